Source: an optimization exercise on an open RTL-to-GDS flow (aim: small area, a short achievable clock period and few clock cycles). Production flows keep margins and buffers that such runs may drop.
RTL that was checked went through simulation tests only; none was proved equivalent to the original.
Order is by start time. A run may have started before the one above it ended, and the first run may already hold edits.
Not every run is shown, and edits may drop behaviour that the tests do not exercise.
Function not checked in runs 6 to 8, 10 and 12 to 16: the RTL went through the layout flow alone.
No activity file was given, so power comes from the tool's default toggle rates.

**design.v**
```verilog
module hl_rx_core (
    input  wire        clk,
    input  wire        rst,           
    input  wire        cmd_valid,
    input  wire [31:0] cmd_word,
    output wire        cmd_ready,
    output reg         rsp_valid,
    output reg  [7:0]  rsp_status,
    output reg  [31:0] rsp_value,
    output reg  [7:0]  rsp_flags,
    output reg         frm_valid,
    output reg  [7:0]  frm_data
);
    localparam [7:0] OP_CRC_INIT    = 8'h01;
    localparam [7:0] OP_CRC_FEED    = 8'h02;
    localparam [7:0] OP_CRC_READ    = 8'h03;
    localparam [7:0] OP_RX_START    = 8'h20;
    localparam [7:0] OP_RX_APPEND   = 8'h21;
    localparam [7:0] OP_RX_SCAN     = 8'h22;
    localparam [7:0] OP_STATUS_READ = 8'h30;
    localparam [7:0] ST_OK          = 8'd0;
    localparam [7:0] ST_RX_OVERFLOW = 8'd6;
    localparam [7:0] ST_ILLEGAL_OP  = 8'd7;
    localparam [7:0] ST_RX_DONE     = 8'd9;
    localparam [2:0] S_IDLE = 3'd0;
    localparam [2:0] S_TEST = 3'd1;    
    localparam [2:0] S_CRC  = 3'd2;    
    localparam [2:0] S_EMIT = 3'd3;    
    localparam [2:0] S_DONE = 3'd4;    
    function [15:0] crc_byte;
        input [15:0] r;
        input [7:0]  b;
        integer k;
        reg [15:0] c;
        reg [7:0]  d;
        begin
            c = r;
            d = b;
            for (k = 0; k < 8; k = k + 1) begin
                if ((c[0] ^ d[0]) == 1'b1)
                    c = (c >> 1) ^ 16'hA001;
                else
                    c = c >> 1;
                d = d >> 1;
            end
            crc_byte = c;
        end
    endfunction
    reg [15:0] crc_reg;
    reg [7:0]  rxbuf [0:255];        
    reg [7:0]  head;                 
    reg [8:0]  len;                  
    reg        loop_mode;
    reg        found;
    reg        done;
    reg        rxf_present;
    reg [9:1]  err_sticky;
    reg [2:0]  state;
    reg [6:0]  idx;                  
    reg [15:0] scan_crc;
    reg [7:0]  cks_lo;
    reg [7:0]  discarded;            
    reg        pass_found;
    assign cmd_ready = (state == S_IDLE) && !rsp_valid;
    wire       accept = cmd_valid && cmd_ready;
    wire [7:0] op     = cmd_word[7:0];
    wire [7:0] arg    = cmd_word[31:24];
    reg legal;
    always @(*) begin
        legal = 1'b0;
        if (cmd_word[23:8] == 16'h0000) begin
            case (op)
                OP_CRC_INIT, OP_CRC_READ, OP_RX_SCAN, OP_STATUS_READ:
                    legal = (arg == 8'h00);
                OP_CRC_FEED, OP_RX_APPEND:
                    legal = 1'b1;
                OP_RX_START:
                    legal = (arg[7:1] == 7'h00);
                default:
                    legal = 1'b0;
            endcase
        end
    end
    wire [7:0] rd_addr = head + {1'b0, idx};
    wire [7:0] rd_byte = rxbuf[rd_addr];
    wire [7:0] wr_addr = head + len[7:0];
    wire [31:0] status_word = {err_sticky, 1'b0, 2'b00, rxf_present, 1'b0,
                               loop_mode, done, found, len};
    always @(posedge clk) begin
        if (!rst && accept && legal && op == OP_RX_APPEND && !done && len != 9'd256)
            rxbuf[wr_addr] <= arg;
    end
    always @(posedge clk) begin
        if (rst) begin
            crc_reg     <= 16'h0000;
            head        <= 8'h00;
            len         <= 9'd0;
            loop_mode   <= 1'b0;
            found       <= 1'b0;
            done        <= 1'b0;
            rxf_present <= 1'b0;
            err_sticky  <= 9'h000;
            state       <= S_IDLE;
            idx         <= 7'd0;
            scan_crc    <= 16'h0000;
            cks_lo      <= 8'h00;
            discarded   <= 8'h00;
            pass_found  <= 1'b0;
            rsp_valid   <= 1'b0;
            rsp_status  <= 8'h00;
            rsp_value   <= 32'h0;
            rsp_flags   <= 8'h00;
            frm_valid   <= 1'b0;
            frm_data    <= 8'h00;
        end else begin
            rsp_valid <= 1'b0;
            frm_valid <= 1'b0;
            case (state)
            S_IDLE: begin
                if (accept) begin
                    rsp_valid  <= 1'b1;
                    rsp_status <= ST_OK;
                    rsp_value  <= 32'h0;
                    rsp_flags  <= 8'h00;
                    if (!legal) begin
                        rsp_status <= ST_ILLEGAL_OP;
                        rsp_value  <= cmd_word;
                        err_sticky[7] <= 1'b1;
                    end else begin
                        case (op)
                        OP_CRC_INIT: crc_reg <= 16'h0000;
                        OP_CRC_FEED: crc_reg <= crc_byte(crc_reg, arg);
                        OP_CRC_READ: rsp_value <= {16'h0000, ~crc_reg};
                        OP_RX_START: begin
                            head        <= 8'h00;
                            len         <= 9'd0;
                            loop_mode   <= arg[0];
                            found       <= 1'b0;
                            done        <= 1'b0;
                            rxf_present <= 1'b0;
                        end
                        OP_RX_APPEND: begin
                            if (done) begin
                                rsp_status <= ST_RX_DONE;
                                err_sticky[9] <= 1'b1;
                            end else if (len == 9'd256) begin
                                rsp_status <= ST_RX_OVERFLOW;
                                rsp_value  <= 32'd257;
                                err_sticky[6] <= 1'b1;
                            end else begin
                                len       <= len + 9'd1;
                                rsp_value <= {23'h0, len + 9'd1};
                            end
                        end
                        OP_RX_SCAN: begin
                            if (done) begin
                                rsp_status <= ST_RX_DONE;
                                err_sticky[9] <= 1'b1;
                            end else begin
                                rsp_valid  <= 1'b0;
                                discarded  <= 8'h00;
                                pass_found <= 1'b0;
                                state      <= S_TEST;
                            end
                        end
                        OP_STATUS_READ: rsp_value <= status_word;
                        default: ;
                        endcase
                    end
                end
            end
            S_TEST: begin
                idx      <= 7'd0;
                scan_crc <= 16'h0000;
                if (len >= 9'd128)
                    state <= S_CRC;
                else
                    state <= S_DONE;
            end
            S_CRC: begin
                idx <= idx + 7'd1;
                if (idx < 7'd126) begin
                    scan_crc <= crc_byte(scan_crc, rd_byte);
                end else if (idx == 7'd126) begin
                    cks_lo <= rd_byte;
                end else begin
                    idx <= 7'd0;
                    if ({rd_byte, cks_lo} == ~scan_crc) begin
                        state <= S_EMIT;
                    end else begin
                        head      <= head + 8'd1;
                        len       <= len - 9'd1;
                        discarded <= discarded + 8'd1;
                        state     <= S_TEST;
                    end
                end
            end
            S_EMIT: begin
                frm_valid <= 1'b1;
                frm_data  <= rd_byte;
                idx       <= idx + 7'd1;
                if (idx == 7'd127) begin
                    head        <= head + 8'd128;
                    len         <= len - 9'd128;
                    pass_found  <= 1'b1;
                    rxf_present <= 1'b1;
                    state       <= S_TEST;
                end
            end
            S_DONE: begin
                found      <= pass_found;
                if (!loop_mode && pass_found)
                    done <= 1'b1;
                rsp_valid  <= 1'b1;
                rsp_status <= ST_OK;
                rsp_value  <= {24'h0, discarded};
                rsp_flags  <= {6'h00, (!loop_mode && pass_found) | done, pass_found};
                state      <= S_IDLE;
            end
            default: state <= S_IDLE;
            endcase
        end
    end
endmodule
```
**config.mk**
```make
export PLATFORM = sky130hd
export DESIGN_NAME = hl_rx_core
export DESIGN_NICKNAME = hl_rx_core
export VERILOG_FILES = /design/flow/design.v
export SDC_FILE = /design/flow/constraint.sdc
export NUM_CORES = 4
export LEC_CHECK = 0
export CAP_MARGIN = 20
export CORE_MARGIN = 2
export CORE_UTILIZATION = 40
export PLACE_DENSITY = 0.6
export SLEW_MARGIN = 20
```
**run.sh**
```bash
#!/bin/bash
# synth_recipe.tcl (not shown) runs the flow's synth.tcl, then flattens the netlist and writes it again
# the make line also repeats each setting of config.mk as NAME=value (left out here)
make -C /OpenROAD-flow-scripts/flow DESIGN_CONFIG=/design/flow/config.mk WORK_HOME=/design/flow/orfs CLKGATE_MAP_FILE= SYNTH_SCRIPT=/design/flow/synth_recipe.tcl finish
```
**constraint.sdc**
```tcl
create_clock -name core_clock -period 10.0 [get_ports {clk}]
set_input_delay 2.0000 -clock core_clock [delete_from_list [all_inputs] [get_ports {clk}]]
set_output_delay 2.0000 -clock core_clock [all_outputs]
set_load 0.01 [all_outputs]
```
==> results of run 1 <==
## critical path, stage by stage, from the launching register on
cell and delay, ns:
dfxtp_1 0.50, ha_4 0.19, inv_1 0.05, fa_4 1.26, buf_12 0.47, mux4_2 0.45
mux4_2 0.53, mux2i_1 0.38, a32o_1 0.42, o21ai_0 0.16, o211a_1 0.15, a2111oi_1 0.81
nand4b_1 0.20, o21bai_2 0.76, or3_1 0.25, mux2i_1 0.19
## layout by cell type, fill, tap and decap left out, types with 58 or more instances in the layout
cell	n
nand3_1	63
nor2_1	422
clkinv_1	58
clkbuf_16	211
mux4_2	571
mux2i_1	90
a21oi_1	93
clkdlybuf4s50_1	74
dfxtp_1	130
edfxtp_1	2048
buf_4	94
nand2_1	228
## power by group through the flow
stage,registers (mW),clock network (mW),logic [mW]
6_report,9.97,7.90,0.258
5_1_grt,9.97,8.35,0.277
4_1_cts,9.97,8.00,0.260
3_5_place_dp,10.2,0,0.261
3_3_place_gp,10.2,0,0.254
2_1_floorplan,10.2,0,0.0472
## cells by family (layout without fill, tap and decap cells)
group,after synthesis,count (layout),synth area share [%]
mux,672,672,15.88
simple gates,883,883,4.377
buf+inv,292,600,1.983
other cells,1,14,0.004288
fa+ha+maj,23,23,0.3462
xor+xnor,79,79,0.8785
flops,2178,2178,73.30
compound gates,395,395,3.235
## metal layers
metal  GRT usage [%]  part of all wire (%)  up-vias
met1           30.33                    42    24400
met3           4.379                   8.3      348
met2           32.45                    46     2150
li1                -                     -    18760
met4           7.088                   3.3        0
met5               0                     0        -
## layout make-up
type,instances,area share [%]
tap,2854,3.635
antenna,4,0.01019
multi-input combinational,2062,22.14
clock inverter,132,1.392
clock buffer,257,5.571
inverter,18,0.06878
sequential,2178,65.25
timing repair buffer,193,1.931
## how the worst max path moves through the flow
stage	from	endpoint	slack, ns
2_1_floorplan	cmd_word[6]	rxbuf[114][0]$_DFFE_PP_	4.92
3_5_place_dp	cmd_word[6]	rxbuf[152][5]$_DFFE_PP_	2.44
4_1_cts	idx[0]$_SDFFE_PP0P_	head[6]$_SDFFE_PP0P_	3.01
6_report	idx[0]$_SDFFE_PP0P_	head[6]$_SDFFE_PP0P_	2.93
3_3_place_gp	cmd_word[6]	rxbuf[152][6]$_DFFE_PP_	2.33
5_1_grt	head[1]$_SDFFE_PP0P_	head[6]$_SDFFE_PP0P_	2.65
## metrics by stage
stage / util, % / hold slack, ns / instances / area, µm²
6_report: 45.24 / 0.4586 / 7698 / 98240
5_1_grt: 45.23 / 0.4782 / 7694 / 98230
4_1_cts: 45.23 / 0.4647 / 7694 / 98220
3_5_place_dp: 42.08 / 0.4560 / 7305 / 91380
3_3_place_gp: 42.08 / 0.4469 / 7305 / 91380
2_1_floorplan: - / 0.4366 / 4532 / 87490
==> flow_summary.json, run 1 <==
{
  "status": "timing/DRC/antenna clean",
  "port-buffer-count": 83,
  "drive_gt1_share_pct": 21.24,
  "tightestPinTransition_ns": 1.137,
  "switching_share_pct": 20.31,
  "die_w_um": 471.6,
  "cp-start-kind": "flop",
  "largest_register_ff_count": 2048,
  "synthToLayoutAreaGrowth_pct": 12.33,
  "fmax_mhz": 141.5,
  "synth-edff-count": 2048,
  "place_ws_ns": 2.441,
  "regArea_um2": 64100,
  "grt_pass1_vias": 45220,
  "ant_nets": 0,
  "hold_violations": 0,
  "cts.sink_count": 2178,
  "p_seq_share_pct": 55.0,
  "wl_per_cell_um": 30.89,
  "synth_area_um2": 87450,
  "setup_tns_ns": 0,
  "root_buffer": "clkbuf_16",
  "crit_required_ns": 10.78,
  "gr-usage-all-layers_pct": 21.19,
  "viasPerCell": 5.930,
  "wl_mm": 237.8,
  "row_count": 171,
  "synth_top_area_share_pct": 70.32,
  "synth_common_cells": "edfxtp_1 (2048), mux4_2 (571), nor2_1 (425)",
  "clkSlewWorstSetupHoldPaths_ns": 0.06,
  "num_vias": 45650,
  "antenna_found_initial": 2,
  "yosys_warnings": 1,
  "grt_max_degree": 90,
  "insertion_delay_ns": 0.87,
  "syn_area_per_cell_um2": 19.33,
  "r2r_end": "head[6]$_SDFFE_PP0P_",
  "yosys.area.top_type": "edfxtp_1",
  "yosysSeqAreaShare_pct": 73.30,
  "relSlewSlack_pct": 23.57,
  "fp.coreArea_um2": 217200,
  "cts_tree": "built",
  "power_mw": 18.13,
  "hold_start": "frm_data[3]$_SDFFE_PP0P_",
  "grt-ovfl-total": 0,
  "p_clk_share_pct": 43.6,
  "slew_viol_final": 0,
  "synth_cell_types": 95,
  "critPathArrivalTime_ns": 7.84,
  "gp_congestion": 0.8818,
  "crit_type": "flop to flop",
  "rr_worst_depth": 15,
  "die_y_um": 471.6,
  "post-cts-setup-buffers": 0,
  "hpwl_mm": 147.6,
  "ys_ff_latch": 2178,
  "nNetsFinal": 4720,
  "r2r_slack_ns": 2.93,
  "drt_iter0_markers": 6273,
  "initial_utilization_pct": 40.27,
  "period_needed_ns": 7.066,
  "cellLeakagePower_nw": 30.51,
  "h-tree-depth": 4,
  "min_to": "frm_data[3]$_SDFFE_PP0P_",
  "grt_pass1_wl_mm": 339.2,
  "internal-power_mw": 14.45,
  "fin_skew_ns": 0.04166,
  "drt_pre_antenna_iters": 6,
  "peakVddDrop_mv": 0.1463,
  "yosysMostFrequentCell": "edfxtp_1",
  "crit_path_max_fanout": 88,
  "die_area_um2": 222400,
  "r2r-start": "idx[0]$_SDFFE_PP0P_",
  "setup_viol": 0,
  "synth_cells": 4523,
  "cts-resized-gates": 0,
  "fin_ws_ns": 2.934,
  "cts_hold_buf": 0,
  "reg.largest.list": "rxbuf x2048, rsp_value x32",
  "p_comb_share_pct": 1.4,
  "min_path_cells": 2,
  "synth_area_leaders": "edfxtp_1 (70%), mux4_2 (15%), dfxtp_1 (3.0%)",
  "min_period_over_period_pct": 70.66,
  "p_switching_mw": 3.683,
  "largest-register": "rxbuf",
  "multiInputGateArea_um2": 21750,
  "numCtsBuffers": 209,
  "p_per_area_nw_per_um2": 184.6,
  "drv_cap": 0,
  "async_flop_share_pct": 0,
  "cts_buffer_depth": 3,
  "rsz0062_at_grt": "false",
  "hp-class": "flop to flop",
  "end_kind": "flop",
  "drc_errors": 0,
  "nFillCells": 18210,
  "io_pins": 94,
  "synthFlopType": "edfxtp_1"
}
Testbench counts, summed over its fixed seeds: cycles 1,080,057.
==> run 2: changes to the inputs <==
==> design.v (replaced) <==
module hl_rx_core (
    input  wire        clk,
    input  wire        rst,           
    input  wire        cmd_valid,
    input  wire [31:0] cmd_word,
    output wire        cmd_ready,
    output reg         rsp_valid,
    output reg  [7:0]  rsp_status,
    output reg  [31:0] rsp_value,
    output reg  [7:0]  rsp_flags,
    output reg         frm_valid,
    output wire [7:0]  frm_data
);
    localparam [7:0] OP_CRC_INIT    = 8'h01;
    localparam [7:0] OP_CRC_FEED    = 8'h02;
    localparam [7:0] OP_CRC_READ    = 8'h03;
    localparam [7:0] OP_RX_START    = 8'h20;
    localparam [7:0] OP_RX_APPEND   = 8'h21;
    localparam [7:0] OP_RX_SCAN     = 8'h22;
    localparam [7:0] OP_STATUS_READ = 8'h30;
    localparam [7:0] ST_OK          = 8'd0;
    localparam [7:0] ST_RX_OVERFLOW = 8'd6;
    localparam [7:0] ST_ILLEGAL_OP  = 8'd7;
    localparam [7:0] ST_RX_DONE     = 8'd9;
    function [15:0] crc_byte;
        input [15:0] r;
        input [7:0]  b;
        integer k;
        reg [15:0] c;
        reg [7:0]  d;
        begin
            c = r;
            d = b;
            for (k = 0; k < 8; k = k + 1) begin
                if ((c[0] ^ d[0]) == 1'b1)
                    c = (c >> 1) ^ 16'hA001;
                else
                    c = c >> 1;
                d = d >> 1;
            end
            crc_byte = c;
        end
    endfunction
    function [15:0] crc_drop;
        input [7:0] b;
        begin
            crc_drop = {8'h00, b} << 4 ^ {8'h00, b} << 6 ^ {8'h00, b} << 7;
        end
    endfunction
    reg [15:0] crc_reg;
    reg [8:0]  len;                  
    reg        loop_mode;
    reg        found;
    reg        done;
    reg        rxf_present;
    reg [9:1]  err_sticky;
    reg [7:0]  bank0 [0:127];
    reg [7:0]  bank1 [0:127];
    reg        act;                  
    reg [6:0]  und;                  
    reg [15:0] rcrc;                 
    reg [1:0]  nfr;                  
    reg [7:0]  pdisc;                
    reg        busy;
    reg        eb;                   
    reg [7:0]  ecnt;                 
    assign cmd_ready = !busy;
    wire       accept = cmd_valid && !busy;
    wire [7:0] op     = cmd_word[7:0];
    wire [7:0] arg    = cmd_word[31:24];
    reg legal;
    always @(*) begin
        legal = 1'b0;
        if (cmd_word[23:8] == 16'h0000) begin
            case (op)
                OP_CRC_INIT, OP_CRC_READ, OP_RX_SCAN, OP_STATUS_READ:
                    legal = (arg == 8'h00);
                OP_CRC_FEED, OP_RX_APPEND:
                    legal = 1'b1;
                OP_RX_START:
                    legal = (arg[7:1] == 7'h00);
                default:
                    legal = 1'b0;
            endcase
        end
    end
    wire do_app  = accept && legal && op == OP_RX_APPEND && !done && len != 9'd256;
    wire [7:0] a_new  = act ? bank1[0]   : bank0[0];      
    wire [7:0] a_old  = act ? bank1[126] : bank0[126];    
    wire [15:0] rstep = crc_byte(rcrc, a_new);
    wire       full   = (und == 7'd127);
    wire       win_ok = full && ({arg, a_new} == ~rcrc);
    assign frm_data = eb ? bank1[127] : bank0[127];
    wire sh0 = (do_app && !act) || (frm_valid && !eb);
    wire sh1 = (do_app &&  act) || (frm_valid &&  eb);
    integer i;
    always @(posedge clk) begin
        if (sh0) begin
            for (i = 127; i > 0; i = i - 1) bank0[i] <= bank0[i-1];
            bank0[0] <= arg;
        end
        if (sh1) begin
            for (i = 127; i > 0; i = i - 1) bank1[i] <= bank1[i-1];
            bank1[0] <= arg;
        end
    end
    wire [31:0] status_word = {err_sticky, 1'b0, 2'b00, rxf_present, 1'b0,
                               loop_mode, done, found, len};
    wire        nz = (nfr != 2'd0);
    always @(posedge clk) begin
        if (rst) begin
            crc_reg     <= 16'h0000;
            len         <= 9'd0;
            loop_mode   <= 1'b0;
            found       <= 1'b0;
            done        <= 1'b0;
            rxf_present <= 1'b0;
            err_sticky  <= 9'h000;
            act         <= 1'b0;
            und         <= 7'd0;
            nfr         <= 2'd0;
            pdisc       <= 8'h00;
            busy        <= 1'b0;
            eb          <= 1'b0;
            ecnt        <= 8'h00;
            rsp_valid   <= 1'b0;
            rsp_status  <= 8'h00;
            rsp_value   <= 32'h0;
            rsp_flags   <= 8'h00;
            frm_valid   <= 1'b0;
        end else begin
            rsp_valid <= 1'b0;
            if (frm_valid) begin
                ecnt <= ecnt - 8'd1;
                if (ecnt == 8'd128)
                    eb <= !eb;
                if (ecnt == 8'd1) begin
                    rsp_valid <= 1'b1;
                    busy      <= 1'b0;
                end
                if (ecnt == 8'd0)
                    frm_valid <= 1'b0;
            end
            if (do_app) begin
                und <= und + 7'd1;
                if (und == 7'd0)
                    rcrc <= 16'h0000;
                else
                    rcrc <= rstep;
                if (full) begin
                    if (win_ok) begin
                        und <= 7'd0;
                        nfr <= nfr + 2'd1;
                        act <= !act;
                    end else begin
                        und   <= 7'd127;
                        pdisc <= pdisc + 8'd1;
                        rcrc  <= rstep ^ crc_drop(a_old);
                    end
                end
            end
            if (accept) begin
                rsp_valid  <= 1'b1;
                rsp_status <= ST_OK;
                rsp_value  <= 32'h0;
                rsp_flags  <= 8'h00;
                if (!legal) begin
                    rsp_status <= ST_ILLEGAL_OP;
                    rsp_value  <= cmd_word;
                    err_sticky[7] <= 1'b1;
                end else begin
                    case (op)
                    OP_CRC_INIT: crc_reg <= 16'h0000;
                    OP_CRC_FEED: crc_reg <= crc_byte(crc_reg, arg);
                    OP_CRC_READ: rsp_value <= {16'h0000, ~crc_reg};
                    OP_RX_START: begin
                        len         <= 9'd0;
                        und         <= 7'd0;
                        nfr         <= 2'd0;
                        pdisc       <= 8'h00;
                        loop_mode   <= arg[0];
                        found       <= 1'b0;
                        done        <= 1'b0;
                        rxf_present <= 1'b0;
                    end
                    OP_RX_APPEND: begin
                        if (done) begin
                            rsp_status <= ST_RX_DONE;
                            err_sticky[9] <= 1'b1;
                        end else if (len == 9'd256) begin
                            rsp_status <= ST_RX_OVERFLOW;
                            rsp_value  <= 32'd257;
                            err_sticky[6] <= 1'b1;
                        end else begin
                            len       <= len + 9'd1;
                            rsp_value <= {23'h0, len + 9'd1};
                        end
                    end
                    OP_RX_SCAN: begin
                        if (done) begin
                            rsp_status <= ST_RX_DONE;
                            err_sticky[9] <= 1'b1;
                        end else begin
                            rsp_value <= {24'h0, pdisc};
                            rsp_flags <= {6'h00, (!loop_mode && nz) | done, nz};
                            found     <= nz;
                            if (!loop_mode && nz)
                                done <= 1'b1;
                            if (nz)
                                rxf_present <= 1'b1;
                            len   <= {2'b00, und};
                            pdisc <= 8'h00;
                            nfr   <= 2'd0;
                            if (nz) begin
                                rsp_valid <= 1'b0;
                                busy      <= 1'b1;
                                frm_valid <= 1'b1;
                                eb        <= (nfr == 2'd2) ? act : !act;
                                ecnt      <= (nfr == 2'd2) ? 8'd255 : 8'd127;
                            end
                        end
                    end
                    OP_STATUS_READ: rsp_value <= status_word;
                    default: ;
                    endcase
                end
            end
        end
    end
endmodule
==> run 2 against run 1 <==
Against the previous run:
- still clean
- register-to-register slack better by 3.0 ns
- cell area is 21% lower
- via count is 44% lower
- critical endpoint is now bank1[127][0]$_DFFE_PP_
- largest cell class unchanged
- largest power group unchanged
- highest routed layer unchanged
==> flow_summary.json, run 2 <==
{
  "synth_top_area_share_pct": 90.76,
  "grt_max_degree": 175,
  "clkSlewWorstSetupHoldPaths_ns": 0.07,
  "crit_type": "input pin to flop",
  "final_common_cell": "edfxtp_1",
  "gr-usage-met3_pct": 2.606,
  "crit_buf_inv": 2,
  "grt_use_met1_pct": 16.70,
  "crit_path_max_fanout": 174,
  "min_period_over_period_pct": 56.32,
  "synth_comb_area_leader": "simple AND/OR/NAND/NOR gates",
  "wl_mm": 92.08,
  "layout_common_cells": "edfxtp_1 (2064), clkbuf_16 (197), nand2_1 (99)",
  "hpwl_mm": 48.58,
  "synthSimpleGateAreaFrac_pct": 2.025,
  "synthFlopType": "edfxtp_1",
  "drc_errors": 0,
  "crit_required_ns": 10.41,
  "fin_skew_ns": 0.02760,
  "p_per_area_nw_per_um2": 215.7,
  "ant_nets": 0,
  "viasPerCell": 4.629,
  "rsz0062_at_grt": "false",
  "gp_congestion": 0.7915,
  "cp_cell_sequence": "clkdlybuf4s50_1 > nor4_1 > and4_1 > nand2_4 > nor4b_4 > a22o_4 > buf_12",
  "hp-class": "flop to flop",
  "synth_xor_area_share_pct": 1.449,
  "status": "timing/DRC/antenna clean",
  "synth_area_um2": 68290,
  "async_flop_share_pct": 0,
  "synthToLayoutAreaGrowth_pct": 14.36,
  "cts.sink_count": 2163,
  "critPathMaxStageDelay_ns": 0.77,
  "insertion_delay_ns": 0.80,
  "critPathSlowestCell": "a22o_4",
  "critPathArrivalTime_ns": 6.04,
  "grt-busiest-layer": "met1",
  "synth_cell_types": 74,
  "h-tree-depth": 4,
  "synth_common_cells": "edfxtp_1 (2064), nand2_1 (100), dfxtp_1 (99)",
  "root_buffer": "clkbuf_16",
  "fp.coreArea_um2": 169500,
  "synth_cells": 2830,
  "port-buffer-count": 83,
  "syn_area_per_cell_um2": 24.13,
  "drv_cap": 0,
  "yosys.area.top_type": "edfxtp_1",
  "cts_tree": "built",
  "relSlewSlack_pct": 20.14,
  "io_pins": 94,
  "final_core_util_pct": 46.08,
  "antenna_found_initial": 0,
  "yosys_warnings": 3,
  "drt_pre_antenna_iters": 5,
  "fmax_mhz": 177.6,
  "cp-start-kind": "input pin",
  "drive_gt1_share_pct": 10.54,
  "reg.largest.list": "bank0 x1024, bank1 x1024, rsp_value x32",
  "yosysSeqAreaShare_pct": 93.66,
  "num_vias": 25390,
  "cts-resized-gates": 0,
  "die_area_um2": 174000,
  "setup_tns_ns": 0,
  "grt-ovfl-total": 0,
  "synth_area_leaders": "edfxtp_1 (91%), dfxtp_1 (2.9%), xnor2_1 (0.78%)",
  "tightestPinTransition_ns": 1.198,
  "grtUsageMet2_pct": 13.58,
  "drt_iter0_markers": 2714,
  "wl_per_cell_um": 16.79,
  "cellLeakagePower_nw": 21.96,
  "ys_ff_latch": 2163,
  "synth-compound-area-share_pct": 1.744,
  "cts_buffer_depth": 3,
  "synthMuxAreaShare_pct": 0.4196,
  "row_count": 151,
  "grt_pass1_vias": 24250,
  "end_kind": "flop",
  "grt_pass1_wl_mm": 141.5,
  "post-cts-setup-buffers": 0,
  "nNetsFinal": 3151,
  "setup_viol": 0,
  "yosysMostFrequentCell": "edfxtp_1",
  "die_w_um": 417.2,
  "peakVddDrop_mv": 0.1475,
  "hold_violations": 0,
  "path_delay_family": "simple AND/OR/NAND/NOR gates",
  "power_mw": 16.85,
  "period_needed_ns": 5.632,
  "synthAdderAreaFrac_pct": 0.1832,
  "numCtsBuffers": 196,
  "synth-edff-count": 2064,
  "initial_utilization_pct": 40.30,
  "cts_hold_buf": 0,
  "die_y_um": 417.2,
  "slew_viol_final": 0,
  "gr-usage-all-layers_pct": 10.45
}
==> run 2: final cells by class <==
type | count | area, µm²
Clock buffer | 254 | 5164
Inverter | 17 | 63.81
Timing Repair Buffer | 124 | 1262
Multi-Input combinational cell | 604 | 4081
Clock inverter | 102 | 783.3
Sequential cell | 2163 | 63960
Fill cell | 13750 | 91370
Tap cell | 2218 | 2775
Antenna cell | 2 | 5.005
==> run 2: final timing paths <==
| check | start | endpoint | slack [ns] | depth (start not counted) |
|---|---|---|---|---|
| setup / recovery | cmd_word[19] | bank1[127][0]$_DFFE_PP_ | 4.37 | 7 |
| hold / removal | bank0[81][2]$_DFFE_PP_ | bank0[82][2]$_DFFE_PP_ | 0.40 | 0 |
| setup reg to reg | len[0]$_SDFFE_PP0P_ | bank0[119][0]$_DFFE_PP_ | 5.97 | 9 |
| hold reg to reg | bank0[81][2]$_DFFE_PP_ | bank0[82][2]$_DFFE_PP_ | 0.40 | 0 |
==> run 2: logic make-up (layout without fill, tap and decap cells) <==
kind of cell / Yosys count / in the layout
flip-flops: 2163 / 2163
AND/OR/NAND/NOR: 278 / 278
AO/OA/AOI/OAI: 180 / 180
XOR/XNOR: 100 / 100
buffers and inverters: 72 / 497
multiplexers: 26 / 26
adder cells (fa/ha/maj): 10 / 10
other: 1 / 12
==> run 2: layer usage <==
layer / vias up / share of wire, %
met5: - / 0
met2: 486 / 41
met4: 0 / 2.7
met1: 12970 / 51
met3: 185 / 5.2
li1: 11740 / -
==> run 2: power by group <==
| part | total, mW | internal, mW | switching, mW |
|---|---|---|---|
| clock network | 6.96 | 3.85 | 3.11 |
| logic | 0.106 | 0.0454 | 0.0607 |
| registers | 9.78 | 9.77 | 0.00580 |
| total | 16.8 | 13.7 | 3.18 |
==> run 2: per-stage QoR <==
step | hold WS (ns) | setup slack, ns | instances | cell area, µm²
CTS | 0.3909 | 4.501 | 5482 | 78080
detailed placement | 0.4045 | 3.602 | 5126 | 72140
floorplan | 0.4003 | -10.28 | 2839 | 68410
finish | 0.3981 | 4.368 | 5484 | 78100
global route | 0.4100 | 4.268 | 5482 | 78090
global placement | 0.4000 | 3.680 | 5126 | 72140
==> run 2: worst register-to-register path, cell delays in order, from the launching register on <==
cell	delay, ns
dfxtp_1	0.45
inv_1	0.12
ha_1	0.21
nor4b_1	0.14
and4_1	0.35
nor3_4	0.29
nand2_2	0.22
o22ai_4	0.35
buf_12	0.44
buf_4	1.02
Testbench counts for the RTL of run 2, summed over its fixed seeds: cycles 51,888.
==> run 3: changes to the inputs <==
--- a/design.v
+++ b/design.v
@@ -62,9 +62,11 @@
     reg [1:0]  nfr;                  
     reg [7:0]  pdisc;                
-    reg        busy;
+    reg        app_p;
+    reg [7:0]  stg;                  
     reg        eb;                   
     reg [7:0]  ecnt;                 
-    assign cmd_ready = !busy;
-    wire       accept = cmd_valid && !busy;
+    reg        rdy;
+    assign cmd_ready = rdy;
+    wire       accept = cmd_valid && rdy;
     wire [7:0] op     = cmd_word[7:0];
     wire [7:0] arg    = cmd_word[31:24];
@@ -86,26 +88,32 @@
     end
     wire do_app  = accept && legal && op == OP_RX_APPEND && !done && len != 9'd256;
-    wire [7:0] a_new  = act ? bank1[0]   : bank0[0];      
-    wire [7:0] a_old  = act ? bank1[126] : bank0[126];    
-    wire [15:0] rstep = crc_byte(rcrc, a_new);
-    wire       full   = (und == 7'd127);
-    wire       win_ok = full && ({arg, a_new} == ~rcrc);
+    wire [7:0]  a_new  = act ? bank1[0]   : bank0[0];     
+    wire [7:0]  a_old  = act ? bank1[126] : bank0[126];   
+    wire [15:0] rstep  = crc_byte(rcrc, a_new);
+    wire        full   = (und == 7'd127);
+    wire        win_ok = full && ({stg, a_new} == ~rcrc);
+    wire        dec_f  = app_p && win_ok;                 
+    wire        dec_d  = app_p && full && !win_ok;        
+    wire [6:0]  und_n  = !app_p ? und : dec_f ? 7'd0 : dec_d ? 7'd127 : und + 7'd1;
+    wire [1:0]  nfr_n  = nfr + {1'b0, dec_f};
+    wire        act_n  = act ^ dec_f;
+    wire [7:0]  pdisc_n = pdisc + {7'h00, dec_d};
     assign frm_data = eb ? bank1[127] : bank0[127];
-    wire sh0 = (do_app && !act) || (frm_valid && !eb);
-    wire sh1 = (do_app &&  act) || (frm_valid &&  eb);
+    wire sh0 = (app_p && !act) || (frm_valid && !eb);
+    wire sh1 = (app_p &&  act) || (frm_valid &&  eb);
     integer i;
     always @(posedge clk) begin
         if (sh0) begin
             for (i = 127; i > 0; i = i - 1) bank0[i] <= bank0[i-1];
-            bank0[0] <= arg;
+            bank0[0] <= stg;
         end
         if (sh1) begin
             for (i = 127; i > 0; i = i - 1) bank1[i] <= bank1[i-1];
-            bank1[0] <= arg;
+            bank1[0] <= stg;
         end
     end
     wire [31:0] status_word = {err_sticky, 1'b0, 2'b00, rxf_present, 1'b0,
                                loop_mode, done, found, len};
-    wire        nz = (nfr != 2'd0);
+    wire        nz = (nfr_n != 2'd0);
     always @(posedge clk) begin
         if (rst) begin
@@ -121,5 +129,6 @@
             nfr         <= 2'd0;
             pdisc       <= 8'h00;
-            busy        <= 1'b0;
+            rdy         <= 1'b1;
+            app_p       <= 1'b0;
             eb          <= 1'b0;
             ecnt        <= 8'h00;
@@ -137,26 +146,23 @@
                 if (ecnt == 8'd1) begin
                     rsp_valid <= 1'b1;
-                    busy      <= 1'b0;
+                    rdy       <= 1'b1;
                 end
                 if (ecnt == 8'd0)
                     frm_valid <= 1'b0;
             end
-            if (do_app) begin
-                und <= und + 7'd1;
+            app_p <= do_app;
+            if (do_app)
+                stg <= arg;
+            und   <= und_n;
+            nfr   <= nfr_n;
+            act   <= act_n;
+            pdisc <= pdisc_n;
+            if (app_p) begin
                 if (und == 7'd0)
                     rcrc <= 16'h0000;
+                else if (dec_d)
+                    rcrc <= rstep ^ crc_drop(a_old);
                 else
                     rcrc <= rstep;
-                if (full) begin
-                    if (win_ok) begin
-                        und <= 7'd0;
-                        nfr <= nfr + 2'd1;
-                        act <= !act;
-                    end else begin
-                        und   <= 7'd127;
-                        pdisc <= pdisc + 8'd1;
-                        rcrc  <= rstep ^ crc_drop(a_old);
-                    end
-                end
             end
             if (accept) begin
@@ -202,5 +208,5 @@
                             err_sticky[9] <= 1'b1;
                         end else begin
-                            rsp_value <= {24'h0, pdisc};
+                            rsp_value <= {24'h0, pdisc_n};
                             rsp_flags <= {6'h00, (!loop_mode && nz) | done, nz};
                             found     <= nz;
@@ -209,13 +215,13 @@
                             if (nz)
                                 rxf_present <= 1'b1;
-                            len   <= {2'b00, und};
+                            len   <= {2'b00, und_n};
                             pdisc <= 8'h00;
                             nfr   <= 2'd0;
                             if (nz) begin
                                 rsp_valid <= 1'b0;
-                                busy      <= 1'b1;
+                                rdy       <= 1'b0;
                                 frm_valid <= 1'b1;
-                                eb        <= (nfr == 2'd2) ? act : !act;
-                                ecnt      <= (nfr == 2'd2) ? 8'd255 : 8'd127;
+                                eb        <= (nfr_n == 2'd2) ? act_n : !act_n;
+                                ecnt      <= (nfr_n == 2'd2) ? 8'd255 : 8'd127;
                             end
                         end
==> run 3 against run 2 <==
Against the previous run:
- clock skew rose by 0.0058 ns
- highest routed layer unchanged
- core utilization rose by 0.12 points
- maximum frequency rose by 0.56%
- register-to-register slack got worse by 0.34 ns
- via count fell by 0.45%
==> flow_summary.json, run 3 <==
{
  "status": "timing/DRC/antenna clean",
  "drive_gt1_share_pct": 10.90,
  "setup_viol": 0,
  "gr-usage-all-layers_pct": 10.27,
  "port-buffer-count": 83,
  "end_kind": "flop",
  "synthMuxAreaShare_pct": 0.4296,
  "h-tree-depth": 4,
  "post-cts-setup-buffers": 0,
  "fin_skew_ns": 0.03344,
  "holdWs_ns": 0.3943,
  "synthAdderAreaFrac_pct": 0.1828,
  "nFillCells": 13840,
  "cts_tree": "built",
  "synth_cells": 2830,
  "synth_comb_area_leader": "simple AND/OR/NAND/NOR gates",
  "grt-ovfl-total": 0,
  "period_needed_ns": 5.600,
  "p_per_area_nw_per_um2": 218.1,
  "tightestPinTransition_ns": 1.126,
  "slew_viol_final": 0,
  "critPathArrivalTime_ns": 6.30,
  "r2r-start": "act$_SDFF_PP0_",
  "async_flop_share_pct": 0,
  "rr_worst_depth": 14,
  "relSlewSlack_pct": 24.97,
  "fmax_mhz": 178.6,
  "synth_top_area_share_pct": 90.91,
  "cts.sink_count": 2172,
  "ys_ff_latch": 2172,
  "insertion_delay_ns": 0.80,
  "rsz0062_at_grt": "false",
  "min_period_over_period_pct": 56.00,
  "synthFlopType": "edfxtp_1",
  "min_path_cells": 0,
  "grt_pass1_wl_mm": 141.7,
  "row_count": 151,
  "cp-start-kind": "input pin",
  "drv_cap": 0,
  "hpwl_mm": 44.49,
  "fp.coreArea_um2": 169700,
  "fin_ws_ns": 4.400,
  "peakVddDrop_mv": 0.1455,
  "crit_path_max_fanout": 20,
  "ant_nets": 0,
  "cts_buffer_depth": 3,
  "syn_area_per_cell_um2": 24.18,
  "nNetsFinal": 3137,
  "gp_congestion": 0.7877,
  "final_core_util_pct": 46.21,
  "grt_pass1_vias": 24630,
  "cp_cell_sequence": "clkdlybuf4s50_1 > nor4_1 > nand3_1 > a311o_1 > a211oi_2 > or4b_1 > o22ai_1",
  "viasPerCell": 4.616,
  "final_common_cell": "edfxtp_1",
  "synth_xor_area_share_pct": 1.300,
  "cp_num_cells": 7,
  "crit_required_ns": 10.70,
  "r2r_slack_ns": 5.63,
  "synthSimpleGateAreaFrac_pct": 2.018,
  "synth_area_leaders": "edfxtp_1 (91%), dfxtp_1 (2.9%), xnor2_1 (0.81%)",
  "numCtsBuffers": 198,
  "hold_start": "bank1[74][2]$_DFFE_PP_",
  "wl_mm": 89.68,
  "cts-resized-gates": 0,
  "synthToLayoutAreaGrowth_pct": 14.55,
  "drc_errors": 0,
  "r2r_end": "rsp_value[6]$_SDFFE_PP0P_",
  "die_area_um2": 174400,
  "yosys.area.top_type": "edfxtp_1",
  "drt_iter0_markers": 2606,
  "synth_cell_types": 70,
  "drt_pre_antenna_iters": 5,
  "synth_area_um2": 68440,
  "min_to": "bank1[75][2]$_DFFE_PP_",
  "path_delay_family": "simple AND/OR/NAND/NOR gates",
  "critPathSlowestCell": "a211oi_2",
  "setup_tns_ns": 0,
  "die_w_um": 417.6,
  "hp-class": "flop to flop",
  "synth-compound-area-share_pct": 1.733,
  "initial_utilization_pct": 40.34,
  "grt_max_degree": 205,
  "wl_per_cell_um": 16.38,
  "num_vias": 25270,
  "die_y_um": 417.6,
  "crit_type": "input pin to flop",
  "layout_common_cells": "edfxtp_1 (2072), clkbuf_16 (198), dfxtp_1 (98)",
  "yosys_warnings": 3,
  "synth-edff-count": 2072,
  "antenna_found_initial": 3,
  "synth_common_cells": "edfxtp_1 (2072), dfxtp_1 (100), nor2_1 (96)",
  "io_pins": 94,
  "reg.largest.list": "bank0 x1024, bank1 x1024, rsp_value x32",
  "clkSlewWorstSetupHoldPaths_ns": 0.06,
  "cellLeakagePower_nw": 24.15,
  "place_ws_ns": 3.701,
  "yosysSeqAreaShare_pct": 93.84,
  "root_buffer": "clkbuf_16",
  "crit_buf_inv": 1,
  "yosysMostFrequentCell": "edfxtp_1",
  "cts_hold_buf": 0,
  "hold_violations": 0,
  "critPathMaxStageDelay_ns": 0.85
}
==> run 3: cell types whose count changed in the layout (fill, tap and decap cells not counted), sizes merged, moves of 6 or more <==
cell    before   now
edfxtp    2064  2072
xor2        28    36
xnor2       69    63
a22o        17     1
o31ai        8     1
nor2        64    96
nand4        5    18
o21ai       38    30
nand2      101    47
clkinv      80   107
buf         42    31
clkbuf     254   231
a31oi       14     6
a22oi       11    47
==> run 3: logic make-up after synthesis <==
group / Yosys count
DFF: 2172
buffers and inverters: 73
AOI/OAI and AO/OA: 174
muxes: 28
other: 1
xor gates and xnor gates: 100
adders and majority gates: 10
and+or+nand+nor: 272
==> run 3: worst max path at each step <==
stage | from | to | slack (ns)
final | cmd_word[1] | len[3]$_SDFFE_PP0P_ | 4.40
after global routing | cmd_word[1] | len[3]$_SDFFE_PP0P_ | 4.18
after CTS | cmd_word[1] | len[3]$_SDFFE_PP0P_ | 4.56
after detailed placement | cmd_word[1] | len[4]$_SDFFE_PP0P_ | 3.70
after global placement | cmd_word[1] | len[4]$_SDFFE_PP0P_ | 3.82
after floorplan | frm_valid$_SDFF_PP0_ | bank0[0][0]$_DFFE_PP_ | -7.81
==> run 3: cell type report <==
type                       count  area [µm²]  share of cell area [%]
clock inverter               133        1164                   1.484
tap                         2218        2775                   3.540
inverter                      13       51.30                 0.06544
multi-input combinational    594        3940                   5.026
clock buffer                 231        5079                   6.478
antenna                        1       2.502                0.003192
sequential                  2172       64220                   81.93
timing repair buffer         113        1157                   1.476
==> run 3: where the power goes <==
group,internal (mW),total [mW],switching (mW)
Combinational,0.0409,0.0886,0.0476
Clock,3.97,7.19,3.22
Sequential,9.81,9.82,0.00520
==> run 3: per-layer routing <==
layer	global-route usage [%]	vias to the layer above	part of all wire, %
met5	0	-	0
met4	4.308	0	2.8
met3	2.851	189	5.4
met2	12.90	493	40
met1	16.48	12860	52
li1	-	11730	-
==> run 3: through the flow <==
step,std cells,power [mW],area [µm²]
finish,5475,17.10,78390
global route,5475,17.71,78390
global placement,5109,10.10,72110
CTS,5473,17.35,78350
floorplan,2839,10.06,68500
detailed placement,5109,10.10,72110
Testbench counts for the RTL of run 3, summed over its fixed seeds: cycles 51,888.
==> run 4: changes to the inputs <==
--- a/config.mk
+++ b/config.mk
@@ -8,5 +8,7 @@
 export CAP_MARGIN = 20
 export CORE_MARGIN = 2
-export CORE_UTILIZATION = 40
-export PLACE_DENSITY = 0.6
+export CORE_UTILIZATION = 60
+export CTS_CLUSTER_DIAMETER = 100
+export CTS_CLUSTER_SIZE = 30
+export PLACE_DENSITY = 0.7
 export SLEW_MARGIN = 20
==> run 4 against run 3 <==
Against the previous run:
- maximum frequency is 0.19% higher
- cell count shrank 18%
- area after synthesis did not move
- register-to-register slack gained 0.11 ns
- sequential power about the same
- critical endpoint is now len[4]$_SDFFE_PP0P_
- largest cell class unchanged
==> flow_summary.json, run 4 <==
{
  "insertion_delay_ns": 0.70,
  "end_kind": "flop",
  "synth_cell_types": 70,
  "hpwl_mm": 45.44,
  "num_vias": 24420,
  "post-cts-setup-buffers": 0,
  "cts-resized-gates": 0,
  "critPathSlowestCell": "a211oi_2",
  "ant_nets": 0,
  "status": "timing/DRC/antenna clean",
  "wl_mm": 87.80,
  "die_w_um": 341.7,
  "drt_iter0_markers": 2199,
  "yosysSeqAreaShare_pct": 93.84,
  "critPathMaxStageDelay_ns": 0.80,
  "cts_tree": "built",
  "drc_errors": 0,
  "synth_area_um2": 68440,
  "yosys_warnings": 3,
  "crit_required_ns": 10.60,
  "synth_area_leaders": "edfxtp_1 (91%), dfxtp_1 (2.9%), xnor2_1 (0.81%)",
  "hp-class": "flop to flop",
  "gr-usage-all-layers_pct": 15.10,
  "yosys.area.top_type": "edfxtp_1",
  "critPathArrivalTime_ns": 6.19,
  "grt_pass1_vias": 23840,
  "yosysMostFrequentCell": "edfxtp_1",
  "cts_hold_buf": 0,
  "setup_viol": 0,
  "syn_area_per_cell_um2": 24.18,
  "num_antenna_cells": 0,
  "initial_utilization_pct": 60.67,
  "tightestPinTransition_ns": 1.116,
  "h-tree-depth": 3,
  "slew_viol_final": 0,
  "p_per_area_nw_per_um2": 189.1,
  "period_needed_ns": 5.590,
  "fmax_mhz": 178.9,
  "io_pins": 94,
  "cp_cell_sequence": "clkdlybuf4s50_1 > nor4_1 > nand3_1 > a311o_1 > a211oi_2 > or4b_1 > o22ai_1",
  "crit_type": "input pin to flop",
  "cp-start-kind": "input pin",
  "synth_top_area_share_pct": 90.91,
  "synth-edff-count": 2072,
  "nNetsFinal": 3020,
  "reg.largest.list": "bank0 x1024, bank1 x1024, rsp_value x32",
  "wl_per_cell_um": 19.50,
  "drive_gt1_share_pct": 5.530,
  "grt-ovfl-total": 0,
  "rsz0062_at_grt": "false",
  "clkSlewWorstSetupHoldPaths_ns": 0.11,
  "crit_path_max_fanout": 20,
  "ys_ff_latch": 2172,
  "cts.sink_count": 2172,
  "setup_tns_ns": 0,
  "viasPerCell": 5.424,
  "synthToLayoutAreaGrowth_pct": 7.562,
  "cellLeakagePower_nw": 22.22,
  "path_delay_family": "simple AND/OR/NAND/NOR gates",
  "synth_common_cells": "edfxtp_1 (2072), dfxtp_1 (100), nor2_1 (96)",
  "cts_buffer_depth": 3,
  "grt_max_degree": 214,
  "die_area_um2": 116800,
  "antenna_found_initial": 4,
  "gp_congestion": 0.8199,
  "layout_common_cells": "edfxtp_1 (2072), dfxtp_1 (98), nor2_1 (95)",
  "final_common_cell": "edfxtp_1",
  "fin_skew_ns": 0.02729,
  "synth_cells": 2830,
  "numCtsBuffers": 83,
  "hold_violations": 0,
  "row_count": 123,
  "dp_cells": 4387,
  "drv_cap": 0,
  "root_buffer": "clkbuf_16",
  "synthFlopType": "edfxtp_1",
  "drt_pre_antenna_iters": 7,
  "peakVddDrop_mv": 0.1605,
  "port-buffer-count": 83,
  "fp.coreArea_um2": 112800,
  "async_flop_share_pct": 0,
  "grt_pass1_wl_mm": 137.5,
  "min_period_over_period_pct": 55.90,
  "relSlewSlack_pct": 24.81,
  "die_y_um": 341.7,
  "crit_buf_inv": 1,
  "layoutNonFillerInstCount": 4502
}
-- run 4: cell counts after synthesis --
Identical to the previous run, type by type.
-- run 4: cell families (layout without fill, tap and decap cells) --
logic type	count (synthesis)	after routing	synth area share, %
flip-flops	2172	2172	93.84
AND/OR/NAND/NOR	272	272	2.018
AO/OA/AOI/OAI	174	174	1.733
XOR/XNOR	100	100	1.300
buffers and inverters	73	236	0.4918
multiplexers	28	28	0.4296
adder cells (fa/ha/maj)	10	10	0.1828
other	1	10	0.005479
-- run 4: stage by stage --
step           power [mW]  setup slack [ns]  hold slack (ns)  instance area [µm²]  utilization (%)
6_report            13.92             4.410           0.4114                73610            65.26
5_1_grt             14.37             4.098           0.4230                73610            65.26
4_1_cts             14.08             4.556           0.4164                73520            65.17
3_5_place_dp        10.10             3.784           0.4045                71180            63.10
3_3_place_gp        10.10             3.889           0.4007                71170            63.09
2_1_floorplan       10.06            -7.813           0.4003                68500                -
-- run 4: final cells by class --
type	instances	area, µm²
Clock buffer	104	2220
Clock inverter	8	115.1
Fill cell	7008	39190
Inverter	13	51.30
Multi-Input combinational cell	594	3960
Sequential cell	2172	64220
Tap cell	1500	1877
Timing Repair Buffer	111	1166
-- run 4: where the power goes --
| group | switching, mW | internal, mW |
|---|---|---|
| sequential | 0.00558 | 9.80 |
| combinational | 0.0478 | 0.0409 |
| clock | 2.43 | 1.60 |
| total | 2.48 | 11.4 |
-- run 4: final timing paths --
path                     startpoint                   endpoint  slack (ns)  depth (start not counted)
min reg2reg  bank0[11][7]$_DFFE_PP_     bank0[12][7]$_DFFE_PP_        0.41                          0
max                     cmd_word[1]        len[4]$_SDFFE_PP0P_        4.41                          7
min          bank0[11][7]$_DFFE_PP_     bank0[12][7]$_DFFE_PP_        0.41                          0
max reg2reg          act$_SDFF_PP0_  rsp_value[6]$_SDFFE_PP0P_        5.74                         14
-- run 4: layer usage --
layer  up-vias  GRT usage [%]  wire length [µm]
met1     12500          23.22             41980
met4         0          4.763              2453
met5         -              0                 0
li1      11330              -                 -
met2       430          22.26             39540
met3       157          3.089              3835
==> run 5: changes to the inputs <==
--- a/config.mk
+++ b/config.mk
@@ -6,5 +6,5 @@
 export NUM_CORES = 4
 export LEC_CHECK = 0
-export CAP_MARGIN = 20
+export CAP_MARGIN = 50
 export CORE_MARGIN = 2
 export CORE_UTILIZATION = 60
@@ -12,3 +12,4 @@
 export CTS_CLUSTER_SIZE = 30
 export PLACE_DENSITY = 0.7
-export SLEW_MARGIN = 20
+export SETUP_SLACK_MARGIN = 5
+export SLEW_MARGIN = 70
==> run 5 against run 4 <==
Against the previous run:
- largest cell class unchanged
- register-to-register slack gained 0.35 ns
- maximum frequency up 26%
- routed wire length rose by 6.4%
- critical path depth up 2
==> flow_summary.json, run 5 <==
{
  "crit_path_max_fanout": 20,
  "p_per_area_nw_per_um2": 185.7,
  "clkSlewWorstSetupHoldPaths_ns": 0.11,
  "critPathArrivalTime_ns": 5.07,
  "setup_viol": 0,
  "dpl-instance-area_um2": 72500,
  "synth_common_cells": "edfxtp_1 (2072), dfxtp_1 (100), nor2_1 (96)",
  "h-tree-depth": 3,
  "fin_area_um2": 74940,
  "ant_nets": 0,
  "viasPerCell": 5.450,
  "synthToLayoutAreaGrowth_pct": 9.499,
  "crit_type": "input pin to flop",
  "drive_gt1_share_pct": 8.331,
  "rsz0062_at_grt": "false",
  "hold_violations": 0,
  "gr-usage-all-layers_pct": 16.03,
  "cts.sink_count": 2172,
  "power_mw": 13.91,
  "crit_required_ns": 10.64,
  "final_common_cell": "edfxtp_1",
  "hpwl_mm": 50.72,
  "cts_tree": "built",
  "setup_tns_ns": 0,
  "fmax_mhz": 225.8,
  "place_ws_ns": 4.673,
  "cts_buffer_depth": 3,
  "min_period_over_period_pct": 44.28,
  "status": "timing/DRC/antenna clean",
  "post-cts-setup-buffers": 0,
  "ys_ff_latch": 2172,
  "numCtsBuffers": 83,
  "synth_top_area_share_pct": 90.91,
  "synth_area_leaders": "edfxtp_1 (91%), dfxtp_1 (2.9%), xnor2_1 (0.81%)",
  "yosysMostFrequentCell": "edfxtp_1",
  "row_count": 123,
  "yosysSeqAreaShare_pct": 93.84,
  "fin_ws_ns": 5.572,
  "die_area_um2": 116800,
  "grt_max_degree": 67,
  "root_buffer": "clkbuf_16",
  "yosys.area.top_type": "edfxtp_1",
  "period_needed_ns": 4.428,
  "drt_pre_antenna_iters": 6,
  "fp.coreArea_um2": 112800,
  "cts-resized-gates": 0,
  "wl_mm": 93.45,
  "antenna_found_initial": 1,
  "slew_viol_final": 0,
  "grt_pass1_vias": 24670,
  "initial_utilization_pct": 60.67,
  "port-buffer-count": 83,
  "synthFlopType": "edfxtp_1",
  "cellLeakagePower_nw": 22.77,
  "end_kind": "flop",
  "peakVddDrop_mv": 0.1370,
  "num_vias": 24860,
  "async_flop_share_pct": 0,
  "nFillCells": 6811,
  "die_y_um": 341.7,
  "synth_area_um2": 68440,
  "drc_errors": 0,
  "reg.largest.list": "bank0 x1024, bank1 x1024, rsp_value x32",
  "hp-class": "flop to flop",
  "synth-edff-count": 2072,
  "synth_cells": 2830,
  "cp-start-kind": "input pin",
  "yosys_warnings": 3,
  "insertion_delay_ns": 0.69,
  "syn_area_per_cell_um2": 24.18,
  "gp_congestion": 0.8257,
  "wl_per_cell_um": 20.49,
  "cts_hold_buf": 0,
  "drv_cap": 0,
  "die_w_um": 341.7,
  "grt-ovfl-total": 0,
  "num_antenna_cells": 0,
  "synth_cell_types": 70,
  "nNetsFinal": 3080,
  "layout_common_cells": "edfxtp_1 (2072), dfxtp_1 (95), nor2_1 (93)",
  "fin_skew_ns": 0.03049,
  "io_pins": 94,
  "drt_iter0_markers": 2122,
  "final_core_util_pct": 66.43,
  "grt_pass1_wl_mm": 144.9
}
-- run 5: cell counts after synthesis --
No cell type changed its count.
-- run 5: layer usage --
metal | share of wire, % | up-vias | global-route usage [%] | wire [µm]
met4 | 1.9 | 0 | 4.231 | 1757
met3 | 4.2 | 131 | 2.306 | 3897
li1 | - | 11460 | - | -
met5 | 0 | - | 0 | 0
met2 | 47 | 437 | 24.74 | 43710
met1 | 47 | 12840 | 24.63 | 44090
-- run 5: cell families (layout without fill, tap and decap cells) --
| group | count (synthesis) | after routing | synth area share [%] |
|---|---|---|---|
| other | 1 | 10 | 0.005479 |
| flip-flops | 2172 | 2172 | 93.84 |
| buffers and inverters | 73 | 295 | 0.4918 |
| XOR/XNOR | 100 | 100 | 1.300 |
| AND/OR/NAND/NOR | 272 | 272 | 2.018 |
| multiplexers | 28 | 28 | 0.4296 |
| adder cells (fa/ha/maj) | 10 | 10 | 0.1828 |
| AO/OA/AOI/OAI | 174 | 174 | 1.733 |
-- run 5: area by class of cell --
class | count | area, µm² | share of cell area [%]
Clock buffer | 104 | 2198 | 2.934
Clock inverter | 7 | 78.83 | 0.1052
Inverter | 13 | 51.30 | 0.06845
Multi-Input combinational cell | 594 | 4217 | 5.627
Sequential cell | 2172 | 64230 | 85.71
Tap cell | 1500 | 1877 | 2.504
Timing Repair Buffer | 171 | 2287 | 3.052
-- run 5: stage by stage --
stage	instances	hold slack (ns)
4_1_cts	4556	0.4192
2_1_floorplan	2839	0.4003
6_report	4561	0.4141
3_5_place_dp	4445	0.4045
3_3_place_gp	4390	0.4016
5_1_grt	4561	0.4312
-- run 5: path summary, 6_finish.rpt --
| kind | start | end | slack [ns] | cells past startpoint |
|---|---|---|---|---|
| max | cmd_word[7] | len[2]$_SDFFE_PP0P_ | 5.57 | 9 |
| min | bank0[85][7]$_DFFE_PP_ | bank0[86][7]$_DFFE_PP_ | 0.41 | 0 |
| max reg2reg | act$_SDFF_PP0_ | rsp_value[6]$_SDFFE_PP0P_ | 6.09 | 14 |
| min reg2reg | bank0[85][7]$_DFFE_PP_ | bank0[86][7]$_DFFE_PP_ | 0.41 | 0 |
-- run 5: power by group --
part	internal [mW]	total (mW)	switching, mW
registers	9.80	9.80	0.00629
logic	0.0425	0.0928	0.0504
clock network	1.58	4.02	2.43
-- run 5: critical path: stages --
cell and delay, ns:
clkdlybuf4s50_1 0.51, nor4_2 0.37, buf_1 0.21, nand3_4 0.25, a311o_1 0.47, a211oi_4 0.40
buf_2 0.27, or4b_1 0.46, a21oi_1 0.13
==> run 6: changes to the inputs <==
==> design.v (replaced) <==
module hl_rx_core (
    input  wire        clk,
    input  wire        rst,           
    input  wire        cmd_valid,
    input  wire [31:0] cmd_word,
    output wire        cmd_ready,
    output reg         rsp_valid,
    output reg  [7:0]  rsp_status,
    output reg  [31:0] rsp_value,
    output reg  [7:0]  rsp_flags,
    output reg         frm_valid,
    output reg  [7:0]  frm_data
);
    localparam [7:0] OP_CRC_INIT    = 8'h01;
    localparam [7:0] OP_CRC_FEED    = 8'h02;
    localparam [7:0] OP_CRC_READ    = 8'h03;
    localparam [7:0] OP_RX_START    = 8'h20;
    localparam [7:0] OP_RX_APPEND   = 8'h21;
    localparam [7:0] OP_RX_SCAN     = 8'h22;
    localparam [7:0] OP_STATUS_READ = 8'h30;
    localparam [7:0] ST_OK          = 8'd0;
    localparam [7:0] ST_RX_OVERFLOW = 8'd6;
    localparam [7:0] ST_ILLEGAL_OP  = 8'd7;
    localparam [7:0] ST_RX_DONE     = 8'd9;
    function [15:0] crc_byte;
        input [15:0] r;
        input [7:0]  b;
        integer k;
        reg [15:0] c;
        reg [7:0]  d;
        begin
            c = r;
            d = b;
            for (k = 0; k < 8; k = k + 1) begin
                if ((c[0] ^ d[0]) == 1'b1)
                    c = (c >> 1) ^ 16'hA001;
                else
                    c = c >> 1;
                d = d >> 1;
            end
            crc_byte = c;
        end
    endfunction
    function [15:0] crc_drop;
        input [7:0] b;
        begin
            crc_drop = {8'h00, b} << 4 ^ {8'h00, b} << 6 ^ {8'h00, b} << 7;
        end
    endfunction
    reg [15:0] crc_reg;
    reg [8:0]  len;                  
    reg        loop_mode;
    reg        found;
    reg        done;
    reg        rxf_present;
    reg [9:1]  err_sticky;
    reg [7:0]  bank0 [0:127];
    reg [7:0]  bank1 [0:127];
    reg        act;                  
    reg [6:0]  und;                  
    reg [15:0] rcrc;                 
    reg [1:0]  nfr;                  
    reg [7:0]  pdisc;                
    reg [7:0]  stg;                  
    reg        app_p;                
    reg        feed_p;               
    reg        rdy;
    reg        eb;                   
    reg [7:0]  ecnt;                 
    assign cmd_ready = rdy;
    wire       accept = cmd_valid && rdy;
    wire [7:0] op     = cmd_word[7:0];
    wire [7:0] arg    = cmd_word[31:24];
    wire z16   = (cmd_word[23:8] == 16'h0000);
    wire is_01 = (op == OP_CRC_INIT);
    wire is_02 = (op == OP_CRC_FEED);
    wire is_03 = (op == OP_CRC_READ);
    wire is_20 = (op == OP_RX_START);
    wire is_21 = (op == OP_RX_APPEND);
    wire is_22 = (op == OP_RX_SCAN);
    wire is_30 = (op == OP_STATUS_READ);
    wire legal = z16 && (((is_01 || is_03 || is_22 || is_30) && arg == 8'h00) ||
                         is_02 || is_21 || (is_20 && arg[7:1] == 7'h00));
    wire l_crc  = !op[5];                        
    wire l_rx   = op[5] && !op[4];               
    wire l_stat = op[4];                         
    wire l_init = l_crc && !op[1];
    wire l_feed = l_crc && op[1] && !op[0];
    wire l_read = l_crc && op[1] && op[0];
    wire l_start = l_rx && !op[1] && !op[0];
    wire l_app   = l_rx && op[0];
    wire l_scan  = l_rx && op[1];
    wire acc_ok  = accept && legal;
    wire full_buf = (len == 9'd256);
    wire do_app  = acc_ok && l_app && !done && !full_buf;
    wire [7:0]  a_new  = act ? bank1[0]   : bank0[0];     
    wire [7:0]  a_old  = act ? bank1[126] : bank0[126];   
    wire [15:0] rstep  = crc_byte(rcrc, a_new);
    wire        full   = (und == 7'd127);
    wire        win_ok = full && ({stg, a_new} == ~rcrc);
    wire        dec_f  = app_p && win_ok;                 
    wire        dec_d  = app_p && full && !win_ok;        
    wire [6:0]  und_n   = !app_p ? und : dec_f ? 7'd0 : dec_d ? 7'd127 : und + 7'd1;
    wire [1:0]  nfr_n   = nfr + {1'b0, dec_f};
    wire        act_n   = act ^ dec_f;
    wire [7:0]  pdisc_n = pdisc + {7'h00, dec_d};
    wire        nz      = (nfr_n != 2'd0);
    wire [15:0] crc_n   = feed_p ? crc_byte(crc_reg, stg) : crc_reg;
    wire        ebn   = (nfr_n == 2'd2) ? act_n : !act_n;
    wire        lag   = dec_f && (nfr == 2'd0);
    wire [7:0]  fb    = ebn ? (lag ? bank1[126] : bank1[127])
                            : (lag ? bank0[126] : bank0[127]);
    wire sh0 = (app_p && !act) || (frm_valid && !eb);
    wire sh1 = (app_p &&  act) || (frm_valid &&  eb);
    integer i;
    always @(posedge clk) begin
        if (sh0) begin
            for (i = 127; i > 0; i = i - 1) bank0[i] <= bank0[i-1];
            bank0[0] <= stg;
        end
        if (sh1) begin
            for (i = 127; i > 0; i = i - 1) bank1[i] <= bank1[i-1];
            bank1[0] <= stg;
        end
    end
    always @(posedge clk) begin
        stg <= arg;
        if (frm_valid && ecnt != 8'd128)
            frm_data <= eb ? bank1[126] : bank0[126];
        else if (frm_valid)
            frm_data <= eb ? bank0[127] : bank1[127];
        else
            frm_data <= fb;
    end
    wire [31:0] status_word = {err_sticky, 1'b0, 2'b00, rxf_present, 1'b0,
                               loop_mode, done, found, len};
    always @(posedge clk) begin
        if (app_p) begin
            if (und == 7'd0)
                rcrc <= 16'h0000;
            else if (dec_d)
                rcrc <= rstep ^ crc_drop(a_old);
            else
                rcrc <= rstep;
        end
    end
    always @(posedge clk) begin
        if (rst) begin
            crc_reg     <= 16'h0000;
            len         <= 9'd0;
            loop_mode   <= 1'b0;
            found       <= 1'b0;
            done        <= 1'b0;
            rxf_present <= 1'b0;
            err_sticky  <= 9'h000;
            act         <= 1'b0;
            und         <= 7'd0;
            nfr         <= 2'd0;
            pdisc       <= 8'h00;
            app_p       <= 1'b0;
            feed_p      <= 1'b0;
            rdy         <= 1'b1;
            eb          <= 1'b0;
            ecnt        <= 8'h00;
            rsp_valid   <= 1'b0;
            frm_valid   <= 1'b0;
        end else begin
            rsp_valid <= 1'b0;
            app_p     <= do_app;
            feed_p    <= acc_ok && l_feed;
            crc_reg   <= crc_n;
            und       <= und_n;
            nfr       <= nfr_n;
            act       <= act_n;
            pdisc     <= pdisc_n;
            if (frm_valid) begin
                ecnt <= ecnt - 8'd1;
                if (ecnt == 8'd128)
                    eb <= !eb;
                if (ecnt == 8'd1) begin
                    rsp_valid <= 1'b1;
                    rdy       <= 1'b1;
                end
                if (ecnt == 8'd0)
                    frm_valid <= 1'b0;
            end
            if (accept) begin
                rsp_valid <= 1'b1;
                if (!legal) begin
                    err_sticky[7] <= 1'b1;
                end else if (l_init) begin
                    crc_reg <= 16'h0000;
                end else if (l_start) begin
                    len         <= 9'd0;
                    und         <= 7'd0;
                    nfr         <= 2'd0;
                    pdisc       <= 8'h00;
                    loop_mode   <= arg[0];
                    found       <= 1'b0;
                    done        <= 1'b0;
                    rxf_present <= 1'b0;
                end else if (l_app) begin
                    if (done)
                        err_sticky[9] <= 1'b1;
                    else if (full_buf)
                        err_sticky[6] <= 1'b1;
                    else
                        len <= len + 9'd1;
                end else if (l_scan) begin
                    if (done) begin
                        err_sticky[9] <= 1'b1;
                    end else begin
                        found <= nz;
                        if (!loop_mode && nz)
                            done <= 1'b1;
                        if (nz)
                            rxf_present <= 1'b1;
                        len   <= {2'b00, und_n};
                        pdisc <= 8'h00;
                        nfr   <= 2'd0;
                        if (nz) begin
                            rsp_valid <= 1'b0;
                            rdy       <= 1'b0;
                            frm_valid <= 1'b1;
                            eb        <= ebn;
                            ecnt      <= (nfr_n == 2'd2) ? 8'd255 : 8'd127;
                        end
                    end
                end
            end
        end
    end
    always @(posedge clk) begin
        if (accept) begin
            rsp_status <= ST_OK;
            rsp_value  <= 32'h0;
            rsp_flags  <= 8'h00;
            if (!legal) begin
                rsp_status <= ST_ILLEGAL_OP;
                rsp_value  <= cmd_word;
            end else if (l_read) begin
                rsp_value  <= {16'h0000, ~crc_n};
            end else if (l_stat) begin
                rsp_value  <= status_word;
            end else if (l_app) begin
                if (done) begin
                    rsp_status <= ST_RX_DONE;
                end else if (full_buf) begin
                    rsp_status <= ST_RX_OVERFLOW;
                    rsp_value  <= 32'd257;
                end else begin
                    rsp_value  <= {23'h0, len + 9'd1};
                end
            end else if (l_scan) begin
                if (done) begin
                    rsp_status <= ST_RX_DONE;
                end else begin
                    rsp_value  <= {24'h0, pdisc_n};
                    rsp_flags  <= {6'h00, (!loop_mode && nz) | done, nz};
                end
            end
        end
    end
endmodule
==> run 6 against run 5 <==
Against the previous run:
- clock skew down 0.0029 ns
- register-to-register slack worse by 0.76 ns
- clock-buffer cell count up 15
- critical path depth up 5
- non-clock buffer count down 15
- synthesized cell count about the same
- global-route usage down 0.42 points
- core utilization down 0.52 points
- highest routed layer unchanged
==> flow_summary.json, run 6 <==
{
  "status": "timing/DRC/antenna clean",
  "crit_start": "act$_SDFF_PP0_",
  "viasPerCell": 5.387,
  "synth_cell_types": 70,
  "cts_buffer_depth": 3,
  "ant_nets": 0,
  "hp-class": "flop to flop",
  "setup_tns_ns": 0,
  "fmax_mhz": 214.1,
  "holdWs_ns": 0.4112,
  "cellLeakagePower_nw": 23.04,
  "path_delay_family": "simple AND/OR/NAND/NOR gates",
  "synthFlopType": "edfxtp_1",
  "r2r_slack_ns": 5.33,
  "hold_start": "bank0[77][2]$_DFFE_PP_",
  "drive_gt1_share_pct": 7.697,
  "multiInputGateArea_um2": 4126,
  "insertion_delay_ns": 0.68,
  "yosys.area.top_type": "edfxtp_1",
  "async_flop_share_pct": 0,
  "cp_cell_sequence": "buf_6 > mux2i_1 > xnor2_2 > nand3_1 > or4_2 > clkinvlp_4 > ha_1 > xnor2_1 > nor2_1 > xnor2_1 > buf_4 > mux2_2 > nor2_1 > o41ai_1",
  "critPathSlowestCell": "or4_2",
  "fin_area_um2": 75260,
  "synth_area_leaders": "edfxtp_1 (92%), dfxtp_1 (2.3%), xnor2_1 (0.84%)",
  "syn_area_per_cell_um2": 24.36,
  "synthToLayoutAreaGrowth_pct": 9.199,
  "die_w_um": 342.9,
  "synth_common_cells": "edfxtp_1 (2101), nor2_1 (100), dfxtp_1 (80)",
  "synth_area_um2": 68920,
  "cts_tree": "built",
  "final_core_util_pct": 65.91,
  "synth_top_area_share_pct": 91.54,
  "crit_type": "flop to flop",
  "h-tree-depth": 3,
  "r2r-start": "act$_SDFF_PP0_",
  "num_antenna_cells": 0,
  "drv_cap": 0,
  "layout_common_cells": "edfxtp_1 (2101), nor2_1 (99), clkbuf_16 (86)",
  "numCtsBuffers": 83,
  "yosysMostFrequentCell": "edfxtp_1",
  "dpl-instance-area_um2": 72780,
  "cts.sink_count": 2181,
  "gp_congestion": 0.8149,
  "slew_viol_final": 0,
  "crit_buf_inv": 3,
  "yosys_warnings": 3,
  "layoutNonFillerInstCount": 4578,
  "setup_viol": 0,
  "num_vias": 24660,
  "root_buffer": "clkbuf_16",
  "p_per_area_nw_per_um2": 186.4,
  "critPathArrivalTime_ns": 5.25,
  "final_common_cell": "edfxtp_1",
  "peakVddDrop_mv": 0.1186,
  "cp-start-kind": "flop",
  "row_count": 124,
  "nFillCells": 7212,
  "hold_violations": 0,
  "drc_errors": 0,
  "nNetsFinal": 3067,
  "yosysSeqAreaShare_pct": 93.86,
  "reg.largest.list": "bank0 x1024, bank1 x1024, rsp_value x32",
  "rsz0062_at_grt": "false",
  "ys_ff_latch": 2181,
  "io_pins": 94,
  "hpwl_mm": 49.51,
  "port-buffer-count": 83,
  "gr-usage-all-layers_pct": 15.61,
  "grt_max_degree": 65,
  "critPathMaxStageDelay_ns": 0.90,
  "die_y_um": 342.9,
  "die_area_um2": 117600,
  "clkSlewWorstSetupHoldPaths_ns": 0.11,
  "initial_utilization_pct": 60.36,
  "synth-edff-count": 2101,
  "antenna_found_initial": 0,
  "wl_per_cell_um": 19.64,
  "min_period_over_period_pct": 46.70,
  "fin_skew_ns": 0.02764,
  "period_needed_ns": 4.670,
  "drt_pre_antenna_iters": 6,
  "grt-ovfl-total": 0,
  "drt_iter0_markers": 1958,
  "wl_mm": 89.92,
  "regArea_um2": 64720,
  "cts_hold_buf": 0,
  "end_kind": "flop",
  "fp.coreArea_um2": 114200,
  "crit_path_max_fanout": 26,
  "synth_cells": 2829,
  "grt_pass1_wl_mm": 142.1,
  "crit_required_ns": 10.58,
  "grt_pass1_vias": 24330,
  "dp_cells": 4449
}
## run 6: cell types whose count changed in the layout (fill, tap and decap cells not counted), moves of 7 or more
| cell | previous run | this run |
|---|---|---|
| a22oi_1 | 39 | 1 |
| a22oi_2 | 8 | 0 |
| and3_1 | 10 | 20 |
| buf_12 | 31 | 24 |
| buf_8 | 21 | 11 |
| clkbuf_1 | 19 | 32 |
| dfxtp_1 | 95 | 68 |
| edfxtp_1 | 2072 | 2101 |
| mux2_2 | 11 | 1 |
| mux2i_1 | 14 | 27 |
| mux4_2 | 0 | 8 |
| nand4_1 | 17 | 6 |
| o21ai_0 | 18 | 27 |
| xor2_1 | 36 | 29 |
## run 6: cell families (layout without fill, tap and decap cells)
| kind of cell | Yosys count | in the layout | synth area share (%) |
|---|---|---|---|
| flip-flops | 2181 | 2181 | 93.86 |
| AND/OR/NAND/NOR | 273 | 273 | 1.904 |
| AO/OA/AOI/OAI | 148 | 148 | 1.420 |
| XOR/XNOR | 102 | 102 | 1.421 |
| buffers and inverters | 75 | 303 | 0.4920 |
| multiplexers | 39 | 39 | 0.7134 |
| adder cells (fa/ha/maj) | 10 | 10 | 0.1815 |
| other | 1 | 10 | 0.005441 |
## run 6: area by class of cell
class                   instances  share of cell area [%]
multi-input cells             582                   5.483
inverters                      18                 0.09808
clock buffers                 119                   3.037
clock inverters                10                  0.1430
flip-flops and latches       2181                   85.99
well taps                    1512                   2.514
repair buffers                156                   2.736
## run 6: what timing repair did
action,CTS,global route
endpoints found under the setup margin,0,9
resized for setup,0,3
setup buffers,0,0
## run 6: report_power, final
group / switching, mW / internal [mW]
clock network: 2.44 / 1.63
logic: 0.0477 / 0.0446
registers: 0.00989 / 9.85
total: 2.50 / 11.5
## run 6: path summary, 6_finish.rpt
path         depth (start not counted)                     end
max                                 14     frm_data[0]$_DFF_P_
min                                  0  bank0[78][2]$_DFFE_PP_
max reg2reg                         14     frm_data[0]$_DFF_P_
min reg2reg                          0  bank0[78][2]$_DFFE_PP_
## run 6: stage by stage
stage | setup slack, ns | power [mW]
2_1_floorplan | -7.802 | 10.12
3_5_place_dp | 4.646 | 10.16
4_1_cts | 5.064 | 14.21
6_report | 5.330 | 14.03
5_1_grt | 5.065 | 14.50
3_3_place_gp | 4.425 | 10.16
## run 6: per-layer routing
layer  up-vias  part of all wire [%]  global-route usage, %
li1      11440                     -                      -
met1     12700                    51                  26.21
met2       411                    43                  21.41
met3       117                   4.2                  2.770
met4         0                   2.0                  4.294
met5         -                     0                      0
==> run 7: changes to the inputs <==
==> flow/run.sh (new file) <==
#!/bin/bash
set -euo pipefail
bash standard.sh SETUP_SLACK_MARGIN=6.5 finish > standard.log 2>&1
==> standard.sh (new file) <==
#!/bin/bash
# synth_recipe.tcl (not shown) runs the flow's synth.tcl, then flattens the netlist and writes it again
# the make line also repeats each setting of config.mk as NAME=value (left out here)
make -C /OpenROAD-flow-scripts/flow DESIGN_CONFIG=/design/flow/config.mk WORK_HOME=/design/flow/orfs CLKGATE_MAP_FILE= SYNTH_SCRIPT=/design/flow/synth_recipe.tcl "${@:-finish}"
--- a/config.mk
+++ b/config.mk
@@ -12,4 +12,3 @@
 export CTS_CLUSTER_SIZE = 30
 export PLACE_DENSITY = 0.7
-export SETUP_SLACK_MARGIN = 5
 export SLEW_MARGIN = 70
removed: run.sh
==> run 7 against run 6 <==
Against the previous run:
- hold slack got worse by 0.0029 ns
- clock power about the same
- clock skew increased by 0.00088 ns
- area after synthesis unchanged
- critical path depth decreased by 5
- critical path type is now input pin to flop
- critical endpoint is now und[0]$_SDFF_PP0_
==> flow_summary.json, run 7 <==
{
  "status": "timing/DRC/antenna clean",
  "critPathMaxStageDelay_ns": 0.46,
  "num_vias": 24950,
  "async_flop_share_pct": 0,
  "die_w_um": 342.9,
  "period_needed_ns": 3.748,
  "synth_xor_area_share_pct": 1.421,
  "root_buffer": "clkbuf_16",
  "drv_cap": 0,
  "synth-edff-count": 2101,
  "grt_pass1_vias": 24540,
  "hpwl_mm": 49.51,
  "layout_common_cells": "edfxtp_1 (2101), clkbuf_16 (87), nor2_1 (86)",
  "antenna_found_initial": 3,
  "cts_buffer_depth": 3,
  "setup_tns_ns": 0,
  "gp_congestion": 0.8149,
  "drive_gt1_share_pct": 11.75,
  "syn_area_per_cell_um2": 24.36,
  "cp_cell_sequence": "clkdlybuf4s50_1 > nor4_1 > and3_1 > nand4_1 > buf_4 > a21o_4 > or3_4 > o21ai_4 > o21ba_4",
  "insertion_delay_ns": 0.68,
  "crit_buf_inv": 2,
  "viasPerCell": 5.392,
  "final_common_cell": "edfxtp_1",
  "ys_ff_latch": 2181,
  "synth_area_leaders": "edfxtp_1 (92%), dfxtp_1 (2.3%), xnor2_1 (0.84%)",
  "yosys.area.top_type": "edfxtp_1",
  "grt-ovfl-total": 0,
  "wl_mm": 91.77,
  "crit_path_max_fanout": 6,
  "crit_required_ns": 10.59,
  "hp-class": "flop to flop",
  "cts.sink_count": 2181,
  "rsz0062_at_grt": "true",
  "setup_viol": 0,
  "cp-start-kind": "input pin",
  "synth_comb_area_leader": "simple AND/OR/NAND/NOR gates",
  "cts_hold_buf": 0,
  "synth_top_area_share_pct": 91.54,
  "grt_max_degree": 65,
  "tightestPinTransition_ns": 0.5111,
  "synth_area_um2": 68920,
  "port-buffer-count": 83,
  "peakVddDrop_mv": 0.1188,
  "yosysMostFrequentCell": "edfxtp_1",
  "slew_viol_final": 0,
  "path_delay_family": "simple AND/OR/NAND/NOR gates",
  "cts_tree": "built",
  "synthSimpleGateAreaFrac_pct": 1.904,
  "yosysSeqAreaShare_pct": 93.86,
  "synthAdderAreaFrac_pct": 0.1815,
  "fp.coreArea_um2": 114200,
  "crit_type": "input pin to flop",
  "cellLeakagePower_nw": 23.55,
  "reg.largest.list": "bank0 x1024, bank1 x1024, rsp_value x32",
  "wl_per_cell_um": 19.83,
  "io_pins": 94,
  "synth_cells": 2829,
  "p_per_area_nw_per_um2": 184.0,
  "gr-usage-all-layers_pct": 15.81,
  "relSlewSlack_pct": 65.80,
  "synthFlopType": "edfxtp_1",
  "drc_errors": 0,
  "min_period_over_period_pct": 37.48,
  "ant_nets": 0,
  "drt_pre_antenna_iters": 5,
  "initial_utilization_pct": 60.36,
  "die_area_um2": 117600,
  "drt_iter0_markers": 2016,
  "grt_pass1_wl_mm": 143.6,
  "synth-compound-area-share_pct": 1.420,
  "synth_common_cells": "edfxtp_1 (2101), nor2_1 (100), dfxtp_1 (80)",
  "clkSlewWorstSetupHoldPaths_ns": 0.11,
  "row_count": 124,
  "hold_violations": 0,
  "die_y_um": 342.9,
  "numCtsBuffers": 83,
  "synth_cell_types": 70,
  "synthMuxAreaShare_pct": 0.7134,
  "fin_skew_ns": 0.02851,
  "power_mw": 14.03,
  "fmax_mhz": 266.8,
  "synthToLayoutAreaGrowth_pct": 10.65,
  "yosys_warnings": 3,
  "h-tree-depth": 3,
  "end_kind": "flop",
  "nNetsFinal": 3116,
  "critPathSlowestCell": "or3_4",
  "critPathArrivalTime_ns": 4.34
}
[run 7: final timing paths]
path / end / cells past startpoint / startpoint / slack, ns
min: bank0[124][3]$_DFFE_PP_ / 0 / bank0[123][3]$_DFFE_PP_ / 0.41
max reg2reg: eb$_SDFF_PP0_ / 12 / act$_SDFF_PP0_ / 6.51
max: und[0]$_SDFF_PP0_ / 9 / cmd_word[9] / 6.25
min reg2reg: bank0[124][3]$_DFFE_PP_ / 0 / bank0[123][3]$_DFFE_PP_ / 0.41
[run 7: worst register-to-register path, delay by kind of cell, from the launching register on]
kind / cells / cell delay [ns]
XOR/XNOR: 2 / 0.26
adder cells (fa/ha/maj): 1 / 0.16
buffers and inverters: 2 / 0.30
AND/OR/NAND/NOR: 5 / 1.94
multiplexers: 1 / 0.27
AO/OA/AOI/OAI: 1 / 0.05
flip-flops: 1 / 0.40
[run 7: logic make-up (layout without fill, tap and decap cells)]
family	count (synthesis)	count (layout)
DFF	2181	2181
and+or+nand+nor	273	273
AOI/OAI and AO/OA	148	150
xor gates and xnor gates	102	102
buffers and inverters	75	350
muxes	39	39
adders and majority gates	10	10
other	1	11
[run 7: per-stage QoR]
stage	std cells	hold WS [ns]	util [%]	area [µm²]	setup WS [ns]
detailed placement	4449	0.4045	63.74	72780	4.646
finish	4628	0.4084	66.79	76260	6.252
floorplan	2838	0.4003	-	69040	-7.802
CTS	4609	0.4093	66.32	75730	6.296
global route	4627	0.4238	66.78	76260	6.188
global placement	4401	0.4030	62.78	71690	4.425
[run 7: what timing repair did]
action                                  4_1_cts  5_1_grt
gates resized for setup                     151       64
pin swaps                                    22       29
endpoints found under the setup margin      147       80
setup buffers                                29       14
cloned                                        2        3
[run 7: cell type report]
type	count	area (µm²)
fillers	7141	37930
multi-input cells	584	4647
repair buffers	203	2526
inverters	18	73.82
well taps	1512	1892
diodes	1	2.502
flip-flops and latches	2181	64730
clock buffers	119	2286
clock inverters	10	107.6
[run 7: per-layer routing]
metal	global-route usage [%]	vias to the layer above	wire, µm
li1	-	11550	-
met1	26.52	12870	46260
met2	21.80	404	39670
met3	2.660	122	3976
met4	4.349	0	1866
met5	0	-	0
[run 7: power by group]
group          leakage (nW)  switching, mW  internal (mW)  total (mW)
sequential             19.6        0.00955           9.85        9.86
combinational          2.84         0.0522         0.0424      0.0947
clock                  1.15           2.44           1.63        4.07
==> run 8: changes to the inputs <==
==> flow/run.sh (replaced) <==
#!/bin/bash
set -euo pipefail
bash standard.sh SETUP_SLACK_MARGIN=6.0 finish > standard.log 2>&1
==> run 8 against run 7 <==
Against the previous run:
- area after synthesis did not move
- die area unchanged
- sequential share of layout area increased by 0.80 points
- cell count down 0.69%
- via count shrank 0.68%
- total power is essentially flat
- worst setup slack got worse by 0.16 ns
- clock power about the same
- register-to-register slack lost 0.30 ns
- routed wire length decreased by 1.4%
- critical endpoint is now len[3]$_SDFFE_PP0P_
==> flow_summary.json, run 8 <==
{
  "yosys.area.top_type": "edfxtp_1",
  "nFillCells": 7185,
  "synthToLayoutAreaGrowth_pct": 9.600,
  "grt-ovfl-total": 0,
  "synth_area_leaders": "edfxtp_1 (92%), dfxtp_1 (2.3%), xnor2_1 (0.84%)",
  "numCtsBuffers": 83,
  "layout_common_cells": "edfxtp_1 (2101), nor2_1 (98), clkbuf_16 (86)",
  "final_common_cell": "edfxtp_1",
  "crit_start": "cmd_word[1]",
  "drv_cap": 0,
  "yosysMostFrequentCell": "edfxtp_1",
  "die_y_um": 342.9,
  "wl_per_cell_um": 19.69,
  "cp-start-kind": "input pin",
  "cts_buffer_depth": 3,
  "critPathArrivalTime_ns": 4.52,
  "crit_type": "input pin to flop",
  "drive_gt1_share_pct": 8.690,
  "power_mw": 14.03,
  "port-buffer-count": 83,
  "period_needed_ns": 3.905,
  "hold_violations": 0,
  "clkSlewWorstSetupHoldPaths_ns": 0.11,
  "reg.largest.list": "bank0 x1024, bank1 x1024, rsp_value x32",
  "initial_utilization_pct": 60.36,
  "grt_max_degree": 65,
  "num_vias": 24780,
  "antenna_found_initial": 0,
  "ant_nets": 0,
  "io_pins": 94,
  "synth-edff-count": 2101,
  "crit_required_ns": 10.62,
  "wl_mm": 90.48,
  "drc_errors": 0,
  "synth_area_um2": 68920,
  "setup_tns_ns": 0,
  "cts_hold_buf": 0,
  "synth_cell_types": 70,
  "end_kind": "flop",
  "min_period_over_period_pct": 39.05,
  "gr-usage-all-layers_pct": 15.72,
  "ys_ff_latch": 2181,
  "nNetsFinal": 3085,
  "viasPerCell": 5.392,
  "peakVddDrop_mv": 0.1185,
  "hpwl_mm": 49.51,
  "die_area_um2": 117600,
  "synth_cells": 2829,
  "hp-class": "flop to flop",
  "slew_viol_final": 0,
  "drt_iter0_markers": 2006,
  "dp_cells": 4449,
  "fin_skew_ns": 0.02931,
  "syn_area_per_cell_um2": 24.36,
  "status": "timing/DRC/antenna clean",
  "cellLeakagePower_nw": 23.19,
  "r2r-start": "act$_SDFF_PP0_",
  "insertion_delay_ns": 0.68,
  "place_ws_ns": 4.646,
  "grt_pass1_vias": 24470,
  "fp.coreArea_um2": 114200,
  "yosysSeqAreaShare_pct": 93.86,
  "crit_path_max_fanout": 8,
  "cts_tree": "built",
  "num_antenna_cells": 0,
  "rsz0062_at_grt": "false",
  "fmax_mhz": 256.1,
  "fin_ws_ns": 6.095,
  "yosys_warnings": 3,
  "root_buffer": "clkbuf_16",
  "p_per_area_nw_per_um2": 185.7,
  "drt_pre_antenna_iters": 5,
  "die_w_um": 342.9,
  "hold_start": "bank0[77][2]$_DFFE_PP_",
  "synth_common_cells": "edfxtp_1 (2101), nor2_1 (100), dfxtp_1 (80)",
  "h-tree-depth": 3,
  "gp_congestion": 0.8149,
  "setup_viol": 0,
  "row_count": 124,
  "synth_top_area_share_pct": 91.54,
  "cts.sink_count": 2181,
  "grt_pass1_wl_mm": 143.0,
  "layoutNonFillerInstCount": 4596,
  "async_flop_share_pct": 0,
  "synthFlopType": "edfxtp_1"
}
run 8: cell counts after synthesis:
No cell type changed its count.
run 8: per-layer routing:
metal,vias up,wire [µm],track usage (%)
li1,11480,-,-
met1,12770,45660,26.32
met2,414,39100,21.61
met3,123,3858,2.754
met4,0,1868,4.412
met5,-,0,0
run 8: final timing paths:
kind | to | slack [ns] | depth (start not counted)
worst max-delay path | len[3]$_SDFFE_PP0P_ | 6.10 | 8
worst min-delay path | bank0[78][2]$_DFFE_PP_ | 0.41 | 0
worst min register to register | bank0[78][2]$_DFFE_PP_ | 0.41 | 0
worst max register to register | frm_data[0]$_DFF_P_ | 6.21 | 14
run 8: cells by family after synthesis:
| family | Yosys count | synth area share (%) |
|---|---|---|
| AND/OR/NAND/NOR | 273 | 1.904 |
| flip-flops | 2181 | 93.86 |
| adder cells (fa/ha/maj) | 10 | 0.1815 |
| multiplexers | 39 | 0.7134 |
| other | 1 | 0.005441 |
| buffers and inverters | 75 | 0.4920 |
| AO/OA/AOI/OAI | 148 | 1.420 |
| XOR/XNOR | 102 | 1.421 |
run 8: stage by stage:
stage	hold slack (ns)	util, %	area [µm²]
2_1_floorplan	0.4003	-	69040
5_1_grt	0.4238	66.15	75540
4_1_cts	0.4093	66.02	75380
3_5_place_dp	0.4045	63.74	72780
3_3_place_gp	0.4030	62.78	71690
6_report	0.4110	66.15	75540
run 8: report_power, final:
part           internal, mW  total [mW]  switching (mW)
logic                0.0451      0.0937          0.0486
registers              9.85        9.86         0.00978
clock network          1.63        4.07            2.44
total                  11.5        14.0            2.50
run 8: final cells by class:
type                            instances  area [µm²]  share of cell area [%]
Multi-Input combinational cell        583        4244                   5.618
Tap cell                             1512        1892                   2.504
Sequential cell                      2181       64720                   85.68
Clock inverter                         10       107.6                  0.1424
Inverter                               18       73.82                 0.09773
Clock buffer                          119        2286                   3.026
Timing Repair Buffer                  173        2217                   2.935
run 8: repair_timing:
action	CTS	global route
endpoints found under the hold margin	0	0
cloned	1	0
setup buffers	15	2
pin swaps	5	3
setup endpoints to repair	68	43
resized for setup	20	14
run 8: worst max-delay path: stages:
cell             delay (ns)
clkdlybuf4s50_1        0.71
nand2b_1               0.26
mux2i_1                0.18
o21bai_1               0.18
a21o_4                 0.28
or3_4                  0.39
or3_1                  0.38
a21oi_1                0.14
==> run 9: changes to the inputs <==
==> design.v (replaced) <==
module hl_rx_core (
    input  wire        clk,
    input  wire        rst,           
    input  wire        cmd_valid,
    input  wire [31:0] cmd_word,
    output wire        cmd_ready,
    output reg         rsp_valid,
    output reg  [7:0]  rsp_status,
    output reg  [31:0] rsp_value,
    output reg  [7:0]  rsp_flags,
    output reg         frm_valid,
    output reg  [7:0]  frm_data
);
    localparam [7:0] OP_CRC_INIT    = 8'h01;
    localparam [7:0] OP_CRC_FEED    = 8'h02;
    localparam [7:0] OP_CRC_READ    = 8'h03;
    localparam [7:0] OP_RX_START    = 8'h20;
    localparam [7:0] OP_RX_APPEND   = 8'h21;
    localparam [7:0] OP_RX_SCAN     = 8'h22;
    localparam [7:0] OP_STATUS_READ = 8'h30;
    localparam [7:0] ST_OK          = 8'd0;
    localparam [7:0] ST_RX_OVERFLOW = 8'd6;
    localparam [7:0] ST_ILLEGAL_OP  = 8'd7;
    localparam [7:0] ST_RX_DONE     = 8'd9;
    function [15:0] crc_byte;
        input [15:0] r;
        input [7:0]  b;
        integer k;
        reg [15:0] c;
        reg [7:0]  d;
        begin
            c = r;
            d = b;
            for (k = 0; k < 8; k = k + 1) begin
                if ((c[0] ^ d[0]) == 1'b1)
                    c = (c >> 1) ^ 16'hA001;
                else
                    c = c >> 1;
                d = d >> 1;
            end
            crc_byte = c;
        end
    endfunction
    function [15:0] crc_drop;
        input [7:0] b;
        begin
            crc_drop = {8'h00, b} << 4 ^ {8'h00, b} << 6 ^ {8'h00, b} << 7;
        end
    endfunction
    reg [15:0] crc_reg;
    reg [8:0]  len;                  
    reg        loop_mode;
    reg        found;
    reg        done;
    reg        rxf_present;
    reg [9:1]  err_sticky;
    reg [7:0]  bank0 [0:127];
    reg [7:0]  bank1 [0:127];
    reg        act;                  
    reg [6:0]  und;                  
    reg [15:0] rcrc;                 
    reg [1:0]  nfr;                  
    reg [7:0]  pdisc;                
    reg [7:0]  stg;                  
    reg        app_p;                
    reg        feed_p;               
    reg        rdy;
    reg        eb;                   
    reg [6:0]  ecnt;                 
    assign cmd_ready = rdy;
    wire       accept = cmd_valid && rdy;
    wire [7:0] op     = cmd_word[7:0];
    wire [7:0] arg    = cmd_word[31:24];
    wire z16   = (cmd_word[23:8] == 16'h0000);
    wire a0    = (arg == 8'h00);
    wire a71   = (arg[7:1] == 7'h00);
    wire m_01  = (op == OP_CRC_INIT);
    wire m_02  = (op == OP_CRC_FEED);
    wire m_03  = (op == OP_CRC_READ);
    wire m_20  = (op == OP_RX_START);
    wire m_21  = (op == OP_RX_APPEND);
    wire m_22  = (op == OP_RX_SCAN);
    wire m_30  = (op == OP_STATUS_READ);
    wire legal = z16 && (((m_01 || m_03 || m_22 || m_30) && a0) ||
                         m_02 || m_21 || (m_20 && a71));
    wire c_ill   = accept && !legal;
    wire c_init  = accept && z16 && m_01 && a0;
    wire c_feed  = accept && z16 && m_02;
    wire c_read  = accept && z16 && m_03 && a0;
    wire c_start = accept && z16 && m_20 && a71;
    wire c_app   = accept && z16 && m_21;
    wire c_scan  = accept && z16 && m_22 && a0;
    wire c_stat  = accept && z16 && m_30 && a0;
    wire full_buf  = (len == 9'd256);
    wire c_app_ok  = c_app && !done && !full_buf;
    wire c_app_ovf = c_app && !done && full_buf;
    wire c_scan_ok = c_scan && !done;
    wire c_rxdone  = (c_app || c_scan) && done;
    wire [7:0]  a_new  = act ? bank1[0]   : bank0[0];     
    wire [7:0]  a_old  = act ? bank1[126] : bank0[126];   
    wire [15:0] rstep  = crc_byte(rcrc, a_new);
    wire        full   = (und == 7'd127);
    wire        win_ok = full && ({stg, a_new} == ~rcrc);
    wire        dec_f  = app_p && win_ok;                 
    wire        dec_d  = app_p && full && !win_ok;        
    wire [6:0]  und_p1  = und + 7'd1;
    wire [6:0]  und_n   = !app_p ? und : !full ? und_p1 : win_ok ? 7'd0 : 7'd127;
    wire [1:0]  nfr_n   = dec_f ? nfr + 2'd1 : nfr;
    wire        act_n   = act ^ dec_f;
    wire [7:0]  pdisc_p1 = pdisc + 8'd1;
    wire [7:0]  pdisc_n = dec_d ? pdisc_p1 : pdisc;
    wire        nz      = (nfr != 2'd0) || dec_f;
    wire [15:0] crc_n   = feed_p ? crc_byte(crc_reg, stg) : crc_reg;
    wire [8:0]  len_p1  = len + 9'd1;
    wire        ebn = (nfr == 2'd1) ? !act : act;
    wire [7:0]  fb  = (nfr == 2'd1) ? (act ? bank0[127] : bank1[127]) :
                      (nfr == 2'd2) ? (act ? bank1[127] : bank0[127]) :
                                      (act ? bank1[126] : bank0[126]);
    wire sh0 = (app_p && !act) || (frm_valid && !eb);
    wire sh1 = (app_p &&  act) || (frm_valid &&  eb);
    integer i;
    always @(posedge clk) begin
        if (sh0) begin
            for (i = 127; i > 0; i = i - 1) bank0[i] <= bank0[i-1];
            bank0[0] <= stg;
        end
        if (sh1) begin
            for (i = 127; i > 0; i = i - 1) bank1[i] <= bank1[i-1];
            bank1[0] <= stg;
        end
    end
    wire last_fr = (nfr == 2'd1);
    always @(posedge clk) begin
        stg <= arg;
        if (!frm_valid) begin
            frm_data <= fb;
            eb       <= ebn;
            ecnt     <= 7'd127;
        end else begin
            ecnt <= ecnt - 7'd1;
            if (ecnt == 7'd0) begin
                frm_data <= eb ? bank0[127] : bank1[127];
                eb       <= !eb;
            end else begin
                frm_data <= eb ? bank1[126] : bank0[126];
            end
        end
    end
    always @(posedge clk) begin
        if (app_p) begin
            if (und == 7'd0)
                rcrc <= 16'h0000;
            else if (dec_d)
                rcrc <= rstep ^ crc_drop(a_old);
            else
                rcrc <= rstep;
        end
    end
    wire [31:0] status_word = {err_sticky, 1'b0, 2'b00, rxf_present, 1'b0,
                               loop_mode, done, found, len};
    always @(posedge clk) begin
        if (rst) begin
            crc_reg     <= 16'h0000;
            len         <= 9'd0;
            loop_mode   <= 1'b0;
            found       <= 1'b0;
            done        <= 1'b0;
            rxf_present <= 1'b0;
            err_sticky  <= 9'h000;
            act         <= 1'b0;
            und         <= 7'd0;
            nfr         <= 2'd0;
            pdisc       <= 8'h00;
            app_p       <= 1'b0;
            feed_p      <= 1'b0;
            rdy         <= 1'b1;
            rsp_valid   <= 1'b0;
            frm_valid   <= 1'b0;
        end else begin
            app_p  <= c_app_ok;
            feed_p <= c_feed;
            act    <= act_n;
            crc_reg <= c_init ? 16'h0000 : crc_n;
            und     <= c_start ? 7'd0 : und_n;
            pdisc   <= (c_start || c_scan_ok) ? 8'h00 : pdisc_n;
            if (c_start)
                len <= 9'd0;
            else if (c_app_ok)
                len <= len_p1;
            else if (c_scan_ok)
                len <= {2'b00, und_n};
            if (c_start) begin
                loop_mode   <= arg[0];
                found       <= 1'b0;
                done        <= 1'b0;
                rxf_present <= 1'b0;
            end else if (c_scan_ok) begin
                found <= nz;
                if (!loop_mode && nz)
                    done <= 1'b1;
                if (nz)
                    rxf_present <= 1'b1;
            end
            if (c_ill)
                err_sticky[7] <= 1'b1;
            if (c_rxdone)
                err_sticky[9] <= 1'b1;
            if (c_app_ovf)
                err_sticky[6] <= 1'b1;
            if (!frm_valid || nfr == 2'd0) begin
                nfr       <= c_start ? 2'd0 : nfr_n;
                frm_valid <= c_scan_ok && nz;
                rdy       <= !(c_scan_ok && nz);
                rsp_valid <= accept && !(c_scan_ok && nz);
            end else begin
                if (ecnt == 7'd1)
                    nfr <= nfr - 2'd1;
                rdy       <= (ecnt == 7'd1 && last_fr);
                rsp_valid <= (ecnt == 7'd1 && last_fr);
            end
        end
    end
    always @(posedge clk) begin
        if (accept) begin
            rsp_status <= c_ill ? ST_ILLEGAL_OP : c_rxdone ? ST_RX_DONE :
                          c_app_ovf ? ST_RX_OVERFLOW : ST_OK;
            rsp_flags  <= {6'h00, c_scan_ok && !loop_mode && nz, c_scan_ok && nz};
            rsp_value  <= ({32{c_ill}}     & cmd_word) |
                          ({32{c_read}}    & {16'h0000, ~crc_n}) |
                          ({32{c_stat}}    & status_word) |
                          ({32{c_app_ok}}  & {23'h0, len_p1}) |
                          ({32{c_app_ovf}} & 32'd257) |
                          ({32{c_scan_ok}} & {24'h0, pdisc_n});
        end
    end
endmodule
==> flow/run.sh (replaced) <==
#!/bin/bash
set -euo pipefail
bash standard.sh SETUP_SLACK_MARGIN=6.5 'BUFFER_PORTS_ARGS=-buffer_cell sky130_fd_sc_hd__buf_4' finish > standard.log 2>&1
==> run 9 against run 8 <==
Against the previous run:
- largest power group unchanged
- cell area shrank 0.32%
- worst setup slack gained 0.38 ns
- critical path depth is the same
- total power grew 0.15%
- clock-buffer cell count shrank 4
- first-iteration DRC count grew 5.0%
- hold slack gained 0.0043 ns
- still clean
- clock skew grew 0.0027 ns
- register-to-register slack gained 0.52 ns
- clock power is essentially flat
- maximum frequency grew 11%
==> flow_summary.json, run 9 <==
{
  "status": "timing/DRC/antenna clean",
  "layout_common_cells": "edfxtp_1 (2102), buf_4 (90), clkbuf_16 (85)",
  "wl_per_cell_um": 19.77,
  "ant_nets": 0,
  "critPathArrivalTime_ns": 4.07,
  "wl_met1_mm": 46.05,
  "cts_tree": "built",
  "place_ws_ns": 5.588,
  "dr_wl_met2_mm": 38.01,
  "r2r_slack_ns": 6.73,
  "cp-start-kind": "input pin",
  "num_vias": 24800,
  "grt_pass1_vias": 24270,
  "viasPerCell": 5.413,
  "reg.largest.list": "bank0 x1024, bank1 x1024, rsp_value x32",
  "dp_cells": 4452,
  "clkSlewWorstSetupHoldPaths_ns": 0.11,
  "min_path_cells": 0,
  "yosys.area.top_type": "edfxtp_1",
  "fp.coreArea_um2": 114200,
  "yosys_warnings": 3,
  "crit_required_ns": 10.55,
  "hpwl_mm": 50.68,
  "crit_path_max_fanout": 9,
  "synth-edff-count": 2102,
  "grt_pass1_wl_mm": 141.0,
  "r2r_end": "bank0[18][5]$_DFFE_PP_",
  "initial_utilization_pct": 60.47,
  "power_mw": 14.05,
  "setup_tns_ns": 0,
  "yosysSeqAreaShare_pct": 93.68,
  "rr_worst_depth": 9,
  "drt_iter0_markers": 2107,
  "grt_max_degree": 65,
  "synth_cell_types": 76,
  "die_w_um": 343.2,
  "h-tree-depth": 3,
  "synthToLayoutAreaGrowth_pct": 9.051,
  "wl_mm": 90.58,
  "final_common_cell": "edfxtp_1",
  "hp-class": "flop to flop",
  "synth_area_leaders": "edfxtp_1 (91%), dfxtp_1 (2.3%), xnor2_1 (0.84%)",
  "grt-ovfl-total": 0,
  "drt_pre_antenna_iters": 5,
  "synth_cells": 2826,
  "async_flop_share_pct": 0,
  "fin_area_um2": 75300,
  "die_y_um": 343.2,
  "holdWs_ns": 0.4153,
  "insertion_delay_ns": 0.70,
  "antenna_found_initial": 1,
  "cts_hold_buf": 0,
  "synth_area_um2": 69050,
  "drv_cap": 0,
  "synth_top_area_share_pct": 91.41,
  "root_buffer": "clkbuf_16",
  "peakVddDrop_mv": 0.1369,
  "cellLeakagePower_nw": 20.99,
  "hold_start": "bank0[18][5]$_DFFE_PP_",
  "yosysMostFrequentCell": "edfxtp_1",
  "synth_common_cells": "edfxtp_1 (2102), nor2_1 (88), dfxtp_1 (78)",
  "drc_errors": 0,
  "critPathSlowestCell": "or4b_4",
  "final_core_util_pct": 65.94,
  "numCtsBuffers": 83,
  "p_per_area_nw_per_um2": 186.5,
  "fin_skew_ns": 0.03196,
  "maxUsedRoutingLayer": "met4",
  "min_to": "bank0[19][5]$_DFFE_PP_",
  "r2r-start": "app_p$_SDFF_PP0_",
  "gr-usage-all-layers_pct": 15.46,
  "row_count": 124,
  "syn_area_per_cell_um2": 24.43,
  "num_antenna_cells": 0,
  "tightestPinTransition_ns": 0.5681,
  "die_area_um2": 117800,
  "path_delay_family": "simple AND/OR/NAND/NOR gates",
  "dpl-instance-area_um2": 72750,
  "crit_buf_inv": 1,
  "gp_congestion": 0.8520,
  "relSlewSlack_pct": 61.78,
  "min_period_over_period_pct": 35.24,
  "cp_cell_sequence": "buf_4 > nor4_2 > nand3_1 > or4b_4 > or3b_4 > o211ai_2 > a211oi_1 > o21ai_1",
  "layoutNonFillerInstCount": 4581,
  "slew_viol_final": 0,
  "crit_type": "input pin to flop",
  "drive_gt1_share_pct": 11.01,
  "period_needed_ns": 3.524,
  "synthFlopType": "edfxtp_1",
  "hold_violations": 0,
  "ys_ff_latch": 2180,
  "fin_ws_ns": 6.476,
  "critPathMaxStageDelay_ns": 0.66,
  "wl_met3_mm": 4.715,
  "fmax_mhz": 283.8,
  "setup_viol": 0,
  "end_kind": "flop",
  "io_pins": 94,
  "cts.sink_count": 2180,
  "port-buffer-count": 83,
  "nNetsFinal": 3075,
  "rsz0062_at_grt": "true",
  "cts_buffer_depth": 3
}
-- run 9: cell types whose count changed after synthesis, sizes merged, moves of 7 or more --
cell / previous run / this run
clkbuf: 35 / 20
nor2: 100 / 89
xor2: 29 / 15
o221ai: 0 / 10
nor4: 12 / 22
nand2: 50 / 74
a21oi: 45 / 20
a21o: 7 / 0
o41ai: 9 / 0
nand3: 16 / 23
and3: 20 / 12
a22o: 1 / 8
-- run 9: per-layer routing --
layer / track usage, % / vias up
li1: - / 11470
met1: 25.93 / 12790
met2: 21.05 / 429
met3: 2.923 / 109
met4: 4.358 / 0
met5: 0 / -
-- run 9: worst max-delay path by stage --
| stage | cells after the start | endpoint | slack (ns) | startpoint |
|---|---|---|---|---|
| floorplan | 2 | bank0[0][0]$_DFFE_PP_ | -7.90 | eb$_DFFE_PP_ |
| global placement | 9 | pdisc[5]$_SDFF_PP0_ | 5.56 | cmd_valid |
| global route | 8 | rsp_value[5]$_DFFE_PP_ | 6.44 | cmd_word[2] |
| finish | 8 | rsp_value[5]$_DFFE_PP_ | 6.48 | cmd_word[2] |
| CTS | 8 | len[3]$_SDFFE_PP0P_ | 6.43 | cmd_word[2] |
| detailed placement | 8 | len[3]$_SDFFE_PP0P_ | 5.59 | cmd_word[2] |
-- run 9: power breakdown --
group / switching (mW) / leakage [nW] / internal [mW]
clock network: 2.43 / 1.14 / 1.63
registers: 0.0116 / 17.4 / 9.86
logic: 0.0680 / 2.44 / 0.0476
-- run 9: cells by family (layout without fill, tap and decap cells) --
family | after synthesis | count (layout) | synth area share (%)
compound gates | 128 | 128 | 1.252
fa+ha+maj | 11 | 11 | 0.1993
other cells | 1 | 10 | 0.005431
mux | 37 | 37 | 0.6813
flops | 2180 | 2180 | 93.68
buf+inv | 68 | 302 | 0.4911
simple gates | 311 | 311 | 2.428
xor+xnor | 90 | 90 | 1.267
-- run 9: area by class of cell --
class | count | area (µm²)
sequential | 2180 | 64690
fill | 7204 | 38890
multi-input combinational | 587 | 4405
clock buffer | 115 | 2240
tap | 1512 | 1892
timing repair buffer | 152 | 1838
clock inverter | 10 | 138.9
inverter | 25 | 95.09
-- run 9: repair_timing --
item	4_1_cts	5_1_grt
endpoints found under the setup margin	12	23
pin swaps	0	1
setup buffers	1	0
resized for setup	5	13
Testbench counts for the RTL of run 9, summed over its fixed seeds: cycles 51,888.
==> run 10: changes to the inputs <==
--- a/design.v
+++ b/design.v
@@ -131,4 +131,6 @@
     end
     wire last_fr = (nfr == 2'd1);
+    wire strm    = frm_valid && (nfr != 2'd0);              
+    wire rsp_end = strm && ecnt == 7'd1 && last_fr;          
     always @(posedge clk) begin
         stg <= arg;
@@ -183,5 +185,8 @@
             crc_reg <= c_init ? 16'h0000 : crc_n;
             und     <= c_start ? 7'd0 : und_n;
-            pdisc   <= (c_start || c_scan_ok) ? 8'h00 : pdisc_n;
+            if (c_start || (c_scan_ok && !nz) || rsp_end)
+                pdisc <= 8'h00;
+            else
+                pdisc <= pdisc_n;
             if (c_start)
                 len <= 9'd0;
@@ -216,20 +221,26 @@
                 if (ecnt == 7'd1)
                     nfr <= nfr - 2'd1;
-                rdy       <= (ecnt == 7'd1 && last_fr);
-                rsp_valid <= (ecnt == 7'd1 && last_fr);
-            end
-        end
-    end
-    always @(posedge clk) begin
-        if (accept) begin
-            rsp_status <= c_ill ? ST_ILLEGAL_OP : c_rxdone ? ST_RX_DONE :
-                          c_app_ovf ? ST_RX_OVERFLOW : ST_OK;
-            rsp_flags  <= {6'h00, c_scan_ok && !loop_mode && nz, c_scan_ok && nz};
-            rsp_value  <= ({32{c_ill}}     & cmd_word) |
-                          ({32{c_read}}    & {16'h0000, ~crc_n}) |
-                          ({32{c_stat}}    & status_word) |
-                          ({32{c_app_ok}}  & {23'h0, len_p1}) |
-                          ({32{c_app_ovf}} & 32'd257) |
-                          ({32{c_scan_ok}} & {24'h0, pdisc_n});
+                rdy       <= rsp_end;
+                rsp_valid <= rsp_end;
+            end
+        end
+    end
+    wire ill = !legal;
+    always @(posedge clk) begin
+        if (strm) begin
+            rsp_status <= ST_OK;
+            rsp_flags  <= {6'h00, !loop_mode, 1'b1};
+            rsp_value  <= {24'h0, pdisc};
+        end else begin
+            rsp_status <= ill ? ST_ILLEGAL_OP :
+                          ((m_21 || m_22) && done) ? ST_RX_DONE :
+                          (m_21 && full_buf) ? ST_RX_OVERFLOW : ST_OK;
+            rsp_flags  <= {6'h00, !ill && m_22 && !done && !loop_mode && nz,
+                                  !ill && m_22 && !done && nz};
+            rsp_value  <= ill ? cmd_word :
+                          (({32{m_03}} & {16'h0000, ~crc_n}) |
+                           ({32{m_30}} & status_word) |
+                           ({32{m_21 && !done}} & (full_buf ? 32'd257 : {23'h0, len_p1})) |
+                           ({32{m_22 && !done}} & {24'h0, pdisc_n}));
         end
     end
==> flow/run.sh (replaced) <==
#!/bin/bash
set -euo pipefail
bash standard.sh SETUP_SLACK_MARGIN=6.8 'BUFFER_PORTS_ARGS=-buffer_cell sky130_fd_sc_hd__buf_4' finish > standard.log 2>&1
==> run 10 against run 9 <==
Against the previous run:
- non-clock buffer count grew 50
- total power up 0.30%
- die area shrank 0.67%
- largest power group unchanged
- area after synthesis down 0.68%
- global-route usage rose by 1.6 points
- sequential power about the same
- highest routed layer is now met5
- core utilization rose by 0.96 points
- largest cell class unchanged
- routed wire length is 10% higher
- hold slack lost 0.0022 ns
- cell area is 1.2% higher
==> flow_summary.json, run 10 <==
{
  "drt_iter0_markers": 2301,
  "fin_skew_ns": 0.02948,
  "clkSlewWorstSetupHoldPaths_ns": 0.11,
  "min_period_over_period_pct": 34.87,
  "relSlewSlack_pct": 64.26,
  "root_buffer": "clkbuf_16",
  "drv_cap": 0,
  "drc_errors": 0,
  "antenna_found_initial": 3,
  "holdWs_ns": 0.4131,
  "multiInputGateArea_um2": 4691,
  "p_per_area_nw_per_um2": 184.9,
  "cellLeakagePower_nw": 19.30,
  "cts_hold_buf": 0,
  "drt_pre_antenna_iters": 5,
  "numCtsBuffers": 83,
  "io_pins": 94,
  "gp_congestion": 0.8607,
  "gr-usage-all-layers_pct": 17.07,
  "final_core_util_pct": 66.90,
  "fmax_mhz": 286.8,
  "h-tree-depth": 3,
  "synthFlopType": "edfxtp_1",
  "die_w_um": 342.1,
  "grt_pass1_vias": 24980,
  "grt_max_degree": 66,
  "synth-edff-count": 2065,
  "power_mw": 14.09,
  "synth_area_leaders": "edfxtp_1 (90%), dfxtp_1 (3.4%), xnor2_1 (0.55%)",
  "regArea_um2": 64420,
  "synthToLayoutAreaGrowth_pct": 11.09,
  "nFillCells": 7074,
  "synth_cells": 2846,
  "wl_mm": 99.67,
  "cp-start-kind": "input pin",
  "hpwl_mm": 56.51,
  "peakVddDrop_mv": 0.1775,
  "synth_top_area_share_pct": 90.42,
  "yosys.area.top_type": "edfxtp_1",
  "fp.coreArea_um2": 113900,
  "syn_area_per_cell_um2": 24.10,
  "end_kind": "flop",
  "grt_pass1_wl_mm": 151.6,
  "cts_buffer_depth": 3,
  "drive_gt1_share_pct": 14.54,
  "reg.largest.list": "bank0 x1024, bank1 x1024, rsp_value x32",
  "setup_viol": 0,
  "critPathSlowestCell": "or4b_4",
  "layout_common_cells": "edfxtp_1 (2065), clkbuf_16 (88), nand2_1 (73)",
  "status": "timing/DRC/antenna clean",
  "insertion_delay_ns": 0.69,
  "final_common_cell": "edfxtp_1",
  "cts_tree": "built",
  "port-buffer-count": 83,
  "ys_ff_latch": 2180,
  "synth_common_cells": "edfxtp_1 (2065), dfxtp_1 (115), nor2_1 (80)",
  "row_count": 124,
  "yosysSeqAreaShare_pct": 93.78,
  "initial_utilization_pct": 60.22,
  "slew_viol_final": 0,
  "wl_per_cell_um": 21.41,
  "tightestPinTransition_ns": 0.5212,
  "hold_violations": 0,
  "viasPerCell": 5.450,
  "grt-ovfl-total": 0,
  "setup_tns_ns": 0,
  "crit_required_ns": 10.63,
  "crit_type": "input pin to flop",
  "die_area_um2": 117000,
  "critPathArrivalTime_ns": 4.11,
  "synth_cell_types": 62,
  "period_needed_ns": 3.487,
  "yosysMostFrequentCell": "edfxtp_1",
  "synth_area_um2": 68580,
  "critPathMaxStageDelay_ns": 0.55,
  "hp-class": "flop to flop",
  "cts.sink_count": 2180,
  "nNetsFinal": 3135,
  "die_y_um": 342.1,
  "crit_path_max_fanout": 6,
  "async_flop_share_pct": 0,
  "ant_nets": 0,
  "cp_cell_sequence": "buf_4 > or4b_4 > a2111o_2 > buf_4 > buf_6 > buf_6 > o21bai_1 > a21oi_1 > o32a_1 > o21ai_2",
  "rsz0062_at_grt": "true",
  "num_vias": 25380,
  "yosys_warnings": 3
}
[run 10: layout make-up]
type | count | share of cell area (%)
Timing Repair Buffer | 202 | 3.460
Multi-Input combinational cell | 606 | 6.157
Tap cell | 1512 | 2.483
Inverter | 16 | 0.08376
Antenna cell | 2 | 0.006569
Clock inverter | 8 | 0.1659
Sequential cell | 2180 | 84.56
Clock buffer | 130 | 3.083
[run 10: worst paths after layout]
kind / from / end / slack (ns) / cells past startpoint
max: cmd_word[7] / rsp_value[3]$_DFF_P_ / 6.51 / 10
min: bank1[31][2]$_DFFE_PP_ / bank1[32][2]$_DFFE_PP_ / 0.41 / 0
max reg2reg: frm_valid$_SDFFE_PP0N_ / bank1[90][3]$_DFFE_PP_ / 6.98 / 9
min reg2reg: bank1[31][2]$_DFFE_PP_ / bank1[32][2]$_DFFE_PP_ / 0.41 / 0
[run 10: metal layers]
metal	GRT usage [%]	wire [µm]	vias to the layer above	part of all wire, %
met4	4.304	2202	2	2.2
met3	4.011	6487	134	6.5
met1	27.07	47060	13080	47
li1	-	-	11620	-
met2	24.43	43910	538	44
met5	0	13	-	0.013
[run 10: worst max-delay path: cells and delay by family]
family                 cells  cell delay [ns]
AO/OA/AOI/OAI              5             0.98
buffers and inverters      4             0.57
AND/OR/NAND/NOR            1             0.55
[run 10: cells by family (layout without fill, tap and decap cells)]
family / count (synthesis) / after routing / share of synthesized area, %
AND/OR/NAND/NOR: 307 / 308 / 2.250
AO/OA/AOI/OAI: 153 / 153 / 1.432
other: 1 / 12 / 0.005468
XOR/XNOR: 86 / 86 / 1.179
adder cells (fa/ha/maj): 11 / 11 / 0.2007
multiplexers: 38 / 38 / 0.7024
buffers and inverters: 70 / 356 / 0.4525
flip-flops: 2180 / 2180 / 93.78
[run 10: power by group]
group	switching [mW]	leakage (nW)	total, mW	internal (mW)
Sequential	0.0130	15.2	9.84	9.82
Combinational	0.0457	2.93	0.0900	0.0443
Clock	2.47	1.19	4.16	1.69
[run 10: what timing repair did]
action	CTS	global route
pin swaps	36	25
cloned	3	1
setup buffers	39	8
resized for setup	151	77
endpoints found under the setup margin	145	369
endpoints found under the hold margin	0	0
[run 10: metrics by stage]
step,cells,area (µm²),setup WS [ns]
after floorplan,2855,68640,-7.896
after global placement,4421,71210,4.747
after detailed placement,4465,72410,5.265
after CTS,4645,75720,6.607
after global routing,4654,76180,6.487
final,4656,76180,6.513
==> run 11: changes to the inputs <==
==> design.v: back to that of run 9 <==
==> run 11 against run 10 <==
Against the previous run:
- still clean
- total power is 0.11% lower
- routed wire length is 6.7% lower
- sequential power hardly changed
- die area is 0.68% higher
- area after synthesis is 0.69% higher
- maximum frequency is 1.6% higher
- largest cell class unchanged
- largest power group unchanged
- highest routed layer unchanged
==> flow_summary.json, run 11 <==
{
  "end_kind": "output port",
  "yosysSeqAreaShare_pct": 93.68,
  "path_delay_family": "flip-flops",
  "gr-usage-all-layers_pct": 15.67,
  "reg.largest.list": "bank0 x1024, bank1 x1024, rsp_value x32",
  "grt-busiest-layer": "met1",
  "grt-ovfl-total": 0,
  "setup_tns_ns": 0,
  "cts_buffer_depth": 3,
  "nNetsFinal": 3111,
  "drt_iter0_markers": 2113,
  "drive_gt1_share_pct": 13.33,
  "insertion_delay_ns": 0.70,
  "h-tree-depth": 3,
  "critPathArrivalTime_ns": 1.43,
  "layout_common_cells": "edfxtp_1 (2102), clkbuf_16 (91), nor2_1 (78)",
  "synthToLayoutAreaGrowth_pct": 10.52,
  "synth_cells": 2826,
  "power_mw": 14.07,
  "num_antenna_cells": 0,
  "syn_area_per_cell_um2": 24.43,
  "crit_buf_inv": 1,
  "rsz0062_at_grt": "true",
  "status": "timing/DRC/antenna clean",
  "fmax_mhz": 291.3,
  "setup_viol": 0,
  "async_flop_share_pct": 0,
  "grt_max_degree": 65,
  "cts_tree": "built",
  "cts.sink_count": 2180,
  "num_vias": 25150,
  "gp_congestion": 0.8520,
  "row_count": 124,
  "grt_pass1_wl_mm": 142.5,
  "peakVddDrop_mv": 0.1365,
  "synth-edff-count": 2102,
  "drc_errors": 0,
  "synth_area_um2": 69050,
  "root_buffer": "clkbuf_16",
  "initial_utilization_pct": 60.47,
  "hpwl_mm": 50.68,
  "final_common_cell": "edfxtp_1",
  "synthFlopType": "edfxtp_1",
  "cp_cell_sequence": "buf_6",
  "viasPerCell": 5.448,
  "critPathMaxStageDelay_ns": 0.54,
  "crit_path_max_fanout": 1,
  "fin_area_um2": 76310,
  "synth_top_area_share_pct": 91.41,
  "period_needed_ns": 3.433,
  "critPathSlowestCell": "edfxtp_1",
  "die_area_um2": 117800,
  "die_w_um": 343.2,
  "fin_skew_ns": 0.03008,
  "synth_area_leaders": "edfxtp_1 (91%), dfxtp_1 (2.3%), xnor2_1 (0.84%)",
  "cellLeakagePower_nw": 21.39,
  "numCtsBuffers": 83,
  "grt_pass1_vias": 24520,
  "crit_type": "flop to output port",
  "synth_cell_types": 76,
  "dpl-instance-area_um2": 72750,
  "yosysMostFrequentCell": "edfxtp_1",
  "die_y_um": 343.2,
  "hold_violations": 0,
  "clkSlewWorstSetupHoldPaths_ns": 0.12,
  "hp-class": "flop to flop",
  "port-buffer-count": 83,
  "grtUsageMet2_pct": 21.32,
  "slew_viol_final": 0,
  "ys_ff_latch": 2180,
  "cp-start-kind": "flop",
  "p_per_area_nw_per_um2": 184.4,
  "drv_cap": 0,
  "wl_mm": 93.00,
  "antenna_found_initial": 2,
  "synth_common_cells": "edfxtp_1 (2102), nor2_1 (88), dfxtp_1 (78)",
  "grt_use_met1_pct": 26.26,
  "wl_per_cell_um": 20.14,
  "io_pins": 94,
  "min_period_over_period_pct": 34.33,
  "drt_pre_antenna_iters": 6,
  "gr-usage-met3_pct": 2.874,
  "yosys.area.top_type": "edfxtp_1",
  "yosys_warnings": 3,
  "ant_nets": 0,
  "fp.coreArea_um2": 114200,
  "crit_required_ns": 8.00
}
-- run 11: changes by cell type after synthesis, moves of 9 or more --
cell / change
dfxtp_1: -37
edfxtp_1: +37
xor2_1: -24
xnor2_1: +23
and3_1: -22
clkbuf_1: -18
a21oi_1: -16
and2_1: +9
or3_1: -9
-- run 11: logic make-up after synthesis --
| logic type | synth area share [%] |
|---|---|
| flops | 93.68 |
| simple gates | 2.428 |
| compound gates | 1.252 |
| xor+xnor | 1.267 |
| buf+inv | 0.4911 |
| mux | 0.6813 |
| fa+ha+maj | 0.1993 |
| other cells | 0.005431 |
-- run 11: area by class of cell --
cell class | instances | area (µm²)
Tap cell | 1512 | 1892
Clock inverter | 10 | 138.9
Clock buffer | 115 | 2240
Inverter | 25 | 95.09
Multi-Input combinational cell | 587 | 4644
Sequential cell | 2180 | 64700
Timing Repair Buffer | 188 | 2604
Fill cell | 7124 | 37880
-- run 11: metal layers --
| metal | wire length (µm) | up-vias | part of all wire, % |
|---|---|---|---|
| met5 | 62 | - | 0.067 |
| met4 | 1912 | 4 | 2.1 |
| met3 | 5243 | 121 | 5.6 |
| met2 | 39260 | 485 | 42 |
| met1 | 46520 | 12980 | 50 |
| li1 | - | 11560 | - |
-- run 11: power breakdown --
part	total (mW)	switching (mW)	internal (mW)
Sequential	9.87	0.0135	9.86
Combinational	0.136	0.0731	0.0629
Clock	4.07	2.44	1.63
Total	14.1	2.53	11.5
-- run 11: repair_timing --
item	4_1_cts	5_1_grt
endpoints found under the setup margin	188	304
hold buffers	0	0
cloned	3	6
setup buffers	17	13
pin swaps	34	36
gates resized for setup	109	54
-- run 11: per-stage QoR --
step | instances | util, % | worst slack, ns | hold WS, ns
6_report | 4617 | 66.83 | 6.567 | 0.4029
2_1_floorplan | 2835 | - | -7.896 | 0.4003
4_1_cts | 4597 | 66.36 | 6.434 | 0.4115
3_3_place_gp | 4409 | 62.76 | 5.560 | 0.4015
3_5_place_dp | 4452 | 63.71 | 5.588 | 0.4045
5_1_grt | 4617 | 66.83 | 6.535 | 0.4148
-- run 11: path summary, 6_finish.rpt --
path | startpoint | to | slack, ns | cells after the start
max reg2reg | act$_SDFF_PP0_ | rsp_value[0]$_DFFE_PP_ | 6.84 | 9
max | rsp_value[3]$_DFFE_PP_ | rsp_value[3] | 6.57 | 1
min reg2reg | bank0[52][2]$_DFFE_PP_ | bank0[53][2]$_DFFE_PP_ | 0.40 | 0
min | bank0[52][2]$_DFFE_PP_ | bank0[53][2]$_DFFE_PP_ | 0.40 | 0
-- run 11: worst register-to-register path: cells and delay by family, from the launching register on --
family          cells  cell delay [ns]
compound gates      1             0.31
mux                 1             0.49
buf+inv             2             0.66
simple gates        4             0.85
flops               1             0.37
xor+xnor            1             0.22
Testbench counts for the RTL of run 11, summed over its fixed seeds: cycles 51,888.
==> run 12: changes to the inputs <==
--- a/design.v
+++ b/design.v
@@ -84,12 +84,20 @@
     wire legal = z16 && (((m_01 || m_03 || m_22 || m_30) && a0) ||
                          m_02 || m_21 || (m_20 && a71));
+    wire l_crc   = !op[5];                       
+    wire l_rx    = op[5] && !op[4];              
+    wire l_stat  = op[4];                        
+    wire l_init  = l_crc && !op[1];
+    wire l_feed  = l_crc && op[1] && !op[0];
+    wire l_read  = l_crc && op[1] && op[0];
+    wire l_start = l_rx && !op[1] && !op[0];
+    wire l_app   = l_rx && op[0];
+    wire l_scan  = l_rx && op[1];
+    wire acc_ok  = accept && legal;
     wire c_ill   = accept && !legal;
-    wire c_init  = accept && z16 && m_01 && a0;
-    wire c_feed  = accept && z16 && m_02;
-    wire c_read  = accept && z16 && m_03 && a0;
-    wire c_start = accept && z16 && m_20 && a71;
-    wire c_app   = accept && z16 && m_21;
-    wire c_scan  = accept && z16 && m_22 && a0;
-    wire c_stat  = accept && z16 && m_30 && a0;
+    wire c_init  = acc_ok && l_init;
+    wire c_feed  = acc_ok && l_feed;
+    wire c_start = acc_ok && l_start;
+    wire c_app   = acc_ok && l_app;
+    wire c_scan  = acc_ok && l_scan;
     wire full_buf  = (len == 9'd256);
     wire c_app_ok  = c_app && !done && !full_buf;
@@ -131,4 +139,6 @@
     end
     wire last_fr = (nfr == 2'd1);
+    wire strm    = frm_valid && (nfr != 2'd0);              
+    wire rsp_end = strm && ecnt == 7'd1 && last_fr;          
     always @(posedge clk) begin
         stg <= arg;
@@ -183,5 +193,8 @@
             crc_reg <= c_init ? 16'h0000 : crc_n;
             und     <= c_start ? 7'd0 : und_n;
-            pdisc   <= (c_start || c_scan_ok) ? 8'h00 : pdisc_n;
+            if (c_start || (c_scan_ok && !nz) || rsp_end)
+                pdisc <= 8'h00;
+            else
+                pdisc <= pdisc_n;
             if (c_start)
                 len <= 9'd0;
@@ -216,20 +229,26 @@
                 if (ecnt == 7'd1)
                     nfr <= nfr - 2'd1;
-                rdy       <= (ecnt == 7'd1 && last_fr);
-                rsp_valid <= (ecnt == 7'd1 && last_fr);
-            end
-        end
-    end
-    always @(posedge clk) begin
-        if (accept) begin
-            rsp_status <= c_ill ? ST_ILLEGAL_OP : c_rxdone ? ST_RX_DONE :
-                          c_app_ovf ? ST_RX_OVERFLOW : ST_OK;
-            rsp_flags  <= {6'h00, c_scan_ok && !loop_mode && nz, c_scan_ok && nz};
-            rsp_value  <= ({32{c_ill}}     & cmd_word) |
-                          ({32{c_read}}    & {16'h0000, ~crc_n}) |
-                          ({32{c_stat}}    & status_word) |
-                          ({32{c_app_ok}}  & {23'h0, len_p1}) |
-                          ({32{c_app_ovf}} & 32'd257) |
-                          ({32{c_scan_ok}} & {24'h0, pdisc_n});
+                rdy       <= rsp_end;
+                rsp_valid <= rsp_end;
+            end
+        end
+    end
+    wire ill = !legal;
+    always @(posedge clk) begin
+        if (strm) begin
+            rsp_status <= ST_OK;
+            rsp_flags  <= {6'h00, !loop_mode, 1'b1};
+            rsp_value  <= {24'h0, pdisc};
+        end else begin
+            rsp_status <= ill ? ST_ILLEGAL_OP :
+                          ((l_app || l_scan) && done) ? ST_RX_DONE :
+                          (l_app && full_buf) ? ST_RX_OVERFLOW : ST_OK;
+            rsp_flags  <= {6'h00, !ill && l_scan && !done && !loop_mode && nz,
+                                  !ill && l_scan && !done && nz};
+            rsp_value  <= ill ? cmd_word :
+                          (({32{l_read}} & {16'h0000, ~crc_n}) |
+                           ({32{l_stat}} & status_word) |
+                           ({32{l_app && !done}} & (full_buf ? 32'd257 : {23'h0, len_p1})) |
+                           ({32{l_scan && !done}} & {24'h0, pdisc_n}));
         end
     end
==> run 12 against run 11 <==
Against the previous run:
- still clean
- die area is 0.55% lower
- sequential cell count unchanged
- critical path depth grew 9
- non-clock buffer count rose by 13
- maximum frequency down 1.2%
- sequential share of layout area is 0.093 points lower
- core utilization down 0.067 points
- critical path type is now input pin to flop
- highest routed layer is now met4
==> flow_summary.json, run 12 <==
{
  "synth_common_cells": "edfxtp_1 (2065), dfxtp_1 (115), nor2_1 (80)",
  "rr_worst_depth": 9,
  "cp_num_cells": 10,
  "async_flop_share_pct": 0,
  "wl_per_cell_um": 20.20,
  "grt_pass1_wl_mm": 143.7,
  "layout_common_cells": "edfxtp_1 (2065), clkbuf_16 (88), buf_4 (69)",
  "synthToLayoutAreaGrowth_pct": 10.72,
  "synth_cells": 2829,
  "end_kind": "flop",
  "die_y_um": 342.3,
  "rsz0062_at_grt": "true",
  "cp_cell_sequence": "buf_6 > or4_4 > o41ai_4 > nor3b_4 > buf_4 > buf_6 > nand2_4 > a211o_1 > a21oi_2 > o2bb2ai_1",
  "crit_type": "input pin to flop",
  "cellLeakagePower_nw": 19.26,
  "crit_buf_inv": 3,
  "fmax_mhz": 287.9,
  "period_needed_ns": 3.474,
  "synth_area_leaders": "edfxtp_1 (90%), dfxtp_1 (3.4%), xnor2_1 (0.68%)",
  "yosys.area.top_type": "edfxtp_1",
  "r2r_end": "rsp_value[1]$_DFF_P_",
  "hold_violations": 0,
  "drt_iter0_markers": 2323,
  "reg.largest.list": "bank0 x1024, bank1 x1024, rsp_value x32",
  "status": "timing/DRC/antenna clean",
  "synth_top_area_share_pct": 90.31,
  "hpwl_mm": 51.78,
  "setup_viol": 0,
  "cpMostUsedCell": "buf_6",
  "ys_ff_latch": 2180,
  "critPathSlowestCell": "or4_4",
  "r2r_slack_ns": 6.99,
  "synth_area_um2": 68660,
  "p_switching_mw": 2.503,
  "cp-start-kind": "input pin",
  "grt_pass1_vias": 24420,
  "yosysSeqAreaShare_pct": 93.66,
  "p_per_area_nw_per_um2": 184.6,
  "initial_utilization_pct": 60.29,
  "peakVddDrop_mv": 0.1433,
  "row_count": 124,
  "port-buffer-count": 83,
  "dp_cells": 4461,
  "synth-edff-count": 2065,
  "numCtsBuffers": 83,
  "layoutNonFillerInstCount": 4639,
  "synthFlopType": "edfxtp_1",
  "slew_viol_final": 0,
  "crit_start": "cmd_word[31]",
  "hold_start": "bank0[24][3]$_DFFE_PP_",
  "grt-ovfl-total": 0,
  "viasPerCell": 5.417,
  "nNetsFinal": 3124,
  "die_w_um": 342.3,
  "switching_share_pct": 17.83,
  "h-tree-depth": 3,
  "critPathCapture": "rsp_value[3]$_DFF_P_",
  "syn_area_per_cell_um2": 24.27,
  "insertion_delay_ns": 0.71,
  "cts_tree": "built",
  "die_area_um2": 117200,
  "final_common_cell": "edfxtp_1",
  "p_clk_share_pct": 29.2,
  "p_comb_share_pct": 0.7,
  "antenna_found_initial": 1,
  "clkSlewWorstSetupHoldPaths_ns": 0.11,
  "yosys_warnings": 3,
  "root_buffer": "clkbuf_16",
  "r2r-start": "act$_SDFF_PP0_",
  "grt_max_degree": 66,
  "cts_hold_buf": 0,
  "hp-class": "flop to flop",
  "drt_pre_antenna_iters": 5,
  "min_period_over_period_pct": 34.74,
  "synth_cell_types": 77,
  "num_vias": 25130,
  "yosysMostFrequentCell": "edfxtp_1",
  "gr-usage-all-layers_pct": 15.96,
  "ant_nets": 0,
  "internal-power_mw": 11.53,
  "cts_buffer_depth": 3,
  "critPathArrivalTime_ns": 4.06,
  "crit_required_ns": 10.59,
  "nFillCells": 7060,
  "wl_mm": 93.70,
  "critPathMaxStageDelay_ns": 0.54,
  "drv_cap": 0,
  "gp_congestion": 0.8363,
  "cts.sink_count": 2180,
  "drc_errors": 0,
  "setup_tns_ns": 0,
  "fin_skew_ns": 0.02999,
  "p_seq_share_pct": 70.1,
  "fp.coreArea_um2": 113900,
  "io_pins": 94,
  "drive_gt1_share_pct": 15.04,
  "crit_path_max_fanout": 5,
  "path_delay_family": "simple AND/OR/NAND/NOR gates"
}
-- run 12: worst min-delay path by stage --
stage	depth (start not counted)	slack, ns	endpoint
3_5_place_dp	0	0.40	bank0[108][6]$_DFFE_PP_
4_1_cts	0	0.40	bank0[108][7]$_DFFE_PP_
6_report	0	0.41	bank0[25][3]$_DFFE_PP_
3_3_place_gp	1	0.40	ecnt[0]$_SDFF_PN1_
2_1_floorplan	1	0.39	ecnt[0]$_SDFF_PN1_
5_1_grt	0	0.41	bank0[13][4]$_DFFE_PP_
-- run 12: final cells by class --
type / count / area, µm² / share of cell area, %
Inverter: 18 / 71.32 / 0.09381
Sequential cell: 2180 / 64390 / 84.69
Clock buffer: 124 / 2295 / 3.018
Tap cell: 1512 / 1892 / 2.488
Clock inverter: 8 / 130.1 / 0.1712
Timing Repair Buffer: 201 / 2517 / 3.311
Multi-Input combinational cell: 595 / 4733 / 6.226
Antenna cell: 1 / 2.502 / 0.003291
-- run 12: power groups by stage --
stage	combinational, mW	clock (mW)	sequential, mW
after global placement	0.0796	0	10.0
after floorplan	0.0446	0	10.0
after global routing	0.110	4.52	9.84
final	0.104	4.10	9.84
after detailed placement	0.0858	0	10.0
after CTS	0.0948	4.26	9.84
-- run 12: what timing repair did --
item | 4_1_cts | 5_1_grt
resized for setup | 119 | 63
pin swaps | 21 | 30
cloned | 1 | 6
setup buffers | 24 | 13
setup endpoints to repair | 254 | 172
-- run 12: stage by stage --
step                      hold WS (ns)  utilization [%]  instance area, µm²  setup WS (ns)  total power, mW
after floorplan                 0.3914                -               68720         -7.896            10.09
after global placement          0.3998            62.55               71230          4.276            10.13
after detailed placement        0.4045            63.71               72550          5.467            10.13
after CTS                       0.3973            66.35               75560          6.490            14.20
after global routing            0.4109            66.76               76020          6.467            14.47
final                           0.4077            66.76               76030          6.526            14.04
-- run 12: metal layers --
metal	share of wire (%)	wire [µm]	up-vias	GRT usage [%]
met5	0	0	-	0
met4	2.6	2450	0	5.163
met3	4.8	4533	133	2.902
met2	44	40920	455	22.42
met1	49	45800	12950	25.81
li1	-	-	11590	-
-- run 12: kinds of logic after synthesis --
logic type,share of synthesized area (%)
simple gates,2.207
fa+ha+maj,0.1822
buf+inv,0.4774
compound gates,1.589
mux,0.7161
other cells,0.005461
xor+xnor,1.161
flops,93.66
==> run 13: changes to the inputs <==
--- a/config.mk
+++ b/config.mk
@@ -8,7 +8,7 @@
 export CAP_MARGIN = 50
 export CORE_MARGIN = 2
-export CORE_UTILIZATION = 60
+export CORE_UTILIZATION = 70
 export CTS_CLUSTER_DIAMETER = 100
 export CTS_CLUSTER_SIZE = 30
-export PLACE_DENSITY = 0.7
+export PLACE_DENSITY = 0.8
 export SLEW_MARGIN = 70
==> run 13 against run 12 <==
Against the previous run:
- critical endpoint is now rdy$_SDFF_PP1_
- via count rose by 4.4%
- highest routed layer is now met5
- largest power group unchanged
- clock-buffer cell count rose by 22
- worst setup slack improved by 0.056 ns
- cell area fell by 0.27%
==> flow_summary.json, run 13 <==
{
  "status": "timing/DRC/antenna clean",
  "cellLeakagePower_nw": 19.29,
  "row_count": 114,
  "wl_met3_mm": 7.317,
  "hpwl_mm": 57.92,
  "crit_type": "input pin to flop",
  "hold_start": "bank0[65][2]$_DFFE_PP_",
  "yosys.area.top_type": "edfxtp_1",
  "period_needed_ns": 3.418,
  "synthSimpleGateAreaFrac_pct": 2.207,
  "setup_viol": 0,
  "insertion_delay_ns": 0.69,
  "wl_per_cell_um": 25.30,
  "layoutNonFillerInstCount": 4434,
  "io_pins": 94,
  "fmax_mhz": 292.5,
  "r2r_slack_ns": 7.01,
  "antenna_found_initial": 1,
  "die_y_um": 317.2,
  "h-tree-depth": 3,
  "synth-compound-area-share_pct": 1.589,
  "r2r_end": "bank0[40][6]$_DFFE_PP_",
  "layout_common_cells": "edfxtp_1 (2065), clkbuf_16 (86), buf_4 (77)",
  "dp_cells": 4221,
  "viasPerCell": 5.918,
  "synthFlopType": "edfxtp_1",
  "hp-class": "flop to flop",
  "die_area_um2": 100600,
  "crit_required_ns": 10.59,
  "drv_cap": 0,
  "p_switching_mw": 2.587,
  "nNetsFinal": 3133,
  "num_antenna_cells": 0,
  "switching_share_pct": 18.37,
  "slew_viol_final": 0,
  "yosys_warnings": 3,
  "fin_skew_ns": 0.03186,
  "grt_pass1_wl_mm": 164.7,
  "min_to": "bank0[66][2]$_DFFE_PP_",
  "synth_cell_types": 77,
  "dr_wl_met2_mm": 54.03,
  "internal-power_mw": 11.50,
  "p_seq_share_pct": 69.9,
  "cts_buffer_depth": 3,
  "synth_xor_area_share_pct": 1.161,
  "ys_ff_latch": 2180,
  "p_clk_share_pct": 29.4,
  "peakVddDrop_mv": 0.1936,
  "grt_max_degree": 66,
  "final_core_util_pct": 78.17,
  "grt-ovfl-total": 0,
  "critPathMaxStageDelay_ns": 0.53,
  "gp_congestion": 0.8612,
  "synth_cells": 2829,
  "async_flop_share_pct": 0,
  "synth_area_leaders": "edfxtp_1 (90%), dfxtp_1 (3.4%), xnor2_1 (0.68%)",
  "drive_gt1_share_pct": 15.39,
  "cp_cell_sequence": "buf_8 > or4_4 > o41ai_4 > buf_4 > buf_6 > and3_4 > o2111a_2 > nor2_4 > a211o_1",
  "num_vias": 26240,
  "synth_area_um2": 68660,
  "reg.largest.list": "bank0 x1024, bank1 x1024, rsp_value x32",
  "p_per_area_nw_per_um2": 185.8,
  "min_period_over_period_pct": 34.18,
  "gr-usage-all-layers_pct": 22.29,
  "drc_errors": 0,
  "power_mw": 14.08,
  "ant_nets": 0,
  "synthToLayoutAreaGrowth_pct": 10.42,
  "wl_mm": 112.2,
  "final_common_cell": "edfxtp_1",
  "cts_tree": "built",
  "clkSlewWorstSetupHoldPaths_ns": 0.11,
  "setup_tns_ns": 0,
  "min_path_cells": 0,
  "port-buffer-count": 83,
  "syn_area_per_cell_um2": 24.27,
  "wl_met1_mm": 48.28,
  "yosysMostFrequentCell": "edfxtp_1",
  "synth_common_cells": "edfxtp_1 (2065), dfxtp_1 (115), nor2_1 (80)",
  "critPathSlowestCell": "or4_4",
  "critPathArrivalTime_ns": 4.01,
  "rsz0062_at_grt": "true",
  "drt_iter0_markers": 2652,
  "cts.sink_count": 2180,
  "maxUsedRoutingLayer": "met5",
  "root_buffer": "clkbuf_16",
  "fp.coreArea_um2": 96990,
  "synth_top_area_share_pct": 90.31,
  "numCtsBuffers": 82,
  "drt_pre_antenna_iters": 6,
  "synth_comb_area_leader": "simple AND/OR/NAND/NOR gates",
  "synthAdderAreaFrac_pct": 0.1822,
  "end_kind": "flop",
  "cp-start-kind": "input pin",
  "die_w_um": 317.2,
  "grt_pass1_vias": 26320,
  "p_comb_share_pct": 0.8,
  "hold_violations": 0,
  "synthMuxAreaShare_pct": 0.7161,
  "cts_hold_buf": 0,
  "yosysSeqAreaShare_pct": 93.66,
  "initial_utilization_pct": 70.79,
  "synth-edff-count": 2065,
  "crit_path_max_fanout": 8,
  "r2r-start": "frm_valid$_SDFFE_PP0N_",
  "rr_worst_depth": 9
}
[run 13: cell types whose count changed in the layout (fill, tap and decap cells not counted), moves of 5 or more]
| cell | previous run | this run |
|---|---|---|
| a21oi_1 | 40 | 31 |
| a21oi_2 | 4 | 13 |
| buf_4 | 69 | 77 |
| buf_8 | 13 | 20 |
| clkbuf_1 | 38 | 63 |
| dfxtp_2 | 47 | 41 |
| inv_6 | 1 | 6 |
[run 13: logic make-up (layout without fill, tap and decap cells)]
group / Yosys count / in the layout
flip-flops: 2180 / 2180
AND/OR/NAND/NOR: 289 / 291
AO/OA/AOI/OAI: 160 / 161
XOR/XNOR: 83 / 83
buffers and inverters: 67 / 384
multiplexers: 39 / 39
adder cells (fa/ha/maj): 10 / 10
other: 1 / 10
[run 13: worst max path at each step]
stage	slack, ns	from	depth (start not counted)	to
2_1_floorplan	-7.90	eb$_DFFE_PP_	2	bank0[0][0]$_DFFE_PP_
3_3_place_gp	5.27	cmd_word[0]	9	crc_reg[8]$_SDFF_PP0_
3_5_place_dp	5.48	cmd_word[0]	9	crc_reg[13]$_SDFF_PP0_
4_1_cts	6.58	cmd_word[31]	9	done$_SDFFE_PP0P_
5_1_grt	6.54	cmd_word[31]	9	rdy$_SDFF_PP1_
6_report	6.58	cmd_word[31]	9	rdy$_SDFF_PP1_
[run 13: per-stage QoR]
stage | hold slack, ns | area, µm² | setup WS, ns
detailed placement | 0.4045 | 72070 | 5.478
global placement | 0.3991 | 70950 | 5.271
floorplan | 0.3914 | 68720 | -7.896
finish | 0.4115 | 75820 | 6.582
global route | 0.4144 | 75820 | 6.544
CTS | 0.4041 | 75290 | 6.583
[run 13: critical path, delay by kind of cell]
kind                   cells  cell delay [ns]
AO/OA/AOI/OAI              3             0.79
buffers and inverters      3             0.35
AND/OR/NAND/NOR            3             0.86
[run 13: final cells by class]
class / instances / area (µm²)
timing repair buffer: 212 / 2663
clock inverter: 8 / 76.32
sequential: 2180 / 64390
multi-input combinational: 594 / 4717
inverter: 18 / 70.07
fill: 4703 / 21170
tap: 1276 / 1597
clock buffer: 146 / 2313
[run 13: routing by layer]
metal	vias to the layer above	track usage [%]
li1	11630	-
met1	13580	32.82
met2	858	35.05
met3	170	5.048
met4	2	5.548
met5	-	0
[run 13: what timing repair did]
action	CTS	global route
cloned	4	3
resized for setup	141	64
endpoints found under the setup margin	99	367
pin swaps	51	15
endpoints found under the hold margin	0	0
setup buffers	33	15
[run 13: power groups by stage]
stage          sequential, mW  combinational (mW)  clock (mW)
2_1_floorplan            10.0              0.0446           0
3_3_place_gp             10.0              0.0822           0
3_5_place_dp             10.0              0.0852           0
4_1_cts                  9.84               0.102        4.23
5_1_grt                  9.84               0.115        4.50
6_report                 9.84               0.108        4.14
==> run 14: changes to the inputs <==
--- a/design.v
+++ b/design.v
@@ -72,25 +72,10 @@
     wire [7:0] op     = cmd_word[7:0];
     wire [7:0] arg    = cmd_word[31:24];
-    wire z16   = (cmd_word[23:8] == 16'h0000);
-    wire a0    = (arg == 8'h00);
-    wire a71   = (arg[7:1] == 7'h00);
-    wire m_01  = (op == OP_CRC_INIT);
-    wire m_02  = (op == OP_CRC_FEED);
-    wire m_03  = (op == OP_CRC_READ);
-    wire m_20  = (op == OP_RX_START);
-    wire m_21  = (op == OP_RX_APPEND);
-    wire m_22  = (op == OP_RX_SCAN);
-    wire m_30  = (op == OP_STATUS_READ);
-    wire legal = z16 && (((m_01 || m_03 || m_22 || m_30) && a0) ||
-                         m_02 || m_21 || (m_20 && a71));
-    wire l_crc   = !op[5];                       
-    wire l_rx    = op[5] && !op[4];              
-    wire l_stat  = op[4];                        
-    wire l_init  = l_crc && !op[1];
-    wire l_feed  = l_crc && op[1] && !op[0];
-    wire l_read  = l_crc && op[1] && op[0];
-    wire l_start = l_rx && !op[1] && !op[0];
-    wire l_app   = l_rx && op[0];
-    wire l_scan  = l_rx && op[1];
+    wire legal, l_init, l_feed, l_read, l_start, l_app, l_scan, l_stat;
+    hl_rx_dec u_dec (
+        .w(cmd_word), .legal(legal), .l_init(l_init), .l_feed(l_feed),
+        .l_read(l_read), .l_start(l_start), .l_app(l_app), .l_scan(l_scan),
+        .l_stat(l_stat)
+    );
     wire acc_ok  = accept && legal;
     wire c_ill   = accept && !legal;
@@ -254,2 +239,37 @@
     end
 endmodule
+module hl_rx_dec (
+    input  wire [31:0] w,
+    output wire        legal,
+    output wire        l_init,
+    output wire        l_feed,
+    output wire        l_read,
+    output wire        l_start,
+    output wire        l_app,
+    output wire        l_scan,
+    output wire        l_stat
+);
+    wire [7:0] op  = w[7:0];
+    wire [7:0] arg = w[31:24];
+    wire z16  = (w[23:8] == 16'h0000);
+    wire a0   = (arg == 8'h00);
+    wire a71  = (arg[7:1] == 7'h00);
+    wire m_01 = (op == 8'h01);
+    wire m_02 = (op == 8'h02);
+    wire m_03 = (op == 8'h03);
+    wire m_20 = (op == 8'h20);
+    wire m_21 = (op == 8'h21);
+    wire m_22 = (op == 8'h22);
+    wire m_30 = (op == 8'h30);
+    assign legal = z16 && (((m_01 || m_03 || m_22 || m_30) && a0) ||
+                           m_02 || m_21 || (m_20 && a71));
+    wire l_crc = !op[5];                         
+    wire l_rx  = op[5] && !op[4];                
+    assign l_stat  = op[4];                      
+    assign l_init  = l_crc && !op[1];
+    assign l_feed  = l_crc && op[1] && !op[0];
+    assign l_read  = l_crc && op[1] && op[0];
+    assign l_start = l_rx && !op[1] && !op[0];
+    assign l_app   = l_rx && op[0];
+    assign l_scan  = l_rx && op[1];
+endmodule
--- a/config.mk
+++ b/config.mk
@@ -8,7 +8,9 @@
 export CAP_MARGIN = 50
 export CORE_MARGIN = 2
-export CORE_UTILIZATION = 70
+export CORE_UTILIZATION = 60
 export CTS_CLUSTER_DIAMETER = 100
 export CTS_CLUSTER_SIZE = 30
-export PLACE_DENSITY = 0.8
+export PLACE_DENSITY = 0.7
 export SLEW_MARGIN = 70
+export SYNTH_HIERARCHICAL = 1
+export SYNTH_MINIMUM_KEEP_SIZE = 0
==> run 14 against run 13 <==
Against the previous run:
- sequential share of layout area fell by 0.58 points
- critical path depth rose by 1
- non-clock buffer count fell by 1
- sequential power barely moved
- cell area rose by 0.69%
- routed wire length fell by 15%
- synthesized cell count did not move
- clock power fell by 1%
- worst setup slack got worse by 0.16 ns
- critical path type unchanged
==> flow_summary.json, run 14 <==
{
  "cp_cell_sequence": "buf_6 > or4_4 > nor4_4 > o21ai_2 > a21oi_4 > buf_6 > and3_4 > nand2_8 > or3_4 > a221oi_2",
  "tightestPinTransition_ns": 0.4634,
  "synth-edff-count": 2065,
  "wl_per_cell_um": 20.58,
  "dp_cells": 4445,
  "cellLeakagePower_nw": 19.31,
  "fin_skew_ns": 0.02933,
  "fmax_mhz": 279.8,
  "synth_cells": 2829,
  "fp.coreArea_um2": 113900,
  "num_vias": 24970,
  "path_delay_family": "simple AND/OR/NAND/NOR gates",
  "synthFlopType": "edfxtp_1",
  "synth_area_um2": 68700,
  "drive_gt1_share_pct": 15.87,
  "hp-class": "flop to flop",
  "dr_wl_met2_mm": 41.06,
  "synth_common_cells": "edfxtp_1 (2065), dfxtp_1 (115), nor2_1 (84)",
  "antenna_found_initial": 1,
  "reg.largest.list": "bank0 x1024, bank1 x1024, rsp_value x32",
  "status": "timing/DRC/antenna clean",
  "setup_tns_ns": 0,
  "cts.sink_count": 2180,
  "period_needed_ns": 3.574,
  "synth_top_area_share_pct": 90.27,
  "synth_area_leaders": "edfxtp_1 (90%), dfxtp_1 (3.4%), xnor2_1 (0.64%)",
  "drv_cap": 0,
  "layout_common_cells": "edfxtp_1 (2065), clkbuf_16 (90), dfxtp_1 (70)",
  "die_y_um": 342.4,
  "synthToLayoutAreaGrowth_pct": 11.13,
  "grt_max_degree": 68,
  "port-buffer-count": 83,
  "yosysMostFrequentCell": "edfxtp_1",
  "wl_mm": 95.34,
  "hpwl_mm": 53.34,
  "numCtsBuffers": 83,
  "peakVddDrop_mv": 0.1339,
  "gp_congestion": 0.8278,
  "place_ws_ns": 4.990,
  "crit_buf_inv": 2,
  "cpMostUsedCell": "buf_6",
  "drt_iter0_markers": 2120,
  "critPathSlowestCell": "or4_4",
  "grt-ovfl-total": 0,
  "gr-usage-all-layers_pct": 16.20,
  "io_pins": 94,
  "yosysSeqAreaShare_pct": 93.62,
  "wl_met3_mm": 6.142,
  "hold_violations": 0,
  "cts_tree": "built",
  "critPathArrivalTime_ns": 4.19,
  "setup_viol": 0,
  "final_common_cell": "edfxtp_1",
  "synth_cell_types": 68,
  "insertion_delay_ns": 0.71,
  "viasPerCell": 5.389,
  "drt_pre_antenna_iters": 5,
  "holdWs_ns": 0.4144,
  "nNetsFinal": 3129,
  "slew_viol_final": 0,
  "critPathMaxStageDelay_ns": 0.54,
  "cts_buffer_depth": 3,
  "clkSlewWorstSetupHoldPaths_ns": 0.11,
  "wl_met1_mm": 46.50,
  "root_buffer": "clkbuf_16",
  "cp-start-kind": "input pin",
  "ys_ff_latch": 2180,
  "drc_errors": 0,
  "end_kind": "flop",
  "syn_area_per_cell_um2": 24.28,
  "fin_ws_ns": 6.426,
  "grt_pass1_vias": 24160,
  "yosys_warnings": 9,
  "die_w_um": 342.4,
  "min_period_over_period_pct": 35.74,
  "relSlewSlack_pct": 68.22,
  "crit_required_ns": 10.62,
  "maxUsedRoutingLayer": "met4",
  "h-tree-depth": 3,
  "ant_nets": 0,
  "yosys.area.top_type": "edfxtp_1",
  "die_area_um2": 117200,
  "grt_pass1_wl_mm": 144.9,
  "async_flop_share_pct": 0,
  "crit_path_max_fanout": 5,
  "rsz0062_at_grt": "true",
  "crit_type": "input pin to flop",
  "nFillCells": 7057,
  "layoutNonFillerInstCount": 4633,
  "row_count": 124,
  "final_core_util_pct": 67.04,
  "initial_utilization_pct": 60.32,
  "p_per_area_nw_per_um2": 183.8
}
run 14: cell count changes after synthesis, sizes merged, moves of 7 or more:
cell    delta
a211oi    +12
a21oi     +20
a22oi      +9
buf        -7
clkbuf    +10
mux2       +8
nand2     -30
nor2b     +12
o221ai     -8
o22ai     -11
or3        +7
run 14: per-stage QoR:
step / total power, mW / area (µm²)
final: 14.03 / 76350
after detailed placement: 10.12 / 72390
after floorplan: 10.08 / 68780
after CTS: 14.19 / 75660
after global routing: 14.46 / 76340
after global placement: 10.12 / 71250
run 14: cell type report:
type	instances	area, µm²	area share [%]
diodes	2	5.005	0.006555
clock buffers	111	2246	2.942
clock inverters	10	148.9	0.1950
inverters	12	53.80	0.07047
multi-input cells	595	4856	6.360
flip-flops and latches	2180	64390	84.34
well taps	1512	1892	2.478
repair buffers	211	2754	3.607
run 14: worst paths after layout:
| path | from | to | slack [ns] | cells after the start |
|---|---|---|---|---|
| worst max-delay path | cmd_word[25] | len[5]$_SDFFE_PP0P_ | 6.43 | 10 |
| worst min register to register | bank0[69][3]$_DFFE_PP_ | bank0[70][3]$_DFFE_PP_ | 0.41 | 0 |
| worst min-delay path | bank0[69][3]$_DFFE_PP_ | bank0[70][3]$_DFFE_PP_ | 0.41 | 0 |
| worst max register to register | frm_valid$_SDFFE_PP0N_ | bank0[78][6]$_DFFE_PP_ | 6.95 | 9 |
run 14: per-module statistics from Yosys, one instance, submodules excluded:
module	flip-flops and latches	cells	cell area [µm²]
hl_rx_core	2180	2803	68520
hl_rx_dec	0	26	178.9
run 14: power breakdown:
group / total, mW / internal [mW] / leakage, nW / switching [mW]
clock network: 4.10 / 1.65 / 1.16 / 2.45
logic: 0.0954 / 0.0472 / 2.95 / 0.0482
registers: 9.84 / 9.83 / 15.2 / 0.0101
run 14: metal layers:
layer	global-route usage (%)	vias up
li1	-	11590
met5	0	-
met2	22.23	387
met3	3.906	99
met4	4.203	0
met1	26.45	12890
run 14: repair_timing:
item                       in CTS  in global routing
setup endpoints to repair     396                204
gates cloned                    3                  4
gates resized for setup       155                 71
setup buffers                  35                 19
pin swaps                      27                 37
hold buffers                    0                  0
run 14: cell families (layout without fill, tap and decap cells):
group / after synthesis / count (layout) / synth area share, %
AOI/OAI and AO/OA: 170 / 171 / 1.546
xor gates and xnor gates: 82 / 82 / 1.204
adders and majority gates: 11 / 11 / 0.2003
buffers and inverters: 64 / 344 / 0.4498
DFF: 2180 / 2180 / 93.62
muxes: 51 / 51 / 0.9052
other: 1 / 12 / 0.005459
and+or+nand+nor: 270 / 270 / 2.073
==> run 15: changes to the inputs <==
==> design.v: back to that of run 12 <==
==> config.mk (replaced) <==
export PLATFORM = sky130hd
export DESIGN_NAME = hl_rx_core
export DESIGN_NICKNAME = hl_rx_core
export VERILOG_FILES = /design/flow/design.v
export SDC_FILE = /design/flow/constraint.sdc
export NUM_CORES = 4
export LEC_CHECK = 0
export CAP_MARGIN = 50
export CORE_MARGIN = 2
export CORE_UTILIZATION = 65
export CTS_CLUSTER_DIAMETER = 60
export CTS_CLUSTER_SIZE = 40
export PLACE_DENSITY = 0.75
export SLEW_MARGIN = 70
==> run 15 against run 14 <==
Against the previous run:
- still clean on timing, DRC and antenna
- critical path depth unchanged
- maximum frequency increased by 3.4%
- cell area grew 1.9%
- cell count shrank 0.67%
- non-clock buffer count shrank 10
- die area fell by 7.6%
- via count grew 4.0%
- core utilization rose by 7.0 points
- routed wire length is 12% higher
- first-iteration DRC count is 4.2% higher
- clock skew rose by 0.016 ns
- register-to-register slack got worse by 0.04 ns
==> flow_summary.json, run 15 <==
{
  "nNetsFinal": 3157,
  "row_count": 119,
  "rsz0062_at_grt": "true",
  "die_area_um2": 108300,
  "layout_common_cells": "edfxtp_1 (2065), clkbuf_16 (120), buf_6 (68)",
  "yosysSeqAreaShare_pct": 93.66,
  "gr-usage-all-layers_pct": 19.74,
  "die_y_um": 329.0,
  "nFillCells": 5551,
  "synth_common_cells": "edfxtp_1 (2065), dfxtp_1 (115), nor2_1 (80)",
  "r2r_slack_ns": 6.91,
  "cts.sink_count": 2180,
  "fmax_mhz": 289.4,
  "synthFlopType": "edfxtp_1",
  "num_antenna_cells": 0,
  "synth-edff-count": 2065,
  "period_needed_ns": 3.455,
  "initial_utilization_pct": 65.41,
  "cp-start-kind": "input pin",
  "final_core_util_pct": 74.08,
  "root_buffer": "clkbuf_16",
  "min_period_over_period_pct": 34.55,
  "dr_wl_met2_mm": 50.39,
  "r2r-start": "act$_SDFF_PP0_",
  "yosys.area.top_type": "edfxtp_1",
  "viasPerCell": 5.643,
  "ant_nets": 0,
  "place_ws_ns": 5.471,
  "final_common_cell": "edfxtp_1",
  "critPathArrivalTime_ns": 4.04,
  "synth_cells": 2829,
  "numCtsBuffers": 118,
  "fin_area_um2": 77770,
  "reg.largest.list": "bank0 x1024, bank1 x1024, rsp_value x32",
  "synth_cell_types": 77,
  "crit_start": "cmd_word[31]",
  "rr_worst_depth": 9,
  "cts_tree": "built",
  "holdWs_ns": 0.3961,
  "crit_type": "input pin to flop",
  "port-buffer-count": 83,
  "synthToLayoutAreaGrowth_pct": 13.26,
  "yosys_warnings": 3,
  "drc_errors": 0,
  "slew_viol_final": 0,
  "synth_top_area_share_pct": 90.31,
  "p_per_area_nw_per_um2": 201.4,
  "grt_pass1_vias": 26190,
  "antenna_found_initial": 1,
  "num_vias": 25970,
  "ys_ff_latch": 2180,
  "clkSlewWorstSetupHoldPaths_ns": 0.11,
  "peakVddDrop_mv": 0.2712,
  "fp.coreArea_um2": 105000,
  "min_path_cells": 0,
  "io_pins": 94,
  "crit_required_ns": 10.59,
  "insertion_delay_ns": 0.74,
  "die_w_um": 329.0,
  "grt_pass1_wl_mm": 159.7,
  "setup_tns_ns": 0,
  "syn_area_per_cell_um2": 24.27,
  "drt_pre_antenna_iters": 5,
  "async_flop_share_pct": 0,
  "hp-class": "flop to flop",
  "cellLeakagePower_nw": 20.16,
  "wl_met1_mm": 47.90,
  "wl_met3_mm": 6.633,
  "crit_path_max_fanout": 7,
  "cts_hold_buf": 0,
  "drt_iter0_markers": 2208,
  "r2r_end": "rsp_value[0]$_DFF_P_",
  "wl_mm": 106.8,
  "h-tree-depth": 3,
  "fin_skew_ns": 0.04568,
  "drive_gt1_share_pct": 18.28,
  "hold_start": "bank1[55][1]$_DFFE_PP_",
  "cts_buffer_depth": 3,
  "synth_area_leaders": "edfxtp_1 (90%), dfxtp_1 (3.4%), xnor2_1 (0.68%)",
  "end_kind": "flop",
  "synth_area_um2": 68660,
  "drv_cap": 0,
  "min_to": "bank1[56][1]$_DFFE_PP_",
  "fin_ws_ns": 6.545,
  "yosysMostFrequentCell": "edfxtp_1",
  "grt_max_degree": 70,
  "grt-ovfl-total": 0,
  "maxUsedRoutingLayer": "met4",
  "dpl-instance-area_um2": 72210,
  "wl_per_cell_um": 23.20,
  "status": "timing/DRC/antenna clean",
  "hold_violations": 0,
  "setup_viol": 0,
  "hpwl_mm": 53.91,
  "gp_congestion": 0.8457
}
run 15: cell families (layout without fill, tap and decap cells):
group,Yosys count,count (layout),share of synthesized area [%]
multiplexers,39,39,0.7161
other,1,10,0.005461
XOR/XNOR,83,83,1.161
adder cells (fa/ha/maj),10,10,0.1822
flip-flops,2180,2180,93.66
AND/OR/NAND/NOR,289,290,2.207
buffers and inverters,67,438,0.4774
AO/OA/AOI/OAI,160,161,1.589
run 15: how the worst max path moves through the flow:
stage                       endpoint  slack [ns]
2_1_floorplan  bank0[0][0]$_DFFE_PP_       -7.90
3_3_place_gp   crc_reg[8]$_SDFF_PP0_        4.99
3_5_place_dp       done$_SDFFE_PP0P_        5.47
4_1_cts          len[6]$_SDFFE_PP0P_        6.57
5_1_grt          len[6]$_SDFFE_PP0P_        6.50
6_report         len[5]$_SDFFE_PP0P_        6.54
run 15: power breakdown:
group	leakage [nW]	internal, mW	switching (mW)
clock network	2.08	2.59	3.13
logic	2.89	0.0539	0.0523
registers	15.2	9.83	0.0151
total	20.2	12.5	3.19
run 15: layer usage:
metal	vias to the layer above	global-route usage (%)
met4	0	4.169
met3	148	4.426
met2	651	29.89
met5	-	0
met1	13420	30.42
li1	11750	-
run 15: area by class of cell:
type	instances	area [µm²]	share of cell area (%)
repair buffers	201	2547	3.276
inverters	18	70.07	0.09010
flip-flops and latches	2180	64400	82.81
clock buffers	123	3014	3.876
clock inverters	96	1329	1.709
multi-input cells	593	4668	6.003
well taps	1391	1740	2.238
run 15: what timing repair did:
item | 4_1_cts | 5_1_grt
endpoints found under the hold margin | 0 | 0
setup buffers | 30 | 14
gates resized for setup | 137 | 61
endpoints found under the setup margin | 121 | 268
pin swaps | 33 | 28
gates cloned | 2 | 0
run 15: stage by stage:
step                cells  power (mW)
finish               4602       15.66
global route         4602       16.07
CTS                  4582       15.79
detailed placement   4331       10.13
global placement     4286       10.13
floorplan            2838       10.09
run 15: critical path, stage by stage:
cell,delay (ns)
buf_6,0.09
or4_4,0.53
o41ai_4,0.21
buf_4,0.17
nor3b_4,0.22
buf_12,0.16
and4_4,0.25
or2_4,0.18
buf_6,0.15
o22ai_2,0.08
==> run 16: changes to the inputs <==
--- a/config.mk
+++ b/config.mk
@@ -10,5 +10,5 @@
 export CORE_UTILIZATION = 65
 export CTS_CLUSTER_DIAMETER = 60
-export CTS_CLUSTER_SIZE = 40
+export CTS_CLUSTER_SIZE = 24
 export PLACE_DENSITY = 0.75
 export SLEW_MARGIN = 70
==> run 16 against run 15 <==
Against the previous run:
- still clean on timing, DRC and antenna
- sequential power barely moved
- clock power fell by 4.2%
- first-iteration DRC count rose by 18%
==> flow_summary.json, run 16 <==
{
  "status": "timing/DRC/antenna clean",
  "grt_pass1_vias": 26180,
  "hold_violations": 0,
  "critPathArrivalTime_ns": 3.99,
  "holdWs_ns": 0.3994,
  "cts_hold_buf": 0,
  "yosysSeqAreaShare_pct": 93.66,
  "synth_common_cells": "edfxtp_1 (2065), dfxtp_1 (115), nor2_1 (80)",
  "wl_per_cell_um": 23.12,
  "async_flop_share_pct": 0,
  "rr_worst_depth": 8,
  "nFillCells": 5660,
  "gr-usage-all-layers_pct": 19.93,
  "hold_start": "bank1[12][2]$_DFFE_PP_",
  "hp-class": "flop to flop",
  "synthAdderAreaFrac_pct": 0.1822,
  "r2r-start": "frm_valid$_SDFFE_PP0N_",
  "synth_area_um2": 68660,
  "die_area_um2": 108300,
  "synth_comb_area_leader": "simple AND/OR/NAND/NOR gates",
  "fp.coreArea_um2": 105000,
  "min_path_cells": 0,
  "cts_tree": "built",
  "p_per_area_nw_per_um2": 199.4,
  "fmax_mhz": 293.8,
  "peakVddDrop_mv": 0.2107,
  "setup_tns_ns": 0,
  "cts.sink_count": 2180,
  "synthSimpleGateAreaFrac_pct": 2.207,
  "synthFlopType": "edfxtp_1",
  "layout_common_cells": "edfxtp_1 (2065), clkbuf_16 (123), nor2_1 (69)",
  "port-buffer-count": 83,
  "die_y_um": 329.0,
  "ant_nets": 0,
  "synth_area_leaders": "edfxtp_1 (90%), dfxtp_1 (3.4%), xnor2_1 (0.68%)",
  "clkSlewWorstSetupHoldPaths_ns": 0.09,
  "io_pins": 94,
  "nNetsFinal": 3159,
  "setup_viol": 0,
  "hpwl_mm": 53.91,
  "crit_required_ns": 10.59,
  "fin_ws_ns": 6.597,
  "initial_utilization_pct": 65.41,
  "yosys_warnings": 3,
  "cts_buffer_depth": 3,
  "synth_cell_types": 77,
  "final_core_util_pct": 73.67,
  "min_to": "bank1[13][2]$_DFFE_PP_",
  "h-tree-depth": 3,
  "reg.largest.list": "bank0 x1024, bank1 x1024, rsp_value x32",
  "cellLeakagePower_nw": 20.02,
  "synth-edff-count": 2065,
  "drt_pre_antenna_iters": 5,
  "numCtsBuffers": 121,
  "cp-start-kind": "input pin",
  "final_common_cell": "edfxtp_1",
  "grt_max_degree": 70,
  "fin_skew_ns": 0.04186,
  "viasPerCell": 5.646,
  "synth_cells": 2829,
  "ys_ff_latch": 2180,
  "synthToLayoutAreaGrowth_pct": 12.62,
  "antenna_found_initial": 0,
  "crit_path_max_fanout": 7,
  "period_needed_ns": 3.403,
  "end_kind": "flop",
  "multiInputGateArea_um2": 4578,
  "rsz0062_at_grt": "true",
  "place_ws_ns": 5.471,
  "crit_type": "input pin to flop",
  "grt-ovfl-total": 0,
  "drt_iter0_markers": 2615,
  "root_buffer": "clkbuf_16",
  "synth_top_area_share_pct": 90.31,
  "slew_viol_final": 0,
  "r2r_slack_ns": 6.89,
  "r2r_end": "bank0[99][6]$_DFFE_PP_",
  "yosys.area.top_type": "edfxtp_1",
  "layoutNonFillerInstCount": 4596,
  "row_count": 119,
  "yosysMostFrequentCell": "edfxtp_1",
  "num_antenna_cells": 0,
  "grt_pass1_wl_mm": 161.3,
  "min_period_over_period_pct": 34.03,
  "syn_area_per_cell_um2": 24.27,
  "drv_cap": 0,
  "wl_mm": 106.3,
  "synth_xor_area_share_pct": 1.161,
  "dp_cells": 4331,
  "drive_gt1_share_pct": 16.88,
  "drc_errors": 0,
  "synth-compound-area-share_pct": 1.589,
  "synthMuxAreaShare_pct": 0.7161,
  "die_w_um": 329.0,
  "insertion_delay_ns": 0.74,
  "gp_congestion": 0.8457,
  "num_vias": 25950,
  "regArea_um2": 64400
}
-- run 16: final cells by class --
type / instances / area share [%]
inverters: 18 / 0.09061
repair buffers: 201 / 3.280
clock buffers: 138 / 4.053
well taps: 1391 / 2.251
flip-flops and latches: 2180 / 83.28
multi-input cells: 592 / 5.920
clock inverters: 76 / 1.129
-- run 16: metal layers --
metal | GRT usage, % | part of all wire, %
met2 | 30.38 | 47
met5 | 0 | 0
met3 | 3.710 | 5.9
met1 | 30.83 | 45
met4 | 4.804 | 1.8
-- run 16: how the worst max path moves through the flow --
stage,start,endpoint,cells past startpoint
final,cmd_word[31],len[5]$_SDFFE_PP0P_,9
after global routing,cmd_word[31],len[6]$_SDFFE_PP0P_,9
after CTS,cmd_word[31],len[6]$_SDFFE_PP0P_,9
after detailed placement,cmd_word[28],done$_SDFFE_PP0P_,8
after global placement,cmd_word[0],crc_reg[8]$_SDFF_PP0_,8
after floorplan,eb$_DFFE_PP_,bank0[0][0]$_DFFE_PP_,2
-- run 16: critical path, cell delays in order --
cell and delay [ns]:
buf_6 0.09, or4_4 0.53, o41ai_4 0.27, nor3b_4 0.29, buf_12 0.16, and4_4 0.23, or2_4 0.18, buf_6 0.15
o22ai_2 0.07
-- run 16: logic make-up (layout without fill, tap and decap cells) --
kind of cell,after synthesis,in the layout
fa+ha+maj,10,10
xor+xnor,83,83
buf+inv,67,433
compound gates,160,160
flops,2180,2180
mux,39,39
simple gates,289,290
other cells,1,10
-- run 16: per-stage QoR --
| step | cell area, µm² | total power, mW |
|---|---|---|
| 3_3_place_gp | 71070 | 10.13 |
| 4_1_cts | 76880 | 15.57 |
| 3_5_place_dp | 72210 | 10.13 |
| 2_1_floorplan | 68720 | 10.09 |
| 5_1_grt | 77330 | 15.84 |
| 6_report | 77330 | 15.42 |
-- run 16: timing repair --
item                       4_1_cts  5_1_grt
resized for setup              137       34
setup endpoints to repair      123      304
pin swaps                       27       25
gates cloned                     1        0
setup buffers                   27       16
-- run 16: power by group --
group          switching, mW  internal (mW)  total [mW]
registers             0.0147           9.83        9.84
clock network           2.92           2.55        5.47
logic                 0.0503         0.0520       0.102
==> run 17: changes to the inputs <==
--- a/design.v
+++ b/design.v
@@ -65,4 +65,11 @@
     reg        app_p;                
     reg        feed_p;               
+    reg        p_start;              
+    reg        p_scan;               
+    reg        p_scanf;              
+    reg        p_init;               
+    reg        p_ill;                
+    reg        p_rxdone;             
+    reg        p_ovf;                
     reg        rdy;
     reg        eb;                   
@@ -100,9 +107,18 @@
     wire c_app   = acc_ok && l_app;
     wire c_scan  = acc_ok && l_scan;
-    wire full_buf  = (len == 9'd256);
-    wire c_app_ok  = c_app && !done && !full_buf;
-    wire c_app_ovf = c_app && !done && full_buf;
-    wire c_scan_ok = c_scan && !done;
-    wire c_rxdone  = (c_app || c_scan) && done;
+    wire [15:0] crc_n   = feed_p ? crc_byte(crc_reg, stg) : crc_reg;
+    wire [15:0] crc_e   = p_init ? 16'h0000 : crc_n;
+    wire [9:1]  err_e   = err_sticky | {p_rxdone, 1'b0, p_ill, p_ovf, 5'h00};
+    wire        loop_e  = p_start ? stg[0] : loop_mode;
+    wire        found_e = p_start ? 1'b0 : p_scan ? p_scanf : found;
+    wire        done_e  = p_start ? 1'b0 : (p_scanf && !loop_mode) ? 1'b1 : done;
+    wire        rxf_e   = p_start ? 1'b0 : p_scanf ? 1'b1 : rxf_present;
+    wire [8:0]  len_e   = p_start ? 9'd0 : app_p ? len + 9'd1 :
+                          p_scan ? {2'b00, und} : len;
+    wire full_buf  = (len_e == 9'd256);
+    wire c_app_ok  = c_app && !done_e && !full_buf;
+    wire c_app_ovf = c_app && !done_e && full_buf;
+    wire c_scan_ok = c_scan && !done_e;
+    wire c_rxdone  = (c_app || c_scan) && done_e;
     wire [7:0]  a_new  = act ? bank1[0]   : bank0[0];     
     wire [7:0]  a_old  = act ? bank1[126] : bank0[126];   
@@ -113,12 +129,13 @@
     wire        dec_d  = app_p && full && !win_ok;        
     wire [6:0]  und_p1  = und + 7'd1;
-    wire [6:0]  und_n   = !app_p ? und : !full ? und_p1 : win_ok ? 7'd0 : 7'd127;
-    wire [1:0]  nfr_n   = dec_f ? nfr + 2'd1 : nfr;
+    wire [6:0]  und_n   = p_start ? 7'd0 : !app_p ? und : !full ? und_p1 :
+                          win_ok ? 7'd0 : 7'd127;
+    wire [1:0]  nfr_n   = p_start ? 2'd0 : dec_f ? nfr + 2'd1 : nfr;
     wire        act_n   = act ^ dec_f;
     wire [7:0]  pdisc_p1 = pdisc + 8'd1;
-    wire [7:0]  pdisc_n = dec_d ? pdisc_p1 : pdisc;
-    wire        nz      = (nfr != 2'd0) || dec_f;
-    wire [15:0] crc_n   = feed_p ? crc_byte(crc_reg, stg) : crc_reg;
-    wire [8:0]  len_p1  = len + 9'd1;
+    wire [7:0]  pdisc_n = (p_start || (p_scan && !p_scanf)) ? 8'h00 :
+                          dec_d ? pdisc_p1 : pdisc;
+    wire        nz      = !p_start && ((nfr != 2'd0) || dec_f);
+    wire [8:0]  len_p1  = len_e + 9'd1;
     wire        ebn = (nfr == 2'd1) ? !act : act;
     wire [7:0]  fb  = (nfr == 2'd1) ? (act ? bank0[127] : bank1[127]) :
@@ -167,6 +184,6 @@
         end
     end
-    wire [31:0] status_word = {err_sticky, 1'b0, 2'b00, rxf_present, 1'b0,
-                               loop_mode, done, found, len};
+    wire [31:0] status_word = {err_e, 1'b0, 2'b00, rxf_e, 1'b0,
+                               loop_e, done_e, found_e, len_e};
     always @(posedge clk) begin
         if (rst) begin
@@ -184,4 +201,11 @@
             app_p       <= 1'b0;
             feed_p      <= 1'b0;
+            p_start     <= 1'b0;
+            p_scan      <= 1'b0;
+            p_scanf     <= 1'b0;
+            p_init      <= 1'b0;
+            p_ill       <= 1'b0;
+            p_rxdone    <= 1'b0;
+            p_ovf       <= 1'b0;
             rdy         <= 1'b1;
             rsp_valid   <= 1'b0;
@@ -191,36 +215,22 @@
             feed_p <= c_feed;
             act    <= act_n;
-            crc_reg <= c_init ? 16'h0000 : crc_n;
-            und     <= c_start ? 7'd0 : und_n;
-            if (c_start || (c_scan_ok && !nz) || rsp_end)
-                pdisc <= 8'h00;
-            else
-                pdisc <= pdisc_n;
-            if (c_start)
-                len <= 9'd0;
-            else if (c_app_ok)
-                len <= len_p1;
-            else if (c_scan_ok)
-                len <= {2'b00, und_n};
-            if (c_start) begin
-                loop_mode   <= arg[0];
-                found       <= 1'b0;
-                done        <= 1'b0;
-                rxf_present <= 1'b0;
-            end else if (c_scan_ok) begin
-                found <= nz;
-                if (!loop_mode && nz)
-                    done <= 1'b1;
-                if (nz)
-                    rxf_present <= 1'b1;
-            end
-            if (c_ill)
-                err_sticky[7] <= 1'b1;
-            if (c_rxdone)
-                err_sticky[9] <= 1'b1;
-            if (c_app_ovf)
-                err_sticky[6] <= 1'b1;
+            p_start  <= c_start;
+            p_scan   <= c_scan_ok;
+            p_scanf  <= c_scan_ok && nz;
+            p_init   <= c_init;
+            p_ill    <= c_ill;
+            p_rxdone <= c_rxdone;
+            p_ovf    <= c_app_ovf;
+            crc_reg     <= crc_e;
+            err_sticky  <= err_e;
+            loop_mode   <= loop_e;
+            found       <= found_e;
+            done        <= done_e;
+            rxf_present <= rxf_e;
+            len         <= len_e;
+            und         <= und_n;
+            pdisc <= rsp_end ? 8'h00 : pdisc_n;
             if (!frm_valid || nfr == 2'd0) begin
-                nfr       <= c_start ? 2'd0 : nfr_n;
+                nfr       <= nfr_n;
                 frm_valid <= c_scan_ok && nz;
                 rdy       <= !(c_scan_ok && nz);
@@ -242,13 +252,13 @@
         end else begin
             rsp_status <= ill ? ST_ILLEGAL_OP :
-                          ((l_app || l_scan) && done) ? ST_RX_DONE :
+                          ((l_app || l_scan) && done_e) ? ST_RX_DONE :
                           (l_app && full_buf) ? ST_RX_OVERFLOW : ST_OK;
-            rsp_flags  <= {6'h00, !ill && l_scan && !done && !loop_mode && nz,
-                                  !ill && l_scan && !done && nz};
+            rsp_flags  <= {6'h00, !ill && l_scan && !done_e && !loop_e && nz,
+                                  !ill && l_scan && !done_e && nz};
             rsp_value  <= ill ? cmd_word :
-                          (({32{l_read}} & {16'h0000, ~crc_n}) |
+                          (({32{l_read}} & {16'h0000, ~crc_e}) |
                            ({32{l_stat}} & status_word) |
-                           ({32{l_app && !done}} & (full_buf ? 32'd257 : {23'h0, len_p1})) |
-                           ({32{l_scan && !done}} & {24'h0, pdisc_n}));
+                           ({32{l_app && !done_e}} & (full_buf ? 32'd257 : {23'h0, len_p1})) |
+                           ({32{l_scan && !done_e}} & {24'h0, pdisc_n}));
         end
     end
--- a/config.mk
+++ b/config.mk
@@ -8,7 +8,7 @@
 export CAP_MARGIN = 50
 export CORE_MARGIN = 2
-export CORE_UTILIZATION = 65
-export CTS_CLUSTER_DIAMETER = 60
-export CTS_CLUSTER_SIZE = 24
-export PLACE_DENSITY = 0.75
+export CORE_UTILIZATION = 60
+export CTS_CLUSTER_DIAMETER = 100
+export CTS_CLUSTER_SIZE = 30
+export PLACE_DENSITY = 0.7
 export SLEW_MARGIN = 70
==> run 17 against run 16 <==
Against the previous run:
- still clean
- register-to-register slack better by 0.03 ns
- synthesized cell count grew 2.4%
- clock skew down 0.014 ns
- clock-buffer cell count fell by 25
- core utilization down 7.3 points
- via count is 2.6% lower
- first-iteration DRC count fell by 13%
==> flow_summary.json, run 17 <==
{
  "status": "timing/DRC/antenna clean",
  "setup_tns_ns": 0,
  "end_kind": "flop",
  "drt_iter0_markers": 2274,
  "drc_errors": 0,
  "yosys_warnings": 3,
  "grt_max_degree": 66,
  "reg.largest.list": "bank0 x1024, bank1 x1024, rsp_value x32",
  "critPathSlowestCell": "nor4_4",
  "async_flop_share_pct": 0,
  "drt_pre_antenna_iters": 7,
  "grt_use_met1_pct": 26.26,
  "hpwl_mm": 53.53,
  "yosysSeqAreaShare_pct": 93.19,
  "crit_path_max_fanout": 4,
  "synth_cell_types": 78,
  "gp_congestion": 0.8558,
  "synth_area_leaders": "edfxtp_1 (90%), dfxtp_1 (3.5%), xnor2_1 (0.72%)",
  "nFillCells": 7064,
  "hold_violations": 0,
  "die_area_um2": 118000,
  "gr-usage-all-layers_pct": 16.06,
  "grt-ovfl-total": 0,
  "clkSlewWorstSetupHoldPaths_ns": 0.10,
  "synth-edff-count": 2065,
  "port-buffer-count": 83,
  "row_count": 124,
  "synthToLayoutAreaGrowth_pct": 9.729,
  "cts_tree": "built",
  "nNetsFinal": 3142,
  "layout_common_cells": "edfxtp_1 (2065), nor2_1 (91), clkbuf_16 (89)",
  "insertion_delay_ns": 0.70,
  "wl_mm": 94.92,
  "place_ws_ns": 5.639,
  "crit_buf_inv": 3,
  "numCtsBuffers": 84,
  "cts.sink_count": 2187,
  "fin_skew_ns": 0.02748,
  "cts_buffer_depth": 3,
  "synth_common_cells": "edfxtp_1 (2065), dfxtp_1 (122), nor2_1 (95)",
  "cts_hold_buf": 0,
  "syn_area_per_cell_um2": 23.86,
  "min_period_over_period_pct": 32.32,
  "grt_pass1_wl_mm": 145.0,
  "ys_ff_latch": 2187,
  "hp-class": "flop to flop",
  "grt_pass1_vias": 24480,
  "synth_area_um2": 69160,
  "ant_nets": 0,
  "crit_type": "input pin to flop",
  "antenna_found_initial": 3,
  "synth_top_area_share_pct": 89.66,
  "path_delay_family": "simple AND/OR/NAND/NOR gates",
  "grtUsageMet2_pct": 22.44,
  "root_buffer": "clkbuf_16",
  "initial_utilization_pct": 60.48,
  "fmax_mhz": 309.4,
  "critPathMaxStageDelay_ns": 0.31,
  "crit_required_ns": 10.57,
  "gr-usage-met3_pct": 3.073,
  "fin_ws_ns": 6.768,
  "period_needed_ns": 3.232,
  "yosys.area.top_type": "edfxtp_1",
  "synth_cells": 2898,
  "io_pins": 94,
  "slew_viol_final": 0,
  "yosysMostFrequentCell": "edfxtp_1",
  "synthFlopType": "edfxtp_1",
  "setup_viol": 0,
  "h-tree-depth": 3,
  "fp.coreArea_um2": 114300,
  "num_vias": 25270,
  "final_common_cell": "edfxtp_1",
  "cp-start-kind": "input pin",
  "drv_cap": 0,
  "wl_per_cell_um": 20.44,
  "viasPerCell": 5.443,
  "die_w_um": 343.5,
  "grt-busiest-layer": "met1",
  "rsz0062_at_grt": "true",
  "die_y_um": 343.5,
  "critPathArrivalTime_ns": 3.80,
  "drive_gt1_share_pct": 12.49,
  "cp_cell_sequence": "buf_6 > nor4_4 > nand3_2 > nor3_4 > o211ai_1 > buf_4 > buf_2 > a2111o_1 > nor3_2 > o32ai_1"
}
## run 17: worst reg2reg max path, cell delays in order, from the launching register on
cell,delay (ns)
dfxtp_4,0.48
mux2_2,0.38
o211ai_1,0.16
buf_1,0.21
buf_1,0.24
ha_1,0.18
o21ai_0,0.10
or4_1,0.62
o21ai_4,0.23
nor4_1,0.09
a221o_1,0.28
## run 17: layout make-up
| cell class | instances | area [µm²] | share of cell area, % |
|---|---|---|---|
| antenna | 1 | 2.502 | 0.003297 |
| clock buffer | 113 | 2242 | 2.955 |
| clock inverter | 8 | 96.34 | 0.1270 |
| inverter | 23 | 87.58 | 0.1154 |
| multi-input combinational | 639 | 4837 | 6.374 |
| sequential | 2187 | 64530 | 85.03 |
| tap | 1512 | 1892 | 2.493 |
| timing repair buffer | 160 | 2205 | 2.905 |
## run 17: worst paths after layout
| check | startpoint | end | slack, ns | cells past startpoint |
|---|---|---|---|---|
| max | cmd_word[7] | rsp_value[7]$_DFF_P_ | 6.77 | 10 |
| min | bank0[64][0]$_DFFE_PP_ | bank0[65][0]$_DFFE_PP_ | 0.41 | 0 |
| max reg2reg | p_scan$_SDFF_PP0_ | rsp_value[2]$_DFF_P_ | 6.92 | 10 |
| min reg2reg | bank0[64][0]$_DFFE_PP_ | bank0[65][0]$_DFFE_PP_ | 0.41 | 0 |
## run 17: per-layer routing
metal  vias to the layer above  part of all wire (%)
met1                     12990                    50
li1                      11710                     -
met2                       455                    43
met3                       118                   4.7
met4                         0                   2.0
met5                         -                     0
## run 17: what timing repair did
action / 4_1_cts / 5_1_grt
pin swaps: 5 / 9
setup buffers: 4 / 1
setup endpoints to repair: 128 / 139
cloned: 0 / 5
resized for setup: 88 / 33
## run 17: stage by stage
| step | utilization (%) | cells | area (µm²) | hold slack [ns] |
|---|---|---|---|---|
| finish | 66.37 | 4643 | 75890 | 0.4102 |
| global route | 66.37 | 4642 | 75890 | 0.4202 |
| CTS | 66.06 | 4635 | 75530 | 0.4146 |
| detailed placement | 63.74 | 4510 | 72880 | 0.4045 |
| floorplan | - | 2907 | 69220 | 0.4003 |
| global placement | 62.69 | 4464 | 71680 | 0.4009 |
## run 17: cells by family after synthesis
family	after synthesis	share of synthesized area [%]
flops	2187	93.19
buf+inv	82	0.5500
other cells	1	0.005422
fa+ha+maj	12	0.2171
mux	41	0.7580
simple gates	316	2.325
xor+xnor	90	1.328
compound gates	169	1.625
Testbench counts for the RTL of run 17, summed over its fixed seeds: cycles 51,888.
Power of run 17 is not shown: the default activity estimate is doubtful for this run.
==> run 18: changes to the inputs <==
==> flow/run.sh (replaced) <==
#!/bin/bash
set -euo pipefail
bash standard.sh SETUP_SLACK_MARGIN=6.6 'BUFFER_PORTS_ARGS=-buffer_cell sky130_fd_sc_hd__buf_4' finish > standard.log 2>&1
==> run 18 against run 17 <==
Against the previous run:
- synthesized cell count is the same
- hold slack lost 0.0022 ns
- critical endpoint is now p_start$_SDFF_PP0_
- largest cell class unchanged
- highest routed layer unchanged
- maximum frequency shrank 4.2%
- sequential cell count is the same
- still clean on timing, DRC and antenna
- critical path type unchanged
==> flow_summary.json, run 18 <==
{
  "status": "timing/DRC/antenna clean",
  "die_area_um2": 118000,
  "synth-compound-area-share_pct": 1.625,
  "fin_skew_ns": 0.02781,
  "layoutNonFillerInstCount": 4638,
  "synth_area_um2": 69160,
  "cts_hold_buf": 0,
  "synth_xor_area_share_pct": 1.328,
  "setup_tns_ns": 0,
  "dr_wl_met2_mm": 40.81,
  "drc_errors": 0,
  "syn_area_per_cell_um2": 23.86,
  "wl_met1_mm": 46.96,
  "cts_tree": "built",
  "die_y_um": 343.5,
  "yosysSeqAreaShare_pct": 93.19,
  "drv_cap": 0,
  "min_period_over_period_pct": 33.74,
  "viasPerCell": 5.438,
  "root_buffer": "clkbuf_16",
  "fmax_mhz": 296.4,
  "critPathArrivalTime_ns": 3.95,
  "yosys_warnings": 3,
  "clkSlewWorstSetupHoldPaths_ns": 0.11,
  "synth_common_cells": "edfxtp_1 (2065), dfxtp_1 (122), nor2_1 (95)",
  "port-buffer-count": 83,
  "rsz0062_at_grt": "false",
  "numCtsBuffers": 84,
  "min_path_cells": 0,
  "synth_area_leaders": "edfxtp_1 (90%), dfxtp_1 (3.5%), xnor2_1 (0.72%)",
  "fin_ws_ns": 6.626,
  "final_common_cell": "edfxtp_1",
  "hold_violations": 0,
  "antenna_found_initial": 3,
  "drt_pre_antenna_iters": 6,
  "period_needed_ns": 3.374,
  "cts.sink_count": 2187,
  "synthMuxAreaShare_pct": 0.7580,
  "synth_cells": 2898,
  "layout_common_cells": "edfxtp_1 (2065), dfxtp_1 (114), nor2_1 (92)",
  "wl_per_cell_um": 20.30,
  "grt_max_degree": 66,
  "setup_viol": 0,
  "synth_top_area_share_pct": 89.66,
  "hold_start": "bank0[64][0]$_DFFE_PP_",
  "cp-start-kind": "input pin",
  "place_ws_ns": 5.639,
  "grt-ovfl-total": 0,
  "num_vias": 25220,
  "grt_pass1_wl_mm": 144.6,
  "drive_gt1_share_pct": 10.85,
  "synth-edff-count": 2065,
  "yosys.area.top_type": "edfxtp_1",
  "async_flop_share_pct": 0,
  "fp.coreArea_um2": 114300,
  "insertion_delay_ns": 0.69,
  "nNetsFinal": 3137,
  "maxUsedRoutingLayer": "met4",
  "slew_viol_final": 0,
  "crit_path_max_fanout": 23,
  "reg.largest.list": "bank0 x1024, bank1 x1024, rsp_value x32",
  "synthToLayoutAreaGrowth_pct": 9.118,
  "io_pins": 94,
  "gr-usage-all-layers_pct": 16.01,
  "ys_ff_latch": 2187,
  "crit_required_ns": 10.58,
  "r2r_end": "rsp_value[2]$_DFF_P_",
  "synth_cell_types": 78,
  "ant_nets": 0,
  "row_count": 124,
  "grt_pass1_vias": 24400,
  "crit_type": "input pin to flop",
  "rr_worst_depth": 10,
  "hpwl_mm": 53.53,
  "cts_buffer_depth": 3,
  "synthSimpleGateAreaFrac_pct": 2.325,
  "wl_met3_mm": 4.519,
  "min_to": "bank0[65][0]$_DFFE_PP_",
  "yosysMostFrequentCell": "edfxtp_1",
  "drt_iter0_markers": 2260,
  "synthAdderAreaFrac_pct": 0.2171,
  "r2r-start": "p_scan$_SDFF_PP0_",
  "h-tree-depth": 3,
  "gp_congestion": 0.8558,
  "synthFlopType": "edfxtp_1",
  "synth_comb_area_leader": "simple AND/OR/NAND/NOR gates",
  "end_kind": "flop",
  "r2r_slack_ns": 6.80,
  "die_w_um": 343.5,
  "dp_cells": 4510,
  "initial_utilization_pct": 60.48,
  "wl_mm": 94.13,
  "hp-class": "flop to flop"
}
run 18: worst max path at each step:
stage                                   from                    end
detailed placement              cmd_word[20]     p_start$_SDFF_PP0_
floorplan                       eb$_DFFE_PP_  bank0[0][0]$_DFFE_PP_
CTS                 rsp_status[1]$_SDFF_PP0_          rsp_status[1]
finish                          cmd_word[10]     p_start$_SDFF_PP0_
global route                    cmd_word[13]   rsp_value[7]$_DFF_P_
global placement                 cmd_word[8]   rsp_value[4]$_DFF_P_
run 18: cell type report:
cell class	count	area, µm²
Clock buffer	113	2242
Sequential cell	2187	64470
Antenna cell	1	2.502
Timing Repair Buffer	156	1947
Clock inverter	8	96.34
Fill cell	7102	38880
Tap cell	1512	1892
Multi-Input combinational cell	638	4727
Inverter	23	87.58
run 18: layer usage:
metal,up-vias,track usage (%)
li1,11700,-
met1,12950,26.26
met2,454,22.35
met3,120,3.034
met4,0,4.485
met5,-,0
run 18: stage by stage:
| stage | util, % | instance area, µm² | hold slack [ns] |
|---|---|---|---|
| floorplan | - | 69220 | 0.4003 |
| global placement | 62.69 | 71680 | 0.4009 |
| detailed placement | 63.74 | 72880 | 0.4045 |
| CTS | 65.81 | 75250 | 0.4146 |
| global route | 66.00 | 75460 | 0.4202 |
| finish | 66.00 | 75470 | 0.4080 |
run 18: cell families after synthesis:
family                   Yosys count
XOR/XNOR                          90
AO/OA/AOI/OAI                    169
AND/OR/NAND/NOR                  316
multiplexers                      41
flip-flops                      2187
buffers and inverters             82
other                              1
adder cells (fa/ha/maj)           12
run 18: critical path: stages:
cell and delay (ns):
buf_4 0.12, nor4_1 0.30, nand2_1 0.15, nor3_4 0.27, o21ai_1 0.10, buf_4 0.22, or3_4 0.44, nor4b_1 0.36
run 18: timing repair:
item / CTS / global route
cloned: 0 / 1
pin swaps: 0 / 2
gates resized for setup: 4 / 11
setup endpoints to repair: 11 / 39
setup buffers: 2 / 1
Power of run 18 is not shown: the default activity estimate is doubtful for this run.
==> run 19: changes to the inputs <==
==> flow/run.sh (replaced) <==
#!/bin/bash
set -euo pipefail
bash standard.sh SETUP_SLACK_MARGIN=7.0 'BUFFER_PORTS_ARGS=-buffer_cell sky130_fd_sc_hd__buf_4' finish > standard.log 2>&1
==> run 19 against run 18 <==
Against the previous run:
- register-to-register slack better by 0.16 ns
- routed wire length is 2.5% higher
- clock-buffer cell count stayed put
- core utilization is 0.87 points higher
- critical path type unchanged
- via count is 0.96% higher
- critical path depth is 3 higher
- still clean on timing, DRC and antenna
- maximum frequency is 2.9% higher
- largest cell class unchanged
==> flow_summary.json, run 19 <==
{
  "hold_violations": 0,
  "fmax_mhz": 305.1,
  "grt_pass1_wl_mm": 146.6,
  "regArea_um2": 64540,
  "wl_mm": 96.47,
  "cts_hold_buf": 0,
  "min_path_cells": 0,
  "layout_common_cells": "edfxtp_1 (2065), clkbuf_16 (88), nor2_1 (86)",
  "async_flop_share_pct": 0,
  "grt-ovfl-total": 0,
  "yosysMostFrequentCell": "edfxtp_1",
  "cp-start-kind": "input pin",
  "port-buffer-count": 83,
  "gr-usage-all-layers_pct": 16.26,
  "initial_utilization_pct": 60.48,
  "p_clk_share_pct": 28.9,
  "drt_pre_antenna_iters": 5,
  "row_count": 124,
  "rsz0062_at_grt": "true",
  "hp-class": "flop to flop",
  "drc_errors": 0,
  "grt_max_degree": 65,
  "synthFlopType": "edfxtp_1",
  "yosys_warnings": 3,
  "drv_cap": 0,
  "synth_common_cells": "edfxtp_1 (2065), dfxtp_1 (122), nor2_1 (95)",
  "wl_per_cell_um": 20.67,
  "reg.largest.list": "bank0 x1024, bank1 x1024, rsp_value x32",
  "crit_type": "input pin to flop",
  "io_pins": 94,
  "synth_area_leaders": "edfxtp_1 (90%), dfxtp_1 (3.5%), xnor2_1 (0.72%)",
  "die_w_um": 343.5,
  "fin_skew_ns": 0.02704,
  "final_common_cell": "edfxtp_1",
  "critPathArrivalTime_ns": 3.84,
  "cts_buffer_depth": 3,
  "yosys.area.top_type": "edfxtp_1",
  "synth-edff-count": 2065,
  "num_vias": 25460,
  "die_area_um2": 118000,
  "internal-power_mw": 11.51,
  "crit_required_ns": 10.56,
  "fp.coreArea_um2": 114300,
  "cellLeakagePower_nw": 21.48,
  "syn_area_per_cell_um2": 23.86,
  "synth_area_um2": 69160,
  "crit_path_max_fanout": 6,
  "setup_viol": 0,
  "synth_cells": 2898,
  "die_y_um": 343.5,
  "period_needed_ns": 3.278,
  "h-tree-depth": 3,
  "setup_tns_ns": 0,
  "drive_gt1_share_pct": 14.24,
  "tightestPinTransition_ns": 0.5280,
  "yosysSeqAreaShare_pct": 93.19,
  "synth_top_area_share_pct": 89.66,
  "final_core_util_pct": 66.87,
  "p_per_area_nw_per_um2": 183.2,
  "multiInputGateArea_um2": 5037,
  "ant_nets": 0,
  "synth_cell_types": 78,
  "slew_viol_final": 0,
  "cts_tree": "built",
  "clkSlewWorstSetupHoldPaths_ns": 0.10,
  "root_buffer": "clkbuf_16",
  "p_switching_mw": 2.505,
  "numCtsBuffers": 84,
  "antenna_found_initial": 3,
  "synthToLayoutAreaGrowth_pct": 10.56,
  "num_antenna_cells": 0,
  "grt_pass1_vias": 24650,
  "p_seq_share_pct": 70.4,
  "status": "timing/DRC/antenna clean",
  "peakVddDrop_mv": 0.1270,
  "insertion_delay_ns": 0.70,
  "min_period_over_period_pct": 32.78,
  "cts.sink_count": 2187,
  "switching_share_pct": 17.88,
  "drt_iter0_markers": 2219,
  "p_comb_share_pct": 0.7,
  "end_kind": "flop",
  "rr_worst_depth": 10,
  "nNetsFinal": 3166,
  "viasPerCell": 5.457,
  "gp_congestion": 0.8558,
  "relSlewSlack_pct": 64.79,
  "hpwl_mm": 53.53,
  "nFillCells": 6997,
  "ys_ff_latch": 2187
}
run 19: logic make-up after synthesis:
| kind of cell | after synthesis | share of synthesized area, % |
|---|---|---|
| flops | 2187 | 93.19 |
| mux | 41 | 0.7580 |
| buf+inv | 82 | 0.5500 |
| simple gates | 316 | 2.325 |
| xor+xnor | 90 | 1.328 |
| other cells | 1 | 0.005422 |
| compound gates | 169 | 1.625 |
| fa+ha+maj | 12 | 0.2171 |
run 19: critical path, stage by stage:
cell	delay (ns)
buf_6	0.10
nor4_4	0.31
nand3_2	0.13
nor3_4	0.23
buf_6	0.13
buf_6	0.10
o21a_4	0.20
buf_12	0.12
mux2_4	0.29
o21ai_2	0.13
o311ai_1	0.10
run 19: final timing paths:
check	from	endpoint	slack, ns
setup / recovery	cmd_word[7]	rsp_value[5]$_DFF_P_	6.72
setup reg to reg	p_scan$_SDFF_PP0_	rsp_value[2]$_DFF_P_	6.96
hold reg to reg	bank0[64][0]$_DFFE_PP_	bank0[65][0]$_DFFE_PP_	0.41
hold / removal	bank0[64][0]$_DFFE_PP_	bank0[65][0]$_DFFE_PP_	0.41
run 19: repair_timing:
item / in CTS / in global routing
setup buffers: 15 / 10
pin swaps: 9 / 19
resized for setup: 137 / 59
cloned: 5 / 4
endpoints found under the setup margin: 230 / 156
run 19: cell type report:
class	instances	share of cell area, %
sequential	2187	84.41
multi-input combinational	639	6.588
timing repair buffer	184	3.358
clock buffer	113	2.932
tap	1512	2.474
clock inverter	8	0.1260
inverter	23	0.1145
run 19: power groups by stage:
stage / Sequential, mW / Combinational [mW] / Clock, mW
floorplan: 10.1 / 0.0381 / 0
global placement: 10.1 / 0.0744 / 0
detailed placement: 10.1 / 0.0763 / 0
CTS: 9.87 / 0.0851 / 4.22
global route: 9.87 / 0.0976 / 4.49
finish: 9.86 / 0.0916 / 4.05
run 19: per-stage QoR:
stage          std cells  worst slack (ns)  cell area [µm²]  power, mW  hold slack [ns]
2_1_floorplan       2907            -7.896            69220      10.11           0.4003
3_3_place_gp        4464             5.521            71680      10.15           0.4009
3_5_place_dp        4510             5.639            72880      10.15           0.4045
4_1_cts             4651             6.721            75930      14.17           0.4146
5_1_grt             4666             6.688            76470      14.45           0.4202
6_report            4666             6.722            76470      14.01           0.4109
run 19: routing by layer:
| layer | up-vias | share of wire [%] | global-route usage [%] |
|---|---|---|---|
| met1 | 13120 | 49 | 26.41 |
| met4 | 0 | 2.1 | 4.567 |
| li1 | 11760 | - | - |
| met2 | 459 | 44 | 22.98 |
| met5 | - | 0 | 0 |
| met3 | 124 | 4.7 | 3.073 |
==> run 20: changes to the inputs <==
==> flow/run.sh (replaced) <==
#!/bin/bash
set -euo pipefail
bash standard.sh SETUP_SLACK_MARGIN=7.3 'BUFFER_PORTS_ARGS=-buffer_cell sky130_fd_sc_hd__buf_4' finish > standard.log 2>&1
==> run 20 against run 19 <==
Against the previous run:
- first-iteration DRC count decreased by 4.5%
- critical path depth decreased by 2
- sequential share of layout area decreased by 0.79 points
- sequential cell count unchanged
- area after synthesis unchanged
- cell area increased by 0.95%
- non-clock buffer count increased by 30
- clock skew about the same
- via count increased by 0.81%
- core utilization increased by 0.63 points
- highest routed layer unchanged
- sequential power about the same
- cell count increased by 0.62%
- largest cell class unchanged
==> flow_summary.json, run 20 <==
{
  "multiInputGateArea_um2": 5225,
  "cts_tree": "built",
  "root_buffer": "clkbuf_16",
  "fp.coreArea_um2": 114300,
  "nNetsFinal": 3195,
  "min_to": "bank0[65][0]$_DFFE_PP_",
  "synth_cells": 2898,
  "drt_iter0_markers": 2119,
  "p_switching_mw": 2.523,
  "io_pins": 94,
  "num_vias": 25670,
  "layout_common_cells": "edfxtp_1 (2065), clkbuf_16 (88), nor2_1 (84)",
  "gr-usage-all-layers_pct": 16.66,
  "min_path_cells": 0,
  "grt_pass1_vias": 24980,
  "wl_mm": 98.65,
  "min_period_over_period_pct": 32.46,
  "regArea_um2": 64540,
  "p_seq_share_pct": 70.3,
  "ys_ff_latch": 2187,
  "hp-class": "flop to flop",
  "setup_viol": 0,
  "insertion_delay_ns": 0.69,
  "ant_nets": 0,
  "synthFlopType": "edfxtp_1",
  "fin_skew_ns": 0.02719,
  "antenna_found_initial": 3,
  "r2r_slack_ns": 7.04,
  "period_needed_ns": 3.246,
  "r2r_end": "rsp_value[2]$_DFF_P_",
  "syn_area_per_cell_um2": 23.86,
  "hpwl_mm": 53.53,
  "die_y_um": 343.5,
  "r2r-start": "p_scan$_SDFF_PP0_",
  "switching_share_pct": 17.98,
  "synth-edff-count": 2065,
  "yosysMostFrequentCell": "edfxtp_1",
  "row_count": 124,
  "critPathArrivalTime_ns": 3.86,
  "synth_area_um2": 69160,
  "clkSlewWorstSetupHoldPaths_ns": 0.11,
  "synth_top_area_share_pct": 89.66,
  "p_per_area_nw_per_um2": 181.8,
  "async_flop_share_pct": 0,
  "crit_required_ns": 10.61,
  "power_mw": 14.03,
  "dp_cells": 4510,
  "drt_pre_antenna_iters": 7,
  "die_area_um2": 118000,
  "slew_viol_final": 0,
  "crit_path_max_fanout": 7,
  "peakVddDrop_mv": 0.1302,
  "fmax_mhz": 308.1,
  "place_ws_ns": 5.639,
  "drc_errors": 0,
  "synthToLayoutAreaGrowth_pct": 11.61,
  "drive_gt1_share_pct": 16.05,
  "h-tree-depth": 3,
  "yosys_warnings": 3,
  "holdWs_ns": 0.4076,
  "synth_cell_types": 78,
  "crit_type": "input pin to flop",
  "cellLeakagePower_nw": 21.77,
  "setup_tns_ns": 0,
  "die_w_um": 343.5,
  "hold_start": "bank0[64][0]$_DFFE_PP_",
  "cts.sink_count": 2187,
  "cp-start-kind": "input pin",
  "rsz0062_at_grt": "true",
  "grt_pass1_wl_mm": 149.6,
  "final_common_cell": "edfxtp_1",
  "grt-ovfl-total": 0,
  "fin_area_um2": 77190,
  "nFillCells": 6900,
  "final_core_util_pct": 67.51,
  "yosys.area.top_type": "edfxtp_1",
  "cts_buffer_depth": 3,
  "wl_per_cell_um": 21.01,
  "dpl-instance-area_um2": 72880,
  "p_clk_share_pct": 29.0,
  "hold_violations": 0,
  "port-buffer-count": 83,
  "fin_ws_ns": 6.754,
  "initial_utilization_pct": 60.48,
  "synth_area_leaders": "edfxtp_1 (90%), dfxtp_1 (3.5%), xnor2_1 (0.72%)",
  "reg.largest.list": "bank0 x1024, bank1 x1024, rsp_value x32",
  "end_kind": "flop",
  "num_antenna_cells": 0,
  "gp_congestion": 0.8558,
  "drv_cap": 0,
  "internal-power_mw": 11.51,
  "grt_max_degree": 65,
  "numCtsBuffers": 84,
  "viasPerCell": 5.467,
  "yosysSeqAreaShare_pct": 93.19,
  "cts_hold_buf": 0,
  "rr_worst_depth": 10,
  "p_comb_share_pct": 0.7,
  "synth_common_cells": "edfxtp_1 (2065), dfxtp_1 (122), nor2_1 (95)",
  "status": "timing/DRC/antenna clean",
  "layoutNonFillerInstCount": 4695
}
-- run 20: cell counts after synthesis --
No cell type changed its count.
-- run 20: timing repair --
item | in CTS | in global routing
gates cloned | 13 | 3
setup endpoints to repair | 476 | 376
gates resized for setup | 219 | 46
pin swaps | 41 | 21
setup buffers | 26 | 20
-- run 20: routing by layer --
layer	global-route usage, %	part of all wire, %	wire length (µm)
met2	23.67	44	43550
met3	3.277	5.0	4892
met4	4.803	2.2	2181
met1	26.76	49	48030
met5	0	0	0
-- run 20: worst max path at each step --
stage | start | endpoint | slack [ns] | cells after the start
3_5_place_dp | cmd_word[20] | p_start$_SDFF_PP0_ | 5.64 | 8
3_3_place_gp | cmd_word[8] | rsp_value[4]$_DFF_P_ | 5.52 | 8
2_1_floorplan | eb$_DFFE_PP_ | bank0[0][0]$_DFFE_PP_ | -7.90 | 2
4_1_cts | frm_valid$_SDFFE_PP0N_ | frm_valid | 6.72 | 1
6_report | cmd_word[20] | p_start$_SDFF_PP0_ | 6.75 | 9
5_1_grt | cmd_word[9] | rsp_value[7]$_DFF_P_ | 6.72 | 10
-- run 20: kinds of logic after synthesis --
logic type / after synthesis / synth area share (%)
AO/OA/AOI/OAI: 169 / 1.625
XOR/XNOR: 90 / 1.328
adder cells (fa/ha/maj): 12 / 0.2171
buffers and inverters: 82 / 0.5500
flip-flops: 2187 / 93.19
multiplexers: 41 / 0.7580
other: 1 / 0.005422
AND/OR/NAND/NOR: 316 / 2.325
-- run 20: area by class of cell --
| class | count | share of cell area [%] |
|---|---|---|
| Multi-Input combinational cell | 638 | 6.769 |
| Tap cell | 1512 | 2.451 |
| Inverter | 23 | 0.1135 |
| Clock inverter | 8 | 0.1248 |
| Sequential cell | 2187 | 83.62 |
| Timing Repair Buffer | 214 | 4.021 |
| Clock buffer | 113 | 2.905 |
-- run 20: power groups by stage --
stage | logic [mW] | registers, mW | clock network (mW)
finish | 0.0990 | 9.86 | 4.07
global route | 0.105 | 9.87 | 4.50
CTS | 0.0923 | 9.87 | 4.22
detailed placement | 0.0763 | 10.1 | 0
global placement | 0.0744 | 10.1 | 0
floorplan | 0.0381 | 10.1 | 0
-- run 20: worst max-delay path: stages --
cell and delay, ns:
buf_6 0.10, nor4_4 0.34, nand3_2 0.15, nor3_4 0.25
buf_4 0.16, o21ai_4 0.06, buf_6 0.15, or3_4 0.38
nor4b_4 0.26
==> run 21: changes to the inputs <==
==> flow/run.sh (replaced) <==
#!/bin/bash
set -euo pipefail
bash standard.sh SETUP_SLACK_MARGIN=6.8 'BUFFER_PORTS_ARGS=-buffer_cell sky130_fd_sc_hd__buf_4' finish > standard.log 2>&1
--- a/config.mk
+++ b/config.mk
@@ -8,7 +8,7 @@
 export CAP_MARGIN = 50
 export CORE_MARGIN = 2
-export CORE_UTILIZATION = 60
+export CORE_UTILIZATION = 65
 export CTS_CLUSTER_DIAMETER = 100
 export CTS_CLUSTER_SIZE = 30
-export PLACE_DENSITY = 0.7
+export PLACE_DENSITY = 0.75
 export SLEW_MARGIN = 70
==> run 21 against run 20 <==
Against the previous run:
- sequential share of layout area is 1.5 points higher
- die area fell by 7.6%
- non-clock buffer count fell by 47
- area after synthesis unchanged
- worst setup slack worse by 0.014 ns
- clock-buffer cell count grew 1
- maximum frequency shrank 0.43%
- global-route usage increased by 2.5 points
- highest routed layer is now met5
==> flow_summary.json, run 21 <==
{
  "yosysSeqAreaShare_pct": 93.19,
  "port-buffer-count": 83,
  "final_common_cell": "edfxtp_1",
  "crit_buf_inv": 1,
  "cts.sink_count": 2187,
  "crit_type": "flop to output port",
  "grt_pass1_vias": 25620,
  "end_kind": "output port",
  "yosys.area.top_type": "edfxtp_1",
  "crit_path_max_fanout": 2,
  "cts_hold_buf": 0,
  "synth_area_um2": 69160,
  "synthFlopType": "edfxtp_1",
  "yosysMostFrequentCell": "edfxtp_1",
  "holdWs_ns": 0.4062,
  "gr-usage-all-layers_pct": 19.12,
  "die_y_um": 330.2,
  "hpwl_mm": 52.87,
  "cts_buffer_depth": 3,
  "nNetsFinal": 3147,
  "numCtsBuffers": 83,
  "wl_mm": 103.6,
  "viasPerCell": 5.683,
  "fp.coreArea_um2": 105400,
  "cp_cell_sequence": "buf_6",
  "ys_ff_latch": 2187,
  "rr_worst_depth": 10,
  "cts_tree": "built",
  "dp_cells": 4385,
  "synth_common_cells": "edfxtp_1 (2065), dfxtp_1 (122), nor2_1 (95)",
  "clkSlewWorstSetupHoldPaths_ns": 0.12,
  "num_vias": 25750,
  "drv_cap": 0,
  "drt_iter0_markers": 2256,
  "path_delay_family": "flip-flops",
  "drt_pre_antenna_iters": 16,
  "synthToLayoutAreaGrowth_pct": 9.650,
  "layout_common_cells": "edfxtp_1 (2065), nor2_1 (92), clkbuf_16 (89)",
  "crit_required_ns": 8.00,
  "reg.largest.list": "bank0 x1024, bank1 x1024, rsp_value x32",
  "critPathSlowestCell": "dfxtp_4",
  "synth_cell_types": 78,
  "regArea_um2": 64510,
  "root_buffer": "clkbuf_16",
  "die_w_um": 330.2,
  "grt-ovfl-total": 0,
  "grt_max_degree": 66,
  "row_count": 119,
  "grt_pass1_wl_mm": 155.3,
  "multiInputGateArea_um2": 4813,
  "rsz0062_at_grt": "true",
  "yosys_warnings": 3,
  "period_needed_ns": 3.260,
  "cp-start-kind": "flop",
  "drc_errors": 0,
  "async_flop_share_pct": 0,
  "syn_area_per_cell_um2": 23.86,
  "insertion_delay_ns": 0.72,
  "critPathArrivalTime_ns": 1.26,
  "h-tree-depth": 3,
  "setup_tns_ns": 0,
  "initial_utilization_pct": 65.61,
  "nFillCells": 5865,
  "final_core_util_pct": 71.94,
  "fmax_mhz": 306.8,
  "status": "timing/DRC/antenna clean",
  "synth_area_leaders": "edfxtp_1 (90%), dfxtp_1 (3.5%), xnor2_1 (0.72%)",
  "min_period_over_period_pct": 32.60,
  "cp_num_cells": 1,
  "drive_gt1_share_pct": 12.30,
  "min_path_cells": 0,
  "slew_viol_final": 0,
  "synth_top_area_share_pct": 89.66,
  "critPathMaxStageDelay_ns": 0.42,
  "setup_viol": 0,
  "gp_congestion": 0.8349,
  "synth-edff-count": 2065,
  "layoutNonFillerInstCount": 4531,
  "antenna_found_initial": 3,
  "fin_skew_ns": 0.03173,
  "die_area_um2": 109000,
  "synth_cells": 2898,
  "ant_nets": 0,
  "wl_per_cell_um": 22.86,
  "hold_violations": 0,
  "io_pins": 94,
  "hp-class": "flop to flop"
}
[run 21: timing repair]
action | CTS | global route
endpoints found under the setup margin | 230 | 160
resized for setup | 74 | 37
setup buffers | 7 | 3
cloned | 6 | 3
pin swaps | 9 | 7
[run 21: cell families (layout without fill, tap and decap cells)]
logic type      count (synthesis)  in the layout  share of synthesized area [%]
fa+ha+maj                      12             12                         0.2171
mux                            41             41                         0.7580
flops                        2187           2187                          93.19
compound gates                169            169                          1.625
buf+inv                        82            313                         0.5500
other cells                     1             12                       0.005422
simple gates                  316            316                          2.325
xor+xnor                       90             90                          1.328
[run 21: layout make-up]
class | count | share of cell area (%)
clock inverter | 9 | 0.1254
timing repair buffer | 167 | 3.061
multi-input combinational | 638 | 6.347
clock buffer | 114 | 2.976
tap | 1391 | 2.295
inverter | 23 | 0.1155
sequential | 2187 | 85.07
antenna | 2 | 0.006600
[run 21: final timing paths]
check	start	to	slack, ns
setup / recovery	frm_valid$_SDFFE_PP0N_	frm_valid	6.74
hold / removal	bank1[51][0]$_DFFE_PP_	bank1[52][0]$_DFFE_PP_	0.41
setup reg to reg	act$_SDFF_PP0_	bank1[59][2]$_DFFE_PP_	6.98
hold reg to reg	bank1[51][0]$_DFFE_PP_	bank1[52][0]$_DFFE_PP_	0.41
[run 21: per-stage QoR]
stage | cell area, µm² | setup WS (ns)
2_1_floorplan | 69220 | -7.896
3_3_place_gp | 71560 | 5.559
3_5_place_dp | 72650 | 5.730
4_1_cts | 75500 | 6.705
5_1_grt | 75830 | 6.697
6_report | 75830 | 6.740
[run 21: routing by layer]
layer	vias to the layer above	part of all wire, %	track usage, %
met1	13250	45	29.25
met2	656	48	29.67
met4	2	1.8	4.712
met5	-	0.070	0
met3	131	5.3	3.177
li1	11710	-	-
Power of run 21 is not shown: the default activity estimate is doubtful for this run.
==> run 22: changes to the inputs <==
==> run.sh (new file) <==
#!/bin/bash
# synth_recipe.tcl (not shown) runs the flow's synth.tcl, then flattens the netlist and writes it again
# the make line also repeats each setting of config.mk as NAME=value (left out here)
make -C /OpenROAD-flow-scripts/flow DESIGN_CONFIG=/design/flow/config.mk WORK_HOME=/design/flow/orfs CLKGATE_MAP_FILE= SYNTH_SCRIPT=/design/flow/synth_recipe.tcl finish
--- a/config.mk
+++ b/config.mk
@@ -8,7 +8,8 @@
 export CAP_MARGIN = 50
 export CORE_MARGIN = 2
-export CORE_UTILIZATION = 65
+export CORE_UTILIZATION = 60
 export CTS_CLUSTER_DIAMETER = 100
 export CTS_CLUSTER_SIZE = 30
-export PLACE_DENSITY = 0.75
+export PLACE_DENSITY = 0.7
+export SETUP_SLACK_MARGIN = 5
 export SLEW_MARGIN = 70
removed: flow/run.sh
removed: standard.sh
==> run 22 against run 21 <==
Against the previous run:
- sequential share of layout area increased by 0.15 points
- die area is 8.2% higher
- worst setup slack worse by 0.72 ns
- synthesized cell count unchanged
- non-clock buffer count down 9
- clock skew is 0.011 ns higher
- register-to-register slack got worse by 0.54 ns
==> flow_summary.json, run 22 <==
{
  "status": "timing/DRC/antenna clean",
  "synth_area_leaders": "edfxtp_1 (90%), dfxtp_1 (3.5%), xnor2_1 (0.72%)",
  "yosys_warnings": 3,
  "drc_errors": 0,
  "critPathCapture": "frm_valid",
  "hpwl_mm": 53.41,
  "viasPerCell": 5.422,
  "num_antenna_cells": 0,
  "yosysMostFrequentCell": "edfxtp_1",
  "drt_pre_antenna_iters": 5,
  "grt_max_degree": 66,
  "initial_utilization_pct": 60.48,
  "synth_area_um2": 69160,
  "synth_common_cells": "edfxtp_1 (2065), dfxtp_1 (122), nor2_1 (95)",
  "cts_hold_buf": 0,
  "ant_nets": 0,
  "port-buffer-count": 83,
  "root_buffer": "clkbuf_16",
  "setup_tns_ns": 0,
  "min_period_over_period_pct": 39.80,
  "die_y_um": 343.5,
  "reg.largest.list": "bank0 x1024, bank1 x1024, rsp_value x32",
  "row_count": 124,
  "synthFlopType": "edfxtp_1",
  "critPathArrivalTime_ns": 1.98,
  "cts_buffer_depth": 3,
  "numCtsBuffers": 84,
  "path_delay_family": "buffers and inverters",
  "drv_cap": 0,
  "cts_tree": "built",
  "hp-class": "flop to flop",
  "fin_skew_ns": 0.04271,
  "io_pins": 94,
  "gr-usage-all-layers_pct": 16.14,
  "synth_top_area_share_pct": 89.66,
  "num_vias": 25180,
  "final_common_cell": "edfxtp_1",
  "ys_ff_latch": 2187,
  "yosys.area.top_type": "edfxtp_1",
  "die_w_um": 343.5,
  "cts.sink_count": 2187,
  "crit_start": "frm_valid$_SDFFE_PP0N_",
  "r2r-start": "app_p$_SDFF_PP0_",
  "crit_path_max_fanout": 22,
  "clkSlewWorstSetupHoldPaths_ns": 0.12,
  "yosysSeqAreaShare_pct": 93.19,
  "post-cts-setup-buffers": 0,
  "nNetsFinal": 3139,
  "wl_mm": 94.34,
  "crit_type": "flop to output port",
  "grt-ovfl-total": 0,
  "crit_buf_inv": 1,
  "cts-resized-gates": 0,
  "drt_iter0_markers": 2280,
  "fp.coreArea_um2": 114300,
  "drive_gt1_share_pct": 7.980,
  "fmax_mhz": 251.3,
  "cp_num_cells": 1,
  "grt_pass1_vias": 24720,
  "syn_area_per_cell_um2": 23.86,
  "layout_common_cells": "edfxtp_1 (2065), dfxtp_1 (116), nor2_1 (93)",
  "async_flop_share_pct": 0,
  "slew_viol_final": 0,
  "rsz0062_at_grt": "false",
  "grt_pass1_wl_mm": 145.5,
  "insertion_delay_ns": 0.71,
  "setup_viol": 0,
  "synth-edff-count": 2065,
  "crit_required_ns": 8.00,
  "cp_cell_sequence": "clkdlybuf4s50_1",
  "hold_violations": 0,
  "gp_congestion": 0.8247,
  "antenna_found_initial": 4,
  "synth_cells": 2898,
  "rr_worst_depth": 11,
  "period_needed_ns": 3.980,
  "r2r_slack_ns": 6.44,
  "r2r_end": "bank0[76][0]$_DFFE_PP_",
  "cp-start-kind": "flop",
  "critPathMaxStageDelay_ns": 0.70,
  "synth_cell_types": 78,
  "critPathSlowestCell": "clkdlybuf4s50_1",
  "end_kind": "output port",
  "h-tree-depth": 3,
  "synthToLayoutAreaGrowth_pct": 9.382,
  "wl_per_cell_um": 20.31,
  "die_area_um2": 118000
}
run 22: cell counts after synthesis:
Identical to the previous run, type by type.
run 22: layout make-up:
cell class              instances  area (µm²)
clock buffers                 117        2311
clock inverters                10       120.1
fillers                      6959       38700
inverters                      23       87.58
multi-input cells             638        4623
flip-flops and latches       2187       64470
well taps                    1512        1892
repair buffers                158        2146
run 22: metal layers:
layer	vias up	wire, µm	global-route usage (%)	part of all wire [%]
li1	11700	-	-	-
met5	-	0	0	0
met4	0	2262	5.040	2.4
met1	12920	46800	26.12	50
met2	428	40890	22.75	43
met3	134	4379	2.934	4.6
run 22: kinds of logic (layout without fill, tap and decap cells):
logic type,Yosys count,after routing,share of synthesized area (%)
mux,41,41,0.7580
simple gates,316,316,2.325
xor+xnor,90,90,1.328
flops,2187,2187,93.19
buf+inv,82,308,0.5500
compound gates,169,169,1.625
fa+ha+maj,12,12,0.2171
other cells,1,10,0.005422
run 22: through the flow:
stage	cell area [µm²]	cells	util (%)	hold slack, ns	setup slack (ns)
floorplan	69220	2907	-	0.4003	-7.896
global placement	71930	4469	62.90	0.4002	5.170
detailed placement	73110	4516	63.94	0.4045	5.265
CTS	75540	4643	66.07	0.3985	5.971
global route	75650	4645	66.16	0.4141	5.940
finish	75650	4645	66.16	0.4048	6.020
run 22: worst min path at each step:
| stage | startpoint | end | cells past startpoint |
|---|---|---|---|
| 2_1_floorplan | bank0[99][0]$_DFFE_PP_ | bank0[100][0]$_DFFE_PP_ | 0 |
| 3_3_place_gp | bank0[1][5]$_DFFE_PP_ | bank0[2][5]$_DFFE_PP_ | 0 |
| 3_5_place_dp | bank0[103][1]$_DFFE_PP_ | bank0[104][1]$_DFFE_PP_ | 0 |
| 4_1_cts | bank1[103][6]$_DFFE_PP_ | bank1[104][6]$_DFFE_PP_ | 0 |
| 5_1_grt | bank1[100][7]$_DFFE_PP_ | bank1[101][7]$_DFFE_PP_ | 0 |
| 6_report | bank1[103][6]$_DFFE_PP_ | bank1[104][6]$_DFFE_PP_ | 0 |
Power of run 22 is not shown: the default activity estimate is doubtful for this run.
==> run 23: changes to the inputs <==
==> flow/run.sh (new file) <==
#!/bin/bash
set -euo pipefail
bash standard.sh SETUP_SLACK_MARGIN=6.8 'BUFFER_PORTS_ARGS=-buffer_cell sky130_fd_sc_hd__buf_4' finish > standard.log 2>&1
==> standard.sh (new file) <==
#!/bin/bash
# synth_recipe.tcl (not shown) runs the flow's synth.tcl, then flattens the netlist and writes it again
# the make line also repeats each setting of config.mk as NAME=value (left out here)
make -C /OpenROAD-flow-scripts/flow DESIGN_CONFIG=/design/flow/config.mk WORK_HOME=/design/flow/orfs CLKGATE_MAP_FILE= SYNTH_SCRIPT=/design/flow/synth_recipe.tcl "${@:-finish}"
==> config.mk (replaced) <==
export PLATFORM = sky130hd
export DESIGN_NAME = hl_rx_core
export DESIGN_NICKNAME = hl_rx_core
export VERILOG_FILES = /design/flow/design.v
export SDC_FILE = /design/flow/constraint.sdc
export NUM_CORES = 4
export LEC_CHECK = 0
export CAP_MARGIN = 30
export CORE_MARGIN = 2
export CORE_UTILIZATION = 65
export CTS_CLUSTER_DIAMETER = 100
export CTS_CLUSTER_SIZE = 30
export PLACE_DENSITY = 0.75
export SLEW_MARGIN = 50
removed: run.sh
==> run 23 against run 22 <==
Against the previous run:
- cell area shrank 0.83%
- first-iteration DRC count grew 2.4%
- register-to-register slack gained 0.49 ns
- sequential cell count is the same
- sequential share of layout area grew 0.76 points
- still clean on timing, DRC and antenna
- clock skew is essentially flat
- global-route usage grew 2.5 points
- routed wire length grew 7.4%
- worst setup slack gained 0.73 ns
- core utilization grew 5.0 points
- hold slack is essentially flat
==> flow_summary.json, run 23 <==
{
  "io_pins": 94,
  "rsz0062_at_grt": "true",
  "num_antenna_cells": 0,
  "numCtsBuffers": 83,
  "relSlewSlack_pct": 52.59,
  "hpwl_mm": 51.08,
  "fp.coreArea_um2": 105400,
  "hold_violations": 0,
  "grt_max_degree": 106,
  "root_buffer": "clkbuf_16",
  "end_kind": "output port",
  "cts.sink_count": 2187,
  "drv_cap": 0,
  "reg.largest.list": "bank0 x1024, bank1 x1024, rsp_value x32",
  "gp_congestion": 0.8349,
  "crit_type": "flop to output port",
  "wl_mm": 101.3,
  "fmax_mhz": 307.7,
  "critPathArrivalTime_ns": 1.25,
  "synth_area_leaders": "edfxtp_1 (90%), dfxtp_1 (3.5%), xnor2_1 (0.72%)",
  "hp-class": "flop to flop",
  "wl_per_cell_um": 22.48,
  "yosysMostFrequentCell": "edfxtp_1",
  "setup_tns_ns": 0,
  "h-tree-depth": 3,
  "ys_ff_latch": 2187,
  "multiInputGateArea_um2": 4617,
  "layout_common_cells": "edfxtp_1 (2065), dfxtp_1 (95), nor2_1 (94)",
  "cts_tree": "built",
  "row_count": 119,
  "synth_common_cells": "edfxtp_1 (2065), dfxtp_1 (122), nor2_1 (95)",
  "grt_pass1_wl_mm": 151.9,
  "ant_nets": 0,
  "critPathMaxStageDelay_ns": 0.43,
  "cts_buffer_depth": 3,
  "fin_skew_ns": 0.04280,
  "drt_iter0_markers": 2334,
  "synth_area_um2": 69160,
  "crit_buf_inv": 1,
  "cp-start-kind": "flop",
  "async_flop_share_pct": 0,
  "critPathSlowestCell": "dfxtp_4",
  "initial_utilization_pct": 65.61,
  "slew_viol_final": 0,
  "yosys_warnings": 3,
  "num_vias": 25450,
  "synthFlopType": "edfxtp_1",
  "yosysSeqAreaShare_pct": 93.19,
  "drt_pre_antenna_iters": 17,
  "insertion_delay_ns": 0.70,
  "min_period_over_period_pct": 32.50,
  "die_w_um": 330.2,
  "crit_path_max_fanout": 2,
  "clkSlewWorstSetupHoldPaths_ns": 0.11,
  "synth_cells": 2898,
  "nFillCells": 5951,
  "period_needed_ns": 3.250,
  "regArea_um2": 64500,
  "grt_pass1_vias": 25130,
  "drive_gt1_share_pct": 10.78,
  "die_y_um": 330.2,
  "synthToLayoutAreaGrowth_pct": 8.472,
  "tightestPinTransition_ns": 0.6914,
  "path_delay_family": "flip-flops",
  "syn_area_per_cell_um2": 23.86,
  "setup_viol": 0,
  "crit_required_ns": 8.00,
  "gr-usage-all-layers_pct": 18.64,
  "port-buffer-count": 83,
  "antenna_found_initial": 0,
  "nNetsFinal": 3129,
  "cp_cell_sequence": "buf_6",
  "status": "timing/DRC/antenna clean",
  "drc_errors": 0,
  "grt-ovfl-total": 0,
  "die_area_um2": 109000,
  "final_common_cell": "edfxtp_1",
  "synth-edff-count": 2065,
  "synth_top_area_share_pct": 89.66,
  "cts_hold_buf": 0,
  "synth_cell_types": 78,
  "yosys.area.top_type": "edfxtp_1",
  "viasPerCell": 5.647
}
[run 23: final cells by class]
class | instances | area share [%]
clock buffer | 113 | 3.004
clock inverter | 6 | 0.07505
inverter | 23 | 0.1151
multi-input combinational | 641 | 6.154
sequential | 2187 | 85.98
tap | 1391 | 2.320
timing repair buffer | 146 | 2.350
[run 23: repair_timing]
action / 4_1_cts / 5_1_grt
setup endpoints to repair: 813 / 511
pin swaps: 2 / 11
setup buffers: 8 / 14
gates resized for setup: 68 / 38
cloned: 6 / 0
[run 23: path summary, 6_finish.rpt]
kind | start | end | slack [ns] | cells past startpoint
max reg2reg | p_scan$_SDFF_PP0_ | rsp_value[2]$_DFF_P_ | 6.93 | 8
max | frm_valid$_SDFFE_PP0N_ | frm_valid | 6.75 | 1
min reg2reg | bank1[10][2]$_DFFE_PP_ | bank1[11][2]$_DFFE_PP_ | 0.40 | 0
min | bank1[10][2]$_DFFE_PP_ | bank1[11][2]$_DFFE_PP_ | 0.40 | 0
[run 23: per-stage QoR]
step | std cells | cell area [µm²] | hold WS [ns] | worst slack, ns | util [%]
floorplan | 2907 | 69220 | 0.4003 | -7.896 | -
global placement | 4346 | 71560 | 0.4002 | 5.559 | 67.89
detailed placement | 4358 | 71940 | 0.4045 | 5.530 | 68.24
CTS | 4491 | 74660 | 0.3991 | 6.720 | 70.83
global route | 4507 | 75020 | 0.4179 | 6.707 | 71.17
finish | 4507 | 75020 | 0.4045 | 6.750 | 71.17
[run 23: cell families after synthesis]
logic type	count (synthesis)	share of synthesized area [%]
multiplexers	41	0.7580
XOR/XNOR	90	1.328
AND/OR/NAND/NOR	316	2.325
adder cells (fa/ha/maj)	12	0.2171
flip-flops	2187	93.19
buffers and inverters	82	0.5500
AO/OA/AOI/OAI	169	1.625
other	1	0.005422
[run 23: routing by layer]
layer,GRT usage [%],share of wire (%),up-vias
met3,3.573,5.5,154
met4,5.036,2.2,0
met5,0,0,-
li1,-,-,11680
met1,28.71,46,12990
met2,28.18,46,624
Power of run 23 is not shown: the default activity estimate is doubtful for this run.
==> run 24: changes to the inputs <==
--- a/config.mk
+++ b/config.mk
@@ -6,5 +6,5 @@
 export NUM_CORES = 4
 export LEC_CHECK = 0
-export CAP_MARGIN = 30
+export CAP_MARGIN = 20
 export CORE_MARGIN = 2
 export CORE_UTILIZATION = 65
@@ -12,3 +12,3 @@
 export CTS_CLUSTER_SIZE = 30
 export PLACE_DENSITY = 0.75
-export SLEW_MARGIN = 50
+export SLEW_MARGIN = 35
==> run 24 against run 23 <==
Against the previous run:
- worst setup slack about the same
- register-to-register slack improved by 0.03 ns
- die area unchanged
- maximum frequency about the same
- cell area barely moved
- non-clock buffer count decreased by 14
- critical endpoint unchanged
- sequential share of layout area hardly changed
- cell count up 0.11%
- first-iteration DRC count rose by 1.4%
- core utilization barely moved
- critical path depth stayed put
- still clean on timing, DRC and antenna
==> flow_summary.json, run 24 <==
{
  "status": "timing/DRC/antenna clean",
  "root_buffer": "clkbuf_16",
  "crit_start": "frm_valid$_SDFFE_PP0N_",
  "crit_required_ns": 8.00,
  "yosys.area.top_type": "edfxtp_1",
  "nNetsFinal": 3115,
  "synth_cells": 2898,
  "crit_buf_inv": 1,
  "final_core_util_pct": 71.14,
  "min_path_cells": 0,
  "die_area_um2": 109000,
  "io_pins": 94,
  "drive_gt1_share_pct": 10.48,
  "row_count": 119,
  "fin_skew_ns": 0.04374,
  "fin_ws_ns": 6.750,
  "cts_tree": "built",
  "initial_utilization_pct": 65.61,
  "synthFlopType": "edfxtp_1",
  "setup_tns_ns": 0,
  "grt_max_degree": 175,
  "ant_nets": 0,
  "tightestPinTransition_ns": 0.8272,
  "grt-ovfl-total": 0,
  "grt_pass1_vias": 24840,
  "cts_buffer_depth": 3,
  "antenna_found_initial": 2,
  "numCtsBuffers": 84,
  "yosysMostFrequentCell": "edfxtp_1",
  "synth-edff-count": 2065,
  "critPathArrivalTime_ns": 1.25,
  "insertion_delay_ns": 0.70,
  "wl_mm": 98.81,
  "end_kind": "output port",
  "cts.sink_count": 2187,
  "synthToLayoutAreaGrowth_pct": 8.438,
  "synth_area_leaders": "edfxtp_1 (90%), dfxtp_1 (3.5%), xnor2_1 (0.72%)",
  "crit_type": "flop to output port",
  "hpwl_mm": 49.89,
  "min_period_over_period_pct": 32.50,
  "cp-start-kind": "flop",
  "hold_violations": 0,
  "die_y_um": 330.2,
  "rr_worst_depth": 8,
  "async_flop_share_pct": 0,
  "synth_common_cells": "edfxtp_1 (2065), dfxtp_1 (122), nor2_1 (95)",
  "final_common_cell": "edfxtp_1",
  "synth_top_area_share_pct": 89.66,
  "drv_cap": 0,
  "critPathSlowestCell": "dfxtp_4",
  "yosysSeqAreaShare_pct": 93.19,
  "place_ws_ns": 5.557,
  "critPathMaxStageDelay_ns": 0.42,
  "gp_congestion": 0.8349,
  "die_w_um": 330.2,
  "cp_cell_sequence": "buf_6",
  "r2r_slack_ns": 6.96,
  "reg.largest.list": "bank0 x1024, bank1 x1024, rsp_value x32",
  "cts_hold_buf": 0,
  "fmax_mhz": 307.6,
  "fp.coreArea_um2": 105400,
  "period_needed_ns": 3.250,
  "r2r-start": "act$_SDFF_PP0_",
  "gr-usage-all-layers_pct": 18.34,
  "layout_common_cells": "edfxtp_1 (2065), nor2_1 (94), clkbuf_16 (87)",
  "syn_area_per_cell_um2": 23.86,
  "drt_iter0_markers": 2366,
  "relSlewSlack_pct": 43.27,
  "drt_pre_antenna_iters": 16,
  "slew_viol_final": 0,
  "drc_errors": 0,
  "clkSlewWorstSetupHoldPaths_ns": 0.12,
  "setup_viol": 0,
  "critPathCapture": "frm_valid",
  "grt_pass1_wl_mm": 150.3,
  "wl_per_cell_um": 21.90,
  "h-tree-depth": 3,
  "synth_area_um2": 69160,
  "yosys_warnings": 3,
  "cp_num_cells": 1,
  "r2r_end": "rsp_value[4]$_DFF_P_",
  "ys_ff_latch": 2187,
  "synth_cell_types": 78,
  "num_vias": 25570,
  "port-buffer-count": 83,
  "hp-class": "flop to flop",
  "crit_path_max_fanout": 2,
  "viasPerCell": 5.666,
  "rsz0062_at_grt": "true",
  "path_delay_family": "flip-flops"
}
run 24: cell count changes in the layout (fill, tap and decap cells not counted), sizes merged:
cell / change
bufbuf: +2
a22o: -1
inv: +4
bufinv: +2
clkbuf: +18
diode: +1
buf: -21
run 24: per-layer routing:
| metal | vias to the layer above | track usage (%) | wire [µm] |
|---|---|---|---|
| li1 | 11670 | - | - |
| met1 | 13200 | 29.38 | 46830 |
| met2 | 598 | 27.75 | 45860 |
| met3 | 108 | 2.486 | 4274 |
| met4 | 0 | 4.092 | 1837 |
| met5 | - | 0 | 0 |
run 24: worst min-delay path by stage:
| stage | start | endpoint | slack [ns] |
|---|---|---|---|
| floorplan | bank0[99][0]$_DFFE_PP_ | bank0[100][0]$_DFFE_PP_ | 0.40 |
| CTS | bank0[30][0]$_DFFE_PP_ | bank0[31][0]$_DFFE_PP_ | 0.39 |
| finish | bank0[30][0]$_DFFE_PP_ | bank0[31][0]$_DFFE_PP_ | 0.39 |
| global placement | bank1[57][7]$_DFFE_PP_ | bank1[58][7]$_DFFE_PP_ | 0.40 |
| global route | bank0[30][0]$_DFFE_PP_ | bank0[31][0]$_DFFE_PP_ | 0.39 |
| detailed placement | bank0[107][5]$_DFFE_PP_ | bank0[108][5]$_DFFE_PP_ | 0.40 |
run 24: stage by stage:
stage / hold WS [ns] / area (µm²) / std cells
6_report: 0.3905 / 75000 / 4512
2_1_floorplan: 0.4003 / 69220 / 2907
4_1_cts: 0.3871 / 74780 / 4503
3_3_place_gp: 0.4002 / 71560 / 4346
5_1_grt: 0.3901 / 74990 / 4511
3_5_place_dp: 0.4045 / 71660 / 4349
run 24: layout make-up:
type,instances,area (µm²)
well taps,1391,1740
fillers,5980,30420
clock buffers,126,2291
diodes,1,2.502
repair buffers,132,1584
clock inverters,12,220.2
flip-flops and latches,2187,64520
multi-input cells,640,4553
inverters,23,86.33
run 24: timing repair:
item / 4_1_cts / 5_1_grt
pin swaps: 3 / 4
endpoints found under the setup margin: 1104 / 503
gates resized for setup: 101 / 33
setup buffers: 8 / 6
cloned: 8 / 2
run 24: kinds of logic (layout without fill, tap and decap cells):
logic type,after synthesis,after routing,share of synthesized area (%)
compound gates,169,171,1.625
mux,41,41,0.7580
buf+inv,82,293,0.5500
fa+ha+maj,12,12,0.2171
other cells,1,11,0.005422
xor+xnor,90,90,1.328
simple gates,316,316,2.325
flops,2187,2187,93.19
Power of run 24 is not shown: the default activity estimate is doubtful for this run.

==> separate check: timing with driven ports <==
No port has a modelled driver above. Below, the same layouts with a new extraction and two added sets of constraints.
Step 1: set_driving_cell puts a clkbuf_16 on clk and a buf_2 on each other input, an assumption about the parent block.
Step 2 moves the port delays by t, midway between the first and last clock arrival at a register: inputs arrive t later, outputs are due t later. That takes back most of the time a late clock gives input paths.
Slacks: no drivers / after step 1 / after step 2; pairs: no drivers / after step 1.
| run | shift t [ns] | setup slack, ns | worst setup path after step 2 | slew at the worst register clock pin (ns) |
|---|---|---|---|---|
| run 1 | 0.941 | 2.934 / 2.934 / 2.255 | input to register | 0.07 / 0.07 |
| run 2 | 0.863 | 4.368 / 4.415 / 3.552 | input to register | 0.08 / 0.08 |
| run 3 | 0.868 | 4.400 / 4.459 / 3.591 | input to register | 0.07 / 0.07 |
| run 4 | 0.754 | 4.410 / 4.460 / 3.705 | input to register | 0.12 / 0.12 |
| run 5 | 0.745 | 5.572 / 5.618 / 4.873 | input to register | 0.11 / 0.11 |
| run 6 | 0.749 | 5.330 / 5.330 / 4.674 | input to register | 0.11 / 0.11 |
| run 7 | 0.752 | 6.252 / 6.304 / 5.552 | input to register | 0.11 / 0.11 |
| run 8 | 0.749 | 6.095 / 6.069 / 5.397 | input to register | 0.11 / 0.11 |
| run 9 | 0.753 | 6.476 / 6.480 / 5.774 | input to register | 0.12 / 0.12 |
| run 10 | 0.750 | 6.513 / 6.537 / 5.787 | input to register | 0.11 / 0.11 |
| run 11 | 0.752 | 6.567 / 6.497 / 5.866 | input to register | 0.12 / 0.12 |
| run 12 | 0.768 | 6.526 / 6.572 / 5.803 | input to register | 0.12 / 0.12 |
| run 13 | 0.750 | 6.582 / 6.610 / 5.864 | input to register | 0.12 / 0.12 |
| run 14 | 0.770 | 6.426 / 6.469 / 5.700 | input to register | 0.11 / 0.11 |
| run 15 | 0.789 | 6.545 / 6.586 / 5.797 | input to register | 0.12 / 0.12 |
| run 16 | 0.790 | 6.597 / 6.617 / 5.845 | input to register | 0.10 / 0.10 |
| run 17 | 0.755 | 6.768 / 6.696 / 6.054 | input to register | 0.12 / 0.12 |
| run 18 | 0.754 | 6.626 / 6.605 / 5.922 | input to register | 0.11 / 0.11 |
| run 19 | 0.756 | 6.722 / 6.697 / 6.006 | input to register | 0.11 / 0.11 |
| run 20 | 0.758 | 6.754 / 6.693 / 6.038 | input to register | 0.12 / 0.12 |
| run 21 | 0.776 | 6.740 / 6.664 / 6.114 | input to register | 0.12 / 0.12 |
| run 22 | 0.768 | 6.020 / 5.945 / 5.345 | input to register | 0.12 / 0.12 |
| run 23 | 0.758 | 6.750 / 6.674 / 6.114 | input to register | 0.12 / 0.12 |
| run 24 | 0.752 | 6.750 / 6.682 / 6.091 | input to register | 0.12 / 0.12 |
After both steps every run listed still meets setup and hold. For run 2, which loses most, drivers alone change the setup slack by +0.047 ns; drivers and shift together by -0.816 ns.
